Background: an optimization exercise with open tools, aiming at small area, a short achievable clock period and few clock cycles per item. Do not read the settings as production practice. In this exercise RTL edits were held to simulation tests only and were not proved equivalent to the original. The runs stand in the order in which they began. Some may have run side by side, so a run need not build on the results above it, and the first need not be the original design. The series may have gaps, and a smaller design here may also do less where the tests do not look. The clock port is modelled as an ideal driver; clocking choices that lean on that would not hold on a real chip.

--- config.mk ---
export PLATFORM = sky130hd
export DESIGN_NAME = msr_codec
export DESIGN_NICKNAME = msr_codec
export VERILOG_FILES = /design/flow/design.v
export SDC_FILE = /design/flow/constraint.sdc
export NUM_CORES = 4
export LEC_CHECK = 0
export CAP_MARGIN = 20
export CORE_MARGIN = 2
export CORE_UTILIZATION = 40
export PLACE_DENSITY = 0.6
export SLEW_MARGIN = 20
--- design.v ---
module msr_codec (
    input  wire       clk,
    input  wire       rst,
    input  wire       cmd_valid,
    output wire       cmd_ready,
    input  wire [1:0] cmd_op,       
    input  wire [1:0] cmd_track,    
    input  wire [7:0] cmd_len,      
    input  wire       in_valid,
    output wire       in_ready,
    input  wire [7:0] in_data,
    output wire       out_valid,
    input  wire       out_ready,
    output wire [7:0] out_data,
    output wire       rsp_valid,
    input  wire       rsp_ready,
    output wire [3:0] rsp_err,      
    output wire       rsp_flag,     
    output wire [7:0] rsp_index,    
    output wire [7:0] rsp_char,     
    output wire [7:0] lrc
);
    localparam OP_ENCODE = 2'd0;
    localparam OP_DECODE = 2'd1;
    localparam OP_REVERSE = 2'd2;
    localparam OP_LRCCHK = 2'd3;
    localparam ERR_NONE = 4'd0;
    localparam ERR_CHAR = 4'd5;
    localparam ERR_INVOP = 4'd8;
    localparam S_IDLE = 2'd0;
    localparam S_LOAD = 2'd1;
    localparam S_EMIT = 2'd2;
    localparam S_RESP = 2'd3;
    reg [1:0] state;
    reg [1:0] op;
    reg       trk1;           
    reg [7:0] len;
    reg [7:0] cnt;            
    reg [7:0] out_len;
    reg       invalid;
    reg       bad;            
    reg [7:0] bad_index;
    reg [7:0] bad_char;
    reg [5:0] acc;            
    reg [5:0] chk;            
    reg [7:0] lrc_q;
    reg [7:0] buffer [0:254];
    function [5:0] rev6(input [5:0] v);
        rev6 = {v[0], v[1], v[2], v[3], v[4], v[5]};
    endfunction
    function [3:0] rev4(input [3:0] v);
        rev4 = {v[0], v[1], v[2], v[3]};
    endfunction
    function [5:0] sym_of(input t1, input [7:0] c);
        sym_of = t1 ? (c[5:0] - 6'h20) : {2'b00, c[3:0]};
    endfunction
    function in_alpha(input t1, input [7:0] c);
        in_alpha = t1 ? (c >= 8'h20 && c <= 8'h5F) : (c[7:4] == 4'h3);
    endfunction
    function [7:0] unit_of(input t1, input [5:0] s);
        unit_of = t1 ? {1'b0, rev6(s), ~^s}
                     : {3'b000, rev4(s[3:0]), ~^s[3:0]};
    endfunction
    function [5:0] unsym(input t1, input [7:0] u);
        unsym = t1 ? rev6(u[6:1]) : {2'b00, rev4(u[4:1])};
    endfunction
    function [7:0] char_of(input t1, input [5:0] s);
        char_of = t1 ? (8'h20 + {2'b00, s}) : (8'h30 + {4'h0, s[3:0]});
    endfunction
    function [7:0] rev8(input [7:0] v);
        rev8 = {v[0], v[1], v[2], v[3], v[4], v[5], v[6], v[7]};
    endfunction
    wire cmd_fire = cmd_valid && cmd_ready;
    wire in_fire  = in_valid && in_ready;
    wire out_fire = out_valid && out_ready;
    wire rsp_fire = rsp_valid && rsp_ready;
    assign cmd_ready = (state == S_IDLE);
    assign in_ready  = (state == S_LOAD) && (cnt != len);
    assign out_valid = (state == S_EMIT) && (cnt != out_len);
    assign rsp_valid = (state == S_RESP);
    wire cmd_invalid = (cmd_op == OP_ENCODE && (cmd_track == 2'd0 || cmd_len == 8'd255)) ||
                       (cmd_op == OP_DECODE && cmd_track == 2'd0) ||
                       (cmd_op == OP_LRCCHK && (cmd_track == 2'd0 || cmd_len == 8'd0));
    wire [7:0] cur  = buffer[cnt];
    wire       last_out = (op == OP_ENCODE) && (cnt == len);    
    reg [7:0] out_byte;
    always @(*) begin
        case (op)
            OP_ENCODE:  out_byte = last_out ? unit_of(trk1, acc) : unit_of(trk1, sym_of(trk1, cur));
            OP_REVERSE: out_byte = rev8(cur);
            default:    out_byte = char_of(trk1, unsym(trk1, cur));
        endcase
    end
    assign out_data = out_byte;
    wire [5:0] in_sym = (op == OP_ENCODE) ? sym_of(trk1, in_data) : unsym(trk1, in_data);
    wire       in_is_last = (cnt == len - 8'd1);
    always @(posedge clk) begin
        if (in_fire)
            buffer[cnt] <= in_data;
    end
    always @(posedge clk) begin
        if (rst) begin
            state     <= S_IDLE;
            op        <= 2'd0;
            trk1      <= 1'b0;
            len       <= 8'd0;
            cnt       <= 8'd0;
            out_len   <= 8'd0;
            invalid   <= 1'b0;
            bad       <= 1'b0;
            bad_index <= 8'd0;
            bad_char  <= 8'd0;
            acc       <= 6'd0;
            chk       <= 6'd0;
            lrc_q     <= 8'd0;
        end else begin
            case (state)
                S_IDLE: if (cmd_fire) begin
                    state     <= S_LOAD;
                    op        <= cmd_op;
                    trk1      <= (cmd_track == 2'd1);
                    len       <= cmd_len;
                    cnt       <= 8'd0;
                    invalid   <= cmd_invalid;
                    bad       <= 1'b0;
                    bad_index <= 8'd0;
                    bad_char  <= 8'd0;
                    acc       <= 6'd0;
                    chk       <= 6'd0;
                    case (cmd_op)
                        OP_ENCODE: out_len <= cmd_len + 8'd1;
                        OP_LRCCHK: out_len <= cmd_len - 8'd1;
                        default:   out_len <= cmd_len;
                    endcase
                end
                S_LOAD: begin
                    if (in_fire) begin
                        cnt <= cnt + 8'd1;
                        if (op == OP_ENCODE && !bad && !in_alpha(trk1, in_data)) begin
                            bad       <= 1'b1;
                            bad_index <= cnt;
                            bad_char  <= in_data;
                        end
                        if (op == OP_LRCCHK && in_is_last)
                            chk <= in_sym;
                        else
                            acc <= acc ^ in_sym;
                    end else if (cnt == len) begin
                        cnt <= 8'd0;
                        if (invalid || bad)
                            state <= S_RESP;
                        else
                            state <= S_EMIT;
                    end
                end
                S_EMIT: begin
                    if (out_fire)
                        cnt <= cnt + 8'd1;
                    else if (cnt == out_len) begin
                        state <= S_RESP;
                        if (op == OP_ENCODE)
                            lrc_q <= {1'b1, 1'b0, acc};
                        else if (op == OP_LRCCHK)
                            lrc_q <= {1'b1, acc == chk, acc};
                    end
                end
                S_RESP: if (rsp_fire) begin
                    state <= S_IDLE;
                end
            endcase
        end
    end
    assign rsp_err   = invalid ? ERR_INVOP : (bad ? ERR_CHAR : ERR_NONE);
    assign rsp_flag  = !invalid && !bad && (op == OP_LRCCHK) && (acc == chk);
    assign rsp_index = (!invalid && bad) ? bad_index : 8'd0;
    assign rsp_char  = (!invalid && bad) ? bad_char : 8'd0;
    assign lrc       = lrc_q;
endmodule
--- constraint.sdc ---
create_clock -name core_clock -period 10.0 [get_ports {clk}]
set_input_delay 2.0000 -clock core_clock [delete_from_list [all_inputs] [get_ports {clk}]]
set_output_delay 2.0000 -clock core_clock [all_outputs]
set_load 0.01 [all_outputs]
--- run.sh ---
#!/bin/bash
# synth_recipe.tcl (not shown) runs the flow's synth.tcl, then flattens the netlist and writes it again
# the make line also repeats each setting of config.mk as NAME=value (left out here)
make -C /OpenROAD-flow-scripts/flow DESIGN_CONFIG=/design/flow/config.mk WORK_HOME=/design/flow/orfs CLKGATE_MAP_FILE= SYNTH_SCRIPT=/design/flow/synth_recipe.tcl finish
==> run summary, run 1 <==
For this design, the sink count on the clock tree is 2115. The adder and majority cell fraction of the synthesized area was 0.335%. Counting every instance in the synthesized netlist gives 4323. Ranked by instance count, the synthesized netlist is headed by sky130_fd_sc_hd__edfxtp_1, sky130_fd_sc_hd__mux4_2, sky130_fd_sc_hd__nor2_1. The signal on the critical path passes through nand2_4, buf_4, o221ai_1, a21oi_1, o21ai_0, o21ai_0, or4_4, and2_1, a21o_1, o21a_1, o221ai_1, clkdlybuf4s50_1. The number of nets in the synthesized netlist is 4371.

Setup repair after global routing left no endpoint under its margin. After synthesis, the share of flip-flops with an asynchronous set or reset is 0%. At the later pin of the worst-skew pair, clock insertion delay measures 0.85 ns. The hold buffer count at CTS is 0, and the worst reg-to-reg path cell count is 6. Worst-margin pin slew: 1.23 ns. The worst register-to-register path begins at cnt[3]. The share of synthesized area spent on multiplexers was 15.3%; the tightest hold margin was 0.466 ns. The detail-routed net length per standard cell works out to 29.8 um.

Clock tree synthesis inserted a total of 209 buffers. From synthesis to final layout, the design area changed by 11.6%. The routed layout has 43300 vias. Averaged over all synthesized cells, the footprint is 19.5 um^2. The tools report the placed instance count as 7015. The run gives 130000 um as the detailed placement HPWL.

The overall die area was 0.214 mm^2. The region available for standard cell placement spans 0.210 mm^2. The initialized floorplan defines 168 standard-cell rows. Entering global routing, the biggest net connects 177 pins. The largest individual stage delay along the critical path comes from the cell sky130_fd_sc_hd__dfxtp_4. The run gives 0 as the post-detailed-route DRC marker count. Clock tree synthesis selected as its root buffer the cell sky130_fd_sc_hd__clkbuf_16. Of the cells placed in the final design, the portion with a size suffix greater than 1 is 18.5%.

XOR/XNOR share of the synthesized area: 0.488%. Of the post-synthesis cell area, the dominant cell type holds 72.7%. The overall overflow remaining after global route was 0; the clock transition time at the flip-flop clock pins of the worst setup and hold paths was 0.06 ns. By area the synthesized netlist is led by sky130_fd_sc_hd__edfxtp_1, sky130_fd_sc_hd__mux4_2, sky130_fd_sc_hd__mux2i_1. The synthesized netlist occupies a cell area of 0.0843 mm^2. The run gives 20.2% as the overall routing resource usage.

The final number of max-transition violations is 0, and the number of buffer cells added on primary ports is 65. The run gives 42400 as the number of global-route vias before repair. The worst setup path is captured at an output pin. The worst setup path is launched from a flop. The min-delay analysis places its worst path in the category reg -> reg. TritonCTS built the clock tree. The placed cell area was 0.0877 mm^2; the horizontal extent of the die was 463 um. In this run the deepest clock path goes through 3 buffers. The worst slew slack as a fraction of its limit was 18.1%; the required time at the worst-slack endpoint was 8.00 ns.

The number of different library cells used by synthesis comes to 81. The H-tree was split into 4 levels. Summing all non-filler instances in the final layout gives an area of 0.0941 mm^2. The tools report the sequential share of the synthesized area as 74.4%. The initial utilization of the core area, before any placement, comes to 40.2%. The number of cells upsized or downsized after cts was 0. The number of top-level pins was 67; the post-CTS setup repair buffer count was 0. Count of max-cap constraint violations: 0. For the worst clock skew, the log shows 0.0395 ns. By instance count, the leading cell after synthesis is sky130_fd_sc_hd__edfxtp_1. In this run the vertical extent of the chip is 463 um.

For the final cell count without fillers, the log shows 7396. The largest area contributor in the synthesized netlist is sky130_fd_sc_hd__edfxtp_1. The final hold violation count was 0; the setup TNS was 0 ns. After the first detailed-routing iteration, the DRC count stood at 5300. For the filler cell count in the final layout, the log shows 17700. Yosys mapped a number of flops with a built-in enable equal to 2040. Most instantiated flip-flop cell in the synthesis netlist: sky130_fd_sc_hd__edfxtp_1. The critical path is of the reg -> out type. The number of antenna violations at the first check in global routing came out at 10. Setup violations remaining at the end of the flow were counted as 0. The largest fanout of any net on the critical path is 48.

After synthesis the netlist holds a flip-flop and latch count of 2115. The run gives 315000 um as the global-route wire length before repair. The fraction of the mapped netlist area in simple logic gates is 3.42%, and the post-layout net count is 4469. The main combinational cell family by area after synthesis is multiplexers. For the finished layout, the period the worst path requires is 9.14 ns.

The run finished with no timing, DRC or antenna violations. Startpoint of the most critical hold path: out_len[0]. For this run, the slowest stage of the critical path takes 0.91 ns. In the routed layout, each cell is associated on average with a via count of 5.85. The arrival time of the worst setup path is 7.14 ns, and the depth of the worst hold-timing path is 2. The number of detailed-routing iterations run before antenna repair came out at 5. The count of nets left with antenna violations once routing finished came out at 0. The synthesized-area fraction occupied by ao, oa, aoi and oai cells came out at 3.75%. Dividing the final minimum period by the clock period gives 91.4%.

The routed design has 220000 um of wire. The total number of yosys warnings was 1; the global placer's final weighted congestion was 0.863. For this run, the top clock speed supported by timing is 109 MHz.
## kinds of logic (layout without fill, tap and decap cells)
logic type / count (synthesis) / in the layout
mux: 731 / 731
flops: 2115 / 2115
fa+ha+maj: 22 / 22
xor+xnor: 47 / 47
other cells: 1 / 5
compound gates: 454 / 454
buf+inv: 295 / 559
simple gates: 658 / 658
## final timing paths
path	end	slack, ns
max	out_data[3]	0.86
min	out_len[0]	0.47
max reg2reg	buffer[156][3]	4.83
min reg2reg	out_len[0]	0.47
## placed cells by master (no fill, tap or decap), types with 27 or more instances in the layout
cell type / count
sky130_fd_sc_hd__o21ai_0: 56
sky130_fd_sc_hd__o221ai_1: 111
sky130_fd_sc_hd__a21oi_1: 96
sky130_fd_sc_hd__edfxtp_1: 2040
sky130_fd_sc_hd__buf_4: 78
sky130_fd_sc_hd__mux4_2: 430
sky130_fd_sc_hd__clkinv_2: 33
sky130_fd_sc_hd__mux2i_1: 281
sky130_fd_sc_hd__clkinv_1: 59
sky130_fd_sc_hd__clkbuf_1: 48
sky130_fd_sc_hd__o22ai_1: 55
sky130_fd_sc_hd__nor2_1: 362
sky130_fd_sc_hd__nor3_1: 32
sky130_fd_sc_hd__clkbuf_16: 212
sky130_fd_sc_hd__clkdlybuf4s50_1: 56
sky130_fd_sc_hd__nand2_1: 107
sky130_fd_sc_hd__dfxtp_1: 70
sky130_fd_sc_hd__and2_1: 27
## final cells by class
type,count,area [um^2],share of cell area [%]
flip-flops and latches,2115,62800,66.7
multi-input cells,1913,19800,21.0
clock buffers,261,5500,5.84
well taps,2805,3510,3.73
repair buffers,153,1450,1.54
clock inverters,116,970,1.03
inverters,29,115,0.122
diodes,4,10.0,0.0106
## per-stage QoR
stage	utilization, %	setup slack [ns]
3_3_place_gp	41.8	1.87
5_1_grt	44.9	0.820
2_1_floorplan	-	4.64
3_5_place_dp	41.8	1.87
4_1_cts	44.9	0.966
6_report	44.9	0.856
## per-layer routing
layer | GRT usage, % | wire length, um | vias up
met3 | 3.37 | 17100 | 336
met4 | 6.26 | 6820 | 4
met5 | 0 | 27 | -
met1 | 29.4 | 93500 | 23100
met2 | 31.3 | 103000 | 1846
li1 | - | - | 17900
## flip-flops by register name, indices dropped and copies added, names as in the netlist, named ones only
name       flops
op             2
invalid        1
chk            6
bad_char       8
cnt            8
buffer      2040
trk1           1
len            8
acc            6
out_len        8
lrc_q          8
bad_index      8
state          2
bad            1
## critical path, delay by kind of cell, from the launching register on
| family | cells | cell delay (ns) |
|---|---|---|
| AND/OR/NAND/NOR | 3 | 1.56 |
| AO/OA/AOI/OAI | 7 | 2.52 |
| buffers and inverters | 2 | 1.18 |
| flip-flops | 1 | 0.91 |
Testbench counts, summed over its fixed seeds: cycles 41,226, ops 192.
Power of run 1 is not shown: the default activity estimate is doubtful for this run.
==> inputs of run 2 (changes only) <==
==> design.v (replaced) <==
module msr_codec (
    input  wire       clk,
    input  wire       rst,
    input  wire       cmd_valid,
    output wire       cmd_ready,
    input  wire [1:0] cmd_op,       
    input  wire [1:0] cmd_track,    
    input  wire [7:0] cmd_len,      
    input  wire       in_valid,
    output wire       in_ready,
    input  wire [7:0] in_data,
    output wire       out_valid,
    input  wire       out_ready,
    output wire [7:0] out_data,
    output wire       rsp_valid,
    input  wire       rsp_ready,
    output wire [3:0] rsp_err,      
    output wire       rsp_flag,     
    output wire [7:0] rsp_index,    
    output wire [7:0] rsp_char,     
    output wire [7:0] lrc
);
    localparam OP_ENCODE = 2'd0;
    localparam OP_DECODE = 2'd1;
    localparam OP_REVERSE = 2'd2;
    localparam OP_LRCCHK = 2'd3;
    reg        busy;          
    reg        cmd_rdy;
    reg [1:0]  op;
    reg        trk1;          
    reg        inv;           
    reg [7:0]  len;
    reg [7:0]  lenm1;
    reg [7:0]  rem;           
    reg        in_rdy;
    reg        a_v;           
    reg [7:0]  a_d;
    reg [7:0]  ka;            
    reg        a_done;        
    reg        bad;
    reg [7:0]  bad_index;
    reg [7:0]  bad_char;
    reg [3:0]  err_q;
    reg        flag_q;
    reg [5:0]  acc;           
    reg [7:0]  lrc_q;
    reg        rsp_v;
    reg        started;       
    reg [7:0]  wp;            
    reg [7:0]  rp;            
    reg [7:0]  kr;            
    reg        ck_done;       
    reg [1:0]  qc;            
    reg        ov;
    reg [7:0]  q0, q1, q2;
    function [5:0] rev6(input [5:0] v);
        rev6 = {v[0], v[1], v[2], v[3], v[4], v[5]};
    endfunction
    function [3:0] rev4(input [3:0] v);
        rev4 = {v[0], v[1], v[2], v[3]};
    endfunction
    function [7:0] rev8(input [7:0] v);
        rev8 = {v[0], v[1], v[2], v[3], v[4], v[5], v[6], v[7]};
    endfunction
    wire cmd_fire = cmd_valid && cmd_rdy;
    wire in_fire  = in_valid && in_rdy;
    wire pop      = ov && out_ready;
    wire rsp_fire = rsp_v && rsp_ready;
    wire cmd_invalid = (cmd_op == OP_ENCODE && (cmd_track == 2'd0 || cmd_len == 8'd255)) ||
                       (cmd_op == OP_DECODE && cmd_track == 2'd0) ||
                       (cmd_op == OP_LRCCHK && (cmd_track == 2'd0 || cmd_len == 8'd0));
    wire enc     = (op == OP_ENCODE) && !inv;
    wire wr_ok   = !started || (wp[7:4] == 4'd0);
    wire a_take  = a_v && (!enc || wr_ok);
    wire a_last  = (ka == lenm1);
    wire wr      = a_take && enc;
    wire [5:0] e_sym  = trk1 ? {~a_d[5], a_d[4:0]} : {2'b00, a_d[3:0]};
    wire       alpha  = trk1 ? (!a_d[7] && (a_d[6] ^ a_d[5])) : (a_d[7:4] == 4'h3);
    wire [5:0] d_sym  = trk1 ? rev6(a_d[6:1]) : {2'b00, rev4(a_d[4:1])};
    wire [7:0] d_char = trk1 ? {1'b0, d_sym[5], ~d_sym[5], d_sym[4:0]} : {4'h3, d_sym[3:0]};
    wire [7:0] a_conv = (op == OP_REVERSE) ? rev8(a_d) : d_char;
    wire a_push = a_take && !inv && (op != OP_ENCODE) && !(op == OP_LRCCHK && a_last);
    reg [5:0] ring [0:255];
    genvar gi;
    generate
        for (gi = 0; gi < 256; gi = gi + 1) begin : g_ring
            if (gi < 16) begin : g_entry
                always @(posedge clk)
                    ring[gi] <= (wr && wp[3:0] == gi) ? a_d[5:0] : ring[(gi + 255) % 256];
            end else begin : g_plain
                always @(posedge clk)
                    ring[gi] <= ring[gi - 1];
            end
        end
    endgenerate
    wire [5:0] tap = ring[{rp[7:4], 4'hF}];
    wire emit    = enc && a_done && !bad;
    wire kr_done = (kr == len);
    wire rd      = emit && !kr_done && (rp[3:0] == 4'hF) && (qc != 2'd3);
    wire ck      = emit && kr_done && !ck_done && (qc != 2'd3);
    wire [7:0] u_tap = trk1 ? {1'b0, tap[0], tap[1], tap[2], tap[3], tap[4], ~tap[5], ^tap[5:0]}
                            : {3'b000, tap[0], tap[1], tap[2], tap[3], ~^tap[3:0]};
    wire [7:0] u_acc = trk1 ? {1'b0, rev6(acc), ~^acc}
                            : {3'b000, rev4(acc[3:0]), ~^acc[3:0]};
    wire       push  = a_push || rd || ck;
    wire [7:0] pdata = (op != OP_ENCODE) ? a_conv : (kr_done ? u_acc : u_tap);
    wire [1:0] qc_n  = qc + {1'b0, push} - {1'b0, pop};
    always @(posedge clk) begin
        if (!pop && qc != 2'd0) q0 <= q0;
        else if (pop && qc[1])  q0 <= q1;
        else                    q0 <= pdata;
        if (!pop && qc[1])            q1 <= q1;
        else if (pop && qc == 2'd3)   q1 <= q2;
        else                          q1 <= pdata;
        if (!pop && qc == 2'd3) q2 <= q2;
        else                    q2 <= pdata;
    end
    wire [7:0] rem_n     = rem - {7'd0, in_fire};
    wire       a_v_n     = in_fire || (a_v && !a_take);
    wire       started_n = started || wr;
    wire [7:0] wp_n      = (started && !wr) ? wp + 8'd1 : wp;
    wire       a_done_n  = a_done || (a_take && a_last);
    wire       bad_n     = bad || (wr && !alpha);
    wire       ck_n      = ck_done || ck;
    wire       fin_n     = a_done_n && (!enc || bad_n || ck_n);
    wire       room_n    = inv ? 1'b1 :
                           enc ? (!a_v_n || !started_n || (wp_n[7:4] == 4'd0)) :
                                 ({1'b0, qc_n} + {2'b00, a_v_n} <= 3'd2);
    always @(posedge clk) begin
        if (rst) begin
            busy      <= 1'b0;
            cmd_rdy   <= 1'b1;
            op        <= 2'd0;
            trk1      <= 1'b0;
            inv       <= 1'b0;
            len       <= 8'd0;
            lenm1     <= 8'd0;
            rem       <= 8'd0;
            in_rdy    <= 1'b0;
            a_v       <= 1'b0;
            ka        <= 8'd0;
            a_done    <= 1'b0;
            bad       <= 1'b0;
            bad_index <= 8'd0;
            bad_char  <= 8'd0;
            err_q     <= 4'd0;
            flag_q    <= 1'b0;
            acc       <= 6'd0;
            lrc_q     <= 8'd0;
            rsp_v     <= 1'b0;
            started   <= 1'b0;
            wp        <= 8'd0;
            rp        <= 8'd0;
            kr        <= 8'd0;
            ck_done   <= 1'b0;
            qc        <= 2'd0;
            ov        <= 1'b0;
        end else if (cmd_fire) begin
            busy      <= 1'b1;
            cmd_rdy   <= 1'b0;
            op        <= cmd_op;
            trk1      <= (cmd_track == 2'd1);
            inv       <= cmd_invalid;
            len       <= cmd_len;
            lenm1     <= cmd_len - 8'd1;
            rem       <= cmd_len;
            in_rdy    <= (cmd_len != 8'd0);
            a_v       <= 1'b0;
            ka        <= 8'd0;
            a_done    <= (cmd_len == 8'd0);
            bad       <= 1'b0;
            bad_index <= 8'd0;
            bad_char  <= 8'd0;
            err_q     <= cmd_invalid ? 4'd8 : 4'd0;
            flag_q    <= 1'b0;
            acc       <= 6'd0;
            rsp_v     <= (cmd_len == 8'd0) && (cmd_op != OP_ENCODE || cmd_invalid);
            started   <= 1'b0;
            wp        <= {4'd0, 4'd0 - cmd_len[3:0]};
            rp        <= 8'd0;
            kr        <= 8'd0;
            ck_done   <= 1'b0;
        end else begin
            rem     <= rem_n;
            a_v     <= a_v_n;
            in_rdy  <= busy && (rem_n != 8'd0) && room_n;
            started <= started_n;
            wp      <= wp_n;
            if (wr && !started)
                rp <= {4'd0, wp[3:0]};
            else if (!rd)
                rp <= rp + 8'd1;
            if (a_take) begin
                ka <= ka + 8'd1;
                if (a_last)
                    a_done <= 1'b1;
                if (!inv) begin
                    case (op)
                        OP_ENCODE: begin
                            acc <= acc ^ e_sym;
                            if (!bad && !alpha) begin
                                bad       <= 1'b1;
                                bad_index <= ka;
                                bad_char  <= a_d;
                                err_q     <= 4'd5;
                            end
                        end
                        OP_LRCCHK: begin
                            if (a_last) begin
                                flag_q <= (acc == d_sym);
                                lrc_q  <= {1'b1, acc == d_sym, acc};
                            end else
                                acc <= acc ^ d_sym;
                        end
                        default: ;
                    endcase
                end
            end
            if (rd)
                kr <= kr + 8'd1;
            if (ck) begin
                ck_done <= 1'b1;
                lrc_q   <= {2'b10, acc};
            end
            if (rsp_fire) begin
                rsp_v   <= 1'b0;
                busy    <= 1'b0;
                cmd_rdy <= 1'b1;
            end else if (busy && !rsp_v && fin_n && qc_n == 2'd0)
                rsp_v <= 1'b1;
        end
        if (!rst) begin
            qc <= qc_n;
            ov <= (qc_n != 2'd0);
        end
    end
    always @(posedge clk) begin
        if (!a_v || a_take)
            a_d <= in_data;
    end
    assign cmd_ready = cmd_rdy;
    assign in_ready  = in_rdy;
    assign out_valid = ov;
    assign out_data  = q0;
    assign rsp_valid = rsp_v;
    assign rsp_err   = err_q;
    assign rsp_flag  = flag_q;
    assign rsp_index = bad_index;
    assign rsp_char  = bad_char;
    assign lrc       = lrc_q;
endmodule
==> run summary, run 2 <==
The flow ran to the end and the layout has no timing, DRC or antenna violations. The register with the most flip-flops in the layout has 1536 of them. The logs give 212 MHz for the highest achievable clock rate and 0 ns for the setup TNS.

The tools report the number of detailed-routing iterations run before antenna repair as 5. For this run, design rule violations remaining after detail routing come to 0. The largest fanout of any net on the critical path is 20, and the final hold violation count is 0.

The floorplan step defined a core boundary enclosing 0.0981 mm^2. In this run the horizontal extent of the chip is 318 um. The worst hold path belongs to the class reg -> reg. The tools report the startpoint of the most critical hold path as ring[37][5]. The clock tree root buffer cell is sky130_fd_sc_hd__clkbuf_16. The largest area contributor in the synthesized netlist was sky130_fd_sc_hd__dfxtp_1. For the worst flop-to-flop path, the logic depth is 17. The detailed-route wire length was 61400 um.

The number of vias after detailed routing is 17700. Post-CTS repair changed the size of 0 cells. The repair_antennas step left the layout with diodes totalling 0. Sequential cells were found to cover 85.5% of the synthesized design area. The synthesized design contains 32 enable-type register cells. Row generation in the floorplan step produced 115 rows. The number of H-tree branching levels was 4.

The tool flagged a number of max-cap violations equal to 0. Measured against its own limit, the worst slew margin works out to 32.4%. The number of buffers on the longest clock path was 3; the worst-margin pin slew was 1.01 ns. The tools report the final number of max-transition violations as 0. The commonest cells after synthesis are sky130_fd_sc_hd__dfxtp_1, sky130_fd_sc_hd__nand2_1, sky130_fd_sc_hd__nor2_1. The floorplan step set the die height to 318 um.

The number of clock sinks is 1673, and the overall die area is 0.101 mm^2. Of the available clock period, the critical path in the final layout requires 47.1%. On the final layout, the worst clock skew is 0.0263 ns. The number of nets handed over by synthesis was 2631.

The clock transition time at the flip-flop clock pins of the worst setup and hold paths was 0.06 ns. The tools report the reg-to-reg startpoint as op[0]. The global placer's final weighted congestion is 0.813. For the post-CTS setup repair buffer count, the log shows 0. Detail-routed net length per standard cell: 14.8 um. In the routed layout, each cell is associated on average with a via count of 4.27. By area the synthesized netlist is led by sky130_fd_sc_hd__dfxtp_1, sky130_fd_sc_hd__edfxtp_1, sky130_fd_sc_hd__mux2_2. The worst register-to-register path has a setup slack of 5.29 ns.

The number of top-level pins was 67. Data on the critical path arrives at its endpoint at 5.30 ns. The tightest hold margin is 0.304 ns, and the overall routing resource usage is 12.2%. The startpoint kind of the worst setup timing path is a flop.

Fraction of registers with async set/reset: 0%. TritonCTS built the clock tree. The hold buffer count at CTS was 0.

The library cell used most frequently in the layout, excluding fill and tap cells, is sky130_fd_sc_hd__dfxtp_1. The register with the most flip-flops in the final layout is ring. The count of final setup violators is 0, and the area share of the largest cell type after synthesis is 83.0%.

For this block, the initial DRC count from the detailed router was 1025. Class of the most critical setup path: reg -> reg. The critical register-to-register path endpoint is in_rdy. The number of antenna violations at the first check in global routing is 1, and the depth of the worst hold-timing path is 0.

The worst hold path terminates at ring[38][5]. The tools report the count of different cell masters after synthesis as 76. The cell count after synthesis came out at 2586.

During synthesis, Yosys emitted a total of 2 warnings. The final layout contains 2778 nets. The flip-flop and latch count after synthesis was 1673; the final period demand of the worst path was 4.71 ns. In the final layout, the share of cells above drive strength 1 is 12.1%. The clock reaches the later pin of the worst-skew pair after 0.72 ns. A synthesized cell averages 15.3 um^2. In this run the remaining antenna-violating nets after routing total 0.

The required time at the worst-slack endpoint was 10.60 ns; the detailed placement HPWL was 36300 um. The logs give 18000 for the number of global-route vias before repair and 52 for the maximum number of pins on one net before global-route repair. Summing every instance area after synthesis gives 0.0396 mm^2. Setup repair after global routing left no endpoint under its margin. Port buffering added 65 buffers.

The top cell types in the final layout, fill and taps aside, are sky130_fd_sc_hd__dfxtp_1, sky130_fd_sc_hd__nand2_1, sky130_fd_sc_hd__clkbuf_16, sky130_fd_sc_hd__nor2_1, sky130_fd_sc_hd__a21oi_1. Summed over all layers, the global routing overflow is 0. The tools report the global-route wire length before repair as 98100 um. The most common cell in the synthesized netlist is sky130_fd_sc_hd__dfxtp_1. The most used flip-flop cell after synthesis is sky130_fd_sc_hd__dfxtp_1. The TritonCTS buffer count came out at 144. For this configuration, the core starts out at a cell density of 40.3%. The kind of end point of the critical path is a flop.

The layout-stage area growth over the synthesis result works out to 17.7%.
[run 2: worst max-delay path, stage by stage (launching register included)]
cell                      delay [ns]
sky130_fd_sc_hd__dfxtp_1        0.33
sky130_fd_sc_hd__inv_1          0.09
sky130_fd_sc_hd__ha_1           0.59
sky130_fd_sc_hd__nor2b_1        0.35
sky130_fd_sc_hd__and2_1         0.19
sky130_fd_sc_hd__nand3_1        0.13
sky130_fd_sc_hd__nor3_2         0.80
sky130_fd_sc_hd__nor3_1         0.15
sky130_fd_sc_hd__ha_1           0.32
sky130_fd_sc_hd__inv_1          0.04
sky130_fd_sc_hd__ha_1           0.18
sky130_fd_sc_hd__xnor2_1        0.15
sky130_fd_sc_hd__xnor2_1        0.28
sky130_fd_sc_hd__ha_1           0.28
sky130_fd_sc_hd__nor3b_1        0.13
sky130_fd_sc_hd__or4_1          0.39
sky130_fd_sc_hd__nand4_1        0.11
sky130_fd_sc_hd__o32ai_1        0.09
[run 2: metal layers]
layer / vias to the layer above / global-route usage (%) / part of all wire [%]
met5: - / 0 / 0
met4: 0 / 5.95 / 3.1
met3: 140 / 2.77 / 4.4
met2: 351 / 17.8 / 42
met1: 8386 / 17.1 / 50
li1: 8780 / - / -
[run 2: how the worst max path moves through the flow]
stage	startpoint	end	slack, ns
2_1_floorplan	out_ready	in_rdy	5.99
3_3_place_gp	out_ready	in_rdy	5.29
3_5_place_dp	out_ready	in_rdy	5.32
4_1_cts	op[0]	in_rdy	5.36
5_1_grt	op[0]	in_rdy	4.93
6_report	op[0]	in_rdy	5.29
[run 2: cells by family (layout without fill, tap and decap cells)]
| kind of cell | Yosys count | count (layout) | share of synthesized area (%) |
|---|---|---|---|
| DFF | 1673 | 1673 | 85.5 |
| adders and majority gates | 19 | 19 | 0.601 |
| AOI/OAI and AO/OA | 218 | 218 | 3.41 |
| muxes | 109 | 109 | 3.12 |
| other | 1 | 1 | 0.00948 |
| and+or+nand+nor | 393 | 393 | 4.64 |
| xor gates and xnor gates | 71 | 71 | 1.61 |
| buffers and inverters | 102 | 363 | 1.13 |
[run 2: stage by stage]
step	util, %	area [um^2]	instances	worst slack, ns
6_report	47.5	46600	4134	5.29
5_1_grt	47.5	46600	4134	4.93
4_1_cts	47.4	46500	4133	5.36
3_5_place_dp	42.3	41500	3873	5.32
3_3_place_gp	42.3	41500	3873	5.29
2_1_floorplan	-	39600	2586	5.99
[run 2: area by class of cell]
class | count | area [um^2]
Timing Repair Buffer | 73 | 718
Multi-Input combinational cell | 811 | 5320
Sequential cell | 1673 | 33800
Clock buffer | 201 | 4180
Tap cell | 1287 | 1610
Fill cell | 8309 | 51600
Inverter | 30 | 113
Clock inverter | 59 | 820
Testbench counts for the RTL of run 2, summed over its fixed seeds: cycles 25,635, ops 192.
Power of run 2 is not shown: the default activity estimate is doubtful for this run.
==> inputs of run 3 (changes only) <==
==> design.v (replaced) <==
module msr_codec (
    input  wire       clk,
    input  wire       rst,
    input  wire       cmd_valid,
    output wire       cmd_ready,
    input  wire [1:0] cmd_op,       
    input  wire [1:0] cmd_track,    
    input  wire [7:0] cmd_len,      
    input  wire       in_valid,
    output wire       in_ready,
    input  wire [7:0] in_data,
    output wire       out_valid,
    input  wire       out_ready,
    output wire [7:0] out_data,
    output wire       rsp_valid,
    input  wire       rsp_ready,
    output wire [3:0] rsp_err,      
    output wire       rsp_flag,     
    output wire [7:0] rsp_index,    
    output wire [7:0] rsp_char,     
    output wire [7:0] lrc
);
    localparam OP_ENCODE = 2'd0;
    localparam OP_DECODE = 2'd1;
    localparam OP_REVERSE = 2'd2;
    localparam OP_LRCCHK = 2'd3;
    reg        busy;          
    reg        cmd_rdy;
    reg        trk1;          
    reg        enc;           
    reg        pt;            
    reg        rev;           
    reg        lrcop;         
    reg [7:0]  len;
    reg        len1;          
    reg        len2;          
    reg [7:0]  rem;           
    reg        rem1;          
    reg        remnz;         
    reg        in_rdy;
    reg        in_done;       
    reg        bad;
    reg [7:0]  bad_index;
    reg [7:0]  bad_char;
    reg [3:0]  err_q;
    reg        flag_q;
    reg [5:0]  acc;           
    reg [7:0]  lrc_q;
    reg        rsp_v;
    reg        started;       
    reg [7:0]  wp;            
    reg [7:0]  rp;            
    reg        ck_done;       
    reg        ov;            
    reg        v1;            
    reg [7:0]  q0, q1;
    function [5:0] rev6(input [5:0] v);
        rev6 = {v[0], v[1], v[2], v[3], v[4], v[5]};
    endfunction
    function [3:0] rev4(input [3:0] v);
        rev4 = {v[0], v[1], v[2], v[3]};
    endfunction
    function [7:0] rev8(input [7:0] v);
        rev8 = {v[0], v[1], v[2], v[3], v[4], v[5], v[6], v[7]};
    endfunction
    function [7:0] unit_c(input t1, input [5:0] c);
        unit_c = t1 ? {1'b0, c[0], c[1], c[2], c[3], c[4], ~c[5], ^c[5:0]}
                    : {3'b000, c[0], c[1], c[2], c[3], ~^c[3:0]};
    endfunction
    wire cmd_fire = cmd_valid && cmd_rdy;
    wire in_fire  = in_valid && in_rdy;
    wire pop      = ov && out_ready;
    wire rsp_fire = rsp_v && rsp_ready;
    wire cmd_invalid = (cmd_op == OP_ENCODE && (cmd_track == 2'd0 || cmd_len == 8'd255)) ||
                       (cmd_op == OP_DECODE && cmd_track == 2'd0) ||
                       (cmd_op == OP_LRCCHK && (cmd_track == 2'd0 || cmd_len == 8'd0));
    wire [5:0] e_sym  = trk1 ? {~in_data[5], in_data[4:0]} : {2'b00, in_data[3:0]};
    wire       alpha  = trk1 ? (!in_data[7] && (in_data[6] ^ in_data[5])) : (in_data[7:4] == 4'h3);
    wire [5:0] d_sym  = trk1 ? rev6(in_data[6:1]) : {2'b00, rev4(in_data[4:1])};
    wire [7:0] d_char = trk1 ? {1'b0, d_sym[5], ~d_sym[5], d_sym[4:0]} : {4'h3, d_sym[3:0]};
    wire [7:0] i_conv = rev ? rev8(in_data) : d_char;
    wire in_last = in_fire && rem1;
    wire wr      = in_fire && enc;
    reg [5:0] ring [0:255];
    genvar gi;
    generate
        for (gi = 0; gi < 256; gi = gi + 1) begin : g_ring
            if (gi < 16) begin : g_entry
                always @(posedge clk)
                    ring[gi] <= (wr && wp[3:0] == gi) ? in_data[5:0] : ring[(gi + 255) % 256];
            end else begin : g_plain
                always @(posedge clk)
                    ring[gi] <= ring[gi - 1];
            end
        end
    endgenerate
    wire [5:0] tap    = ring[{rp[7:4], 4'hF}];
    wire       rp_tap = (rp[3:0] == 4'hF);
    wire first = wr && rem1 && !bad && alpha && (len1 || rp_tap) && !v1;
    wire rd    = enc && in_done && !bad && remnz && rp_tap && !v1;
    wire ck    = enc && in_done && !bad && !remnz && !ck_done && !v1;
    wire [7:0] u_tap = unit_c(trk1, tap);
    wire [7:0] u_in  = unit_c(trk1, in_data[5:0]);
    wire [7:0] u_acc = trk1 ? {1'b0, rev6(acc), ~^acc}
                            : {3'b000, rev4(acc[3:0]), ~^acc[3:0]};
    wire       pt_push = in_fire && pt && !(lrcop && rem1);
    wire       push    = pt_push || first || rd || ck;
    wire [7:0] pdata   = !enc    ? i_conv :
                         in_done ? (remnz ? u_tap : u_acc) :
                                   (len1 ? u_in : u_tap);
    wire v1_n = !pop && (v1 || (ov && push));
    wire ov_n = v1 || push || (ov && !pop);
    always @(posedge clk) begin
        if (pop)
            q0 <= v1 ? q1 : pdata;
        else if (!ov)
            q0 <= pdata;
        if (!v1)
            q1 <= pdata;
    end
    wire       in_done_n = in_done || in_last;
    wire       remnz_n   = in_fire ? !rem1 : remnz;
    wire       started_n = started || wr;
    wire [7:0] wp_n      = (started && !wr) ? wp + 8'd1 : wp;
    wire       bad_n     = bad || (wr && !alpha);
    wire       ck_n      = ck_done || ck;
    wire       fin_n     = in_done_n && (!enc || bad_n || ck_n);
    wire       room_n    = enc ? (!started_n || wp_n[7:4] == 4'd0) :
                           pt  ? !v1_n : 1'b1;
    always @(posedge clk) begin
        if (rst) begin
            busy      <= 1'b0;
            cmd_rdy   <= 1'b1;
            trk1      <= 1'b0;
            enc       <= 1'b0;
            pt        <= 1'b0;
            rev       <= 1'b0;
            lrcop     <= 1'b0;
            len       <= 8'd0;
            len1      <= 1'b0;
            len2      <= 1'b0;
            rem       <= 8'd0;
            rem1      <= 1'b0;
            remnz     <= 1'b0;
            in_rdy    <= 1'b0;
            in_done   <= 1'b0;
            bad       <= 1'b0;
            bad_index <= 8'd0;
            bad_char  <= 8'd0;
            err_q     <= 4'd0;
            flag_q    <= 1'b0;
            acc       <= 6'd0;
            lrc_q     <= 8'd0;
            rsp_v     <= 1'b0;
            started   <= 1'b0;
            wp        <= 8'd0;
            rp        <= 8'd0;
            ck_done   <= 1'b0;
            ov        <= 1'b0;
            v1        <= 1'b0;
        end else if (cmd_fire) begin
            busy      <= 1'b1;
            cmd_rdy   <= 1'b0;
            trk1      <= (cmd_track == 2'd1);
            enc       <= (cmd_op == OP_ENCODE) && !cmd_invalid;
            pt        <= (cmd_op != OP_ENCODE) && !cmd_invalid;
            rev       <= (cmd_op == OP_REVERSE);
            lrcop     <= (cmd_op == OP_LRCCHK) && !cmd_invalid;
            len       <= cmd_len;
            len1      <= (cmd_len == 8'd1);
            len2      <= (cmd_len == 8'd2);
            rem       <= cmd_len;
            rem1      <= (cmd_len == 8'd1);
            remnz     <= (cmd_len != 8'd0);
            in_rdy    <= (cmd_len != 8'd0);
            in_done   <= (cmd_len == 8'd0);
            bad       <= 1'b0;
            bad_index <= 8'd0;
            bad_char  <= 8'd0;
            err_q     <= cmd_invalid ? 4'd8 : 4'd0;
            flag_q    <= 1'b0;
            acc       <= 6'd0;
            rsp_v     <= (cmd_len == 8'd0) && (cmd_op != OP_ENCODE || cmd_invalid);
            started   <= 1'b0;
            wp        <= {4'd0, 4'd1 - cmd_len[3:0]};
            ck_done   <= 1'b0;
        end else begin
            in_done <= in_done_n;
            started <= started_n;
            wp      <= wp_n;
            in_rdy  <= busy && !in_done_n && remnz_n && room_n;
            if (wr && !started)
                rp <= {4'd0, wp[3:0]};
            else if (!(rd || first))
                rp <= rp + 8'd1;
            if (in_last && enc) begin
                rem   <= first ? len - 8'd1 : len;
                rem1  <= first ? len2 : len1;
                remnz <= !(first && len1);
            end else if (in_fire || rd) begin
                rem   <= rem - 8'd1;
                rem1  <= (rem == 8'd2);
                remnz <= !rem1;
            end
            if (wr) begin
                acc <= acc ^ e_sym;
                if (!bad && !alpha) begin
                    bad       <= 1'b1;
                    bad_index <= len - rem;
                    bad_char  <= in_data;
                    err_q     <= 4'd5;
                end
            end
            if (in_fire && lrcop) begin
                if (rem1) begin
                    flag_q <= (acc == d_sym);
                    lrc_q  <= {1'b1, acc == d_sym, acc};
                end else
                    acc <= acc ^ d_sym;
            end
            if (ck) begin
                ck_done <= 1'b1;
                lrc_q   <= {2'b10, acc};
            end
            if (rsp_fire) begin
                rsp_v   <= 1'b0;
                busy    <= 1'b0;
                cmd_rdy <= 1'b1;
            end else if (busy && fin_n && !ov_n)
                rsp_v <= 1'b1;
        end
        if (!rst) begin
            ov <= ov_n;
            v1 <= v1_n;
        end
    end
    assign cmd_ready = cmd_rdy;
    assign in_ready  = in_rdy;
    assign out_valid = ov;
    assign out_data  = q0;
    assign rsp_valid = rsp_v;
    assign rsp_err   = err_q;
    assign rsp_flag  = flag_q;
    assign rsp_index = bad_index;
    assign rsp_char  = bad_char;
    assign lrc       = lrc_q;
endmodule
==> run summary, run 3 <==
The routed layout has 17200 vias. The tools report the placed cell area as 0.0406 mm^2. Filler cell count in the final layout: 8128. Routability-driven placement finished with a final weighted congestion of 0.837. The detail-routed net length per standard cell is 14.8 um, and the highest achievable clock rate is 219 MHz. Number of DRC markers after the initial detailed-route iteration: 922. Ratio of final minimum period to clock period: 45.7%. Global routing consumed, over all layers together, 12.4% of the routing resources. STA classifies the critical path startpoint as an input port. The share of synthesized area in the top cell type comes to 84.6%. The fraction of registers with async set/reset is 0%. After the last flow step, the layout net total stands at 2714. The total overflow left after global routing is 0.

The final number of max-transition violations was 0. Leaving out fill and tap cells, the most frequent cells in the layout are sky130_fd_sc_hd__dfxtp_1, sky130_fd_sc_hd__clkbuf_16, sky130_fd_sc_hd__nand2_1, sky130_fd_sc_hd__nor2_1, sky130_fd_sc_hd__mux2_2. The H-tree generated during clock tree synthesis spans 4 levels. The number of antenna violations at the first check in global routing is 0, and the total buffers and inverters traversed by the critical path is 1. Gates resized during post-CTS repair numbered 0.

The depth of the worst hold-timing path is 0. Once detail routing completed, the nets flagged for antenna violations numbered 0. Sorting the synthesized cells by area gives the leading types as sky130_fd_sc_hd__dfxtp_1, sky130_fd_sc_hd__mux2_2, sky130_fd_sc_hd__nand2_1.

Counting buffers and inverters, the worst setup path is 10 cells deep. At the worst endpoint, the required time is 10.65 ns. The reg-to-reg startpoint is rp[5]. The detailed placement HPWL was 35100 um. Entering global routing, the biggest net connects 53 pins. Measured against its own limit, the worst slew margin works out to 36.6%. The post-detailed-route DRC marker count was 0. The critical path starts at in_data[4]. In the routed layout, each cell is associated on average with a via count of 4.24. sky130_fd_sc_hd__dfxtp_1 is the most common cell in the netlist. At the pin with the least slew margin, the transition time is 0.950 ns.

The y dimension of the die is 314 um. Setup repair after global routing left no endpoint under its margin. The repair_antennas step left the layout with diodes totalling 0. Row generation in the floorplan step produced 113 rows. The count of max-cap constraint violations was 0. Traced cell by cell, the critical path runs through clkdlybuf4s50_1, ha_1, a22oi_1, nor3_4, nor2_1, and4bb_1, nand2_1, or4_1, a21o_1, a21oi_1. The most used flip-flop cell after synthesis is sky130_fd_sc_hd__dfxtp_1.

The worst reg-to-reg path cell count works out to 10. The detailed-route wire length was 59800 um; the number of detailed-routing iterations run before antenna repair was 5. For the placed instance count, the log shows 3784. Ranked by instance count, the synthesized netlist is headed by sky130_fd_sc_hd__dfxtp_1, sky130_fd_sc_hd__nand2_1, sky130_fd_sc_hd__nor2_1. Counting flops and latches in the post-synthesis netlist gives 1636.

Among all stages on the critical path, the largest delay is contributed by sky130_fd_sc_hd__clkdlybuf4s50_1. Counting every net in the synthesized netlist gives 2558. Once the floorplan was initialized, standard cells occupied 40.4% of the core.

Leaving out fill and tap cells, the most frequent cell in the layout is sky130_fd_sc_hd__dfxtp_1. Hold repair after CTS inserted 0 buffers. The critical path in this run is classified as in -> reg. At the worst endpoint, the arrival time is 5.23 ns. After routing the design area is 0.0457 mm^2. In the final layout, flip-flops and latches occupy 0.0328 mm^2. TritonCTS built the clock tree.

The largest fanout of any net on the critical path works out to 17. The flow ran to the end and the layout has no timing, DRC or antenna violations. The horizontal extent of the die is 314 um, and the fraction of final layout cells with drive strength greater than 1 is 13.4%.

The area of the mapped netlist is 0.0385 mm^2, and the number of clock sinks is 1636. The largest register by flop count is ring. The sequential share of the synthesized area is 85.2%. The register with the most flip-flops in the layout has 1536 of them. The startpoint of the most critical hold path is ring[22][5].

Timing analysis after detailed placement gives a worst setup slack of 4.76 ns. On the critical path the largest part of the delay comes from simple AND/OR/NAND/NOR gates. After layout, the worst setup slack is 5.43 ns. Pin placement for this block handled 67 I/O pins.

The worst min-delay path class was reg -> reg. The number of global-route vias before repair is 17700, and the mean instance size in the synthesized netlist is 15.3 um^2. The tools report the setup TNS as 0 ns. The number of enable-type register cells in the synthesized netlist was 8; the post-CTS setup repair buffer count was 0. The tools report the kind of end point of the critical path as a flop.

During synthesis, Yosys emitted a total of 2 warnings. The worst clock skew came out at 0.0550 ns. The multi-input combinational cells in the finished layout cover a total of 0.00529 mm^2.

After clock tree synthesis, the clock-pin slew on the worst setup and hold paths is 0.06 ns. Counting every instance in the synthesized netlist gives 2514. Summed over all instances, the cell type with the most area after synthesis is sky130_fd_sc_hd__dfxtp_1. Compared with the post-synthesis result, the final layout area differs by 18.5%.

Counting distinct cell types in the post-synthesis netlist gives 78. For the clock latency on the worst-skew pair, the log shows 0.73 ns. The global-route wire length before repair is 96800 um. The final hold violation count was 0; the overall die area was 0.0988 mm^2.

Buffers placed on the I/O ports in this run total 65. In this run the deepest clock path goes through 3 buffers. The finished layout holds 4054 standard cells, fillers aside. The worst path needs 4.57 ns of the cycle, external delays included. Setup violations remaining at the end of the flow were counted as 0.

Placeable core region: 0.0953 mm^2. In this run the clock root is driven by a sky130_fd_sc_hd__clkbuf_16. The stage delay of the slowest cell on the critical path works out to 0.74 ns. For the TritonCTS buffer count, the log shows 149.
==> run 3: cell types whose count changed after synthesis, moves of 13 or more <==
| cell | before | now |
|---|---|---|
| sky130_fd_sc_hd__nand2_1 | 164 | 115 |
| sky130_fd_sc_hd__edfxtp_1 | 32 | 8 |
| sky130_fd_sc_hd__mux2_2 | 78 | 101 |
| sky130_fd_sc_hd__o21ai_0 | 58 | 40 |
| sky130_fd_sc_hd__xnor2_1 | 44 | 26 |
| sky130_fd_sc_hd__nor2_1 | 93 | 109 |
| sky130_fd_sc_hd__dfxtp_1 | 1641 | 1628 |
==> run 3: worst paths after layout <==
| path | slack, ns | end |
|---|---|---|
| min reg2reg | 0.28 | ring[23][5] |
| min | 0.28 | ring[23][5] |
| max reg2reg | 6.09 | q0[0] |
| max | 5.43 | rsp_v |
==> run 3: final cells by class <==
cell class	instances	area share (%)
repair buffers	78	1.63
multi-input cells	776	11.6
clock buffers	206	9.36
well taps	1265	3.46
inverters	29	0.238
flip-flops and latches	1636	71.9
clock inverters	64	1.86
==> run 3: kinds of logic after synthesis <==
| family | count (synthesis) | synth area share, % |
|---|---|---|
| simple gates | 348 | 4.31 |
| mux | 134 | 3.85 |
| fa+ha+maj | 18 | 0.604 |
| buf+inv | 102 | 1.10 |
| flops | 1636 | 85.2 |
| xor+xnor | 50 | 1.14 |
| other cells | 1 | 0.00973 |
| compound gates | 225 | 3.80 |
==> run 3: metrics by stage <==
step / hold slack (ns) / util [%]
finish: 0.277 / 47.9
global route: 0.282 / 47.9
CTS: 0.275 / 47.9
detailed placement: 0.312 / 42.6
global placement: 0.310 / 42.6
floorplan: 0.310 / -
==> run 3: worst register-to-register path: stages, from the launching register on <==
cell and delay [ns]:
sky130_fd_sc_hd__dfxtp_1 0.89, sky130_fd_sc_hd__buf_4 0.46, sky130_fd_sc_hd__nand2_1 0.42, sky130_fd_sc_hd__a221oi_1 0.40, sky130_fd_sc_hd__a221o_1 0.18, sky130_fd_sc_hd__nand3_1 0.23, sky130_fd_sc_hd__xor2_1 0.23, sky130_fd_sc_hd__xnor2_1 0.33
sky130_fd_sc_hd__mux2i_1 0.13, sky130_fd_sc_hd__a31oi_1 0.26, sky130_fd_sc_hd__o22ai_1 0.13
==> run 3: metal layers <==
| metal | share of wire, % | GRT usage (%) | up-vias |
|---|---|---|---|
| li1 | - | - | 8583 |
| met1 | 51 | 17.6 | 8186 |
| met2 | 42 | 18.0 | 299 |
| met3 | 3.7 | 2.85 | 137 |
| met4 | 3.0 | 5.47 | 0 |
| met5 | 0 | 0 | - |
Testbench counts for the RTL of run 3, summed over its fixed seeds: cycles 25,403, ops 192.
Power of run 3 is not shown: the default activity estimate is doubtful for this run.
==> inputs of run 4 (changes only) <==
==> flow/run.sh (new file) <==
#!/bin/bash
set -euo pipefail
bash standard.sh SETUP_SLACK_MARGIN=6.5 finish > orfs_make.log 2>&1
==> standard.sh (new file) <==
#!/bin/bash
# synth_recipe.tcl (not shown) runs the flow's synth.tcl, then flattens the netlist and writes it again
# the make line also repeats each setting of config.mk as NAME=value (left out here)
make -C /OpenROAD-flow-scripts/flow DESIGN_CONFIG=/design/flow/config.mk WORK_HOME=/design/flow/orfs CLKGATE_MAP_FILE= SYNTH_SCRIPT=/design/flow/synth_recipe.tcl "${@:-finish}"
removed: run.sh
==> run summary, run 4 <==
The congestion estimate from routability-driven global placement came to 0.810. Overall routing resource usage: 12.6%. In the final layout, the share of cells above drive strength 1 is 14.9%. Number of global-route vias before repair: 17700. The adder and majority cell fraction of the synthesized area is 0.604%.

The flip-flop and latch count after synthesis works out to 1636. For the overall overflow remaining after global route, the log shows 0. The critical register-to-register path endpoint was q0[0]. The core region is 0.0953 mm^2.

Clock skew on the completed layout was measured at 0.0232 ns. The worst setup path is launched from an input port. Of all nets on the critical path, the largest fanout is 17. The worst reg-to-reg path cell count was 9; the number of antenna violations at the first check in global routing was 2. The most numerous cell in the Yosys netlist is sky130_fd_sc_hd__dfxtp_1. The floorplan has 113 rows.

More flip-flops sit in one register than any other, and that register is ring. Termination of the worst setup path: rsp_v. The critical path goes through buf_4, ha_2, a22oi_2, nor3_4, buf_4, nor2_4, and4bb_2, nand2_1, or4_1, a21o_1, a21oi_1. The die is 314 um wide.

Yosys mapped the design onto 78 distinct sky130hd cell types. The synthesized design contains 8 enable-type register cells. The class of the most critical setup path was in -> reg. The H-tree generated during clock tree synthesis spans 4 levels.

Most instantiated flip-flop cell in the synthesis netlist: sky130_fd_sc_hd__dfxtp_1. The number of clock sinks was 1636. The library cells used most frequently in the layout, excluding fill and tap cells, are sky130_fd_sc_hd__dfxtp_1, sky130_fd_sc_hd__clkbuf_16, sky130_fd_sc_hd__nand2_1, sky130_fd_sc_hd__nor2_1, sky130_fd_sc_hd__mux2_2. The synthesized design devotes to its leading area cell type 84.6% of total area. After Yosys synthesis, and, or, nand and nor cells account for 4.31% of the synthesized area.

From synthesis to final layout, the design area changed by 19.3%. Yosys printed 2 warnings. Sorting the synthesized cells by area gives the leading types as sky130_fd_sc_hd__dfxtp_1, sky130_fd_sc_hd__mux2_2, sky130_fd_sc_hd__nand2_1. Detailed placement finished with a half-perimeter wire length of 35300 um. The worst path needs 3.49 ns of the cycle, external delays included.

Across the run, the number of max-cap violations was 0. The path class of the tightest hold or removal check is reg -> reg. Synthesis handed over a netlist of 2514 instances.

The worst setup path startpoint is in_data[4]. The final hold violation count is 0. The number of flip-flops in the largest register works out to 1536.

The detail-routed net length per standard cell came out at 15.1 um. Based on the critical path, the design can be clocked at up to 287 MHz. The synthesized netlist net count is 2558. Setup violations remaining at the end of the flow were counted as 0.

After detailed routing, the met2 layer carries 25800 um of wire. Number of buffers on the longest clock path: 3. Setup repair after global routing could not meet its margin everywhere.

In the detailed route, the total length drawn on met3 is 2560 um. At the worst endpoint, the arrival time is 4.11 ns. The startpoint identified for the worst hold timing path is ring[198][4].

TritonCTS built the clock tree. For this design, the CTS-stage hold fixing added 0 buffers. The cell type with the highest occurrence count on the critical path is sky130_fd_sc_hd__buf_4. Setup slack on the worst reg-to-reg path comes out at 6.68 ns. Main combinational cell family by area after synthesis: simple AND/OR/NAND/NOR gates.

The worst slew slack as a fraction of its limit is 34.8%. The number of buffer cells added on primary ports came out at 65. For this block, the routed nets add up to 61200 um of wire. The initial utilization of the core area, before any placement, comes to 40.4%. The run finished with no timing, DRC or antenna violations. The run gives 10.62 ns as the required time at the worst-slack endpoint.

The biggest area contributor in the post-synthesis netlist is sky130_fd_sc_hd__dfxtp_1. The worst setup path is captured at a flop. The pre-antenna-repair detailed-routing pass consisted of 5 iterations. The utilization after layout came out at 48.2%.

The run gives 67 as the number of top-level pins. After synthesis, the mean cell area works out to 15.3 um^2. TritonCTS buffer count: 149. Leaving out fill and tap cells, the most frequent cell in the layout is sky130_fd_sc_hd__dfxtp_1.

The logs give 2725 for the post-layout net count and 0.0385 mm^2 for the area of the mapped netlist. The final number of max-transition violations is 0, and the count of nets left with antenna violations after detail routing is 0. For this block, wires on met1 add up to 31200 um. Among all stages on the critical path, the largest delay is contributed by sky130_fd_sc_hd__or4_1. The vias per cell was 4.27; the number of DRC markers after the initial detailed-route iteration was 923.

Entering global routing, the biggest net connects 53 pins. Clock latency on the worst-skew pair, taken at its later pin, is 0.71 ns. In this run the critical register-to-register path is launched from rp[5]. Counting flops with an async set or reset pin after synthesis yields a share of 0%. Ranked by instance count, the synthesized netlist is headed by sky130_fd_sc_hd__dfxtp_1, sky130_fd_sc_hd__nand2_1, sky130_fd_sc_hd__nor2_1. The overall die area was 0.0988 mm^2; the ratio of final minimum period to clock period was 34.9%. The synthesized-area fraction occupied by ao, oa, aoi and oai cells is 3.80%, and the y dimension of the die is 314 um. After Yosys synthesis, XOR and XNOR cells account for 1.14% of the synthesized area. For this run, design rule violations remaining after detail routing come to 0.

The global-route wire length before repair was 98900 um; the worst-margin pin slew was 0.976 ns. In this run the clock root is driven by a sky130_fd_sc_hd__clkbuf_16. The logs give 17400 for the number of vias after detailed routing and 85.2% for the sequential share of the synthesized area.

The stage delay of the slowest cell on the critical path was 0.42 ns; the setup TNS was 0 ns. The share of synthesized area spent on multiplexers works out to 3.85%. The highest metal layer with signal wires is met4. The clock transition time at the flip-flop clock pins of the worst setup and hold paths came out at 0.06 ns.
==> run 4: layout make-up <==
| cell class | instances | area [um^2] |
|---|---|---|
| Fill cell | 8088 | 49300 |
| Sequential cell | 1636 | 32800 |
| Multi-Input combinational cell | 776 | 5450 |
| Clock buffer | 219 | 4460 |
| Tap cell | 1265 | 1580 |
| Timing Repair Buffer | 89 | 887 |
| Clock inverter | 51 | 637 |
| Inverter | 29 | 109 |
| Antenna cell | 1 | 2.50 |
==> run 4: worst max-delay path, delay by kind of cell <==
family | cells | cell delay [ns]
fa+ha+maj | 1 | 0.20
simple gates | 5 | 0.95
compound gates | 3 | 0.60
buf+inv | 2 | 0.34
==> run 4: timing repair <==
| item | 4_1_cts | 5_1_grt |
|---|---|---|
| pin swaps | 4 | 9 |
| gates resized for setup | 100 | 23 |
| setup buffers | 7 | 0 |
| setup endpoints to repair | 179 | 10 |
| gates cloned | 3 | 0 |
==> run 4: kinds of logic (layout without fill, tap and decap cells) <==
family,Yosys count,after routing
xor gates and xnor gates,50,50
AOI/OAI and AO/OA,225,225
adders and majority gates,18,18
buffers and inverters,102,388
DFF,1636,1636
and+or+nand+nor,348,348
other,1,2
muxes,134,134
==> run 4: worst min path at each step <==
stage,depth (start not counted),endpoint,slack [ns]
global placement,0,ring[51][5],0.31
floorplan,0,ring[100][0],0.31
global route,0,ring[211][4],0.32
detailed placement,0,ring[120][2],0.31
CTS,0,ring[211][4],0.31
finish,0,ring[199][4],0.31
==> run 4: through the flow <==
stage / cells / hold WS (ns) / cell area [um^2] / setup slack, ns
floorplan: 2514 / 0.310 / 38600 / 6.21
global placement: 3785 / 0.310 / 40600 / 5.13
detailed placement: 3785 / 0.312 / 40600 / 5.03
CTS: 4065 / 0.307 / 45900 / 6.51
global route: 4065 / 0.316 / 46000 / 6.40
finish: 4066 / 0.313 / 46000 / 6.51
==> run 4: per-layer routing <==
layer  up-vias  global-route usage (%)
met5         -                       0
met2       330                    18.0
li1       8607                       -
met3       128                    2.95
met4         0                    5.65
met1      8305                    18.2
Power of run 4 is not shown: the default activity estimate is doubtful for this run.
==> inputs of run 5 (changes only) <==
==> flow/run.sh (replaced) <==
#!/bin/bash
set -euo pipefail
bash standard.sh SETUP_SLACK_MARGIN=7 finish > orfs_make.log 2>&1
==> run summary, run 5 <==
The run finished with no timing, DRC or antenna violations. The count of max-cap constraint violations is 0. The commonest cells after synthesis are sky130_fd_sc_hd__dfxtp_1, sky130_fd_sc_hd__nand2_1, sky130_fd_sc_hd__nor2_1. In this run the worst hold path is classified as reg -> reg. The critical path is of the in -> reg type. The number of H-tree branching levels is 4, and the mean instance size in the synthesized netlist is 15.3 um^2. For the number of antenna violations at the first check in global routing, the log shows 1. TritonCTS built the clock tree. The most instantiated flip-flop cell in the synthesis netlist is sky130_fd_sc_hd__dfxtp_1. Dividing the detail-routed wire length by the instance count gives 15.5 um.

By area the synthesized netlist is led by sky130_fd_sc_hd__dfxtp_1, sky130_fd_sc_hd__mux2_2, sky130_fd_sc_hd__nand2_1. The family with the most delay on the worst path was simple AND/OR/NAND/NOR gates. In the final design database the tool counted 2788 nets. After layout, the minimum clock period comes to 3.39 ns. The congestion estimate from routability-driven global placement came to 0.823.

Of the available clock period, the critical path in the final layout requires 33.9%. Clock skew on the completed layout was measured at 0.0459 ns. Leaving out fill and tap cells, the most frequent cell in the layout is sky130_fd_sc_hd__dfxtp_1. In this run, distinct cell masters in the synthesized netlist total 78. The detailed placement HPWL was 35600 um. For the initial standard-cell utilization of the core, the log shows 40.4%. The critical path contains buffers and inverters numbering 3 combined. The flip-flop and latch count after synthesis was 1636; the setup TNS was 0 ns. For this run, the number of standard cells in the final layout without fillers is 4127. At the pin with the least slew margin, the transition time is 0.771 ns. The tools report the startpoint kind of the worst setup timing path as an input port. In this run the tightest slew margin relative to its limit is 48.2%. The count of nets left with antenna violations after detail routing is 0, and the total number of yosys warnings is 2. The fraction of final layout cells with drive strength greater than 1 works out to 21.4%. The library cells used most frequently in the layout, excluding fill and tap cells, are sky130_fd_sc_hd__dfxtp_1, sky130_fd_sc_hd__clkbuf_16, sky130_fd_sc_hd__nand2_1, sky130_fd_sc_hd__mux2_2, sky130_fd_sc_hd__nor2_1.

For the synthesized netlist net count, the log shows 2558. The critical path's slowest cell is sky130_fd_sc_hd__or4_1. After detailed routing, the total wire length is 64000 um.

After floorplanning, the core was divided into 113 placement rows. Setup repair after global routing could not meet its margin everywhere. The number of flip-flops in the largest register is 1536. After the first detailed-routing iteration, the DRC count stood at 985. Before antenna repair, the detailed router went through 6 iterations. The vias per cell was 4.29; the number of clock sinks was 1636.

The horizontal extent of the die is 314 um. The final number of max-transition violations came out at 0. The critical path goes through buf_6, buf_8, ha_4, a22oi_2, buf_4, nor2_4, nor2_2, nor2_2, nor4b_2, or4_1, a21o_1, a21oi_2. The overall routing resource usage is 13.1%. The cell area that synthesis handed to floorplanning was 0.0385 mm^2.

The run gives 0.0953 mm^2 as the placeable core region. sky130_fd_sc_hd__dfxtp_1 is the most common cell in the netlist. The largest area contributor in the synthesized netlist was sky130_fd_sc_hd__dfxtp_1. TritonCTS buffer count: 149. Data arrives at the worst endpoint at 4.03 ns. The clock transition time at the flip-flop clock pins of the worst setup and hold paths is 0.06 ns. The logs give 2514 for the gate count after technology mapping and 18400 for the number of global-route vias before repair. The worst setup path is captured at a flop. For this design, the CTS-stage hold fixing added 0 buffers. For the worst setup path, the data required time is 10.64 ns. The post-detailed-route DRC marker count was 0; the maximum number of pins on one net before global-route repair was 53. Setup violations remaining at the end of the flow were counted as 0. For this run, the register share of the synthesized area comes to 85.2%.

Counting the fill cells in the layout gives 8001. The setup slack on the worst flop-to-flop path came out at 7.04 ns. The number of enable-type register cells in the synthesized netlist was 8; the layout-stage area growth over the synthesis result was 22.4%. Cell type with the highest occurrence count on the critical path: sky130_fd_sc_hd__nor2_2.

More flip-flops sit in one register than any other, and that register is ring. The clock passes through at most 3 buffers. The fraction of registers with async set/reset is 0%.

Along the worst path, the maximum fanout reaches 3. At the later pin of the worst-skew pair, clock insertion delay measures 0.73 ns. The final hold violation count came out at 0.

The first global-routing pass estimated 102000 um of wire. Summed over all layers, the global routing overflow is 0. In this design, the stage delay of the slowest critical-path cell is 0.47 ns.

The routed layout has 17700 vias. The die is 314 um tall. The area share of the largest cell type after synthesis was 84.6%; the placed instance count was 3787.

In this run the count of I/O pins placed on the die edge is 67. Static timing analysis puts the maximum clock frequency at 295 MHz. The number of buffer cells added on primary ports came out at 65. Overall die area: 0.0988 mm^2. The cell sitting at the root of the clock tree is a sky130_fd_sc_hd__clkbuf_16.
run 5: cell counts after synthesis:
No cell type changed its count.
run 5: routing by layer:
metal | vias up | global-route usage, % | routed length, um
met3 | 147 | 2.67 | 2640
met1 | 8478 | 18.6 | 31700
met4 | 0 | 5.71 | 1900
li1 | 8726 | - | -
met2 | 366 | 19.4 | 27700
met5 | - | 0 | 0
run 5: path summary, 6_finish.rpt:
kind / start / end / cells past startpoint
worst max-delay path: in_data[4] / rsp_v / 12
worst min-delay path: ring[218][4] / ring[219][4] / 0
worst max register to register: rp[7] / q0[0] / 11
worst min register to register: ring[218][4] / ring[219][4] / 0
run 5: timing repair:
item	4_1_cts	5_1_grt
setup endpoints to repair	217	84
setup buffers	43	23
pin swaps	28	38
resized for setup	359	71
cloned	4	1
hold endpoints to repair	0	0
run 5: cell families after synthesis:
group | Yosys count | synth area share, %
other | 1 | 0.00973
adder cells (fa/ha/maj) | 18 | 0.604
AO/OA/AOI/OAI | 225 | 3.80
AND/OR/NAND/NOR | 348 | 4.31
flip-flops | 1636 | 85.2
XOR/XNOR | 50 | 1.14
multiplexers | 134 | 3.85
buffers and inverters | 102 | 1.10
run 5: cell type report:
class | count | area (um^2) | area share, %
sequential | 1636 | 32900 | 69.7
multi-input combinational | 776 | 6040 | 12.8
clock buffer | 220 | 4250 | 9.00
tap | 1265 | 1580 | 3.36
timing repair buffer | 152 | 1580 | 3.35
clock inverter | 48 | 712 | 1.51
inverter | 29 | 119 | 0.252
antenna | 1 | 2.50 | 0.00531
run 5: stage by stage:
stage / worst slack [ns] / area (um^2) / utilization (%) / hold slack [ns]
2_1_floorplan: 6.21 / 39000 / - / 0.310
3_3_place_gp: 5.14 / 40900 / 43.0 / 0.310
3_5_place_dp: 5.02 / 40900 / 43.0 / 0.312
4_1_cts: 6.62 / 46700 / 49.0 / 0.287
5_1_grt: 6.59 / 47200 / 49.5 / 0.297
6_report: 6.61 / 47200 / 49.5 / 0.288
Power of run 5 is not shown: the default activity estimate is doubtful for this run.
==> inputs of run 6 (changes only) <==
==> flow/run.sh (replaced) <==
#!/bin/bash
set -euo pipefail
bash standard.sh SETUP_SLACK_MARGIN=6.5 finish > orfs_make.log 2>&1
--- a/config.mk
+++ b/config.mk
@@ -8,5 +8,6 @@
 export CAP_MARGIN = 20
 export CORE_MARGIN = 2
 export CORE_UTILIZATION = 40
+export CTS_BUF_LIST = sky130_fd_sc_hd__clkbuf_8
 export PLACE_DENSITY = 0.6
 export SLEW_MARGIN = 20
==> run summary, run 6 <==
The flow ran to the end and the layout has no timing, DRC or antenna violations. In this run the remaining antenna-violating nets after routing total 0. Summing every instance area after synthesis gives 0.0385 mm^2. The final hold violation count was 0. The required time at the worst-slack endpoint was 8.00 ns; the ratio of final minimum period to clock period was 35.7%. For the pin with the worst max-slew slack, the measured transition is 0.946 ns.

The HPWL after detailed placement is 35300 um. Synthesis produced a netlist whose cell count is 2514. TritonCTS built the clock tree. Kind of end point of the critical path: an output pin. The critical path's slowest cell was sky130_fd_sc_hd__edfxtp_1. For the count of final setup violators, the log shows 0.

The tools report the count of max-cap constraint violations as 0. Total buffers and inverters traversed by the critical path: 1. The number of antenna violations at the first check in global routing came out at 3.

In the layout the commonest cells are sky130_fd_sc_hd__dfxtp_1, sky130_fd_sc_hd__clkbuf_8, sky130_fd_sc_hd__nand2_1, sky130_fd_sc_hd__nor2_1, sky130_fd_sc_hd__mux2_2. The signal on the critical path passes through buf_2. The number of top-level pins is 67, and the total number of yosys warnings is 2. The count of different cell masters after synthesis is 78. The vias per cell was 4.25; the detail-routed net length per standard cell was 14.6 um. Worst min-delay path class: reg -> reg.

Across all layers, the routed design uses 17900 vias. The setup path with the least slack is of type reg -> out. The clock transition time at the flip-flop clock pins of the worst setup and hold paths came out at 0.07 ns. The number of enable-type register cells in the synthesized netlist is 8. Fill cells in the final layout number 8238. The fraction of registers with async set/reset is 0%. The global placer's final weighted congestion is 0.810.

The cell sitting at the root of the clock tree is a sky130_fd_sc_hd__clkbuf_8. The number of clock sinks came out at 1636. sky130_fd_sc_hd__dfxtp_1 takes more of the synthesized area than any other cell. After synthesis, the largest area contributor takes up 84.6% of total cell area. The floorplan step defined a core boundary enclosing 0.0953 mm^2.

The worst setup path is launched from a flop. The overall routing resource usage was 12.7%. Yosys instantiated no cell more often than sky130_fd_sc_hd__dfxtp_1.

The worst path in the final design needs a cycle of 3.57 ns, including I/O delays and setup. The worst clock skew is 0.0575 ns. CTS built an H-tree with a depth of 4.

In the synthesized netlist the dominant register cell turns out to be sky130_fd_sc_hd__dfxtp_1. The layout-stage area growth over the synthesis result works out to 18.3%. More flip-flops sit in one register than any other, and that register is ring. By area the synthesized netlist is led by sky130_fd_sc_hd__dfxtp_1, sky130_fd_sc_hd__mux2_2, sky130_fd_sc_hd__nand2_1. For this block, the routed nets add up to 61500 um of wire.

At the end of the flow, the number of nets in the layout was 2800. Summed over all layers, the global routing overflow is 0. The stage delay of the slowest cell on the critical path is 0.50 ns. The register with the most flip-flops in the layout has 1536 of them. Based on the critical path, the design can be clocked at up to 280 MHz.

For the setup TNS, the log shows 0 ns. Leaving out fill and tap cells, the most frequent cell in the layout is sky130_fd_sc_hd__dfxtp_1. After synthesis the netlist holds a flip-flop and latch count of 1636.

The logs give 40.4% for the initial standard-cell utilization of the core and 53 for the maximum number of pins on one net before global-route repair. The number of global-route vias before repair is 18700. By count the netlist is led by sky130_fd_sc_hd__dfxtp_1, sky130_fd_sc_hd__nand2_1, sky130_fd_sc_hd__nor2_1. The floorplan step set the die width to 314 um. The tools report the sequential share of the synthesized area as 85.2%. A synthesized cell averages 15.3 um^2. The cell family contributing the most delay on the critical path is flip-flops.

The synthesized netlist net count was 2558. From bottom edge to top edge, the die measures 314 um. Number of buffer cells added on primary ports: 65. In this run the core area contains 113 standard-cell rows. The logs give 0 for the final number of max-transition violations and 6.43 ns for the least setup slack across all paths after layout. Setup repair after global routing could not meet its margin everywhere. The number of DRC markers after the initial detailed-route iteration was 940; the number of detailed-routing iterations run before antenna repair was 7. The largest fanout of any net on the critical path is 1, and the post-detailed-route DRC marker count is 0.

At the later pin of the worst-skew pair, clock insertion delay measures 0.88 ns. The tools report the global-route wire length before repair as 99900 um. The fraction of final layout cells with drive strength greater than 1 was 19.1%; the TritonCTS buffer count was 228. Headroom to the max-slew limit came out at 36.8%. The number of buffers on the longest clock path came out at 3. Minimum setup slack after placement: 5.03 ns.

The tools report the arrival time of the worst setup path as 1.57 ns. The die covers 0.0988 mm^2.
## run 6: cell counts after synthesis
No cell type changed its count.
## run 6: cells by family after synthesis
group | synth area share, %
compound gates | 3.80
xor+xnor | 1.14
other cells | 0.00973
buf+inv | 1.10
mux | 3.85
fa+ha+maj | 0.604
flops | 85.2
simple gates | 4.31
## run 6: repair_timing
item / 4_1_cts / 5_1_grt
setup buffers: 6 / 0
pin swaps: 3 / 4
hold buffers: 0 / 0
resized for setup: 193 / 21
setup endpoints to repair: 154 / 33
## run 6: per-layer routing
layer  track usage [%]  vias up  share of wire [%]
met4              6.03        0                2.7
met2              18.2      383                 42
li1                  -     8801                  -
met3              3.57      159                4.4
met1              17.8     8546                 50
met5                 0        -                  0
## run 6: worst paths after layout
| check | start | end | slack, ns | depth (start not counted) |
|---|---|---|---|---|
| min | ring[82][4] | ring[83][4] | 0.28 | 0 |
| max reg2reg | rp[6] | q0[0] | 6.59 | 10 |
| max | q0[3] | out_data[3] | 6.43 | 1 |
| min reg2reg | ring[82][4] | ring[83][4] | 0.28 | 0 |
## run 6: stage by stage
| step | std cells | hold WS [ns] | area (um^2) | util (%) |
|---|---|---|---|---|
| 2_1_floorplan | 2514 | 0.310 | 38600 | - |
| 3_3_place_gp | 3785 | 0.310 | 40600 | 42.6 |
| 3_5_place_dp | 3785 | 0.312 | 40600 | 42.6 |
| 4_1_cts | 4205 | 0.270 | 45600 | 47.8 |
| 5_1_grt | 4206 | 0.275 | 45600 | 47.8 |
| 6_report | 4206 | 0.283 | 45600 | 47.8 |
## run 6: final cells by class
class / instances / area, um^2 / share of cell area (%)
sequential: 1636 / 32900 / 72.1
multi-input combinational: 776 / 5400 / 11.8
clock buffer: 297 / 4090 / 8.97
tap: 1265 / 1580 / 3.47
clock inverter: 117 / 922 / 2.02
timing repair buffer: 85 / 629 / 1.38
inverter: 29 / 109 / 0.239
antenna: 1 / 2.50 / 0.00549
Power of run 6 is not shown: the default activity estimate is doubtful for this run.
==> inputs of run 7 (changes only) <==
==> design.v (replaced) <==
module msr_codec (
    input  wire       clk,
    input  wire       rst,
    input  wire       cmd_valid,
    output wire       cmd_ready,
    input  wire [1:0] cmd_op,       
    input  wire [1:0] cmd_track,    
    input  wire [7:0] cmd_len,      
    input  wire       in_valid,
    output wire       in_ready,
    input  wire [7:0] in_data,
    output wire       out_valid,
    input  wire       out_ready,
    output wire [7:0] out_data,
    output wire       rsp_valid,
    input  wire       rsp_ready,
    output wire [3:0] rsp_err,      
    output wire       rsp_flag,     
    output wire [7:0] rsp_index,    
    output wire [7:0] rsp_char,     
    output wire [7:0] lrc
);
    localparam OP_ENCODE = 2'd0;
    localparam OP_DECODE = 2'd1;
    localparam OP_REVERSE = 2'd2;
    localparam OP_LRCCHK = 2'd3;
    reg        busy;          
    reg        cmd_rdy;       
    reg        trk1;          
    reg        enc;           
    reg        pt;            
    reg        rev;           
    reg        lrcop;         
    reg        nopush;        
    reg [7:0]  len;
    reg        len1;          
    reg        len2;          
    reg [7:0]  rem;           
    reg        rem1;          
    reg        remnz;         
    reg        in_rdy;
    reg        in_done;       
    reg        bad;
    reg [7:0]  bad_index;
    reg [7:0]  bad_char;
    reg [3:0]  err_q;
    reg        flag_q;
    reg [5:0]  acc;           
    reg [7:0]  lrc_q;
    reg        rsp_v;
    reg        started;       
    reg [7:0]  wp;            
    reg [7:0]  rp;            
    reg        fd;            
    reg        ck_done;       
    reg        ov;            
    reg        v1;            
    reg [7:0]  q0, q1;
    function [5:0] rev6(input [5:0] v);
        rev6 = {v[0], v[1], v[2], v[3], v[4], v[5]};
    endfunction
    function [3:0] rev4(input [3:0] v);
        rev4 = {v[0], v[1], v[2], v[3]};
    endfunction
    function [7:0] rev8(input [7:0] v);
        rev8 = {v[0], v[1], v[2], v[3], v[4], v[5], v[6], v[7]};
    endfunction
    function [7:0] unit_c(input t1, input [5:0] c);
        unit_c = t1 ? {1'b0, c[0], c[1], c[2], c[3], c[4], ~c[5], ^c[5:0]}
                    : {3'b000, c[0], c[1], c[2], c[3], ~^c[3:0]};
    endfunction
    wire in_fire  = in_valid && in_rdy;
    wire pop      = ov && out_ready;
    wire rsp_fire = rsp_v && rsp_ready;
    wire cmd_invalid = (cmd_op == OP_ENCODE && (cmd_track == 2'd0 || cmd_len == 8'd255)) ||
                       (cmd_op == OP_DECODE && cmd_track == 2'd0) ||
                       (cmd_op == OP_LRCCHK && (cmd_track == 2'd0 || cmd_len == 8'd0));
    wire [5:0] e_sym  = trk1 ? {~in_data[5], in_data[4:0]} : {2'b00, in_data[3:0]};
    wire       alpha  = trk1 ? (!in_data[7] && (in_data[6] ^ in_data[5])) : (in_data[7:4] == 4'h3);
    wire [5:0] d_sym  = trk1 ? rev6(in_data[6:1]) : {2'b00, rev4(in_data[4:1])};
    wire [7:0] d_char = trk1 ? {1'b0, d_sym[5], ~d_sym[5], d_sym[4:0]} : {4'h3, d_sym[3:0]};
    wire [7:0] i_conv = rev ? rev8(in_data) : d_char;
    wire wr      = in_fire && enc;
    wire new_bad = wr && !bad && !alpha;
    reg [5:0] ring [0:255];
    genvar gi;
    generate
        for (gi = 0; gi < 256; gi = gi + 1) begin : g_ring
            if (gi < 16) begin : g_entry
                wire sel = in_rdy && enc && (wp[3:0] == gi);
                always @(posedge clk)
                    ring[gi] <= (in_valid && sel) ? in_data[5:0] : ring[(gi + 255) % 256];
            end else begin : g_plain
                always @(posedge clk)
                    ring[gi] <= ring[gi - 1];
            end
        end
    endgenerate
    wire [5:0] tap    = ring[{rp[7:4], 4'hF}];
    wire       rp_tap = (rp[3:0] == 4'hF);
    wire first_ok = in_rdy && enc && rem1 && !bad && (len1 || rp_tap) && !v1;
    wire first    = in_valid && first_ok && alpha;
    wire rd_go    = enc && in_done && !bad && (remnz || !fd);
    wire rd       = rd_go && rp_tap && !v1;
    wire ck       = enc && in_done && !bad && !remnz && fd && !ck_done && !v1;
    wire [7:0] u_tap = unit_c(trk1, tap);
    wire [7:0] u_in  = unit_c(trk1, in_data[5:0]);
    wire [7:0] u_acc = trk1 ? {1'b0, rev6(acc), ~^acc}
                            : {3'b000, rev4(acc[3:0]), ~^acc[3:0]};
    wire       pt_push = in_fire && pt && !(lrcop && rem1);
    wire       push    = pt_push || first || rd || ck;
    wire [7:0] pdata   = !enc    ? i_conv :
                         in_done ? ((remnz || !fd) ? u_tap : u_acc) :
                                   (len1 ? u_in : u_tap);
    wire v1_n = !pop && (v1 || (ov && push));
    wire ov_n = v1 || push || (ov && !pop);
    wire qe_n = !v1 && (!ov || out_ready);      
    always @(posedge clk) begin
        if (pop)
            q0 <= v1 ? q1 : pdata;
        else if (!ov)
            q0 <= pdata;
        if (!v1)
            q1 <= pdata;
    end
    wire wz      = (wp[7:4] == 4'd0);
    wire [7:0] wp_inc = wp + 8'd1;
    wire wz_inc  = (wp_inc[7:4] == 4'd0);
    wire room_f  = enc ? wz : (pt ? (pop || (!v1 && !ov)) : 1'b1);
    wire room_nf = enc ? (!started || wz_inc) : (pt ? (pop || !v1) : 1'b1);
    wire rdy_n   = in_fire ? (!rem1 && room_f) : (remnz && !in_done && room_nf);
    wire fin     = in_done && (!enc || bad || ck_done);
    wire rsp_set = (fin && qe_n) || (in_fire && rem1 && nopush && qe_n);
    always @(posedge clk) begin
        if (rst) begin
            busy    <= 1'b0;
            cmd_rdy <= 1'b1;
            in_rdy  <= 1'b0;
            rsp_v   <= 1'b0;
            ov      <= 1'b0;
            v1      <= 1'b0;
            lrc_q   <= 8'd0;
        end else begin
            ov <= ov_n;
            v1 <= v1_n;
            if (!busy) begin
                busy    <= cmd_valid;
                cmd_rdy <= !cmd_valid;
                in_rdy  <= cmd_valid && (cmd_len != 8'd0);
                rsp_v   <= cmd_valid && (cmd_len == 8'd0) && (cmd_op != OP_ENCODE || cmd_invalid);
            end else begin
                in_rdy <= rdy_n;
                if (rsp_fire) begin
                    busy    <= 1'b0;
                    cmd_rdy <= 1'b1;
                    rsp_v   <= 1'b0;
                end else if (rsp_set)
                    rsp_v <= 1'b1;
            end
            if (in_fire && lrcop && rem1)
                lrc_q <= {1'b1, acc == d_sym, acc};
            if (ck)
                lrc_q <= {2'b10, acc};
        end
    end
    always @(posedge clk) begin
        if (rst) begin
            enc       <= 1'b0;
            pt        <= 1'b0;
        end else if (!busy) begin
            enc       <= (cmd_op == OP_ENCODE) && !cmd_invalid;
            pt        <= (cmd_op != OP_ENCODE) && !cmd_invalid;
        end
        if (!busy) begin
            trk1      <= (cmd_track == 2'd1);
            rev       <= (cmd_op == OP_REVERSE);
            lrcop     <= (cmd_op == OP_LRCCHK) && !cmd_invalid;
            nopush    <= (cmd_op == OP_LRCCHK) || cmd_invalid;
            len       <= cmd_len;
            len1      <= (cmd_len == 8'd1);
            len2      <= (cmd_len == 8'd2);
            rem       <= cmd_len;
            rem1      <= (cmd_len == 8'd1);
            remnz     <= (cmd_len != 8'd0);
            in_done   <= (cmd_len == 8'd0);
            bad       <= 1'b0;
            bad_index <= 8'd0;
            bad_char  <= 8'd0;
            err_q     <= cmd_invalid ? 4'd8 : 4'd0;
            flag_q    <= 1'b0;
            acc       <= 6'd0;
            started   <= 1'b0;
            wp        <= {4'd0, 4'd1 - cmd_len[3:0]};
            fd        <= 1'b1;
            ck_done   <= 1'b0;
        end else begin
            if (in_fire && rem1)
                in_done <= 1'b1;
            if (wr)
                started <= 1'b1;
            if (started && !wr)
                wp <= wp_inc;
            if (in_fire && rem1 && enc) begin
                rem   <= len - 8'd1;
                rem1  <= len2;
                remnz <= !len1;
                fd    <= first;
            end else if (in_fire || (rd && fd)) begin
                rem   <= rem - 8'd1;
                rem1  <= (rem == 8'd2);
                remnz <= !rem1;
            end
            if (rd)
                fd <= 1'b1;
            if (wr)
                acc <= acc ^ e_sym;
            else if (in_fire && lrcop && !rem1)
                acc <= acc ^ d_sym;
            if (new_bad) begin
                bad       <= 1'b1;
                bad_index <= len - rem;
                bad_char  <= in_data;
                err_q     <= 4'd5;
            end
            if (in_fire && lrcop && rem1)
                flag_q <= (acc == d_sym);
            if (ck)
                ck_done <= 1'b1;
        end
    end
    always @(posedge clk) begin
        if (busy && wr && !started)
            rp <= {4'd0, wp[3:0]};
        else if (!(rd || first))
            rp <= rp + 8'd1;
    end
    assign cmd_ready = cmd_rdy;
    assign in_ready  = in_rdy;
    assign out_valid = ov;
    assign out_data  = q0;
    assign rsp_valid = rsp_v;
    assign rsp_err   = err_q;
    assign rsp_flag  = flag_q;
    assign rsp_index = bad_index;
    assign rsp_char  = bad_char;
    assign lrc       = lrc_q;
endmodule
==> flow/run.sh (replaced) <==
#!/bin/bash
set -euo pipefail
bash standard.sh SETUP_SLACK_MARGIN=7 finish > orfs_make.log 2>&1
--- a/config.mk
+++ b/config.mk
@@ -8,6 +8,5 @@
 export CAP_MARGIN = 20
 export CORE_MARGIN = 2
 export CORE_UTILIZATION = 40
-export CTS_BUF_LIST = sky130_fd_sc_hd__clkbuf_8
 export PLACE_DENSITY = 0.6
 export SLEW_MARGIN = 20
==> run summary, run 7 <==
The die is 315 um wide. For the number of antenna violations at the first check in global routing, the log shows 2. For the worst setup path, the data arrival time is 1.26 ns. Across the routed clock network, the largest skew measured is 0.0279 ns. For this run, the detailed router's first-pass iteration total came to 5. The number of vias after detailed routing was 17200; the number of H-tree branching levels was 4. The worst hold path begins at ring[171][5]. After synthesis, the share of flip-flops with an asynchronous set or reset is 0%.

The die is 315 um tall. The top cell types in the final layout, fill and taps aside, are sky130_fd_sc_hd__dfxtp_1, sky130_fd_sc_hd__clkbuf_16, sky130_fd_sc_hd__nor2_1, sky130_fd_sc_hd__nand2_1, sky130_fd_sc_hd__mux2_2. Setup repair after global routing could not meet its margin everywhere. Measured against its own limit, the worst slew margin works out to 48.1%.

The utilization after layout was 49.6%. The fraction of final layout cells with drive strength greater than 1 works out to 21.4%. The cell family contributing the most delay on the critical path is flip-flops.

The maximum number of pins on one net before global-route repair is 45. Counting along the longest clock path gives a buffer depth of 3. The number of flip-flops in the largest register is 1536, and the number of enable-type register cells in the synthesized netlist is 43. Summing all flip-flop and latch instances after layout gives 0.0333 mm^2.

The count of nets left with antenna violations after detail routing is 0, and the placement row count is 113. The logs give 17700 for the number of global-route vias before repair and 0 for the number of diodes added for antenna fixing. Setup total negative slack on the finished layout was measured at 0 ns.

The routed design has 62500 um of wire. Along the worst path, the maximum fanout reaches 2. Vias per cell: 4.27. The ratio of final minimum period to clock period was 32.6%; the overall overflow remaining after global route was 0. The final period demand of the worst path was 3.26 ns. The layout-stage area growth over the synthesis result is 22.3%, and the worst reg-to-reg path cell count is 10.

The worst min-delay path class was reg -> reg. For the final hold violation count, the log shows 0. Number of top-level pins: 67. The class of the most critical setup path is reg -> out.

Final number of max-transition violations: 0. The total buffers and inverters traversed by the critical path was 1; the number of clock sinks was 1638. Summing every instance area after synthesis gives 0.0386 mm^2. For the pin with the worst max-slew slack, the measured transition is 0.777 ns. Ranked by total cell area, the synthesized netlist is headed by sky130_fd_sc_hd__dfxtp_1, sky130_fd_sc_hd__edfxtp_1, sky130_fd_sc_hd__mux2_2.

In this run the clock root is driven by a sky130_fd_sc_hd__clkbuf_16. The clock latency on the worst-skew pair was 0.72 ns. TritonCTS built the clock tree.

The number of clock buffers added by TritonCTS is 148. The clock transition time at the flip-flop clock pins of the worst setup and hold paths was 0.06 ns; the mean instance size in the synthesized netlist was 15.9 um^2. The hold buffer count at CTS was 0. For hold timing, the worst endpoint is ring[172][5].

The count of buffers added on input and output ports is 65. Highest achievable clock rate: 307 MHz. The cell depth of the worst setup path was 1. The logs give 12.7% for the overall routing resource usage and 98300 um for the global-route wire length before repair. Counting every net in the synthesized netlist gives 2478. The largest total area in the synthesized netlist belongs to sky130_fd_sc_hd__dfxtp_1. STA classifies the critical path endpoint as an output pin. Max-cap violations in this run came to 0. The logs give 8.00 ns for the required time at the worst-slack endpoint and 1069 for the number of DRC markers after the initial detailed-route iteration.

The worst setup path startpoint is err_q[2]. The setup slack on the worst flop-to-flop path was 6.86 ns; the flip-flop and latch count after synthesis was 1638. In this run the critical register-to-register path is launched from rp[6]. The die covers 0.0990 mm^2. For this run, the slowest stage of the critical path takes 0.39 ns. Leading cell type in the layout, fill and taps excluded: sky130_fd_sc_hd__dfxtp_1.

Walking the worst path, the cells encountered are buf_2. The most common cell in the synthesized netlist is sky130_fd_sc_hd__dfxtp_1. After synthesis, the most frequently instantiated cells are sky130_fd_sc_hd__dfxtp_1, sky130_fd_sc_hd__mux2_2, sky130_fd_sc_hd__nand2_1. The detail-routed net length per standard cell came out at 15.5 um. The depth of the worst hold-timing path was 0; the detailed placement HPWL was 35300 um. For the filler cell count in the final layout, the log shows 7896.

In this run the critical register-to-register path is captured at q0[0]. More flip-flops sit in one register than any other, and that register is ring. The count of final setup violators came out at 0. Synthesis produced a netlist whose cell count is 2436. The logs give 2 for the total number of yosys warnings and 0 for the post-detailed-route DRC marker count. The sequential share of the synthesized area came out at 86.0%. Startpoint kind of the worst setup timing path: a flop. The largest individual stage delay along the critical path comes from the cell sky130_fd_sc_hd__edfxtp_1. The floorplan step defined a core boundary enclosing 0.0953 mm^2.

The run finished with no timing, DRC or antenna violations. Summing all multi-input logic gate instances after layout gives 0.00559 mm^2. For this run, the post-layout net count is 2702. The most used flip-flop cell after synthesis is sky130_fd_sc_hd__dfxtp_1.

Synthesis instantiated 81 different standard cells from the library. In this run the biggest area consumer among cell types represents 82.7% of the synthesized area. For this configuration, the core starts out at a cell density of 40.5%. The global placer's final weighted congestion is 0.817.
-- run 7: worst register-to-register path, cell delays in order (launching register included) --
cell and delay, ns:
sky130_fd_sc_hd__dfxtp_4 0.41, sky130_fd_sc_hd__buf_12 0.16, sky130_fd_sc_hd__buf_8 0.13, sky130_fd_sc_hd__nand2b_4 0.13, sky130_fd_sc_hd__mux4_2 0.47, sky130_fd_sc_hd__a32o_2 0.30, sky130_fd_sc_hd__a211oi_2 0.22, sky130_fd_sc_hd__nor3b_2 0.08
sky130_fd_sc_hd__xnor3_2 0.43, sky130_fd_sc_hd__o2111a_1 0.28, sky130_fd_sc_hd__o31a_1 0.28
-- run 7: worst max path at each step --
stage	endpoint	slack (ns)
detailed placement	err_q[2]	4.64
global route	rsp_err[2]	6.67
finish	rsp_err[0]	6.74
CTS	out_data[0]	6.68
floorplan	rem[6]	6.40
global placement	err_q[2]	4.76
-- run 7: cells by family after synthesis --
| group | Yosys count | share of synthesized area, % |
|---|---|---|
| other cells | 1 | 0.00971 |
| xor+xnor | 46 | 1.08 |
| buf+inv | 104 | 1.16 |
| flops | 1638 | 86.0 |
| fa+ha+maj | 16 | 0.538 |
| simple gates | 302 | 3.80 |
| compound gates | 183 | 3.14 |
| mux | 146 | 4.24 |
-- run 7: timing repair --
item / CTS / global route
pin swaps: 22 / 26
setup endpoints to repair: 204 / 93
gates cloned: 5 / 1
setup buffers: 51 / 16
gates resized for setup: 330 / 52
-- run 7: metrics by stage --
| step | setup slack [ns] | area [um^2] | hold WS, ns | std cells |
|---|---|---|---|---|
| floorplan | 6.40 | 39100 | 0.310 | 2436 |
| detailed placement | 4.64 | 40900 | 0.312 | 3702 |
| finish | 6.74 | 47200 | 0.309 | 4038 |
| global placement | 4.76 | 40900 | 0.310 | 3702 |
| CTS | 6.68 | 46900 | 0.308 | 4021 |
| global route | 6.67 | 47200 | 0.308 | 4038 |
-- run 7: layer usage --
layer	part of all wire (%)	global-route usage, %	vias to the layer above
li1	-	-	8477
met1	50	18.1	8280
met2	43	18.6	368
met3	4.8	3.23	121
met4	2.3	4.92	0
met5	0	0	-
-- run 7: final cells by class --
class | count | area share (%)
well taps | 1265 | 3.35
repair buffers | 148 | 3.39
inverters | 29 | 0.260
clock buffers | 207 | 9.21
multi-input cells | 695 | 11.8
flip-flops and latches | 1638 | 70.5
clock inverters | 56 | 1.50
Testbench counts for the RTL of run 7, summed over its fixed seeds: cycles 25,408, ops 192.
Power of run 7 is not shown: the default activity estimate is doubtful for this run.
==> inputs of run 8 (changes only) <==
==> flow/run.sh (replaced) <==
#!/bin/bash
set -euo pipefail
bash standard.sh SETUP_SLACK_MARGIN=7 \
  "CTS_ARGS=-sink_clustering_enable -repair_clock_nets -sink_clustering_size 30 -sink_clustering_max_diameter 100 -dont_use_dummy_load" \
  finish > orfs_make.log 2>&1
==> run summary, run 8 <==
The total area of multi-input combinational cells was 0.00571 mm^2. The run gives 16600 as the number of global-route vias before repair. Setup repair after global routing could not meet its margin everywhere. The top cell types in the final layout, fill and taps aside, are sky130_fd_sc_hd__dfxtp_1, sky130_fd_sc_hd__nor2_1, sky130_fd_sc_hd__nand2_1, sky130_fd_sc_hd__clkbuf_16, sky130_fd_sc_hd__buf_4.

For the post-detailed-route DRC marker count, the log shows 0. The layout-stage area growth over the synthesis result was 14.1%. The most numerous cell in the Yosys netlist is sky130_fd_sc_hd__dfxtp_1. Routability-driven placement finished with a final weighted congestion of 0.817. Final hold violation count: 0. The largest fanout of any net on the critical path is 7.

The highest achievable clock rate came out at 313 MHz. The worst setup path is launched from an input port. By area the synthesized netlist is led by sky130_fd_sc_hd__dfxtp_1, sky130_fd_sc_hd__edfxtp_1, sky130_fd_sc_hd__mux2_2. The logs give 0 for the count of nets left with antenna violations after detail routing and 2478 for the synthesized netlist net count.

The endpoint identified for the worst register-to-register timing path is q0[0]. In this run the deepest clock path goes through 3 buffers. The worst pin sits at a relative slew slack of 43.4%. Number of top-level pins: 67. Startpoint of the most critical hold path: ring[181][0]. The worst setup path is captured at a flop. Across all layers, the routed design uses 16600 vias. The tightest hold margin came out at 0.269 ns. In this run the worst setup path begins at in_data[5]. The overall overflow remaining after global route came out at 0. The global-route wire length before repair is 94800 um, and the detailed placement HPWL is 35300 um.

The placeable core region came out at 0.0953 mm^2. The horizontal extent of the die works out to 315 um. TritonCTS buffer count: 66. The synthesized design devotes to its leading area cell type 82.7% of total area. After routing, the total negative slack on setup checks comes to 0 ns.

Worst min-delay path class: reg -> reg. For the worst clock skew, the log shows 0.0695 ns. In the final layout, the share of cells above drive strength 1 is 17.2%. Fill cells in the final layout number 8197. In the finished design, the share of the clock period the worst path needs comes to 31.9%. The die covers 0.0990 mm^2. After clock tree synthesis, the clock-pin slew on the worst setup and hold paths is 0.10 ns.

The run gives 0 as the hold buffer count at CTS. By count the netlist is led by sky130_fd_sc_hd__dfxtp_1, sky130_fd_sc_hd__mux2_2, sky130_fd_sc_hd__nand2_1. At the later pin of the worst-skew pair, clock insertion delay measures 0.63 ns. The flip-flop and latch count after synthesis came out at 1638. Of all cell types, the one taking the most synthesized area is sky130_fd_sc_hd__dfxtp_1.

Across every metal layer, demand over resource in global routing totals 12.2%. The worst-margin pin slew was 0.843 ns; the initial standard-cell utilization of the core was 40.5%. The root buffer cell chosen for the clock tree is sky130_fd_sc_hd__clkbuf_16. The logs give 1 for the number of antenna violations at the first check in global routing and 2630 for the post-layout net count. Before antenna repair, the detailed router went through 5 iterations.

In the routed layout, each cell is associated on average with a via count of 4.32. Leaving out fill and tap cells, the most frequent cell in the layout is sky130_fd_sc_hd__dfxtp_1. The final number of max-transition violations was 0. The register with the most flip-flops in the layout has 1536 of them. The clock tree synthesis step divided the H-tree into 3 levels. Of the synthesized area, sequential elements account for 86.0%.

Entering global routing, the biggest net connects 45 pins. The number of buffer cells added on primary ports was 65. The arrival time of the worst setup path is 3.67 ns, and the worst reg-to-reg path cell count is 13. The largest register by flop count was ring. For this run, the number of Yosys warnings is 2. The mapped netlist covers 0.0386 mm^2. The sequential cells in the finished layout cover a total of 0.0333 mm^2. The required time at the worst-slack endpoint came out at 10.48 ns. The class of the most critical setup path is in -> reg. For the placement row count, the log shows 113.

The tool flagged a number of max-cap violations equal to 0. The synthesized design contains 43 enable-type register cells. The run finished with no timing, DRC or antenna violations. The gate count after technology mapping was 2436.

The detailed-route wire length is 61000 um, and the y dimension of the die is 315 um. The most instantiated flip-flop cell in the synthesis netlist was sky130_fd_sc_hd__dfxtp_1. The run gives 1638 as the number of clock sinks.

The startpoint identified for the worst register-to-register timing path is rp[6]. The tools report the setup slack on the worst flop-to-flop path as 6.84 ns. After detailed routing, the average wire length per cell comes to 15.8 um.

Dividing the synthesized area by the synthesized cell count gives 15.9 um^2. Following the worst setup path forward leads to its endpoint at v1. TritonCTS built the clock tree. The count of final setup violators came out at 0. After synthesis, the share of flip-flops with an asynchronous set or reset is 0%. The count of different cell masters after synthesis was 81; the final period demand of the worst path was 3.19 ns.

The number of DRC markers after the initial detailed-route iteration is 1155.
==> run 8: cell type report <==
type                            instances  area share (%)
Timing Repair Buffer                  157            3.83
Inverter                               29           0.301
Antenna cell                            2          0.0114
Sequential cell                      1638            75.5
Multi-Input combinational cell        696            13.0
Tap cell                             1265            3.59
Clock buffer                           66            3.75
==> run 8: critical path, cell delays in order <==
cell	delay (ns)
sky130_fd_sc_hd__buf_16	0.11
sky130_fd_sc_hd__ha_4	0.14
sky130_fd_sc_hd__nor3b_4	0.15
sky130_fd_sc_hd__a21oi_2	0.14
sky130_fd_sc_hd__buf_4	0.14
sky130_fd_sc_hd__nor3_4	0.04
sky130_fd_sc_hd__a21oi_2	0.14
sky130_fd_sc_hd__a2bb2oi_2	0.19
sky130_fd_sc_hd__nor2_4	0.05
sky130_fd_sc_hd__buf_12	0.14
sky130_fd_sc_hd__a211oi_4	0.18
sky130_fd_sc_hd__nor2b_1	0.08
sky130_fd_sc_hd__o21a_1	0.16
==> run 8: cells by family (layout without fill, tap and decap cells) <==
kind of cell / count (synthesis) / after routing / share of synthesized area (%)
xor gates and xnor gates: 46 / 46 / 1.08
AOI/OAI and AO/OA: 183 / 183 / 3.14
DFF: 1638 / 1638 / 86.0
buffers and inverters: 104 / 252 / 1.16
muxes: 146 / 146 / 4.24
other: 1 / 3 / 0.00971
and+or+nand+nor: 302 / 304 / 3.80
adders and majority gates: 16 / 16 / 0.538
==> run 8: worst min-delay path by stage <==
| stage | to | slack, ns | cells after the start |
|---|---|---|---|
| after floorplan | ring[100][0] | 0.31 | 0 |
| after global placement | ring[252][1] | 0.31 | 0 |
| after detailed placement | ring[163][2] | 0.31 | 0 |
| after CTS | ring[182][0] | 0.27 | 0 |
| after global routing | ring[182][0] | 0.27 | 0 |
| final | ring[182][0] | 0.27 | 0 |
==> run 8: repair_timing <==
action	CTS	global route
setup buffers	57	17
pin swaps	32	30
setup endpoints to repair	217	109
gates cloned	8	1
gates resized for setup	370	52
==> run 8: per-stage QoR <==
| stage | instance area, um^2 | instances | utilization, % | worst slack, ns |
|---|---|---|---|---|
| final | 44000 | 3853 | 46.2 | 6.81 |
| after global routing | 44000 | 3851 | 46.2 | 6.72 |
| after CTS | 43700 | 3833 | 45.8 | 6.78 |
| after detailed placement | 40900 | 3702 | 42.9 | 4.64 |
| after global placement | 40900 | 3702 | 42.9 | 4.76 |
| after floorplan | 39100 | 2436 | - | 6.40 |
==> run 8: per-layer routing <==
metal	wire length [um]	global-route usage (%)	up-vias
met3	2250	1.99	94
met4	1740	4.17	0
met1	31400	18.1	8038
met5	0	0	-
li1	-	-	8197
met2	25600	18.1	298
Power of run 8 is not shown: the default activity estimate is doubtful for this run.
==> inputs of run 9 (changes only) <==
==> flow/run.sh (replaced) <==
#!/bin/bash
set -euo pipefail
bash standard.sh SETUP_SLACK_MARGIN=7 \
  "CTS_ARGS=-sink_clustering_enable -repair_clock_nets -sink_clustering_size 25 -sink_clustering_max_diameter 100 -dont_use_dummy_load" \
  finish > orfs_make.log 2>&1
==> run summary, run 9 <==
Main combinational cell family by area after synthesis: multiplexers. Traced cell by cell, the critical path runs through buf_2. After clock tree synthesis, the flow added hold-fix buffers numbering 0. On the final layout, the worst clock skew is 0.0525 ns. The run gives 1 as the number of antenna violations at the first check in global routing. After the first detailed-routing iteration, the DRC count stood at 1090.

The average instance in the mapped netlist occupies 15.9 um^2. The area of the mapped netlist came out at 0.0386 mm^2. The count of buffers added on input and output ports is 65. The family with the most delay on the worst path was flip-flops. The stage delay of the slowest cell on the critical path is 0.40 ns, and the worst slew slack as a fraction of its limit is 50.4%. For the worst setup path, the data required time is 8.00 ns.

Wires add up to 60900 um. The most common cell in the synthesized netlist is sky130_fd_sc_hd__dfxtp_1. The fraction of final layout cells with drive strength greater than 1 works out to 17.5%. The XOR/XNOR share of the synthesized area was 1.08%; the setup TNS was 0 ns. Max-cap violations in this run came to 0. Entering global routing, the biggest net connects 45 pins. For the finished layout, the period the worst path requires is 3.19 ns. Counting flops with a built-in enable in the synthesized netlist gives 43.

Setup repair after global routing could not meet its margin everywhere. The worst setup path is of the reg -> out kind. Relative to the synthesized area, the layout overhead comes to 14.8%. The synthesized-area fraction occupied by ao, oa, aoi and oai cells was 3.14%. After clock tree synthesis, the clock-pin slew on the worst setup and hold paths is 0.10 ns. In this run, distinct cell masters in the synthesized netlist total 81. Post-layout net count: 2644. Overall routing resource usage: 12.3%. The routed layout has 16700 vias. The largest register by flop count is ring. Yosys attributes the largest share of cell area to sky130_fd_sc_hd__dfxtp_1, sky130_fd_sc_hd__edfxtp_1, sky130_fd_sc_hd__mux2_2. The adder and majority cell fraction of the synthesized area was 0.538%. The worst setup path is launched from a flop.

The tools report the gate count after technology mapping as 2436. Detailed placement finished with a half-perimeter wire length of 35300 um. The share of synthesized area in the top cell type comes to 82.7%. The placeable core region came out at 0.0953 mm^2. The fraction of registers with async set/reset works out to 0%.

The logs give 0 for the final number of max-transition violations and 313 MHz for the highest achievable clock rate. The ratio of final minimum period to clock period works out to 31.9%. At the later pin of the worst-skew pair, clock insertion delay measures 0.65 ns. The largest fanout of any net on the critical path is 2.

The number of H-tree branching levels came out at 3. The total buffers and inverters traversed by the critical path was 1; the horizontal extent of the die was 315 um. The first global-routing pass estimated 95100 um of wire.

Overall overflow remaining after global route: 0. The critical path's slowest cell was sky130_fd_sc_hd__edfxtp_1. The worst setup path is captured at an output pin.

The worst-margin pin slew came out at 0.742 ns. The leading cell type in the layout, fill and taps excluded is sky130_fd_sc_hd__dfxtp_1. The detail-routed net length per standard cell was 15.8 um. The vias per cell works out to 4.31.

The run gives 16900 as the number of global-route vias before repair. Of the post-synthesis cell area, the part taken by muxes is 4.24%. In this run the remaining antenna-violating nets after routing total 0. The flow ran to the end and the layout has no timing, DRC or antenna violations. Setup violations remaining at the end of the flow were counted as 0. Summing the areas of all and, or, nand and nor instances in the mapped netlist gives 3.80% of the synthesized area. For this run, design rule violations remaining after detail routing come to 0. In the layout the commonest cells are sky130_fd_sc_hd__dfxtp_1, sky130_fd_sc_hd__clkbuf_16, sky130_fd_sc_hd__nand2_1, sky130_fd_sc_hd__nor2_1, sky130_fd_sc_hd__buf_4. Among all flip-flop cells after synthesis, the most frequent one is sky130_fd_sc_hd__dfxtp_1. The die covers 0.0990 mm^2. The largest total area in the synthesized netlist belongs to sky130_fd_sc_hd__dfxtp_1. The number of top-level pins is 67, and the placed cell area is 0.0409 mm^2. After routing the design area is 0.0443 mm^2.

Flip-flop and latch count after synthesis: 1638. Data on the critical path arrives at its endpoint at 1.19 ns. The tree built by TritonCTS fans out to 1638 sinks. For the final hold violation count, the log shows 0. Clock tree synthesis inserted a total of 76 buffers. The clock tree root buffer cell was sky130_fd_sc_hd__clkbuf_16.

The pre-antenna-repair detailed-routing pass consisted of 5 iterations. The number of buffers on the longest clock path was 3. The register with the most flip-flops in the layout has 1536 of them. For the global placer's final weighted congestion, the log shows 0.817. After synthesis, flip-flops and latches occupy 86.0% of the total area. Measured along the y axis, the die boundary spans 315 um.

The placement row count was 113. The logs give 40.5% for the initial standard-cell utilization of the core and 2 for the total number of yosys warnings. TritonCTS built the clock tree. The synthesized netlist net count was 2478.

The commonest cells after synthesis are sky130_fd_sc_hd__dfxtp_1, sky130_fd_sc_hd__mux2_2, sky130_fd_sc_hd__nand2_1. The worst min-delay path class is reg -> reg.
==> run 9: changes by cell type in the layout (fill, tap and decap cells not counted), moves of 2 or more <==
cell,change
sky130_fd_sc_hd__mux2i_2,-2
sky130_fd_sc_hd__buf_6,+2
sky130_fd_sc_hd__mux2i_1,+2
sky130_fd_sc_hd__and2_2,-2
sky130_fd_sc_hd__and2_1,+2
sky130_fd_sc_hd__buf_12,+3
sky130_fd_sc_hd__clkbuf_16,+10
sky130_fd_sc_hd__o21ai_2,-2
sky130_fd_sc_hd__nor2b_2,+2
==> run 9: cell type report <==
type / instances / area [um^2]
fill: 8180 / 51000
inverter: 29 / 123
multi-input combinational: 696 / 5690
antenna: 1 / 2.50
clock buffer: 76 / 1900
timing repair buffer: 161 / 1730
sequential: 1638 / 33300
tap: 1265 / 1580
==> run 9: timing repair <==
| action | CTS | global route |
|---|---|---|
| endpoints found under the hold margin | 0 | 0 |
| setup buffers | 63 | 16 |
| endpoints found under the setup margin | 213 | 114 |
| resized for setup | 353 | 59 |
| pin swaps | 32 | 31 |
| gates cloned | 7 | 1 |
==> run 9: per-layer routing <==
layer,global-route usage (%),vias up,part of all wire [%]
met2,18.3,275,43
met5,0,-,0
met4,4.03,0,2.5
met3,2.31,115,3.8
met1,17.9,8045,51
li1,-,8221,-
==> run 9: through the flow <==
stage	hold WS (ns)	utilization (%)	worst slack [ns]	cells
after floorplan	0.310	-	6.40	2436
after global placement	0.310	42.9	4.76	3702
after detailed placement	0.312	42.9	4.64	3702
after CTS	0.282	46.1	6.75	3848
after global routing	0.296	46.5	6.71	3865
final	0.290	46.5	6.81	3866
==> run 9: worst paths after layout <==
check	slack (ns)	from	cells after the start	to
max reg2reg	6.82	rp[6]	12	q0[0]
max	6.81	err_q[2]	1	rsp_err[0]
min	0.29	ring[245][1]	0	ring[246][1]
min reg2reg	0.29	ring[245][1]	0	ring[246][1]
==> run 9: cell families (layout without fill, tap and decap cells) <==
logic type      Yosys count  count (layout)
buf+inv                 104             266
flops                  1638            1638
xor+xnor                 46              46
simple gates            302             304
compound gates          183             183
mux                     146             146
other cells               1               2
fa+ha+maj                16              16
Power of run 9 is not shown: the default activity estimate is doubtful for this run.
==> inputs of run 10 (changes only) <==
==> flow/run.sh (replaced) <==
#!/bin/bash
set -euo pipefail
bash standard.sh SETUP_SLACK_MARGIN=7 \
  "CTS_ARGS=-sink_clustering_enable -repair_clock_nets -sink_clustering_size 20 -sink_clustering_max_diameter 100 -dont_use_dummy_load" \
  finish > orfs_make.log 2>&1
==> run summary, run 10 <==
The cell sitting at the root of the clock tree is a sky130_fd_sc_hd__clkbuf_16. The family with the most delay on the worst path is flip-flops. Setup slack on the critical path of the routed design comes to 6.79 ns.

Dividing the detail-routed via count by the number of cells gives 4.32. The run gives 0.0386 mm^2 as the area of the mapped netlist. The stage delay of the slowest cell on the critical path came out at 0.39 ns. Yosys instantiated no cell more often than sky130_fd_sc_hd__dfxtp_1. The number of global-route vias before repair is 16900. Walking the worst path, the cells encountered are buf_2. In the synthesized netlist the dominant register cell turns out to be sky130_fd_sc_hd__dfxtp_1. The run gives 0 as the final hold violation count. Flip-flop and latch count after synthesis: 1638. For this block, the via count after detailed routing is 16700. The fraction of registers with async set/reset was 0%. The required time at the worst-slack endpoint is 8.00 ns, and the number of detailed-routing iterations run before antenna repair is 7. The first global-routing pass estimated 95100 um of wire.

The register with the most flip-flops in the layout has 1536 of them. The startpoint kind of the worst setup timing path was a flop. The count of buffers added on input and output ports is 65. Synthesized netlist net count: 2478. The total number of yosys warnings is 2, and the final number of max-transition violations is 0. Worst min-delay path class: reg -> reg. The leading cell type in the layout, fill and taps excluded is sky130_fd_sc_hd__dfxtp_1. The critical path's slowest cell was sky130_fd_sc_hd__edfxtp_1. The worst pin sits at a relative slew slack of 48.9%. The initial standard-cell utilization of the core came out at 40.5%. In this run the cell area measured after placement is 0.0409 mm^2. The clock net in this run drives a total of 1638 sinks.

The final layout contains 2645 nets. The largest total area in the synthesized netlist belongs to sky130_fd_sc_hd__dfxtp_1. The count of max-cap constraint violations is 0, and the number of H-tree branching levels is 3.

The total buffers and inverters traversed by the critical path came out at 1. The tools report the arrival time of the worst setup path as 1.21 ns. The commonest cells after synthesis are sky130_fd_sc_hd__dfxtp_1, sky130_fd_sc_hd__mux2_2, sky130_fd_sc_hd__nand2_1. Setup repair after global routing could not meet its margin everywhere.

The worst setup path is captured at an output pin. The count of different cell masters after synthesis is 81. Entering global routing, the biggest net connects 45 pins. Dividing the synthesized area by the synthesized cell count gives 15.9 um^2. The flow ran to the end and the layout has no timing, DRC or antenna violations. The highest achievable clock rate is 312 MHz, and the number of enable-type register cells in the synthesized netlist is 43. The horizontal extent of the die is 315 um. The overall overflow remaining after global route is 0, and the clock transition time at the flip-flop clock pins of the worst setup and hold paths is 0.09 ns. The placed instance count is 3702, and the ratio of final minimum period to clock period is 32.1%. The number of antenna violations at the first check in global routing was 1; the detailed-route wire length was 60900 um. The post-detailed-route DRC marker count is 0, and the minimum setup slack after placement is 4.64 ns. The worst clock skew is 0.0489 ns. Fill cells in the final layout number 8180. After synthesis, the cell types taking the most area are sky130_fd_sc_hd__dfxtp_1, sky130_fd_sc_hd__edfxtp_1, sky130_fd_sc_hd__mux2_2. No sink is reached through more buffers than the 3 on the longest clock path. The overall die area was 0.0990 mm^2; the placement row count was 113. The final period demand of the worst path came out at 3.21 ns. Along the worst path, the maximum fanout reaches 2. Setup violations remaining at the end of the flow were counted as 0. The count of nets left with antenna violations after detail routing was 0; the fraction of final layout cells with drive strength greater than 1 was 17.3%. The detail-routed net length per standard cell came out at 15.7 um. The total area inside the core boundary comes to 0.0953 mm^2. The hold buffer count at CTS was 0. The library cells used most frequently in the layout, excluding fill and tap cells, are sky130_fd_sc_hd__dfxtp_1, sky130_fd_sc_hd__clkbuf_16, sky130_fd_sc_hd__nor2_1, sky130_fd_sc_hd__nand2_1, sky130_fd_sc_hd__mux2_2. The run gives 6.86 ns as the setup slack on the worst flop-to-flop path. TritonCTS built the clock tree. The run gives 0.0444 mm^2 as the design area.

The clock latency on the worst-skew pair is 0.64 ns, and the layout-stage area growth over the synthesis result is 15.0%. The area share of the largest cell type after synthesis was 82.7%; the overall routing resource usage was 12.2%. Largest register by flop count: ring.

For this block, the initial DRC count from the detailed router was 1143. The class of the most critical setup path is reg -> out. The cell count after synthesis came out at 2436. Measured along the y axis, the die boundary spans 315 um. Summed over all failing endpoints, the final setup total negative slack is 0 ns.

The TritonCTS buffer count was 92; the final cell count without fillers was 3867. At the pin with the least slew margin, the transition time is 0.761 ns. The number of top-level pins was 67; the global placer's final weighted congestion was 0.817. Detailed placement ended at an HPWL of 35300 um. Sequential elements use 86.0% of the synthesized area.
[run 10: layout make-up]
class                   count  area [um^2]  area share (%)
multi-input cells         696         5610            12.6
well taps                1265         1580            3.56
inverters                  29          125           0.282
flip-flops and latches   1638        33300            74.9
diodes                      1         2.50         0.00563
repair buffers            146         1510            3.41
clock buffers              92         2300            5.18
[run 10: repair_timing]
action / in CTS / in global routing
setup endpoints to repair: 212 / 104
pin swaps: 30 / 22
resized for setup: 343 / 49
setup buffers: 50 / 15
cloned: 5 / 2
hold endpoints to repair: 0 / 0
[run 10: cell families after synthesis]
kind of cell    synth area share, %
fa+ha+maj                     0.538
mux                            4.24
xor+xnor                       1.08
compound gates                 3.14
flops                          86.0
buf+inv                        1.16
other cells                 0.00971
simple gates                   3.80
[run 10: path summary, 6_finish.rpt]
check | start | cells past startpoint | end
worst min register to register | ring[199][5] | 0 | ring[200][5]
worst max register to register | rp[6] | 10 | q0[0]
worst max-delay path | err_q[2] | 1 | rsp_err[0]
worst min-delay path | ring[199][5] | 0 | ring[200][5]
[run 10: layer usage]
layer  wire (um)  up-vias  part of all wire, %  global-route usage, %
li1            -     8234                    -                      -
met1       30900     8082                   51                   17.9
met2       26100      299                   43                   18.4
met3        2460      104                  4.0                   2.18
met4        1440        0                  2.4                   4.03
met5           0        -                    0                      0
[run 10: metrics by stage]
| stage | hold WS [ns] | utilization (%) |
|---|---|---|
| final | 0.295 | 46.6 |
| after global routing | 0.292 | 46.6 |
| after CTS | 0.289 | 46.3 |
| after detailed placement | 0.312 | 42.9 |
| after global placement | 0.310 | 42.9 |
| after floorplan | 0.310 | - |
Power of run 10 is not shown: the default activity estimate is doubtful for this run.
==> inputs of run 11 (changes only) <==
--- a/design.v
+++ b/design.v
@@ -82,22 +82,30 @@
     wire [7:0] i_conv = rev ? rev8(in_data) : d_char;
     wire wr      = in_fire && enc;
     wire new_bad = wr && !bad && !alpha;
-    reg [5:0] ring [0:255];
+    localparam NSLOT = 254;
+    reg [5:0] ring [0:NSLOT-1];
     genvar gi;
     generate
-        for (gi = 0; gi < 256; gi = gi + 1) begin : g_ring
+        for (gi = 0; gi < NSLOT; gi = gi + 1) begin : g_ring
             if (gi < 16) begin : g_entry
                 wire sel = in_rdy && enc && (wp[3:0] == gi);
                 always @(posedge clk)
-                    ring[gi] <= (in_valid && sel) ? in_data[5:0] : ring[(gi + 255) % 256];
+                    ring[gi] <= (in_valid && sel) ? in_data[5:0] : ring[(gi + NSLOT - 1) % NSLOT];
             end else begin : g_plain
                 always @(posedge clk)
                     ring[gi] <= ring[gi - 1];
             end
         end
     endgenerate
-    wire [5:0] tap    = ring[{rp[7:4], 4'hF}];
-    wire       rp_tap = (rp[3:0] == 4'hF);
+    wire [5:0] taps [0:15];
+    generate
+        for (gi = 0; gi < 16; gi = gi + 1) begin : g_tap
+            assign taps[gi] = ring[(gi < 15) ? 16 * gi + 15 : NSLOT - 1];
+        end
+    endgenerate
+    wire [5:0] tap    = taps[rp[7:4]];
+    wire       rp_tap = (rp[3:0] == 4'hF) || (rp == 8'd253);
+    wire [7:0] rp_inc = (rp == 8'd253) ? 8'd0 : rp + 8'd1;
     wire first_ok = in_rdy && enc && rem1 && !bad && (len1 || rp_tap) && !v1;
     wire first    = in_valid && first_ok && alpha;
     wire rd_go    = enc && in_done && !bad && (remnz || !fd);
@@ -124,7 +132,7 @@
             q1 <= pdata;
     end
     wire wz      = (wp[7:4] == 4'd0);
-    wire [7:0] wp_inc = wp + 8'd1;
+    wire [7:0] wp_inc = (wp == 8'd253) ? 8'd0 : wp + 8'd1;
     wire wz_inc  = (wp_inc[7:4] == 4'd0);
     wire room_f  = enc ? wz : (pt ? (pop || (!v1 && !ov)) : 1'b1);
     wire room_nf = enc ? (!started || wz_inc) : (pt ? (pop || !v1) : 1'b1);
@@ -190,7 +198,7 @@
             flag_q    <= 1'b0;
             acc       <= 6'd0;
             started   <= 1'b0;
-            wp        <= {4'd0, 4'd1 - cmd_len[3:0]};
+            wp        <= (cmd_len >= 8'd242) ? 8'd255 - cmd_len : {4'd0, 4'd1 - cmd_len[3:0]};
             fd        <= 1'b1;
             ck_done   <= 1'b0;
         end else begin
@@ -232,7 +240,7 @@
         if (busy && wr && !started)
             rp <= {4'd0, wp[3:0]};
         else if (!(rd || first))
-            rp <= rp + 8'd1;
+            rp <= rp_inc;
     end
     assign cmd_ready = cmd_rdy;
     assign in_ready  = in_rdy;
==> run summary, run 11 <==
For this block, the routed nets add up to 63000 um of wire. Dividing the detail-routed wire length by the instance count gives 16.2 um. Clock-pin slew was measured on the worst setup and hold paths at 0.09 ns. The critical path's slowest cell was sky130_fd_sc_hd__edfxtp_1. In the synthesized netlist the async set-or-reset flop fraction comes to 0%. The total buffers and inverters traversed by the critical path was 1. The critical path in this run is classified as reg -> out.

For the TritonCTS buffer count, the log shows 91. The path class of the tightest hold or removal check is reg -> reg. The top cell type by area accounts for 81.9% of the synthesized area.

STA classifies the critical path endpoint as an output pin. The wire-length estimate of the detail-placed layout is 36800 um. Counting instances in the post-synthesis netlist gives the leading cell types as sky130_fd_sc_hd__dfxtp_1, sky130_fd_sc_hd__mux2_2, sky130_fd_sc_hd__nand2_1.

Signal routing reaches up to met4. The setup slack on the worst flop-to-flop path was 6.99 ns; the global-route wire length before repair was 98600 um. Count of max-cap constraint violations: 0. The number of buffers on the longest clock path is 3, and the number of global-route vias before repair is 17300. In this run, synthesis produced a sequential element count of 1626. At the end of routability-driven placement, the weighted congestion stood at 0.798.

On the critical path the largest part of the delay comes from flip-flops. In this run, distinct cell masters in the synthesized netlist total 74. The overall routing resource usage is 12.7%, and the placement row count is 113. The startpoint identified for the worst register-to-register timing path is rp[5].

The logs give 0.0386 mm^2 for the area of the mapped netlist and 16900 for the number of vias after detailed routing. Entering global routing, the biggest net connects 47 pins. The tools report the count of nets left with antenna violations after detail routing as 0.

The most critical setup path has its startpoint at err_q[2]. The total area inside the core boundary comes to 0.0953 mm^2. Cells with a size suffix above 1 make up 18.0% of the layout.

The number of flip-flops in the largest register was 1524; the wire length on met3 was 2440 um. The signal on the critical path passes through buf_2. TritonCTS built the clock tree. For the area taken by flip-flops and latches, the log shows 0.0331 mm^2. The first detailed-routing pass took 5 iterations. The logs give 0 for the count of final setup violators and 3 for the number of H-tree branching levels. The count of cells in the finished layout, fillers not included, comes to 3897. The worst setup path is launched from a flop. The cell depth of the worst setup path works out to 1.

The count of buffers added on input and output ports is 65. The most common cell in the synthesized netlist is sky130_fd_sc_hd__dfxtp_1. The final number of max-transition violations is 0, and the number of DRC markers after the initial detailed-route iteration is 916.

The run gives 40.5% as the initial standard-cell utilization of the core. Largest register by flop count: ring. Data arrives at the worst endpoint at 1.20 ns. The worst reg-to-reg path cell count was 12; the amount of wire on met2 after detailed routing was 28200 um.

Final hold violation count: 0. The clock tree root buffer cell was sky130_fd_sc_hd__clkbuf_16. The vias per cell is 4.34. The synthesized netlist net count is 2506. After detailed placement, the design holds a cell count of 3733. The mean instance size in the synthesized netlist is 15.7 um^2. Synthesis produced 2463 cells. Termination of the worst setup path: rsp_err[0]. The detailed router put a total of 31000 um of wire on met1. Setup repair after global routing could not meet its margin everywhere. Post-detailed-route DRC marker count: 0. The number of clock sinks was 1626; the sequential share of the synthesized area was 85.6%. The required time at the worst-slack endpoint was 8.00 ns; the number of enable-type register cells in the synthesized netlist was 47. During I/O placement, the number of pins put on the boundary was 67.

From bottom edge to top edge, the die measures 315 um. The die covers 0.0990 mm^2. The run gives 0.67 ns as the clock latency on the worst-skew pair.

Leaving out fill and tap cells, the most frequent cells in the layout are sky130_fd_sc_hd__dfxtp_1, sky130_fd_sc_hd__clkbuf_16, sky130_fd_sc_hd__nand2_1, sky130_fd_sc_hd__nor2_1, sky130_fd_sc_hd__mux2_2. The run gives 0 as the number of antenna violations at the first check in global routing. The die is 315 um wide.

For the design area, the log shows 0.0445 mm^2. Sorting the synthesized cells by area gives the leading types as sky130_fd_sc_hd__dfxtp_1, sky130_fd_sc_hd__edfxtp_1, sky130_fd_sc_hd__mux2_2. In this run the cell area measured after placement is 0.0409 mm^2. The tools report the total number of yosys warnings as 2.

The multi-input combinational cells in the finished layout cover a total of 0.00598 mm^2. For this run, the top clock speed supported by timing is 312 MHz. Adding up every negative setup slack in the final design gives 0 ns.

The largest single stage delay on the critical path is 0.40 ns. At the end of the flow, the number of nets in the layout was 2675. Across the routed clock network, the largest skew measured is 0.0880 ns.

The final period demand of the worst path is 3.20 ns. The most instantiated flip-flop cell in the synthesis netlist is sky130_fd_sc_hd__dfxtp_1. After filler insertion, the fill cell instance count of the layout stands at 8255. The endpoint identified for the worst register-to-register timing path is q0[0].

Of all nets on the critical path, the largest fanout is 2. For this run the aggregate overflow at the end of global routing stands at 0. For the pin with the worst max-slew slack, the measured transition is 0.790 ns. Compared with the post-synthesis result, the final layout area differs by 15.4%. The leading cell type in the layout, fill and taps excluded is sky130_fd_sc_hd__dfxtp_1.

The largest area contributor in the synthesized netlist is sky130_fd_sc_hd__dfxtp_1. The worst slew slack as a fraction of its limit was 47.2%. The flow ran to the end and the layout has no timing, DRC or antenna violations. The ratio of final minimum period to clock period is 32.0%.
run 11: cell types whose count changed after synthesis, moves of 7 or more:
cell and delta:
sky130_fd_sc_hd__nand3b_1 +12, sky130_fd_sc_hd__a211oi_1 -9, sky130_fd_sc_hd__nand2_1 +19, sky130_fd_sc_hd__mux2_2 +11
sky130_fd_sc_hd__mux2i_1 -9, sky130_fd_sc_hd__o21ai_0 +7, sky130_fd_sc_hd__dfxtp_1 -16, sky130_fd_sc_hd__a21oi_1 +8
run 11: routing by layer:
metal  GRT usage [%]  vias up
li1                -     8315
met1            17.9     8222
met2            20.1      279
met3            2.31       90
met4            3.77        0
met5               0        -
run 11: stage by stage:
stage	worst slack, ns	utilization [%]	hold WS [ns]
6_report	6.80	46.7	0.258
5_1_grt	6.73	46.7	0.256
2_1_floorplan	6.43	-	0.310
3_3_place_gp	5.12	42.9	0.310
4_1_cts	6.75	46.4	0.244
3_5_place_dp	5.00	42.9	0.312
run 11: final cells by class:
class,instances,area share (%)
well taps,1265,3.55
multi-input cells,737,13.4
flip-flops and latches,1626,74.3
diodes,2,0.0112
repair buffers,144,3.32
clock buffers,91,5.11
inverters,32,0.295
run 11: how the worst min path moves through the flow:
stage,start,to,slack [ns],cells after the start
2_1_floorplan,ring[99][0],ring[100][0],0.31,0
3_3_place_gp,ring[50][0],ring[51][0],0.31,0
3_5_place_dp,ring[106][4],ring[107][4],0.31,0
4_1_cts,ring[120][1],ring[121][1],0.24,0
5_1_grt,ring[120][1],ring[121][1],0.26,0
6_report,ring[252][1],ring[253][1],0.26,0
run 11: worst register-to-register path: stages, from the launching register on:
cell	delay, ns
sky130_fd_sc_hd__dfxtp_4	0.39
sky130_fd_sc_hd__buf_12	0.13
sky130_fd_sc_hd__buf_12	0.14
sky130_fd_sc_hd__mux2i_2	0.23
sky130_fd_sc_hd__o31ai_1	0.09
sky130_fd_sc_hd__a222oi_1	0.46
sky130_fd_sc_hd__a31oi_4	0.23
sky130_fd_sc_hd__buf_4	0.20
sky130_fd_sc_hd__xor2_1	0.13
sky130_fd_sc_hd__xnor3_1	0.28
sky130_fd_sc_hd__mux2i_1	0.17
sky130_fd_sc_hd__a22oi_1	0.15
sky130_fd_sc_hd__o21ai_1	0.10
run 11: timing repair:
action                     in CTS  in global routing
setup endpoints to repair     219                 71
pin swaps                      25                 33
setup buffers                  55                 12
cloned                          4                  0
resized for setup             372                 49
hold buffers                    0                  0
run 11: cell families (layout without fill, tap and decap cells):
family,Yosys count,in the layout,share of synthesized area [%]
AOI/OAI and AO/OA,188,188,3.04
xor gates and xnor gates,44,44,1.03
adders and majority gates,17,17,0.571
buffers and inverters,100,267,1.20
DFF,1626,1626,85.6
muxes,146,146,4.25
other,1,3,0.00972
and+or+nand+nor,341,341,4.31
Testbench counts for the RTL of run 11, summed over its fixed seeds: cycles 25,408, ops 192.
Power of run 11 is not shown: the default activity estimate is doubtful for this run.
==> inputs of run 12 (changes only) <==
--- a/config.mk
+++ b/config.mk
@@ -7,6 +7,6 @@
 export LEC_CHECK = 0
 export CAP_MARGIN = 20
 export CORE_MARGIN = 2
-export CORE_UTILIZATION = 40
-export PLACE_DENSITY = 0.6
+export CORE_UTILIZATION = 65
+export PLACE_DENSITY = 0.75
 export SLEW_MARGIN = 20
==> run summary, run 12 <==
The number of antenna diodes in the final layout is 0. Synthesized netlist net count: 2506. Leaving out fill and tap cells, the most frequent cells in the layout are sky130_fd_sc_hd__dfxtp_1, sky130_fd_sc_hd__clkbuf_16, sky130_fd_sc_hd__nand2_1, sky130_fd_sc_hd__nor2_1, sky130_fd_sc_hd__mux2_2. The tools report the total number of yosys warnings as 2. For the placement row count, the log shows 89. The mean instance size in the synthesized netlist works out to 15.7 um^2. The worst-margin pin slew works out to 1.07 ns. In this run the count of I/O pins placed on the die edge is 67.

The library cell used most frequently in the layout, excluding fill and tap cells, is sky130_fd_sc_hd__dfxtp_1. The detailed-route wire length was 65500 um. The tools report the filler cell count in the final layout as 3460.

Summed over all nets, the half-perimeter wirelength after detailed placement is 36600 um. The sequential share of the synthesized area is 85.6%. The clock net in this run drives a total of 1626 sinks. The startpoint kind of the worst setup timing path is a flop. Across all layers, the routed design uses 17100 vias. The run gives 0 as the final number of max-transition violations.

The count of final setup violators was 0. Sorting the synthesized cells by area gives the leading types as sky130_fd_sc_hd__dfxtp_1, sky130_fd_sc_hd__edfxtp_1, sky130_fd_sc_hd__mux2_2. Clock-pin slew was measured on the worst setup and hold paths at 0.07 ns. The number of flip-flops in the largest register was 1524; the total buffers and inverters traversed by the critical path was 1. The worst path in the final design needs a cycle of 3.23 ns, including I/O delays and setup.

For this run the aggregate overflow at the end of global routing stands at 0. In this run, distinct cell masters in the synthesized netlist total 74. The stage delay of the slowest cell on the critical path is 0.44 ns. Number of global-route vias before repair: 17800.

The overall routing resource usage was 21.4%; the worst slew slack as a fraction of its limit was 28.8%. The detailed router finished its first iteration with 1097 violations. Summed over all failing endpoints, the final setup total negative slack is 0 ns. Number of antenna violations at the first check in global routing: 4.

Relative to the synthesized area, the layout overhead comes to 13.2%. For this run, asynchronously set or reset flops after synthesis account for 0%. The worst min-delay path class was reg -> reg.

TritonCTS buffer count: 91. Once detail routing completed, the nets flagged for antenna violations numbered 0. The synthesized design contains 47 enable-type register cells. The biggest area contributor in the post-synthesis netlist is sky130_fd_sc_hd__dfxtp_1.

The die is 248 um wide. Routability-driven placement finished with a final weighted congestion of 0.827. After detailed routing, the average wire length per cell comes to 19.3 um. The kind of end point of the critical path is an output pin. For this configuration, the core starts out at a cell density of 65.5%. The tool flagged a number of max-cap violations equal to 0. Y dimension of the die: 248 um. The largest fanout of any net on the critical path was 1.

The multi-input combinational cells in the finished layout cover a total of 0.00584 mm^2. At the end of the flow the core is filled with cells to 74.1%. At the worst endpoint, the arrival time is 1.23 ns. The core region is 0.0589 mm^2. Summing all flip-flop and latch instances after layout gives 0.0331 mm^2. The worst setup path is of the reg -> out kind. The first global-routing pass estimated 99900 um of wire. The largest register by flop count was ring.

Setup repair after global routing could not meet its margin everywhere. For this run, design rule violations remaining after detail routing come to 0. The flip-flop and latch count after synthesis is 1626. On the critical path, the stage with the largest delay is an instance of sky130_fd_sc_hd__edfxtp_1.

The cell family contributing the most delay on the critical path is flip-flops. The highest achievable clock rate was 309 MHz; the number of buffer cells added on primary ports was 65. Entering global routing, the biggest net connects 48 pins. Sorting the synthesized cells by how often they occur yields sky130_fd_sc_hd__dfxtp_1, sky130_fd_sc_hd__mux2_2, sky130_fd_sc_hd__nand2_1. Yosys instantiated no cell more often than sky130_fd_sc_hd__dfxtp_1. The required time at the worst-slack endpoint was 8.00 ns. Setup slack on the worst flop-to-flop path: 7.03 ns. The die covers 0.0613 mm^2. In the routed layout, each cell is associated on average with a via count of 5.05. The clock latency on the worst-skew pair was 0.65 ns; the area share of the largest cell type after synthesis was 81.9%. Post-layout net count: 2659.

Traced cell by cell, the critical path runs through buf_6. The post-route netlist has 17.3% of its cells at a drive strength greater than 1. The run finished with no timing, DRC or antenna violations. The number of detailed-routing iterations run before antenna repair is 5.

The cell sitting at the root of the clock tree is a sky130_fd_sc_hd__clkbuf_16. The gate count after technology mapping was 2463; the number of H-tree branching levels was 3. The area of the mapped netlist is 0.0386 mm^2.

The logs give 0 for the final hold violation count and 3 for the number of buffers on the longest clock path. TritonCTS built the clock tree. For the worst clock skew, the log shows 0.0486 ns. Among all flip-flop cells after synthesis, the most frequent one is sky130_fd_sc_hd__dfxtp_1. The ratio of final minimum period to clock period is 32.3%.
-- run 12: per-layer routing --
metal	GRT usage, %	share of wire, %	up-vias
li1	-	-	8292
met1	29.3	45	8286
met2	34.8	47	411
met3	3.81	4.6	125
met4	7.34	2.6	0
met5	0	0	-
-- run 12: kinds of logic after synthesis --
| logic type | share of synthesized area [%] |
|---|---|
| other | 0.00972 |
| buffers and inverters | 1.20 |
| adder cells (fa/ha/maj) | 0.571 |
| multiplexers | 4.25 |
| XOR/XNOR | 1.03 |
| AND/OR/NAND/NOR | 4.31 |
| AO/OA/AOI/OAI | 3.04 |
| flip-flops | 85.6 |
-- run 12: timing repair --
action,4_1_cts,5_1_grt
resized for setup,351,57
cloned,2,2
endpoints found under the setup margin,214,76
setup buffers,33,19
hold buffers,0,0
pin swaps,24,29
-- run 12: final timing paths --
| check | from | end | cells past startpoint |
|---|---|---|---|
| worst max-delay path | q0[1] | out_data[1] | 1 |
| worst min-delay path | ring[128][5] | ring[129][5] | 0 |
| worst max register to register | rp[6] | q0[1] | 9 |
| worst min register to register | ring[128][5] | ring[129][5] | 0 |
-- run 12: final cells by class --
cell class,instances,share of cell area (%)
sequential,1626,75.8
multi-input combinational,737,13.4
clock buffer,91,5.21
timing repair buffer,128,3.13
tap,773,2.21
inverter,32,0.301
-- run 12: through the flow --
step                worst slack, ns  hold WS, ns  instance area, um^2  instances
finish                         6.77        0.283                43700       3387
global route                   6.71        0.287                43700       3387
CTS                            6.72        0.277                43200       3366
detailed placement             5.03        0.312                40300       3240
global placement               5.13        0.310                40300       3240
floorplan                      6.43        0.310                39100       2463
Power of run 12 is not shown: the default activity estimate is doubtful for this run.
==> inputs of run 13 (changes only) <==
--- a/design.v
+++ b/design.v
@@ -124,7 +124,9 @@
     wire ov_n = v1 || push || (ov && !pop);
     wire qe_n = !v1 && (!ov || out_ready);      
     always @(posedge clk) begin
-        if (pop)
+        if (rst)
+            q0 <= 8'd0;
+        else if (pop)
             q0 <= v1 ? q1 : pdata;
         else if (!ov)
             q0 <= pdata;
@@ -148,7 +150,12 @@
             ov      <= 1'b0;
             v1      <= 1'b0;
             lrc_q   <= 8'd0;
+            err_q   <= 4'd0;
         end else begin
+            if (!busy)
+                err_q <= cmd_invalid ? 4'd8 : 4'd0;
+            else if (new_bad)
+                err_q <= 4'd5;
             ov <= ov_n;
             v1 <= v1_n;
             if (!busy) begin
@@ -194,7 +201,6 @@
             bad       <= 1'b0;
             bad_index <= 8'd0;
             bad_char  <= 8'd0;
-            err_q     <= cmd_invalid ? 4'd8 : 4'd0;
             flag_q    <= 1'b0;
             acc       <= 6'd0;
             started   <= 1'b0;
@@ -228,7 +234,6 @@
                 bad       <= 1'b1;
                 bad_index <= len - rem;
                 bad_char  <= in_data;
-                err_q     <= 4'd5;
             end
             if (in_fire && lrcop && rem1)
                 flag_q <= (acc == d_sym);
--- a/config.mk
+++ b/config.mk
@@ -7,6 +7,6 @@
 export LEC_CHECK = 0
 export CAP_MARGIN = 20
 export CORE_MARGIN = 2
-export CORE_UTILIZATION = 65
-export PLACE_DENSITY = 0.75
+export CORE_UTILIZATION = 40
+export PLACE_DENSITY = 0.6
 export SLEW_MARGIN = 20
==> run summary, run 13 <==
The met1 track demand over resource in global routing was 18.1%; the number of flip-flops in the largest register was 1524. Global routing used 12.7% of the available tracks. Averaged over all synthesized cells, the footprint is 15.6 um^2. The final hold violation count came out at 0.

The class of the most critical setup path is in -> reg. Leaving out fill and tap cells, the most frequent cells in the layout are sky130_fd_sc_hd__dfxtp_1, sky130_fd_sc_hd__clkbuf_16, sky130_fd_sc_hd__nor2_1, sky130_fd_sc_hd__nand2_1. The required time at the worst-slack endpoint came out at 10.55 ns. For this run the aggregate overflow at the end of global routing stands at 0. After the last flow step, the layout net total stands at 2687.

The run gives 36600 um as the detailed placement HPWL. Worst setup path startpoint: in_data[4]. After detailed routing, the average wire length per cell comes to 16.2 um. In this run the remaining antenna-violating nets after routing total 0. Of all nets on the critical path, the largest fanout is 3. STA classifies the critical path endpoint as a flop. The tools report the global placer's final weighted congestion as 0.805. The logs give 3 for the number of buffers on the longest clock path and 0.0412 mm^2 for the placed cell area. The tools report the critical register-to-register path endpoint as rp[3]. The design area is 0.0448 mm^2. The number of nets handed over by synthesis was 2527. The largest single stage delay on the critical path is 0.34 ns. From bottom edge to top edge, the die measures 315 um. Hold is met by 0.300 ns. Sorting the synthesized cells by how often they occur yields sky130_fd_sc_hd__dfxtp_1, sky130_fd_sc_hd__mux2_2, sky130_fd_sc_hd__nor2_1. The total buffers and inverters traversed by the critical path came out at 1. The final number of max-transition violations was 0; the number of enable-type register cells in the synthesized netlist was 37. The met2 track demand over resource in global routing was 18.8%; the count of max-cap constraint violations was 0.

For the worst-skew pair, the clock arrives at the later sink with an insertion delay of 0.65 ns. The synthesized netlist occupies a cell area of 0.0388 mm^2. The worst pin sits at a relative slew slack of 17.3%.

For the worst clock skew, the log shows 0.0547 ns. Grouping stages by cell kind, the critical path spends the most delay in simple AND/OR/NAND/NOR gates. During synthesis, Yosys emitted a total of 2 warnings. For this run, the leading register cell type out of synthesis is sky130_fd_sc_hd__dfxtp_1.

The clock transition time at the flip-flop clock pins of the worst setup and hold paths is 0.08 ns. The number of H-tree branching levels was 3. 67 I/O pins were placed.

Arrival time of the worst setup path: 3.75 ns. The depth of the worst hold-timing path is 0, and the number of detailed-routing iterations run before antenna repair is 5. The worst path uses 32.0% of the clock period. Setup total negative slack on the finished layout was measured at 0 ns. Derived from the worst setup path, the maximum achievable clock frequency is 312 MHz.

Summing the sequential cell areas from Yosys gives 84.9% of the chip area. The flow ran to the end and the layout has no timing, DRC or antenna violations. Setup repair after global routing could not meet its margin everywhere.

Setup violations remaining at the end of the flow were counted as 0. During placement, the flow inserted port buffers numbering 65. The tools report the TritonCTS buffer count as 91. By area the synthesized netlist is led by sky130_fd_sc_hd__dfxtp_1, sky130_fd_sc_hd__mux2_2, sky130_fd_sc_hd__edfxtp_1. Among all cell types in the netlist, the one instantiated most often is sky130_fd_sc_hd__dfxtp_1. The fraction of final layout cells with drive strength greater than 1 is 18.8%, and the worst-margin pin slew is 1.24 ns. The floorplan step defined a die boundary enclosing 0.0994 mm^2. The tightest min-delay check is of the reg -> reg type. Setup slack on the worst reg-to-reg path comes out at 6.93 ns. For this run, design rule violations remaining after detail routing come to 0.

Startpoint kind of the worst setup timing path: an input port. Measured along the x axis, the die boundary spans 315 um. The critical path goes through buf_16, ha_4, nor3b_2, a21oi_1, nor2_1, and3_4, a21oi_4, a2bb2oi_4, nand4_1, or3_4, a21oi_2. Number of antenna violations at the first check in global routing: 1. TritonCTS built the clock tree. The synthesized netlist contains 84 unique library cells. The worst register-to-register path has a depth of 8. In the global route stage, met3 resource usage came out at 2.57%. In this run the most used layer during global routing was met2. For the number of DRC markers after the initial detailed-route iteration, the log shows 942. The initial standard-cell utilization of the core was 40.2%; the placement row count was 114. Synthesis produced a netlist whose cell count is 2484.

The largest individual stage delay along the critical path comes from the cell sky130_fd_sc_hd__or3_4. For this design, the CTS-stage hold fixing added 0 buffers. The startpoint identified for the worst register-to-register timing path is enc.

The fraction of registers with async set/reset was 0%; the number of clock sinks was 1626. For the placeable core region, the log shows 0.0964 mm^2. The first global-routing pass estimated 98200 um of wire.

Area share of the largest cell type after synthesis: 82.1%. Dividing the detail-routed via count by the number of cells gives 4.34. Layout-stage area growth over the synthesis result: 15.7%.

The tools report the maximum number of pins on one net before global-route repair as 52. The number of antenna diodes in the final layout is 0. Subtracting the final worst setup slack from the clock period gives 3.20 ns. Summed over all layers, the routed wires come to 63500 um. The flip-flop and latch count after synthesis works out to 1626. The end point of the most critical hold path was ring[165][3]. The largest area contributor in the synthesized netlist is sky130_fd_sc_hd__dfxtp_1. The startpoint identified for the worst hold timing path is ring[164][3].

The tools report the clock tree root buffer cell as sky130_fd_sc_hd__clkbuf_16. The number of global-route vias before repair was 17400. ring holds more flip-flops than any other register.

The library cell used most frequently in the layout, excluding fill and tap cells, is sky130_fd_sc_hd__dfxtp_1. For the number of vias after detailed routing, the log shows 17000.
[run 13: cell count changes after synthesis, moves of 7 or more]
cell                       change
sky130_fd_sc_hd__o21ai_0       -9
sky130_fd_sc_hd__a211oi_1      +9
sky130_fd_sc_hd__nand4_1       +8
sky130_fd_sc_hd__nand2_1      -36
sky130_fd_sc_hd__a22oi_1       -9
sky130_fd_sc_hd__edfxtp_1     -10
sky130_fd_sc_hd__nor3_1       -14
sky130_fd_sc_hd__a31oi_1       +7
sky130_fd_sc_hd__dfxtp_1      +10
sky130_fd_sc_hd__clkbuf_1      +8
[run 13: what timing repair did]
action                                  4_1_cts  5_1_grt
gates resized for setup                     380       81
setup buffers                                38       23
pin swaps                                    14       28
cloned                                        8        1
endpoints found under the setup margin      237      125
[run 13: kinds of logic (layout without fill, tap and decap cells)]
group	count (synthesis)	count (layout)	synth area share [%]
flip-flops	1626	1626	84.9
AND/OR/NAND/NOR	328	329	4.43
AO/OA/AOI/OAI	201	201	3.48
multiplexers	149	149	4.27
buffers and inverters	116	273	1.26
XOR/XNOR	46	46	1.04
adder cells (fa/ha/maj)	17	17	0.568
other	1	1	0.00968
[run 13: layout make-up]
class	count	area, um^2
clock buffer	91	2280
timing repair buffer	146	1620
tap	1276	1600
multi-input combinational	743	6210
inverter	36	135
sequential	1626	33000
fill	8346	51600
[run 13: through the flow]
step | util [%] | instances | worst slack, ns
finish | 46.5 | 3918 | 6.80
global route | 46.5 | 3918 | 6.76
CTS | 46.0 | 3894 | 6.81
detailed placement | 42.7 | 3757 | 4.90
global placement | 42.7 | 3757 | 4.94
floorplan | - | 2484 | 6.39
[run 13: worst max path at each step]
stage	to	slack (ns)	depth (start not counted)
2_1_floorplan	rp[7]	6.39	10
3_3_place_gp	rp[7]	4.94	11
3_5_place_dp	rp[7]	4.90	11
4_1_cts	rp[7]	6.81	11
5_1_grt	rp[7]	6.76	11
6_report	rp[7]	6.80	11
[run 13: layer usage]
layer / part of all wire (%) / wire length, um
met5: 0.020 / 13
met4: 3.3 / 2090
met3: 3.7 / 2370
met2: 43 / 27200
met1: 50 / 31700
Testbench counts for the RTL of run 13, summed over its fixed seeds: cycles 25,408, ops 192.
Power of run 13 is not shown: the default activity estimate is doubtful for this run.
==> inputs of run 14 (changes only) <==
==> flow/run.sh (replaced) <==
#!/bin/bash
set -euo pipefail
bash standard.sh SETUP_SLACK_MARGIN=7 \
  "CTS_ARGS=-sink_clustering_enable -repair_clock_nets -sink_clustering_size 26 -sink_clustering_max_diameter 100 -dont_use_dummy_load" \
  finish > orfs_make.log 2>&1
==> run summary, run 14 <==
The family with the most delay on the worst path is simple AND/OR/NAND/NOR gates. The first global-routing pass estimated 97200 um of wire. After detailed routing, the number of vias per cell comes to 4.37. Entering global routing, the biggest net connects 52 pins. The logs give 1626 for the number of clock sinks and 17100 for the number of global-route vias before repair. The mapped netlist covers 0.0388 mm^2. Class of the most critical setup path: in -> reg. The worst slew slack as a fraction of its limit is 23.6%, and the number of diodes added for antenna fixing is 0.

Flip-flop and latch count after synthesis: 1626. The worst-margin pin slew came out at 1.15 ns. Data on the critical path is required at its endpoint by 10.56 ns. The gate count after technology mapping was 2484; the y dimension of the die was 315 um. In this run the standard cell core region covers 0.0964 mm^2. The layout-stage area growth over the synthesis result is 13.7%. The logs give 17000 for the number of vias after detailed routing and 84.9% for the sequential share of the synthesized area. The library cell used most frequently in the layout, excluding fill and tap cells, is sky130_fd_sc_hd__dfxtp_1. The post-detailed-route DRC marker count is 0, and the hold buffer count at CTS is 0. For the clock latency on the worst-skew pair, the log shows 0.64 ns. The run finished with no timing, DRC or antenna violations. After floorplanning, the core was divided into 114 placement rows.

The overall overflow remaining after global route was 0; the number of enable-type register cells in the synthesized netlist was 37. The count of final setup violators came out at 0. The number of DRC markers after the initial detailed-route iteration came out at 870. The logs give 3 for the number of H-tree branching levels and 0 for the final number of max-transition violations. For this block, the routed nets add up to 63500 um of wire. CTS placed an instance of sky130_fd_sc_hd__clkbuf_16 at the clock tree root. The count of different cell masters after synthesis came out at 84.

TritonCTS built the clock tree. The count of nets left with antenna violations once routing finished came out at 0. In the layout the commonest cells are sky130_fd_sc_hd__dfxtp_1, sky130_fd_sc_hd__nor2_1, sky130_fd_sc_hd__clkbuf_16, sky130_fd_sc_hd__nand2_1, sky130_fd_sc_hd__mux2_2.

The tools report the number of top-level pins as 67. Most instantiated flip-flop cell in the synthesis netlist: sky130_fd_sc_hd__dfxtp_1. The arrival time of the worst setup path was 3.70 ns; the global placer's final weighted congestion was 0.805. In this run, CTS created clock tree buffers numbering 72. The number of antenna violations at the first check in global routing was 2; the detailed placement HPWL was 36600 um. The die covers 0.0994 mm^2.

The most numerous cell in the Yosys netlist is sky130_fd_sc_hd__dfxtp_1. Among all stages on the critical path, the largest delay is contributed by sky130_fd_sc_hd__or3_1. The logs give 0.0410 ns for the worst clock skew and 5 for the number of detailed-routing iterations run before antenna repair. Setup repair after global routing could not meet its margin everywhere. Largest register by flop count: ring. Across the run, the number of max-cap violations was 0. The initial standard-cell utilization of the core came out at 40.2%. After detailed routing, the average wire length per cell comes to 16.3 um. Global routing consumed, over all layers together, 12.6% of the routing resources. The longest clock path from root to sink contains 3 buffers. The mean instance size in the synthesized netlist is 15.6 um^2, and the filler cell count in the final layout is 8410. The worst min-delay path class was reg -> reg. Of all cell types, the one taking the most synthesized area is sky130_fd_sc_hd__dfxtp_1. Yosys attributes the largest share of cell area to sky130_fd_sc_hd__dfxtp_1, sky130_fd_sc_hd__mux2_2, sky130_fd_sc_hd__edfxtp_1. The fraction of final layout cells with drive strength greater than 1 is 17.0%, and the clock transition time at the flip-flop clock pins of the worst setup and hold paths is 0.09 ns. For this run, the number of Yosys warnings is 2. STA classifies the critical path endpoint as a flop.

The area share of the largest cell type after synthesis was 82.1%; the final hold violation count was 0. Final period demand of the worst path: 3.14 ns. The critical path goes through buf_16, ha_4, nor3b_4, a21oi_2, nor2_2, and3_4, a21oi_4, a2bb2oi_4, nand4_1, or3_1, a21oi_2.

Counting flops with an async set or reset pin after synthesis yields a share of 0%. When the netlist entered floorplanning its net count stood at 2527. The largest single stage delay on the critical path is 0.35 ns. The worst path uses 31.4% of the clock period. The total buffers and inverters traversed by the critical path works out to 1. Static timing analysis puts the maximum clock frequency at 319 MHz.

Startpoint kind of the worst setup timing path: an input port. Along the worst path, the maximum fanout reaches 3. After synthesis, the most frequently instantiated cells are sky130_fd_sc_hd__dfxtp_1, sky130_fd_sc_hd__mux2_2, sky130_fd_sc_hd__nor2_1.

The register with the most flip-flops in the layout has 1524 of them. The cell type with the highest occurrence count on the critical path was sky130_fd_sc_hd__a21oi_2. The horizontal extent of the die is 315 um. Port buffering added 65 buffers.

After routing, the total negative slack on setup checks comes to 0 ns. The tools report the post-layout net count as 2653.
-- run 14: cell counts after synthesis --
No cell type changed its count.
-- run 14: final timing paths --
path         depth (start not counted)           to  slack (ns)   startpoint
max                                 11        rp[7]        6.86   in_data[5]
min reg2reg                          0  ring[45][1]        0.31  ring[44][1]
max reg2reg                          7           v1        7.08          enc
min                                  0  ring[45][1]        0.31  ring[44][1]
-- run 14: through the flow --
step	utilization [%]	std cells	hold WS [ns]	cell area [um^2]	setup WS, ns
after floorplan	-	2484	0.310	39300	6.39
after global placement	42.7	3757	0.310	41200	4.94
after detailed placement	42.7	3757	0.312	41200	4.90
after CTS	45.4	3871	0.317	43800	6.82
after global routing	45.7	3884	0.319	44100	6.81
final	45.7	3884	0.312	44100	6.86
-- run 14: timing repair --
| item | 4_1_cts | 5_1_grt |
|---|---|---|
| setup buffers | 34 | 10 |
| gates cloned | 8 | 3 |
| setup endpoints to repair | 228 | 106 |
| hold endpoints to repair | 0 | 0 |
| pin swaps | 13 | 15 |
| gates resized for setup | 365 | 53 |
-- run 14: cell families (layout without fill, tap and decap cells) --
logic type / after synthesis / in the layout / synth area share (%)
flops: 1626 / 1626 / 84.9
compound gates: 201 / 201 / 3.48
fa+ha+maj: 17 / 17 / 0.568
mux: 149 / 149 / 4.27
simple gates: 328 / 329 / 4.43
xor+xnor: 46 / 46 / 1.04
other cells: 1 / 1 / 0.00968
buf+inv: 116 / 239 / 1.26
-- run 14: final cells by class --
class	instances	area (um^2)	share of cell area (%)
clock buffer	72	1800	4.09
sequential	1626	33000	74.8
multi-input combinational	743	6070	13.8
timing repair buffer	131	1490	3.37
inverter	36	135	0.307
tap	1276	1600	3.62
-- run 14: metal layers --
layer / global-route usage, % / vias to the layer above / wire length, um
li1: - / 8325 / -
met1: 18.1 / 8294 / 32000
met2: 18.6 / 258 / 27300
met3: 2.89 / 99 / 2520
met4: 4.06 / 2 / 1720
met5: 0 / - / 13
Power of run 14 is not shown: the default activity estimate is doubtful for this run.
==> inputs of run 15 (changes only) <==
--- a/design.v
+++ b/design.v
@@ -53,6 +53,9 @@
     reg [7:0]  rp;            
     reg        fd;            
     reg        ck_done;       
+    reg [7:0]  a_d;           
+    reg        a_chk;         
+    reg        a_last;        
     reg        ov;            
     reg        v1;            
     reg [7:0]  q0, q1;
@@ -81,7 +84,10 @@
     wire [7:0] d_char = trk1 ? {1'b0, d_sym[5], ~d_sym[5], d_sym[4:0]} : {4'h3, d_sym[3:0]};
     wire [7:0] i_conv = rev ? rev8(in_data) : d_char;
     wire wr      = in_fire && enc;
-    wire new_bad = wr && !bad && !alpha;
+    wire a_alpha  = trk1 ? (!a_d[7] && (a_d[6] ^ a_d[5])) : (a_d[7:4] == 4'h3);
+    wire pend_bad = a_chk && !a_alpha;           
+    wire new_bad  = pend_bad && !bad;
+    wire ok_so_far = !bad && !pend_bad;
     localparam NSLOT = 254;
     reg [5:0] ring [0:NSLOT-1];
     genvar gi;
@@ -106,11 +112,12 @@
     wire [5:0] tap    = taps[rp[7:4]];
     wire       rp_tap = (rp[3:0] == 4'hF) || (rp == 8'd253);
     wire [7:0] rp_inc = (rp == 8'd253) ? 8'd0 : rp + 8'd1;
-    wire first_ok = in_rdy && enc && rem1 && !bad && (len1 || rp_tap) && !v1;
-    wire first    = in_valid && first_ok && alpha;
-    wire rd_go    = enc && in_done && !bad && (remnz || !fd);
+    wire first_ok  = in_rdy && enc && rem1 && ok_so_far && (len1 || rp_tap) && !v1;
+    wire first_try = in_valid && first_ok;       
+    wire first     = first_try && alpha;
+    wire rd_go    = enc && in_done && ok_so_far && (remnz || !fd);
     wire rd       = rd_go && rp_tap && !v1;
-    wire ck       = enc && in_done && !bad && !remnz && fd && !ck_done && !v1;
+    wire ck       = enc && in_done && ok_so_far && !remnz && fd && !ck_done && !v1;
     wire [7:0] u_tap = unit_c(trk1, tap);
     wire [7:0] u_in  = unit_c(trk1, in_data[5:0]);
     wire [7:0] u_acc = trk1 ? {1'b0, rev6(acc), ~^acc}
@@ -218,7 +225,7 @@
                 rem   <= len - 8'd1;
                 rem1  <= len2;
                 remnz <= !len1;
-                fd    <= first;
+                fd    <= first_try;
             end else if (in_fire || (rd && fd)) begin
                 rem   <= rem - 8'd1;
                 rem1  <= (rem == 8'd2);
@@ -232,8 +239,8 @@
                 acc <= acc ^ d_sym;
             if (new_bad) begin
                 bad       <= 1'b1;
-                bad_index <= len - rem;
-                bad_char  <= in_data;
+                bad_index <= len + ~(a_last ? 8'd0 : rem);    
+                bad_char  <= a_d;
             end
             if (in_fire && lrcop && rem1)
                 flag_q <= (acc == d_sym);
@@ -242,9 +249,14 @@
         end
     end
     always @(posedge clk) begin
+        a_d    <= in_data;
+        a_chk  <= wr && !bad;
+        a_last <= in_fire && rem1;
+    end
+    always @(posedge clk) begin
         if (busy && wr && !started)
             rp <= {4'd0, wp[3:0]};
-        else if (!(rd || first))
+        else if (!(rd || first_try))
             rp <= rp_inc;
     end
     assign cmd_ready = cmd_rdy;
==> run summary, run 15 <==
The logs give 0 for the final hold violation count and 6.85 ns for the least setup slack across all paths after layout. Of all nets on the critical path, the largest fanout is 2. The final layout contains 2689 nets.

On the final layout, the worst clock skew is 0.0503 ns. The overall routing resource usage was 13.3%; the count of max-cap constraint violations was 0. The number of buffer cells added on primary ports was 65.

sky130_fd_sc_hd__dfxtp_1 is the most common cell in the netlist. The top cell type by area accounts for 82.3% of the synthesized area. The run gives 0.0997 mm^2 as the overall die area. The die is 316 um tall. For the number of detailed-routing iterations run before antenna repair, the log shows 5. In the finished design, the share of the clock period the worst path needs comes to 31.5%. Ranked by instance count, the synthesized netlist is headed by sky130_fd_sc_hd__dfxtp_1, sky130_fd_sc_hd__nand2_1, sky130_fd_sc_hd__mux2_2.

The logs give 3 for the number of buffers on the longest clock path and 3 for the number of H-tree branching levels. The logs give 17400 for the number of global-route vias before repair and 0.821 for the global placer's final weighted congestion. The initial standard-cell utilization of the core was 40.3%; the flip-flop and latch count after synthesis was 1636.

The run gives 46.0% as the utilization after layout. Broken down by cell family, the worst path's largest delay share belongs to flip-flops. The logs give 0.0966 mm^2 for the placeable core region and 1.15 ns for the arrival time of the worst setup path.

The leading cell type in the layout, fill and taps excluded was sky130_fd_sc_hd__dfxtp_1. The worst setup path is launched from a flop. The fraction of final layout cells with drive strength greater than 1 was 16.9%. In the final timing run, aggregate negative setup slack is 0 ns. Counting I/O delays and the setup requirement, the final critical path takes 3.15 ns.

Worst-margin pin slew: 0.771 ns. Synthesized netlist net count: 2535. CTS placed an instance of sky130_fd_sc_hd__clkbuf_16 at the clock tree root. Sorting the synthesized cells by area gives the leading types as sky130_fd_sc_hd__dfxtp_1, sky130_fd_sc_hd__mux2_2, sky130_fd_sc_hd__edfxtp_1. ring holds more flip-flops than any other register. The top cell types in the final layout, fill and taps aside, are sky130_fd_sc_hd__dfxtp_1, sky130_fd_sc_hd__mux2_2, sky130_fd_sc_hd__nand2_1, sky130_fd_sc_hd__nor2_1, sky130_fd_sc_hd__clkbuf_16.

The sequential share of the synthesized area is 85.2%, and the detail-routed net length per standard cell is 17.0 um. Yosys printed 2 warnings. Based on the critical path, the design can be clocked at up to 318 MHz.

The tools report the clock latency on the worst-skew pair as 0.61 ns. The die is 316 um wide. The mean instance size in the synthesized netlist came out at 15.6 um^2. For this run, the leading register cell type out of synthesis is sky130_fd_sc_hd__dfxtp_1. Setup repair after global routing could not meet its margin everywhere. The synthesized design spends more area on one cell type than any other, namely sky130_fd_sc_hd__dfxtp_1. At the worst endpoint, the required time is 8.00 ns. The count of different cell masters after synthesis is 79. The detailed router finished its first iteration with 1139 violations. For the gate count after technology mapping, the log shows 2492. Worst min-delay path class: reg -> reg. Of all flip-flops after synthesis, the portion carrying an async set or reset was 0%.

The count of final setup violators is 0. The logs give 0 for the post-detailed-route DRC marker count and 5.40 ns for the minimum setup slack after placement. The overall overflow remaining after global route was 0; the number of flip-flops in the largest register was 1524. Traced cell by cell, the critical path runs through buf_6. Pin placement for this block handled 67 I/O pins. The number of antenna violations at the first check in global routing came out at 2. Class of the most critical setup path: reg -> out. In this run the tightest slew margin relative to its limit is 48.5%. Dividing the detail-routed via count by the number of cells gives 4.37. The total buffers and inverters traversed by the critical path was 1; the clock transition time at the flip-flop clock pins of the worst setup and hold paths was 0.11 ns. The run finished with no timing, DRC or antenna violations.

The logs give 45 for the maximum number of pins on one net before global-route repair and 0 for the final number of max-transition violations. For the number of vias after detailed routing, the log shows 17100. Detailed-route wire length: 66600 um. The slowest stage of the critical path is the sky130_fd_sc_hd__dfxtp_2 cell. The final cell count without fillers is 3923. The count of nets left with antenna violations once routing finished came out at 0. The synthesized design contains 37 enable-type register cells. For this run, the slowest stage of the critical path takes 0.38 ns.

The first global-routing pass estimated 102000 um of wire. In this run the core area contains 114 standard-cell rows. TritonCTS built the clock tree. Counting tap cells, the placed design contains a total of 3772 instances. The layout-stage area growth over the synthesis result is 14.3%. The tools report the number of clock sinks as 1636.

STA classifies the critical path endpoint as an output pin. The detailed placement HPWL was 38800 um; the TritonCTS buffer count was 73. The area of the mapped netlist was 0.0389 mm^2.
## run 15: cell count changes after synthesis, moves of 6 or more
cell / previous run / this run
sky130_fd_sc_hd__a31oi_1: 14 / 6
sky130_fd_sc_hd__xnor2_1: 28 / 37
sky130_fd_sc_hd__nand2_1: 68 / 103
sky130_fd_sc_hd__a22o_1: 2 / 10
sky130_fd_sc_hd__nand3b_1: 20 / 6
sky130_fd_sc_hd__o21ai_0: 49 / 39
sky130_fd_sc_hd__dfxtp_1: 1589 / 1599
sky130_fd_sc_hd__nor2b_1: 19 / 26
sky130_fd_sc_hd__nor3b_1: 10 / 4
sky130_fd_sc_hd__a21oi_1: 49 / 55
sky130_fd_sc_hd__inv_1: 34 / 19
sky130_fd_sc_hd__buf_2: 13 / 6
## run 15: path summary, 6_finish.rpt
| path | start | end | slack (ns) | depth (start not counted) |
|---|---|---|---|---|
| worst min register to register | ring[89][4] | ring[90][4] | 0.29 | 0 |
| worst max-delay path | q0[0] | out_data[0] | 6.85 | 1 |
| worst min-delay path | ring[89][4] | ring[90][4] | 0.29 | 0 |
| worst max register to register | rp[7] | q0[0] | 6.88 | 11 |
## run 15: repair_timing
item                                    4_1_cts  5_1_grt
pin swaps                                    21       20
setup buffers                                43       21
hold buffers                                  0        0
cloned                                       10        1
gates resized for setup                     396       54
endpoints found under the setup margin      187       91
## run 15: per-stage QoR
step,area [um^2],hold slack (ns)
final,44400,0.287
after global routing,44400,0.282
after CTS,44000,0.280
after detailed placement,41100,0.312
after global placement,41100,0.310
after floorplan,39100,0.310
## run 15: per-layer routing
layer | global-route usage [%] | vias to the layer above | part of all wire (%)
li1 | - | 8424 | -
met1 | 19.3 | 8346 | 51
met2 | 19.6 | 261 | 42
met3 | 3.13 | 117 | 4.0
met4 | 4.46 | 0 | 2.7
met5 | 0 | - | 0
## run 15: final cells by class
cell class | instances | area, um^2
fill | 8258 | 52100
sequential | 1636 | 33200
multi-input combinational | 762 | 5930
clock buffer | 73 | 1830
timing repair buffer | 153 | 1810
tap | 1276 | 1600
inverter | 20 | 82.6
antenna | 3 | 7.51
## run 15: cell families after synthesis
logic type,share of synthesized area [%]
other,0.00964
flip-flops,85.2
multiplexers,4.06
AO/OA/AOI/OAI,3.73
XOR/XNOR,1.19
adder cells (fa/ha/maj),0.566
AND/OR/NAND/NOR,4.21
buffers and inverters,1.06
Testbench counts for the RTL of run 15, summed over its fixed seeds: cycles 25,408, ops 192.
Power of run 15 is not shown: the default activity estimate is doubtful for this run.
==> inputs of run 16 (changes only) <==
--- a/design.v
+++ b/design.v
@@ -90,26 +90,31 @@
     wire ok_so_far = !bad && !pend_bad;
     localparam NSLOT = 254;
     reg [5:0] ring [0:NSLOT-1];
+    wire [15:0] esel;             
     genvar gi;
     generate
         for (gi = 0; gi < NSLOT; gi = gi + 1) begin : g_ring
             if (gi < 16) begin : g_entry
-                wire sel = in_rdy && enc && (wp[3:0] == gi);
+                assign esel[gi] = in_rdy && enc && (wp[3:0] == gi);
                 always @(posedge clk)
-                    ring[gi] <= (in_valid && sel) ? in_data[5:0] : ring[(gi + NSLOT - 1) % NSLOT];
+                    ring[gi] <= (in_valid && esel[gi]) ? in_data[5:0] : ring[(gi + NSLOT - 1) % NSLOT];
             end else begin : g_plain
                 always @(posedge clk)
                     ring[gi] <= ring[gi - 1];
             end
         end
     endgenerate
-    wire [5:0] taps [0:15];
+    wire [5:0] pre [0:15];
     generate
         for (gi = 0; gi < 16; gi = gi + 1) begin : g_tap
-            assign taps[gi] = ring[(gi < 15) ? 16 * gi + 15 : NSLOT - 1];
+            assign pre[gi] = ring[(gi < 15) ? 16 * gi + 14 : NSLOT - 2];
         end
     endgenerate
-    wire [5:0] tap    = taps[rp[7:4]];
+    wire [3:0] t_idx  = started ? rp[7:4] : 4'd0;
+    wire [5:0] t_next = (t_idx == 4'd0 && in_valid && esel[15]) ? in_data[5:0] : pre[t_idx];
+    reg  [6:0] u_tq;              
+    always @(posedge clk)
+        u_tq <= unit_c(trk1, t_next);
     wire       rp_tap = (rp[3:0] == 4'hF) || (rp == 8'd253);
     wire [7:0] rp_inc = (rp == 8'd253) ? 8'd0 : rp + 8'd1;
     wire first_ok  = in_rdy && enc && rem1 && ok_so_far && (len1 || rp_tap) && !v1;
@@ -118,7 +123,7 @@
     wire rd_go    = enc && in_done && ok_so_far && (remnz || !fd);
     wire rd       = rd_go && rp_tap && !v1;
     wire ck       = enc && in_done && ok_so_far && !remnz && fd && !ck_done && !v1;
-    wire [7:0] u_tap = unit_c(trk1, tap);
+    wire [7:0] u_tap = {1'b0, u_tq};
     wire [7:0] u_in  = unit_c(trk1, in_data[5:0]);
     wire [7:0] u_acc = trk1 ? {1'b0, rev6(acc), ~^acc}
                             : {3'b000, rev4(acc[3:0]), ~^acc[3:0]};
==> run summary, run 16 <==
The flow ran to the end and the layout has no timing, DRC or antenna violations. The tools report the required time at the worst-slack endpoint as 10.36 ns. The library cell used most frequently in the layout, excluding fill and tap cells, is sky130_fd_sc_hd__dfxtp_1.

In the synthesized netlist, the number of instances is 2497. In this run the cell area measured after placement is 0.0411 mm^2. The TritonCTS buffer count came out at 73.

Clock-pin slew was measured on the worst setup and hold paths at 0.10 ns. Clock skew on the completed layout was measured at 0.0525 ns. The worst reg-to-reg path cell count was 7; the number of flip-flops in the largest register was 1524. The startpoint identified for the worst register-to-register timing path is rp[5]. The global-route wire length before repair is 96800 um, and the depth of the worst hold-timing path is 0. The mean instance size in the synthesized netlist is 15.6 um^2, and the count of nets left with antenna violations after detail routing is 0.

End point of the most critical hold path: ring[69][3]. With fillers left out, the area of the finished cells amounts to 0.0438 mm^2. In the final layout, the share of cells above drive strength 1 is 15.4%. Once detailed placement completed, the half-perimeter wirelength came to 38200 um.

The count of different cell masters after synthesis was 80. The floorplan has 114 rows. For this configuration, the core starts out at a cell density of 40.3%. Among all cell types in the netlist, the one instantiated most often is sky130_fd_sc_hd__dfxtp_1. The run gives 39 as the maximum number of pins on one net before global-route repair. In this run the most critical hold path is launched from ring[68][3]. From left edge to right edge, the die measures 316 um. The total overflow left after global routing is 0. The top cell types in the final layout, fill and taps aside, are sky130_fd_sc_hd__dfxtp_1, sky130_fd_sc_hd__nand2_1, sky130_fd_sc_hd__mux2_2, sky130_fd_sc_hd__nor2_1, sky130_fd_sc_hd__clkbuf_16. Global routing consumed, over all layers together, 12.5% of the routing resources. The placeable core region is 0.0966 mm^2, and the total buffers and inverters traversed by the critical path is 1. The tools report the number of H-tree branching levels as 3. In the synthesized netlist the async set-or-reset flop fraction comes to 0%. The clock net in this run drives a total of 1643 sinks. The number of top-level pins came out at 67. The sequential share of the synthesized area was 85.5%. Sorting the synthesized cells by how often they occur yields sky130_fd_sc_hd__dfxtp_1, sky130_fd_sc_hd__nand2_1, sky130_fd_sc_hd__mux2_2. Setup repair after global routing could not meet its margin everywhere. Flip-flop and latch count after synthesis: 1643. Final number of max-transition violations: 0. TritonCTS built the clock tree. Kind of end point of the critical path: a flop. Clock tree root buffer cell: sky130_fd_sc_hd__clkbuf_16. The most instantiated flip-flop cell in the synthesis netlist is sky130_fd_sc_hd__dfxtp_1. Of all cell types, the one taking the most synthesized area is sky130_fd_sc_hd__dfxtp_1. For the area of the mapped netlist, the log shows 0.0389 mm^2. Across all register-to-register paths, the minimum setup slack is 6.83 ns. For the final hold violation count, the log shows 0. The synthesized design devotes to its leading area cell type 82.6% of total area.

The run gives 3.57 ns as the arrival time of the worst setup path. The longest clock path from root to sink contains 3 buffers. Layout-stage area growth over the synthesis result: 12.6%. Synthesized netlist net count: 2540.

Grouping stages by cell kind, the critical path spends the most delay in simple AND/OR/NAND/NOR gates. The post-layout net count was 2669. Dividing the final minimum period by the clock period gives 32.1%. The final period demand of the worst path was 3.21 ns. In this run the critical register-to-register path is captured at u_tq[0].

Hold is met by 0.274 ns. The routed layout has 17000 vias. Worst slew slack as a fraction of its limit: 24.2%. The highest achievable clock rate came out at 312 MHz.

Adding up every negative setup slack in the final design gives 0 ns. In this design, the stage delay of the slowest critical-path cell is 0.34 ns. The number of antenna violations at the first check in global routing is 1, and the worst-margin pin slew is 1.13 ns. In the routed layout, each cell is associated on average with a via count of 4.37. In this run the worst path has a maximum fanout of 4. The detail-routed net length per standard cell works out to 16.0 um.

Walking the worst path, the cells encountered are buf_8, and3_4, and2_4, mux2i_4, nand3_4, nor3b_2, xnor2_1, mux2_2. The path class of the tightest hold or removal check is reg -> reg. The global placer's final weighted congestion is 0.798. The filler cell count in the final layout came out at 8311. For the post-detailed-route DRC marker count, the log shows 0.

The class of the most critical setup path was in -> reg. The run gives 0.63 ns as the clock latency on the worst-skew pair. In this run the tool buffered the top-level ports with 65 buffer cells.

The number of detailed-routing iterations run before antenna repair was 5; the number of DRC markers after the initial detailed-route iteration was 1007. More flip-flops sit in one register than any other, and that register is ring. Yosys printed 2 warnings.

The number of global-route vias before repair is 16900. The die is 316 um tall. The number of enable-type register cells in the synthesized netlist is 37, and the count of final setup violators is 0. Across the run, the number of max-cap violations was 0.

For this design, the slowest cell found on the critical path is sky130_fd_sc_hd__mux2i_4. The die covers 0.0998 mm^2. The worst setup path is launched from an input port.

Sorting the synthesized cells by area gives the leading types as sky130_fd_sc_hd__dfxtp_1, sky130_fd_sc_hd__edfxtp_1, sky130_fd_sc_hd__mux2_2. The final layout contains routed wiring with a total length of 62600 um.
## run 16: changes by cell type in the layout (fill, tap and decap cells not counted), moves of 6 or more
cell and change:
sky130_fd_sc_hd__nand3_1 +23, sky130_fd_sc_hd__nand3b_1 +12, sky130_fd_sc_hd__buf_12 -9, sky130_fd_sc_hd__mux2_2 -9, sky130_fd_sc_hd__nand2_1 -6, sky130_fd_sc_hd__dfxtp_1 +11, sky130_fd_sc_hd__o22ai_1 +7, sky130_fd_sc_hd__a22oi_1 +7
sky130_fd_sc_hd__a22o_1 -9, sky130_fd_sc_hd__nand4_1 +6, sky130_fd_sc_hd__inv_1 +6, sky130_fd_sc_hd__nor2b_1 -8
## run 16: how the worst max path moves through the flow
stage               cells past startpoint  slack [ns]     endpoint  startpoint
CTS                                     1        6.82  out_data[3]       q0[3]
global placement                        9        5.17        q0[0]  in_data[4]
floorplan                              10        6.18       rem[4]    in_valid
finish                                  8        6.79       rem[7]    in_valid
global route                            8        6.76       rem[7]    in_valid
detailed placement                      9        5.20        q0[0]  in_data[4]
## run 16: metal layers
metal / routed length [um] / track usage, %
met1: 32100 / 18.3
met4: 1620 / 3.78
met5: 0 / 0
met2: 26700 / 18.6
met3: 2190 / 2.33
## run 16: repair_timing
item | CTS | global route
endpoints found under the setup margin | 196 | 139
setup buffers | 33 | 15
gates resized for setup | 360 | 34
pin swaps | 15 | 15
gates cloned | 3 | 2
hold buffers | 0 | 0
## run 16: area by class of cell
| class | instances | area (um^2) | share of cell area, % |
|---|---|---|---|
| repair buffers | 130 | 1370 | 3.12 |
| diodes | 2 | 5.00 | 0.0114 |
| clock buffers | 73 | 1830 | 4.17 |
| well taps | 1276 | 1600 | 3.64 |
| multi-input cells | 752 | 5600 | 12.8 |
| flip-flops and latches | 1643 | 33300 | 76.1 |
| inverters | 26 | 97.6 | 0.223 |
## run 16: per-stage QoR
| stage | setup WS [ns] | cells | util [%] |
|---|---|---|---|
| 3_5_place_dp | 5.20 | 3774 | 42.5 |
| 6_report | 6.79 | 3902 | 45.4 |
| 2_1_floorplan | 6.18 | 2497 | - |
| 5_1_grt | 6.76 | 3900 | 45.4 |
| 4_1_cts | 6.82 | 3883 | 45.1 |
| 3_3_place_gp | 5.17 | 3774 | 42.5 |
## run 16: kinds of logic after synthesis
kind of cell	share of synthesized area, %
flip-flops	85.5
AND/OR/NAND/NOR	4.68
AO/OA/AOI/OAI	3.36
multiplexers	3.70
buffers and inverters	1.17
XOR/XNOR	1.05
adder cells (fa/ha/maj)	0.566
other	0.00964
Testbench counts for the RTL of run 16, summed over its fixed seeds: cycles 25,408, ops 192.
Power of run 16 is not shown: the default activity estimate is doubtful for this run.
==> inputs of run 17 (changes only) <==
--- a/design.v
+++ b/design.v
@@ -32,16 +32,14 @@
     reg        rev;           
     reg        lrcop;         
     reg        nopush;        
-    reg [7:0]  len;
     reg        len1;          
-    reg        len2;          
     reg [7:0]  rem;           
     reg        rem1;          
     reg        remnz;         
     reg        in_rdy;
     reg        in_done;       
     reg        bad;
-    reg [7:0]  bad_index;
+    reg [7:0]  bad_index;     
     reg [7:0]  bad_char;
     reg [3:0]  err_q;
     reg        flag_q;
@@ -51,11 +49,10 @@
     reg        started;       
     reg [7:0]  wp;            
     reg [7:0]  rp;            
-    reg        fd;            
+    reg        rd_all;        
     reg        ck_done;       
     reg [7:0]  a_d;           
     reg        a_chk;         
-    reg        a_last;        
     reg        ov;            
     reg        v1;            
     reg [7:0]  q0, q1;
@@ -120,9 +117,10 @@
     wire first_ok  = in_rdy && enc && rem1 && ok_so_far && (len1 || rp_tap) && !v1;
     wire first_try = in_valid && first_ok;       
     wire first     = first_try && alpha;
-    wire rd_go    = enc && in_done && ok_so_far && (remnz || !fd);
+    wire rd_go    = enc && in_done && ok_so_far && !rd_all;
     wire rd       = rd_go && rp_tap && !v1;
-    wire ck       = enc && in_done && ok_so_far && !remnz && fd && !ck_done && !v1;
+    wire rd_last  = (rp == wp);
+    wire ck       = enc && in_done && ok_so_far && rd_all && !ck_done && !v1;
     wire [7:0] u_tap = {1'b0, u_tq};
     wire [7:0] u_in  = unit_c(trk1, in_data[5:0]);
     wire [7:0] u_acc = trk1 ? {1'b0, rev6(acc), ~^acc}
@@ -130,7 +128,7 @@
     wire       pt_push = in_fire && pt && !(lrcop && rem1);
     wire       push    = pt_push || first || rd || ck;
     wire [7:0] pdata   = !enc    ? i_conv :
-                         in_done ? ((remnz || !fd) ? u_tap : u_acc) :
+                         in_done ? (!rd_all ? u_tap : u_acc) :
                                    (len1 ? u_in : u_tap);
     wire v1_n = !pop && (v1 || (ov && push));
     wire ov_n = v1 || push || (ov && !pop);
@@ -203,9 +201,7 @@
             rev       <= (cmd_op == OP_REVERSE);
             lrcop     <= (cmd_op == OP_LRCCHK) && !cmd_invalid;
             nopush    <= (cmd_op == OP_LRCCHK) || cmd_invalid;
-            len       <= cmd_len;
             len1      <= (cmd_len == 8'd1);
-            len2      <= (cmd_len == 8'd2);
             rem       <= cmd_len;
             rem1      <= (cmd_len == 8'd1);
             remnz     <= (cmd_len != 8'd0);
@@ -217,7 +213,7 @@
             acc       <= 6'd0;
             started   <= 1'b0;
             wp        <= (cmd_len >= 8'd242) ? 8'd255 - cmd_len : {4'd0, 4'd1 - cmd_len[3:0]};
-            fd        <= 1'b1;
+            rd_all    <= (cmd_len == 8'd0);
             ck_done   <= 1'b0;
         end else begin
             if (in_fire && rem1)
@@ -226,27 +222,25 @@
                 started <= 1'b1;
             if (started && !wr)
                 wp <= wp_inc;
-            if (in_fire && rem1 && enc) begin
-                rem   <= len - 8'd1;
-                rem1  <= len2;
-                remnz <= !len1;
-                fd    <= first_try;
-            end else if (in_fire || (rd && fd)) begin
+            if (in_fire) begin
                 rem   <= rem - 8'd1;
                 rem1  <= (rem == 8'd2);
                 remnz <= !rem1;
             end
-            if (rd)
-                fd <= 1'b1;
+            if ((first && len1) || (rd && rd_last))
+                rd_all <= 1'b1;
             if (wr)
                 acc <= acc ^ e_sym;
             else if (in_fire && lrcop && !rem1)
                 acc <= acc ^ d_sym;
             if (new_bad) begin
                 bad       <= 1'b1;
-                bad_index <= len + ~(a_last ? 8'd0 : rem);    
                 bad_char  <= a_d;
             end
+            if (a_chk && !bad && a_alpha)
+                bad_index <= bad_index + 8'd1;
+            else if (enc && in_done && !a_chk && ok_so_far)
+                bad_index <= 8'd0;
             if (in_fire && lrcop && rem1)
                 flag_q <= (acc == d_sym);
             if (ck)
@@ -256,7 +250,6 @@
     always @(posedge clk) begin
         a_d    <= in_data;
         a_chk  <= wr && !bad;
-        a_last <= in_fire && rem1;
     end
     always @(posedge clk) begin
         if (busy && wr && !started)
==> run summary, run 17 <==
The run finished with no timing, DRC or antenna violations. The count of final setup violators is 0, and the routed length on met1 is 31600 um. In the routed design, unresolved DRC markers number 0.

The tree is rooted in a sky130_fd_sc_hd__clkbuf_16. Of all flip-flops after synthesis, the portion carrying an async set or reset was 0%. Most numerous cell in the Yosys netlist: sky130_fd_sc_hd__dfxtp_1. The number of flip-flops in the largest register was 1524; the number of H-tree branching levels was 3. After synthesis, the largest area contributor takes up 83.2% of total cell area. Entering global routing, the biggest net connects 37 pins.

Dividing the synthesized area by the synthesized cell count gives 15.6 um^2. The most instantiated flip-flop cell in the synthesis netlist is sky130_fd_sc_hd__dfxtp_1. The path class of the tightest hold or removal check is reg -> reg. The largest register by flop count is ring.

Total number of yosys warnings: 2. Fill cells in the final layout number 8256. The largest single stage delay on the critical path is 0.39 ns. The number of DRC markers after the initial detailed-route iteration was 1182.

67 I/O pins were placed. The largest area contributor in the synthesized netlist is sky130_fd_sc_hd__dfxtp_1. The number of clock sinks is 1633, and the global-route wire length before repair is 97500 um. For the number of global-route vias before repair, the log shows 16700.

The count of nets left with antenna violations after detail routing is 0. The synthesized design contains 1633 register bits. Class of the most critical setup path: reg -> out. Leaving out fill and tap cells, the most frequent cells in the layout are sky130_fd_sc_hd__dfxtp_1, sky130_fd_sc_hd__mux2_2, sky130_fd_sc_hd__nor2_1, sky130_fd_sc_hd__nand2_1, sky130_fd_sc_hd__clkbuf_16. The critical path goes through buf_6. Setup repair after global routing could not meet its margin everywhere. The detailed-route wire length was 62700 um. The detailed router used layers up to and including met4. The number of enable-type register cells in the synthesized netlist was 29. Startpoint kind of the worst setup timing path: a flop. The worst pin sits at a relative slew slack of 43.2%. Global placer's final weighted congestion: 0.802. Adding up every negative setup slack in the final design gives 0 ns. STA classifies the critical path endpoint as an output pin. At the pin with the least slew margin, the transition time is 0.844 ns. The leading cell type in the layout, fill and taps excluded is sky130_fd_sc_hd__dfxtp_1.

For the placement row count, the log shows 113. By count the netlist is led by sky130_fd_sc_hd__dfxtp_1, sky130_fd_sc_hd__nor2_1, sky130_fd_sc_hd__mux2_2. Number of antenna violations at the first check in global routing: 1.

The arrival time of the worst setup path was 1.16 ns. By area the synthesized netlist is led by sky130_fd_sc_hd__dfxtp_1, sky130_fd_sc_hd__mux2_2, sky130_fd_sc_hd__edfxtp_1. Summed over all layers, the global routing overflow is 0. The clock period could shrink to 3.16 ns. From left edge to right edge, the die measures 315 um. Summed over all nets, the half-perimeter wirelength after detailed placement is 37200 um.

The total buffers and inverters traversed by the critical path is 1, and the vias per cell is 4.35. 0 antenna diodes ended up in the layout. The tools report the post-layout net count as 2631. The number of vias after detailed routing was 16800; the TritonCTS buffer count was 72.

Counting every instance in the synthesized netlist gives 2467. Synthesis produced a netlist with a net count of 2504. Summed over all nets, wire length on met2 after detailed routing comes to 26200 um.

The hold buffer count at CTS is 0. The tool flagged a number of max-cap violations equal to 0. The highest achievable clock rate was 317 MHz; the y dimension of the die was 315 um.

The number of different library cells used by synthesis comes to 82. The slowest stage of the critical path is the sky130_fd_sc_hd__dfxtp_4 cell. The run gives 6 as the number of detailed-routing iterations run before antenna repair.

For the area of the mapped netlist, the log shows 0.0386 mm^2. The layout-stage area growth over the synthesis result was 12.4%; the final hold violation count was 0. The final critical path takes up 31.6% of the cycle. Global routing used 12.7% of the available tracks. The clock transition time at the flip-flop clock pins of the worst setup and hold paths came out at 0.12 ns. Required time at the worst-slack endpoint: 8.00 ns. The initial utilization of the core area, before any placement, comes to 40.5%. The overall die area is 0.0990 mm^2, and the fraction of final layout cells with drive strength greater than 1 is 15.8%. The later pin in the worst-skew pair is clocked with a latency of 0.65 ns. Of all nets on the critical path, the largest fanout is 2.

Family with the most delay on the worst path: flip-flops. The floorplan step defined a core boundary enclosing 0.0953 mm^2. The run gives 0 as the final number of max-transition violations. After detailed routing, the average wire length per cell comes to 16.3 um.

The number of buffer cells added on primary ports came out at 65. TritonCTS built the clock tree. The routed design uses 2700 um of met3 wire. In this run the deepest clock path goes through 3 buffers.

The run gives 0.0549 ns as the worst clock skew. After synthesis, flip-flops and latches occupy 85.5% of the total area.
-- run 17: timing repair --
action | in CTS | in global routing
setup buffers | 30 | 13
gates resized for setup | 311 | 24
cloned | 5 | 1
pin swaps | 15 | 14
setup endpoints to repair | 176 | 59
-- run 17: metal layers --
metal | track usage, % | vias up
met4 | 5.17 | 0
met1 | 18.4 | 8109
li1 | - | 8245
met5 | 0 | -
met2 | 18.5 | 312
met3 | 2.54 | 122
-- run 17: metrics by stage --
step | setup WS, ns | utilization [%] | hold slack (ns) | area [um^2] | cells
2_1_floorplan | 6.50 | - | 0.310 | 39000 | 2467
6_report | 6.84 | 45.5 | 0.290 | 43400 | 3857
3_5_place_dp | 5.43 | 42.8 | 0.312 | 40800 | 3736
3_3_place_gp | 5.42 | 42.8 | 0.310 | 40800 | 3736
5_1_grt | 6.80 | 45.5 | 0.295 | 43400 | 3857
4_1_cts | 6.79 | 45.3 | 0.288 | 43200 | 3843
-- run 17: final cells by class --
class,instances,area [um^2],area share (%)
Clock buffer,72,1800,4.15
Sequential cell,1633,33000,76.2
Multi-Input combinational cell,731,5450,12.6
Tap cell,1265,1580,3.65
Inverter,26,97.6,0.225
Timing Repair Buffer,130,1400,3.23
-- run 17: path summary, 6_finish.rpt --
| kind | start | endpoint | slack [ns] | depth (start not counted) |
|---|---|---|---|---|
| worst max register to register | rp[6] | u_tq[0] | 7.06 | 9 |
| worst max-delay path | ov | out_valid | 6.84 | 1 |
| worst min register to register | ring[124][0] | ring[125][0] | 0.29 | 0 |
| worst min-delay path | ring[124][0] | ring[125][0] | 0.29 | 0 |
-- run 17: cell families after synthesis --
family	Yosys count	share of synthesized area [%]
adder cells (fa/ha/maj)	11	0.357
other	1	0.00972
AND/OR/NAND/NOR	328	4.11
buffers and inverters	103	1.42
AO/OA/AOI/OAI	192	3.27
flip-flops	1633	85.5
multiplexers	150	4.26
XOR/XNOR	49	1.11
Testbench counts for the RTL of run 17, summed over its fixed seeds: cycles 25,408, ops 192.
Power of run 17 is not shown: the default activity estimate is doubtful for this run.
==> inputs of run 18 (changes only) <==
--- a/design.v
+++ b/design.v
@@ -87,14 +87,14 @@
     wire ok_so_far = !bad && !pend_bad;
     localparam NSLOT = 254;
     reg [5:0] ring [0:NSLOT-1];
-    wire [15:0] esel;             
+    wire [15:0] esel;
     genvar gi;
     generate
         for (gi = 0; gi < NSLOT; gi = gi + 1) begin : g_ring
             if (gi < 16) begin : g_entry
                 assign esel[gi] = in_rdy && enc && (wp[3:0] == gi);
                 always @(posedge clk)
-                    ring[gi] <= (in_valid && esel[gi]) ? in_data[5:0] : ring[(gi + NSLOT - 1) % NSLOT];
+                    ring[gi] <= esel[gi] ? in_data[5:0] : ring[(gi + NSLOT - 1) % NSLOT];
             end else begin : g_plain
                 always @(posedge clk)
                     ring[gi] <= ring[gi - 1];
@@ -108,10 +108,10 @@
         end
     endgenerate
     wire [3:0] t_idx  = started ? rp[7:4] : 4'd0;
-    wire [5:0] t_next = (t_idx == 4'd0 && in_valid && esel[15]) ? in_data[5:0] : pre[t_idx];
-    reg  [6:0] u_tq;              
+    wire [5:0] t_next = (t_idx == 4'd0 && esel[15]) ? in_data[5:0] : pre[t_idx];
+    reg  [5:0] tq;                
     always @(posedge clk)
-        u_tq <= unit_c(trk1, t_next);
+        tq <= t_next;
     wire       rp_tap = (rp[3:0] == 4'hF) || (rp == 8'd253);
     wire [7:0] rp_inc = (rp == 8'd253) ? 8'd0 : rp + 8'd1;
     wire first_ok  = in_rdy && enc && rem1 && ok_so_far && (len1 || rp_tap) && !v1;
@@ -121,7 +121,7 @@
     wire rd       = rd_go && rp_tap && !v1;
     wire rd_last  = (rp == wp);
     wire ck       = enc && in_done && ok_so_far && rd_all && !ck_done && !v1;
-    wire [7:0] u_tap = {1'b0, u_tq};
+    wire [7:0] u_tap = unit_c(trk1, tq);
     wire [7:0] u_in  = unit_c(trk1, in_data[5:0]);
     wire [7:0] u_acc = trk1 ? {1'b0, rev6(acc), ~^acc}
                             : {3'b000, rev4(acc[3:0]), ~^acc[3:0]};
@@ -202,9 +202,6 @@
             lrcop     <= (cmd_op == OP_LRCCHK) && !cmd_invalid;
             nopush    <= (cmd_op == OP_LRCCHK) || cmd_invalid;
             len1      <= (cmd_len == 8'd1);
-            rem       <= cmd_len;
-            rem1      <= (cmd_len == 8'd1);
-            remnz     <= (cmd_len != 8'd0);
             in_done   <= (cmd_len == 8'd0);
             bad       <= 1'b0;
             bad_index <= 8'd0;
@@ -222,11 +219,6 @@
                 started <= 1'b1;
             if (started && !wr)
                 wp <= wp_inc;
-            if (in_fire) begin
-                rem   <= rem - 8'd1;
-                rem1  <= (rem == 8'd2);
-                remnz <= !rem1;
-            end
             if ((first && len1) || (rd && rd_last))
                 rd_all <= 1'b1;
             if (wr)
@@ -248,6 +240,21 @@
         end
     end
     always @(posedge clk) begin
+        if (rst) begin
+            rem   <= 8'd0;
+            rem1  <= 1'b0;
+            remnz <= 1'b0;
+        end else if (!busy) begin
+            rem   <= cmd_len;
+            rem1  <= (cmd_len == 8'd1);
+            remnz <= (cmd_len != 8'd0);
+        end else if (in_fire) begin
+            rem   <= rem - 8'd1;
+            rem1  <= (rem == 8'd2);
+            remnz <= !rem1;
+        end
+    end
+    always @(posedge clk) begin
         a_d    <= in_data;
         a_chk  <= wr && !bad;
     end
==> run summary, run 18 <==
The library cells used most frequently in the layout, excluding fill and tap cells, are sky130_fd_sc_hd__dfxtp_1, sky130_fd_sc_hd__nand2_1, sky130_fd_sc_hd__nor2_1, sky130_fd_sc_hd__mux2_2, sky130_fd_sc_hd__clkbuf_16. The total buffers and inverters traversed by the critical path was 1. The clock transition time at the flip-flop clock pins of the worst setup and hold paths was 0.11 ns. The run gives 0.0612 ns as the worst clock skew. The run gives 95800 um as the global-route wire length before repair. The count of nets left with antenna violations after detail routing is 0, and the layout-stage area growth over the synthesis result is 11.5%. Setup violations remaining at the end of the flow were counted as 0.

Largest register by flop count: ring. After detailed routing, the number of remaining DRC violations is 0. The flip-flop and latch count after synthesis is 1632, and the detail-routed net length per standard cell is 16.0 um. In this run the mean area of a mapped cell was 15.7 um^2. Max-cap violations in this run came to 0. The commonest cells after synthesis are sky130_fd_sc_hd__dfxtp_1, sky130_fd_sc_hd__nand2_1, sky130_fd_sc_hd__nor2_1.

Counting along the longest clock path gives a buffer depth of 3. For this run, the leading register cell type out of synthesis is sky130_fd_sc_hd__dfxtp_1. STA classifies the critical path endpoint as an output pin. The H-tree generated during clock tree synthesis spans 3 levels. The fraction of the mapped netlist area in simple logic gates was 3.79%. TritonCTS built the clock tree.

For this run, the number of Yosys warnings is 2. The number of hold buffers added after CTS was 0. Worst min-delay path class: reg -> reg. The run gives 0.65 ns as the clock latency on the worst-skew pair. In this design, the stage delay of the slowest critical-path cell is 0.37 ns. Traced cell by cell, the critical path runs through buf_6. The number of nets handed over by synthesis was 2480. Data on the critical path arrives at its endpoint at 1.13 ns.

The region available for standard cell placement spans 0.0949 mm^2. Among all stages on the critical path, the largest delay is contributed by sky130_fd_sc_hd__dfxtp_2. The overall routing resource usage is 12.4%, and the number of diodes added for antenna fixing is 0. Sequential elements use 85.9% of the synthesized area. The number of antenna violations at the first check in global routing is 5. The fraction of registers with async set/reset was 0%; the synthesized-area fraction occupied by ao, oa, aoi and oai cells was 3.85%. Number of global-route vias before repair: 16700. 67 I/O pins were placed. Leaving out fill and tap cells, the most frequent cell in the layout is sky130_fd_sc_hd__dfxtp_1. Of the post-synthesis cell area, the dominant cell type holds 84.4%. The worst-margin pin slew works out to 1.02 ns.

The run gives 0 as the overall overflow remaining after global route. After layout, the worst path uses 31.3% of the clock period. The number of detailed-routing iterations run before antenna repair is 5, and the initial standard-cell utilization of the core is 40.3%. The tools report the count of different cell masters after synthesis as 81. The horizontal extent of the die works out to 313 um.

The cell family contributing the most delay on the critical path is flip-flops. The tools report the clock tree root buffer cell as sky130_fd_sc_hd__clkbuf_16. The die covers 0.0982 mm^2. Subtracting the final worst setup slack from the clock period gives 3.13 ns. Yosys instantiated no cell more often than sky130_fd_sc_hd__dfxtp_1. After filler insertion, the fill cell instance count of the layout stands at 8224. The maximum number of pins on one net before global-route repair came out at 47. Vias per cell: 4.36. For the final hold violation count, the log shows 0. The run gives 0 as the final number of max-transition violations. Setup repair after global routing could not meet its margin everywhere. In the synthesized netlist, mux cells make up 3.84% of the area. Of all cell types, the one taking the most synthesized area is sky130_fd_sc_hd__dfxtp_1.

The tools report the placement row count as 113. Startpoint kind of the worst setup timing path: a flop. The setup TNS was 0 ns.

The logs give 8.00 ns for the required time at the worst-slack endpoint and 0.0383 mm^2 for the area of the mapped netlist. After synthesis, the cell types taking the most area are sky130_fd_sc_hd__dfxtp_1, sky130_fd_sc_hd__mux2_2, sky130_fd_sc_hd__edfxtp_1. Yosys mapped a number of flops with a built-in enable equal to 19.

Port buffering added 65 buffers. Based on the critical path, the design can be clocked at up to 320 MHz. The y dimension of the die was 313 um. The post-layout net count came out at 2595. The first routing iteration left 1060 violations. The largest fanout of any net on the critical path was 2. After legalization and detailed placement, the total HPWL measured 38300 um.

Of the total synthesized cell area, the portion taken by XOR and XNOR cells is 1.19%. The worst setup path is of the reg -> out kind. The clock drives 1632 sinks.

The adder and majority cell fraction of the synthesized area was 0.360%. The flow ran to the end and the layout has no timing, DRC or antenna violations. Wires add up to 61200 um. TritonCTS buffer count: 73. The cell count after synthesis came out at 2443. Of the cells placed in the final design, the portion with a size suffix greater than 1 is 13.0%. In the final layout, the multi-input gates occupy 0.00513 mm^2.

Across the whole layout, storage elements account for 0.0329 mm^2. The number of flip-flops in the largest register came out at 1524. After synthesis, the largest family of logic cells by area is compound AO/OA/AOI/OAI gates. The routed layout has 16700 vias. Measured against its own limit, the worst slew margin works out to 32.1%.

Global placer's final weighted congestion: 0.824.
[run 18: cell types whose count changed in the layout (fill, tap and decap cells not counted), sizes merged, moves of 7 or more]
cell,change
buf,-24
a22oi,+19
mux2i,-17
mux2,-16
nand2,+15
nor2,-15
a21oi,-14
edfxtp,-10
nand3,-10
dfxtp,+9
nand3b,-8
nor3,+7
[run 18: area by class of cell]
cell class | count | area share, %
clock buffer | 73 | 4.28
inverter | 32 | 0.293
multi-input combinational | 713 | 12.0
sequential | 1632 | 77.2
tap | 1265 | 3.71
timing repair buffer | 106 | 2.54
[run 18: worst paths after layout]
| kind | cells after the start | to | startpoint | slack, ns |
|---|---|---|---|---|
| max | 1 | out_data[1] | q0[1] | 6.87 |
| min | 0 | ring[70][4] | ring[69][4] | 0.27 |
| max reg2reg | 5 | rp[5] | v1 | 7.24 |
| min reg2reg | 0 | ring[70][4] | ring[69][4] | 0.27 |
[run 18: worst register-to-register path, stage by stage, from the launching register on]
cell and delay, ns:
sky130_fd_sc_hd__dfxtp_1 1.00, sky130_fd_sc_hd__clkinv_1 0.62, sky130_fd_sc_hd__and3_1 0.44, sky130_fd_sc_hd__nand3_1 0.20, sky130_fd_sc_hd__nand2b_1 0.12, sky130_fd_sc_hd__a221oi_1 0.31
[run 18: metal layers]
layer / GRT usage (%) / part of all wire, %
met2: 19.8 / 45
met3: 2.22 / 4.6
met5: 0 / 0
met1: 17.3 / 48
met4: 3.77 / 2.1
[run 18: cell families (layout without fill, tap and decap cells)]
logic type / after synthesis / after routing
AND/OR/NAND/NOR: 311 / 311
other: 1 / 1
adder cells (fa/ha/maj): 11 / 11
XOR/XNOR: 52 / 52
flip-flops: 1632 / 1632
AO/OA/AOI/OAI: 215 / 215
buffers and inverters: 98 / 211
multiplexers: 123 / 123
[run 18: stage by stage]
stage                     worst slack (ns)  util (%)  cells  instance area [um^2]  hold slack (ns)
final                                 6.87      45.0   3821                 42700            0.268
after global routing                  6.82      45.0   3821                 42700            0.269
after CTS                             6.82      44.9   3815                 42600            0.267
after detailed placement              5.44      42.5   3713                 40300            0.312
after global placement                5.44      42.5   3713                 40300            0.310
after floorplan                       6.64         -   2443                 38400            0.310
[run 18: repair_timing]
action                                  CTS  global route
pin swaps                                 6             6
resized for setup                       304            21
cloned                                    2             1
endpoints found under the setup margin  111            58
setup buffers                            27             5
Testbench counts for the RTL of run 18, summed over its fixed seeds: cycles 25,408, ops 192.
Power of run 18 is not shown: the default activity estimate is doubtful for this run.
==> inputs of run 19 (changes only) <==
--- a/design.v
+++ b/design.v
@@ -31,16 +31,13 @@
     reg        pt;            
     reg        rev;           
     reg        lrcop;         
-    reg        nopush;        
     reg        len1;          
     reg [7:0]  rem;           
     reg        rem1;          
     reg        remnz;         
     reg        in_rdy;
-    reg        in_done;       
     reg        bad;
     reg [7:0]  bad_index;     
-    reg [7:0]  bad_char;
     reg [3:0]  err_q;
     reg        flag_q;
     reg [5:0]  acc;           
@@ -81,38 +78,43 @@
     wire [7:0] d_char = trk1 ? {1'b0, d_sym[5], ~d_sym[5], d_sym[4:0]} : {4'h3, d_sym[3:0]};
     wire [7:0] i_conv = rev ? rev8(in_data) : d_char;
     wire wr      = in_fire && enc;
+    wire in_done = !remnz;                       
+    wire nopush  = lrcop || (!enc && !pt);       
+    wire [4:0] e_best  = (cmd_len >= 8'd226) ? 5'd31 - cmd_len[4:0] : 5'd1 - cmd_len[4:0];
+    wire [4:0] e_first = {e_best[4:3], 3'b000};
     wire a_alpha  = trk1 ? (!a_d[7] && (a_d[6] ^ a_d[5])) : (a_d[7:4] == 4'h3);
     wire pend_bad = a_chk && !a_alpha;           
     wire new_bad  = pend_bad && !bad;
     wire ok_so_far = !bad && !pend_bad;
     localparam NSLOT = 254;
+    localparam NENT  = 4;         
     reg [5:0] ring [0:NSLOT-1];
-    wire [15:0] esel;
+    wire [NENT-1:0] esel;
     genvar gi;
     generate
         for (gi = 0; gi < NSLOT; gi = gi + 1) begin : g_ring
-            if (gi < 16) begin : g_entry
-                assign esel[gi] = in_rdy && enc && (wp[3:0] == gi);
+            if (gi < 8 * NENT && gi % 8 == 0) begin : g_entry
+                assign esel[gi / 8] = in_rdy && enc && (wp[4:3] == gi / 8);
                 always @(posedge clk)
-                    ring[gi] <= esel[gi] ? in_data[5:0] : ring[(gi + NSLOT - 1) % NSLOT];
+                    ring[gi] <= esel[gi / 8] ? in_data[5:0] : ring[(gi + NSLOT - 1) % NSLOT];
             end else begin : g_plain
                 always @(posedge clk)
                     ring[gi] <= ring[gi - 1];
             end
         end
     endgenerate
-    wire [5:0] pre [0:15];
+    wire [5:0] pre [0:7];
     generate
-        for (gi = 0; gi < 16; gi = gi + 1) begin : g_tap
-            assign pre[gi] = ring[(gi < 15) ? 16 * gi + 14 : NSLOT - 2];
+        for (gi = 0; gi < 8; gi = gi + 1) begin : g_tap
+            assign pre[gi] = ring[(gi < 7) ? 32 * gi + 30 : NSLOT - 2];
         end
     endgenerate
-    wire [3:0] t_idx  = started ? rp[7:4] : 4'd0;
-    wire [5:0] t_next = (t_idx == 4'd0 && esel[15]) ? in_data[5:0] : pre[t_idx];
+    wire [2:0] t_idx  = started ? rp[7:5] : 3'd0;
+    wire [5:0] t_next = pre[t_idx];
     reg  [5:0] tq;                
     always @(posedge clk)
         tq <= t_next;
-    wire       rp_tap = (rp[3:0] == 4'hF) || (rp == 8'd253);
+    wire       rp_tap = (rp[4:0] == 5'h1F) || (rp == 8'd253);
     wire [7:0] rp_inc = (rp == 8'd253) ? 8'd0 : rp + 8'd1;
     wire first_ok  = in_rdy && enc && rem1 && ok_so_far && (len1 || rp_tap) && !v1;
     wire first_try = in_valid && first_ok;       
@@ -143,12 +145,12 @@
         if (!v1)
             q1 <= pdata;
     end
-    wire wz      = (wp[7:4] == 4'd0);
+    wire wz      = (wp[7:5] == 3'd0) && (wp[2:0] == 3'd0);
     wire [7:0] wp_inc = (wp == 8'd253) ? 8'd0 : wp + 8'd1;
-    wire wz_inc  = (wp_inc[7:4] == 4'd0);
+    wire wz_inc  = (wp_inc[7:5] == 3'd0) && (wp_inc[2:0] == 3'd0);
     wire room_f  = enc ? wz : (pt ? (pop || (!v1 && !ov)) : 1'b1);
     wire room_nf = enc ? (!started || wz_inc) : (pt ? (pop || !v1) : 1'b1);
-    wire rdy_n   = in_fire ? (!rem1 && room_f) : (remnz && !in_done && room_nf);
+    wire rdy_n   = in_fire ? (!rem1 && room_f) : (remnz && room_nf);
     wire fin     = in_done && (!enc || bad || ck_done);
     wire rsp_set = (fin && qe_n) || (in_fire && rem1 && nopush && qe_n);
     always @(posedge clk) begin
@@ -200,21 +202,16 @@
             trk1      <= (cmd_track == 2'd1);
             rev       <= (cmd_op == OP_REVERSE);
             lrcop     <= (cmd_op == OP_LRCCHK) && !cmd_invalid;
-            nopush    <= (cmd_op == OP_LRCCHK) || cmd_invalid;
             len1      <= (cmd_len == 8'd1);
-            in_done   <= (cmd_len == 8'd0);
             bad       <= 1'b0;
             bad_index <= 8'd0;
-            bad_char  <= 8'd0;
             flag_q    <= 1'b0;
             acc       <= 6'd0;
             started   <= 1'b0;
-            wp        <= (cmd_len >= 8'd242) ? 8'd255 - cmd_len : {4'd0, 4'd1 - cmd_len[3:0]};
+            wp        <= {3'd0, e_first};
             rd_all    <= (cmd_len == 8'd0);
             ck_done   <= 1'b0;
         end else begin
-            if (in_fire && rem1)
-                in_done <= 1'b1;
             if (wr)
                 started <= 1'b1;
             if (started && !wr)
@@ -225,10 +222,8 @@
                 acc <= acc ^ e_sym;
             else if (in_fire && lrcop && !rem1)
                 acc <= acc ^ d_sym;
-            if (new_bad) begin
-                bad       <= 1'b1;
-                bad_char  <= a_d;
-            end
+            if (new_bad)
+                bad <= 1'b1;
             if (a_chk && !bad && a_alpha)
                 bad_index <= bad_index + 8'd1;
             else if (enc && in_done && !a_chk && ok_so_far)
@@ -255,12 +250,15 @@
         end
     end
     always @(posedge clk) begin
-        a_d    <= in_data;
-        a_chk  <= wr && !bad;
+        if (!busy)
+            a_d <= 8'd0;
+        else if (!(bad || new_bad))
+            a_d <= (enc && remnz) ? in_data : 8'd0;
+        a_chk <= wr && !bad;
     end
     always @(posedge clk) begin
         if (busy && wr && !started)
-            rp <= {4'd0, wp[3:0]};
+            rp <= {3'd0, wp[4:0]};
         else if (!(rd || first_try))
             rp <= rp_inc;
     end
@@ -272,6 +270,6 @@
     assign rsp_err   = err_q;
     assign rsp_flag  = flag_q;
     assign rsp_index = bad_index;
-    assign rsp_char  = bad_char;
+    assign rsp_char  = a_d;
     assign lrc       = lrc_q;
 endmodule
==> run summary, run 19 <==
The logs give 21400 um for the amount of wire on met2 after detailed routing and 5.53 ns for the minimum setup slack after placement. The most instantiated flip-flop cell in the synthesis netlist was sky130_fd_sc_hd__dfxtp_1. The tools report the number of DRC markers after the initial detailed-route iteration as 809.

Detail-routed net length per standard cell: 14.7 um. The detailed router used layers up to and including met4. By instance count, the cell type seen most on the critical path is sky130_fd_sc_hd__buf_6. Detailed placement HPWL: 31000 um. The largest total area in the synthesized netlist belongs to sky130_fd_sc_hd__dfxtp_1. Of the cells placed in the final design, the portion with a size suffix greater than 1 is 11.4%.

After synthesis, the largest area contributor takes up 87.7% of total cell area. The stage delay of the slowest cell on the critical path was 0.33 ns. The run gives 8.00 ns as the required time at the worst-slack endpoint.

The number of enable-type register cells in the synthesized netlist works out to 12. Summed over all layers, the routed wires come to 52600 um. The kind of end point of the critical path was an output pin. The tools report the clock tree root buffer cell as sky130_fd_sc_hd__clkbuf_16. The placeable core region is 0.0914 mm^2. Setup repair after global routing could not meet its margin everywhere.

The run gives 3 as the number of buffers on the longest clock path. For the pin with the worst max-slew slack, the measured transition is 1.03 ns. The highest achievable clock rate came out at 313 MHz. The design area was 0.0410 mm^2; the clock transition time at the flip-flop clock pins of the worst setup and hold paths was 0.11 ns.

The clock latency on the worst-skew pair was 0.63 ns; the horizontal extent of the die was 307 um. The most common cell in the synthesized netlist is sky130_fd_sc_hd__dfxtp_1. TritonCTS built the clock tree. After the last flow step, the layout net total stands at 2425. The first global-routing pass estimated 83800 um of wire.

The run gives 27700 um as the routed length on met1. In the synthesized netlist the async set-or-reset flop fraction comes to 0%. In the layout the commonest cells are sky130_fd_sc_hd__dfxtp_1, sky130_fd_sc_hd__clkbuf_16, sky130_fd_sc_hd__nor2_1, sky130_fd_sc_hd__nand2_1, sky130_fd_sc_hd__a21oi_1. In the synthesized netlist, the number of instances is 2274.

During synthesis, Yosys emitted a total of 2 warnings. Dividing the synthesized area by the synthesized cell count gives 16.2 um^2. Class of the most critical setup path: reg -> out.

The count of different cell masters after synthesis was 79. Traced cell by cell, the critical path runs through buf_6, buf_6. Layout-stage area growth over the synthesis result: 11.5%. Number of antenna violations at the first check in global routing: 0. The vias per cell was 4.20. The path class of the tightest hold or removal check is reg -> reg.

The overall routing resource usage is 11.2%, and the count of final setup violators is 0. The ratio of final minimum period to clock period is 31.9%, and the final number of max-transition violations is 0. The clock arrives with 0.0434 ns of skew. On the critical path, the stage with the largest delay is an instance of sky130_fd_sc_hd__dfxtp_2.

The run gives 1622 as the number of clock sinks. In this run the cell area of the synthesized design comes to 0.0367 mm^2. The number of global-route vias before repair was 15100.

Entering global routing, the biggest net connects 35 pins. The number of top-level pins came out at 67. Synthesis inferred 1622 register bits. The clock period could shrink to 3.19 ns. The flow ran to the end and the layout has no timing, DRC or antenna violations.

The sequential share of the synthesized area is 88.7%. The number of detailed-routing iterations run before antenna repair came out at 5. Buffers inserted to repair hold after CTS numbered 0.

Counting the buffers created by CTS gives 72. For the worst setup path, the data arrival time is 1.19 ns. Headroom to the max-slew limit came out at 31.5%. In the routed design, unresolved DRC markers number 0.

The utilization after layout is 44.8%. After detailed routing, the met3 layer carries 2190 um of wire. The floorplan step set the die height to 307 um. Final hold violation count: 0. The logs give 0 ns for the setup TNS and 0 for the count of max-cap constraint violations. 0 antenna diodes ended up in the layout.

The register with the most flip-flops in the layout has 1524 of them. In the post-route analysis, the smallest setup slack over all paths is 6.81 ns. The logs give 40.2% for the initial standard-cell utilization of the core and 0 for the overall overflow remaining after global route. The leading cell type in the layout, fill and taps excluded was sky130_fd_sc_hd__dfxtp_1.

For the count of nets left with antenna violations after detail routing, the log shows 0. By count the netlist is led by sky130_fd_sc_hd__dfxtp_1, sky130_fd_sc_hd__nor2_1, sky130_fd_sc_hd__nand2_1. The H-tree generated during clock tree synthesis spans 3 levels. Largest fanout of any net on the critical path: 2. The logs give 15000 for the number of vias after detailed routing and 0.0943 mm^2 for the overall die area. Port buffering added 65 buffers.

The worst setup path is launched from a flop. At the end of routability-driven placement, the weighted congestion stood at 0.791. Counting flops per register, the top entry is ring. By area the synthesized netlist is led by sky130_fd_sc_hd__dfxtp_1, sky130_fd_sc_hd__mux2_2, sky130_fd_sc_hd__edfxtp_1. Once placement finished, the instance area stood at 0.0388 mm^2. Synthesis produced a netlist with a net count of 2310. After floorplanning, the core was divided into 111 placement rows.
==> run 19: cell count changes in the layout (fill, tap and decap cells not counted), sizes merged, moves of 7 or more <==
| cell | before | now |
|---|---|---|
| a22oi | 29 | 9 |
| o21ai | 50 | 29 |
| a21oi | 37 | 51 |
| nor2 | 91 | 72 |
| edfxtp | 19 | 12 |
| mux2 | 88 | 39 |
| clkbuf | 80 | 73 |
| nand3 | 27 | 38 |
| nand2 | 103 | 70 |
| nor2b | 8 | 15 |
==> run 19: critical path: cells and delay by family, from the launching register on <==
| family | cells | cell delay [ns] |
|---|---|---|
| buffers and inverters | 2 | 0.26 |
| DFF | 1 | 0.33 |
==> run 19: stage by stage <==
stage          instances  hold slack, ns
6_report            3573           0.280
5_1_grt             3573           0.293
4_1_cts             3570           0.284
3_5_place_dp        3473           0.312
3_3_place_gp        3473           0.310
2_1_floorplan       2274           0.310
==> run 19: logic make-up after synthesis <==
group | after synthesis | share of synthesized area, %
simple gates | 274 | 3.69
other cells | 1 | 0.0102
flops | 1622 | 88.7
compound gates | 171 | 3.14
mux | 66 | 1.99
xor+xnor | 49 | 1.17
buf+inv | 81 | 0.954
fa+ha+maj | 10 | 0.341
==> run 19: final timing paths <==
path	endpoint	depth (start not counted)	slack, ns	start
max reg2reg	rp[5]	7	7.26	rp[5]
min	ring[141][5]	0	0.28	ring[140][5]
max	in_ready	2	6.81	in_rdy
min reg2reg	ring[141][5]	0	0.28	ring[140][5]
==> run 19: repair_timing <==
action,4_1_cts,5_1_grt
gates resized for setup,303,24
setup endpoints to repair,92,54
setup buffers,25,3
pin swaps,2,5
==> run 19: cell type report <==
class | instances | area [um^2]
fillers | 7996 | 50400
flip-flops and latches | 1622 | 32700
multi-input cells | 571 | 3960
clock buffers | 72 | 1800
well taps | 1186 | 1480
repair buffers | 100 | 970
inverters | 22 | 82.6
==> run 19: per-layer routing <==
| metal | global-route usage (%) | vias to the layer above |
|---|---|---|
| met5 | 0 | - |
| met4 | 3.65 | 0 |
| met3 | 2.31 | 90 |
| met2 | 16.0 | 212 |
| met1 | 16.9 | 7202 |
| li1 | - | 7505 |
Testbench counts for the RTL of run 19, summed over its fixed seeds: cycles 25,565, ops 192.
Power of run 19 is not shown: the default activity estimate is doubtful for this run.
==> inputs of run 20 (changes only) <==
--- a/design.v
+++ b/design.v
@@ -38,6 +38,7 @@
     reg        in_rdy;
     reg        bad;
     reg [7:0]  bad_index;     
+    reg [7:0]  bad_char;
     reg [3:0]  err_q;
     reg        flag_q;
     reg [5:0]  acc;           
@@ -205,6 +206,7 @@
             len1      <= (cmd_len == 8'd1);
             bad       <= 1'b0;
             bad_index <= 8'd0;
+            bad_char  <= 8'd0;
             flag_q    <= 1'b0;
             acc       <= 6'd0;
             started   <= 1'b0;
@@ -222,8 +224,10 @@
                 acc <= acc ^ e_sym;
             else if (in_fire && lrcop && !rem1)
                 acc <= acc ^ d_sym;
-            if (new_bad)
-                bad <= 1'b1;
+            if (new_bad) begin
+                bad      <= 1'b1;
+                bad_char <= a_d;
+            end
             if (a_chk && !bad && a_alpha)
                 bad_index <= bad_index + 8'd1;
             else if (enc && in_done && !a_chk && ok_so_far)
@@ -250,10 +254,7 @@
         end
     end
     always @(posedge clk) begin
-        if (!busy)
-            a_d <= 8'd0;
-        else if (!(bad || new_bad))
-            a_d <= (enc && remnz) ? in_data : 8'd0;
+        a_d   <= in_data;
         a_chk <= wr && !bad;
     end
     always @(posedge clk) begin
@@ -270,6 +271,6 @@
     assign rsp_err   = err_q;
     assign rsp_flag  = flag_q;
     assign rsp_index = bad_index;
-    assign rsp_char  = a_d;
+    assign rsp_char  = bad_char;
     assign lrc       = lrc_q;
 endmodule
==> flow/run.sh (replaced) <==
#!/bin/bash
set -euo pipefail
bash standard.sh SETUP_SLACK_MARGIN=7 \
  "CTS_ARGS=-sink_clustering_enable -repair_clock_nets -sink_clustering_size 30 -sink_clustering_max_diameter 100 -dont_use_dummy_load" \
  finish > orfs_make.log 2>&1
--- a/config.mk
+++ b/config.mk
@@ -5,6 +5,7 @@
 export SDC_FILE = /design/flow/constraint.sdc
 export NUM_CORES = 4
 export LEC_CHECK = 0
+export ABC_AREA = 1
 export CAP_MARGIN = 20
 export CORE_MARGIN = 2
 export CORE_UTILIZATION = 40
==> run summary, run 20 <==
The post-route netlist has 8.76% of its cells at a drive strength greater than 1. The final period demand of the worst path is 3.13 ns, and the overall die area is 0.0947 mm^2. The total buffers and inverters traversed by the critical path works out to 1. Leaving out fill and tap cells, the most frequent cell in the layout is sky130_fd_sc_hd__dfxtp_1. The logs give 1 for the number of antenna violations at the first check in global routing and 0 for the count of final setup violators. The gate count after technology mapping was 2448; the number of flip-flops in the largest register was 1524.

Most numerous cell in the Yosys netlist: sky130_fd_sc_hd__dfxtp_1. TritonCTS buffer count: 61. Setup repair after global routing could not meet its margin everywhere.

The final hold violation count came out at 0. The count of buffers added on input and output ports is 65. The logs give 32.0% for the worst slew slack as a fraction of its limit and 111 for the placement row count.

Summed over all layers, the routed wires come to 52500 um. After floorplanning, the core was sized to cover 0.0915 mm^2. Entering global routing, the biggest net connects 35 pins.

The repair_antennas step left the layout with diodes totalling 0. Setup TNS: 0 ns. The family with the most delay on the worst path is flip-flops. The layout-stage area growth over the synthesis result is 10.3%.

For the number of global-route vias before repair, the log shows 15400. The largest register by flop count was ring. The largest fanout of any net on the critical path was 2. Sorting the synthesized cells by area gives the leading types as sky130_fd_sc_hd__dfxtp_1, sky130_fd_sc_hd__nand2_1, sky130_fd_sc_hd__inv_1. TritonCTS built the clock tree.

The run gives 88.7% as the sequential share of the synthesized area. The total number of yosys warnings is 2, and the count of different cell masters after synthesis is 56. The global-route wire length before repair is 83600 um. The synthesized netlist net count was 2484; the count of nets left with antenna violations after detail routing was 0. After synthesis, the share of flip-flops with an asynchronous set or reset is 0%.

Between clock sinks in the finished design, the worst skew comes to 0.0949 ns. The number of top-level pins was 67; the count of max-cap constraint violations was 0. The final number of max-transition violations is 0. The vias per cell is 4.20, and the overall overflow remaining after global route is 0.

The y dimension of the die is 308 um. The flow ran to the end and the layout has no timing, DRC or antenna violations. The mean instance size in the synthesized netlist works out to 15.1 um^2. The worst min-delay path class is reg -> reg. The biggest area contributor in the post-synthesis netlist is sky130_fd_sc_hd__dfxtp_1. After synthesis, the most frequently instantiated cells are sky130_fd_sc_hd__dfxtp_1, sky130_fd_sc_hd__nand2_1, sky130_fd_sc_hd__inv_1.

Number of detailed-routing iterations run before antenna repair: 5. The detail-routed net length per standard cell works out to 14.0 um. The required time at the worst-slack endpoint is 8.00 ns. STA classifies the critical path endpoint as an output pin. For this design, the slowest cell found on the critical path is sky130_fd_sc_hd__dfxtp_4. The clock passes through at most 3 buffers. The synthesized design contains 12 enable-type register cells. Area share of the largest cell type after synthesis: 87.7%. Traced cell by cell, the critical path runs through buf_6. The worst path uses 31.3% of the clock period. The run gives 15700 as the number of vias after detailed routing. In this run the number of H-tree levels came out at 2. The wire-length estimate of the detail-placed layout is 32900 um. The run gives 1.13 ns as the arrival time of the worst setup path. Buffers inserted to repair hold after CTS numbered 0. The logs give 40.3% for the initial standard-cell utilization of the core and 2595 for the post-layout net count. The tree is rooted in a sky130_fd_sc_hd__clkbuf_16.

For this run, the top clock speed supported by timing is 319 MHz. Worst-margin pin slew: 1.02 ns. For this design, the sink count on the clock tree is 1630. Counting flops and latches in the post-synthesis netlist gives 1630. The congestion estimate from routability-driven global placement came to 0.844. In the layout the commonest cells are sky130_fd_sc_hd__dfxtp_1, sky130_fd_sc_hd__nand2_1, sky130_fd_sc_hd__inv_1, sky130_fd_sc_hd__o21ai_0, sky130_fd_sc_hd__nor2_1.

Most instantiated flip-flop cell in the synthesis netlist: sky130_fd_sc_hd__dfxtp_1. In this run the horizontal extent of the chip is 308 um. The tools report the overall routing resource usage as 11.1%. Stage delay of the slowest cell on the critical path: 0.38 ns. The critical path is of the reg -> out type. STA classifies the critical path startpoint as a flop. The post-detailed-route DRC marker count is 0. Clock latency on the worst-skew pair, taken at its later pin, is 0.66 ns. For this block, the initial DRC count from the detailed router was 1077.

The area of the mapped netlist is 0.0369 mm^2. After clock tree synthesis, the clock-pin slew on the worst setup and hold paths is 0.11 ns.
-- run 20: changes by cell type in the layout (fill, tap and decap cells not counted), sizes merged, moves of 13 or more --
cell	change
mux2	-39
xnor2	-23
o21ai	+53
nand3	+29
a21oi	+14
buf	-20
nand4	+13
nand2	+151
inv	+89
nor2b	-15
mux2i	-26
-- run 20: metal layers --
metal	vias up	routed length, um	global-route usage, %
met1	7439	26900	16.3
li1	7930	-	-
met4	0	1370	3.64
met2	252	22200	16.5
met3	97	1950	1.92
met5	-	0	0
-- run 20: layout make-up --
cell class	instances	area, um^2
Sequential cell	1630	32800
Inverter	112	433
Multi-Input combinational cell	669	3630
Timing Repair Buffer	85	833
Tap cell	1186	1480
Fill cell	7952	50800
Clock buffer	61	1530
-- run 20: stage by stage --
step / instance area [um^2] / setup slack [ns] / std cells / hold WS [ns] / utilization, %
6_report: 40700 / 6.87 / 3743 / 0.283 / 44.5
3_3_place_gp: 38900 / 5.92 / 3666 / 0.310 / 42.5
4_1_cts: 40700 / 6.82 / 3739 / 0.289 / 44.4
2_1_floorplan: 37000 / 6.87 / 2448 / 0.310 / -
5_1_grt: 40700 / 6.80 / 3743 / 0.286 / 44.5
3_5_place_dp: 38900 / 5.90 / 3666 / 0.312 / 42.5
-- run 20: path summary, 6_finish.rpt --
check | start | to | slack (ns) | depth (start not counted)
worst max register to register | trk1 | lrc_q[5] | 7.60 | 11
worst max-delay path | lrc_q[3] | lrc[3] | 6.87 | 1
worst min register to register | ring[60][2] | ring[61][2] | 0.28 | 0
worst min-delay path | ring[60][2] | ring[61][2] | 0.28 | 0
-- run 20: cell families after synthesis --
logic type	count (synthesis)	synth area share (%)
buffers and inverters	149	1.72
and+or+nand+nor	419	5.17
AOI/OAI and AO/OA	221	3.61
other	1	0.0102
xor gates and xnor gates	18	0.427
adders and majority gates	10	0.339
DFF	1630	88.7
-- run 20: timing repair --
item	4_1_cts	5_1_grt
endpoints found under the hold margin	0	0
endpoints found under the setup margin	95	63
gates cloned	0	0
pin swaps	1	3
gates resized for setup	265	23
setup buffers	12	4
Testbench counts for the RTL of run 20, summed over its fixed seeds: cycles 25,565, ops 192.
Power of run 20 is not shown: the default activity estimate is doubtful for this run.
==> inputs of run 21 (changes only) <==
--- a/design.v
+++ b/design.v
@@ -49,8 +49,8 @@
     reg [7:0]  rp;            
     reg        rd_all;        
     reg        ck_done;       
-    reg [7:0]  a_d;           
-    reg        a_chk;         
+    reg [7:0]  hd;            
+    reg        hv;            
     reg        ov;            
     reg        v1;            
     reg [7:0]  q0, q1;
@@ -81,23 +81,25 @@
     wire wr      = in_fire && enc;
     wire in_done = !remnz;                       
     wire nopush  = lrcop || (!enc && !pt);       
-    wire [4:0] e_best  = (cmd_len >= 8'd226) ? 5'd31 - cmd_len[4:0] : 5'd1 - cmd_len[4:0];
+    wire [4:0] e_best  = (cmd_len >= 8'd227) ? 5'd0 - cmd_len[4:0] : 5'd2 - cmd_len[4:0];
     wire [4:0] e_first = {e_best[4:3], 3'b000};
-    wire a_alpha  = trk1 ? (!a_d[7] && (a_d[6] ^ a_d[5])) : (a_d[7:4] == 4'h3);
-    wire pend_bad = a_chk && !a_alpha;           
+    wire h_alpha  = trk1 ? (!hd[7] && (hd[6] ^ hd[5])) : (hd[7:4] == 4'h3);
+    wire pend_bad = hv && !h_alpha;              
     wire new_bad  = pend_bad && !bad;
     wire ok_so_far = !bad && !pend_bad;
     localparam NSLOT = 254;
     localparam NENT  = 4;         
     reg [5:0] ring [0:NSLOT-1];
+    wire wz      = (wp[7:5] == 3'd0) && (wp[2:0] == 3'd0);
+    wire h_wr    = hv && wz;                     
     wire [NENT-1:0] esel;
     genvar gi;
     generate
         for (gi = 0; gi < NSLOT; gi = gi + 1) begin : g_ring
             if (gi < 8 * NENT && gi % 8 == 0) begin : g_entry
-                assign esel[gi / 8] = in_rdy && enc && (wp[4:3] == gi / 8);
+                assign esel[gi / 8] = h_wr && enc && (wp[4:3] == gi / 8);
                 always @(posedge clk)
-                    ring[gi] <= esel[gi / 8] ? in_data[5:0] : ring[(gi + NSLOT - 1) % NSLOT];
+                    ring[gi] <= esel[gi / 8] ? hd[5:0] : ring[(gi + NSLOT - 1) % NSLOT];
             end else begin : g_plain
                 always @(posedge clk)
                     ring[gi] <= ring[gi - 1];
@@ -117,12 +119,12 @@
         tq <= t_next;
     wire       rp_tap = (rp[4:0] == 5'h1F) || (rp == 8'd253);
     wire [7:0] rp_inc = (rp == 8'd253) ? 8'd0 : rp + 8'd1;
-    wire first_ok  = in_rdy && enc && rem1 && ok_so_far && (len1 || rp_tap) && !v1;
+    wire first_ok  = in_rdy && enc && rem1 && ok_so_far && (len1 || (started && rp_tap)) && !v1;
     wire first_try = in_valid && first_ok;       
     wire first     = first_try && alpha;
+    wire rd_last  = (rp == wp);
     wire rd_go    = enc && in_done && ok_so_far && !rd_all;
-    wire rd       = rd_go && rp_tap && !v1;
-    wire rd_last  = (rp == wp);
+    wire rd       = rd_go && rp_tap && !v1 && !(hv && rd_last);
     wire ck       = enc && in_done && ok_so_far && rd_all && !ck_done && !v1;
     wire [7:0] u_tap = unit_c(trk1, tq);
     wire [7:0] u_in  = unit_c(trk1, in_data[5:0]);
@@ -146,11 +148,13 @@
         if (!v1)
             q1 <= pdata;
     end
-    wire wz      = (wp[7:5] == 3'd0) && (wp[2:0] == 3'd0);
     wire [7:0] wp_inc = (wp == 8'd253) ? 8'd0 : wp + 8'd1;
     wire wz_inc  = (wp_inc[7:5] == 3'd0) && (wp_inc[2:0] == 3'd0);
-    wire room_f  = enc ? wz : (pt ? (pop || (!v1 && !ov)) : 1'b1);
-    wire room_nf = enc ? (!started || wz_inc) : (pt ? (pop || !v1) : 1'b1);
+    wire wz_n    = (started && !h_wr) ? wz_inc : wz;
+    wire bad_n   = bad || new_bad;
+    wire hv_keep = hv && !h_wr && !bad;
+    wire room_f  = enc ? (wz_n || bad_n) : (pt ? (pop || (!v1 && !ov)) : 1'b1);
+    wire room_nf = enc ? (!hv_keep || wz_n || bad_n) : (pt ? (pop || !v1) : 1'b1);
     wire rdy_n   = in_fire ? (!rem1 && room_f) : (remnz && room_nf);
     wire fin     = in_done && (!enc || bad || ck_done);
     wire rsp_set = (fin && qe_n) || (in_fire && rem1 && nopush && qe_n);
@@ -214,9 +218,9 @@
             rd_all    <= (cmd_len == 8'd0);
             ck_done   <= 1'b0;
         end else begin
-            if (wr)
+            if (h_wr)
                 started <= 1'b1;
-            if (started && !wr)
+            if (started && !h_wr)
                 wp <= wp_inc;
             if ((first && len1) || (rd && rd_last))
                 rd_all <= 1'b1;
@@ -226,11 +230,11 @@
                 acc <= acc ^ d_sym;
             if (new_bad) begin
                 bad      <= 1'b1;
-                bad_char <= a_d;
+                bad_char <= hd;
             end
-            if (a_chk && !bad && a_alpha)
+            if (h_wr && !bad && h_alpha)
                 bad_index <= bad_index + 8'd1;
-            else if (enc && in_done && !a_chk && ok_so_far)
+            else if (enc && in_done && !hv && !bad)
                 bad_index <= 8'd0;
             if (in_fire && lrcop && rem1)
                 flag_q <= (acc == d_sym);
@@ -254,11 +258,15 @@
         end
     end
     always @(posedge clk) begin
-        a_d   <= in_data;
-        a_chk <= wr && !bad;
-    end
-    always @(posedge clk) begin
-        if (busy && wr && !started)
+        if (rst || !busy)
+            hv <= 1'b0;
+        else
+            hv <= wr || (hv && !h_wr && !bad);
+        if (wr)
+            hd <= in_data;
+    end
+    always @(posedge clk) begin
+        if (busy && h_wr && !started)
             rp <= {3'd0, wp[4:0]};
         else if (!(rd || first_try))
             rp <= rp_inc;
==> flow/run.sh (replaced) <==
#!/bin/bash
set -euo pipefail
bash standard.sh SETUP_SLACK_MARGIN=7 \
  "CTS_ARGS=-sink_clustering_enable -repair_clock_nets -sink_clustering_size 26 -sink_clustering_max_diameter 100 -dont_use_dummy_load" \
  finish > orfs_make.log 2>&1
==> run summary, run 21 <==
The total number of yosys warnings came out at 2. TritonCTS built the clock tree. The worst min-delay path class was reg -> reg.

After detailed routing, the number of vias per cell comes to 4.18. Final period demand of the worst path: 3.14 ns. Most instantiated flip-flop cell in the synthesis netlist: sky130_fd_sc_hd__dfxtp_1. The TritonCTS buffer count came out at 74. Ranked by total cell area, the synthesized netlist is headed by sky130_fd_sc_hd__dfxtp_1, sky130_fd_sc_hd__nand2_1, sky130_fd_sc_hd__edfxtp_1. The synthesized netlist net count is 2506. The run finished with no timing, DRC or antenna violations. Y dimension of the die: 308 um. The critical path is of the reg -> out type.

Across the routed clock network, the largest skew measured is 0.0514 ns. The logs give 1 for the number of antenna violations at the first check in global routing and 0.0918 mm^2 for the placeable core region. The final hold violation count came out at 0. The family with the most delay on the worst path is flip-flops. The run gives 0 ns as the setup TNS.

For this design, the CTS-stage hold fixing added 0 buffers. Summing every instance area after synthesis gives 0.0371 mm^2. The count of buffers added on input and output ports is 65. After detailed routing, the average wire length per cell comes to 14.4 um. The tools report the final number of max-transition violations as 0. Synthesis instantiated 53 different standard cells from the library. The detailed router placed 16100 vias in this run. Detailed placement ended at an HPWL of 34300 um. The later pin in the worst-skew pair is clocked with a latency of 0.64 ns. For this run, design rule violations remaining after detail routing come to 0.

The total buffers and inverters traversed by the critical path came out at 1. For the worst slew slack as a fraction of its limit, the log shows 26.3%. The flip-flop and latch count after synthesis came out at 1630. The die is 308 um wide.

The run gives 11.7% as the overall routing resource usage. In the final layout, the share of cells above drive strength 1 is 9.84%. Of all nets on the critical path, the largest fanout is 3.

The sequential share of the synthesized area came out at 88.6%. The final layout contains routed wiring with a total length of 55300 um. In this run, the number of DRC markers left after iteration 0 of detailed routing was 1031. The mean instance size in the synthesized netlist was 15.0 um^2.

The clock tree root buffer cell was sky130_fd_sc_hd__clkbuf_16. Routability-driven placement finished with a final weighted congestion of 0.843. At the worst endpoint, the required time is 8.00 ns. The count of nets left with antenna violations after detail routing is 0, and the post-layout net count is 2641. For the pin with the worst max-slew slack, the measured transition is 1.11 ns. The count of final setup violators was 0; the maximum number of pins on one net before global-route repair was 39.

The H-tree was split into 3 levels. Ratio of final minimum period to clock period: 31.4%. The largest total area in the synthesized netlist belongs to sky130_fd_sc_hd__dfxtp_1. The global-route wire length before repair is 87500 um, and the number of detailed-routing iterations run before antenna repair is 6. The initial standard-cell utilization of the core was 40.4%. Kind of end point of the critical path: an output pin. In the synthesized netlist the async set-or-reset flop fraction comes to 0%. Hold is met by 0.281 ns.

The gate count after technology mapping is 2469. Minimum setup slack after placement: 5.80 ns. The synthesized design contains 20 enable-type register cells.

For this run, the top clock speed supported by timing is 319 MHz. The arrival time of the worst setup path was 1.14 ns. In this design, the stage delay of the slowest critical-path cell is 0.38 ns. After synthesis, the largest area contributor takes up 87.0% of total cell area. Compared with the post-synthesis result, the final layout area differs by 11.6%. By count the netlist is led by sky130_fd_sc_hd__dfxtp_1, sky130_fd_sc_hd__nand2_1, sky130_fd_sc_hd__inv_1. The most numerous cell in the Yosys netlist was sky130_fd_sc_hd__dfxtp_1.

The tree built by TritonCTS fans out to 1630 sinks. The run gives 15900 as the number of global-route vias before repair. Critical path's slowest cell: sky130_fd_sc_hd__dfxtp_4.

The number of flip-flops in the largest register works out to 1524. The overall die area is 0.0951 mm^2, and the overall overflow remaining after global route is 0. Largest register by flop count: ring.

The worst path meets setup with 6.86 ns of slack. Traced cell by cell, the critical path runs through buf_6. Setup repair after global routing could not meet its margin everywhere. Pin placement for this block handled 67 I/O pins.

In this run the core area contains 111 standard-cell rows. For the filler cell count in the final layout, the log shows 8073. Across the run, the number of max-cap violations was 0.

For the number of buffers on the longest clock path, the log shows 3. Leaving out fill and tap cells, the most frequent cells in the layout are sky130_fd_sc_hd__dfxtp_1, sky130_fd_sc_hd__nand2_1, sky130_fd_sc_hd__inv_1, sky130_fd_sc_hd__clkbuf_16, sky130_fd_sc_hd__o21ai_0. Leaving out fill and tap cells, the most frequent cell in the layout is sky130_fd_sc_hd__dfxtp_1. The clock transition time at the flip-flop clock pins of the worst setup and hold paths is 0.10 ns. The worst setup path is launched from a flop.
-- run 21: metrics by stage --
stage | area (um^2) | instances | utilization [%]
after detailed placement | 39200 | 3749 | 42.7
after global routing | 41400 | 3846 | 45.0
final | 41400 | 3847 | 45.1
after global placement | 39200 | 3749 | 42.7
after floorplan | 37100 | 2469 | -
after CTS | 41300 | 3837 | 45.0
-- run 21: layout make-up --
type / instances / area, um^2 / share of cell area, %
Sequential cell: 1630 / 32900 / 79.6
Antenna cell: 2 / 5.00 / 0.0121
Clock buffer: 74 / 1850 / 4.48
Tap cell: 1243 / 1560 / 3.76
Multi-Input combinational cell: 679 / 3720 / 9.00
Inverter: 130 / 488 / 1.18
Timing Repair Buffer: 89 / 830 / 2.01
-- run 21: final timing paths --
| check | slack [ns] | endpoint | startpoint | depth (start not counted) |
|---|---|---|---|---|
| worst max-delay path | 6.86 | rsp_err[0] | err_q[2] | 1 |
| worst min-delay path | 0.28 | ring[111][5] | ring[110][5] | 0 |
| worst max register to register | 7.32 | rd_all | trk1 | 8 |
| worst min register to register | 0.28 | ring[111][5] | ring[110][5] | 0 |
-- run 21: cells by family after synthesis --
family,count (synthesis),share of synthesized area [%]
DFF,1630,88.6
and+or+nand+nor,424,5.14
AOI/OAI and AO/OA,222,3.62
buffers and inverters,160,1.78
xor gates and xnor gates,21,0.496
adders and majority gates,11,0.371
other,1,0.0101
-- run 21: routing by layer --
metal  global-route usage, %  wire length (um)  share of wire [%]
met4                    3.93              1570                2.8
met3                    2.54              2210                4.0
met2                    17.4             23300                 42
met1                    16.8             28200                 51
met5                       0                 0                  0
-- run 21: what timing repair did --
action	in CTS	in global routing
setup buffers	14	8
gates resized for setup	283	26
setup endpoints to repair	93	53
pin swaps	4	3
Testbench counts for the RTL of run 21, summed over its fixed seeds: cycles 25,597, ops 192.
Power of run 21 is not shown: the default activity estimate is doubtful for this run.
==> inputs of run 22 (changes only) <==
==> run.sh (new file) <==
#!/bin/bash
# synth_recipe.tcl (not shown) runs the flow's synth.tcl, then flattens the netlist and writes it again
# the make line also repeats each setting of config.mk as NAME=value (left out here)
make -C /OpenROAD-flow-scripts/flow DESIGN_CONFIG=/design/flow/config.mk WORK_HOME=/design/flow/orfs CLKGATE_MAP_FILE= SYNTH_SCRIPT=/design/flow/synth_recipe.tcl finish
--- a/config.mk
+++ b/config.mk
@@ -9,5 +9,8 @@
 export CAP_MARGIN = 20
 export CORE_MARGIN = 2
 export CORE_UTILIZATION = 40
+export CTS_CLUSTER_DIAMETER = 100
+export CTS_CLUSTER_SIZE = 26
 export PLACE_DENSITY = 0.6
+export SETUP_SLACK_MARGIN = 5
 export SLEW_MARGIN = 20
removed: flow/run.sh
removed: standard.sh
==> run summary, run 22 <==
The flow ran to the end and the layout has no timing, DRC or antenna violations. The family with the most delay on the worst path is buffers and inverters. The clock latency on the worst-skew pair was 0.66 ns; the layout-stage area growth over the synthesis result was 11.0%. The tools report the number of detailed-routing iterations run before antenna repair as 5. For the pin with the worst max-slew slack, the measured transition is 0.955 ns. The number of H-tree branching levels is 3, and the post-detailed-route DRC marker count is 0. The worst reg-to-reg path cell count was 7. Setup repair after global routing left no endpoint under its margin. At the worst endpoint, the required time is 8.00 ns.

The number of antenna violations at the first check in global routing is 3, and the maximum number of pins on one net before global-route repair is 39. The tools report the number of global-route vias before repair as 16100. The floorplan step set the die height to 308 um. Input and output buffers added on the ports amount to 65. The logs give 0 for the count of max-cap constraint violations and 0 for the final number of max-transition violations. The worst setup path is captured at an output pin.

The worst pin sits at a relative slew slack of 36.1%. Along the worst path, the maximum fanout reaches 5. Setup violations remaining at the end of the flow were counted as 0.

Leaving out fill and tap cells, the most frequent cells in the layout are sky130_fd_sc_hd__dfxtp_1, sky130_fd_sc_hd__nand2_1, sky130_fd_sc_hd__inv_1, sky130_fd_sc_hd__clkbuf_16, sky130_fd_sc_hd__o21ai_0. Summed over its instances, the top area cell type makes up 87.0% of the synthesized netlist area. The initial utilization of the core area, before any placement, comes to 40.4%. In this run the standard cell core region covers 0.0918 mm^2. The detailed placement HPWL was 33900 um; the setup TNS was 0 ns.

The critical path's slowest cell is sky130_fd_sc_hd__clkdlybuf4s50_1. Summed over all layers, the routed wires come to 54700 um. Ranked by flip-flop count, first place goes to ring.

The ratio of final minimum period to clock period works out to 37.9%. For this design, the sink count on the clock tree is 1630. Counting distinct cell types in the post-synthesis netlist gives 53. After synthesis the netlist holds a flip-flop and latch count of 1630.

The overall overflow remaining after global route was 0. The highest achievable clock rate was 264 MHz; the setup slack on the worst flop-to-flop path was 7.41 ns. The arrival time of the worst setup path is 1.79 ns, and the final hold violation count is 0. For the number of vias after detailed routing, the log shows 16100.

For the sequential share of the synthesized area, the log shows 88.6%. The run gives 0.0345 ns as the worst clock skew. The floorplan has 111 rows. The number of cells upsized or downsized after cts is 0. The tightest min-delay check is of the reg -> reg type. The library cell used most frequently in the layout, excluding fill and tap cells, is sky130_fd_sc_hd__dfxtp_1. The path with the worst hold slack has its endpoint at ring[53][0].

The routed design could run at a clock period as short as 3.79 ns. Counting instances, the worst hold path has a depth of 0. The critical path is of the reg -> out type. After detailed routing, the average wire length per cell comes to 14.2 um.

In this run the post-CTS setup repair buffer count came out at 0. In this run the worst setup path begins at ov. The number of buffers on the longest clock path is 3. The vias per cell came out at 4.18.

The horizontal extent of the die was 308 um. Summed over all instances, the cell type with the most area after synthesis is sky130_fd_sc_hd__dfxtp_1. Of the cells placed in the final design, the portion with a size suffix greater than 1 is 5.12%. In the post-synthesis netlist, the cell with the most instances is sky130_fd_sc_hd__dfxtp_1. In the global route stage, overall resource usage came out at 11.7%. The signal on the critical path passes through clkdlybuf4s50_1.

The floorplan step defined a die boundary enclosing 0.0951 mm^2. Post-layout net count: 2619. The tools report the synthesized netlist net count as 2506. The root buffer cell chosen for the clock tree is sky130_fd_sc_hd__clkbuf_16. TritonCTS built the clock tree. The reg-to-reg startpoint was enc. The startpoint of the most critical hold path is ring[52][0]. Ranked by total cell area, the synthesized netlist is headed by sky130_fd_sc_hd__dfxtp_1, sky130_fd_sc_hd__nand2_1, sky130_fd_sc_hd__edfxtp_1.

Among all flip-flop cells after synthesis, the most frequent one is sky130_fd_sc_hd__dfxtp_1. In this run, the number of DRC markers left after iteration 0 of detailed routing was 1087. The number of hold buffers added after CTS was 0. The total buffers and inverters traversed by the critical path was 1. The run gives 7981 as the filler cell count in the final layout.

Yosys mapped a number of flops with a built-in enable equal to 20. In this run the remaining antenna-violating nets after routing total 0. The number of clock buffers added by TritonCTS is 73. Of all flip-flops after synthesis, the portion carrying an async set or reset was 0%. Counting instances in the post-synthesis netlist gives the leading cell types as sky130_fd_sc_hd__dfxtp_1, sky130_fd_sc_hd__nand2_1, sky130_fd_sc_hd__inv_1.

The mean instance size in the synthesized netlist came out at 15.0 um^2. The area of the mapped netlist was 0.0371 mm^2. The global-route wire length before repair is 88500 um, and the clock transition time at the flip-flop clock pins of the worst setup and hold paths is 0.11 ns. 67 I/O pins were placed. Yosys printed 2 warnings.

The register with the most flip-flops in the layout has 1524 of them. The tools report the critical register-to-register path endpoint as acc[3]. At the end of routability-driven placement, the weighted congestion stood at 0.827. The largest single stage delay on the critical path is 0.60 ns.

The startpoint kind of the worst setup timing path was a flop. The gate count after technology mapping came out at 2469.
run 22: routing by layer:
layer  share of wire, %  track usage [%]  up-vias
met5                  0                0        -
met4                3.1             4.37        0
met3                3.4             2.19      119
met2                 42             17.2      276
met1                 52             17.2     7652
li1                   -                -     8030
run 22: cell type report:
cell class / instances / area [um^2] / share of cell area (%)
timing repair buffer: 68 / 681 / 1.65
tap: 1243 / 1560 / 3.78
sequential: 1630 / 32800 / 79.8
clock buffer: 81 / 1890 / 4.59
inverter: 130 / 488 / 1.19
clock inverter: 9 / 108 / 0.262
multi-input combinational: 679 / 3580 / 8.69
antenna: 3 / 7.51 / 0.0183
run 22: cell families after synthesis:
kind of cell,synth area share (%)
AO/OA/AOI/OAI,3.62
XOR/XNOR,0.496
adder cells (fa/ha/maj),0.371
buffers and inverters,1.78
flip-flops,88.6
other,0.0101
AND/OR/NAND/NOR,5.14
run 22: per-stage QoR:
stage          setup slack [ns]  std cells  cell area, um^2  hold slack [ns]  utilization [%]
5_1_grt                    6.13       3842            41100            0.325             44.8
4_1_cts                    6.15       3839            41100            0.318             44.8
3_5_place_dp               5.70       3749            39100            0.312             42.6
3_3_place_gp               5.73       3749            39100            0.310             42.6
6_report                   6.21       3843            41100            0.311             44.8
2_1_floorplan              6.63       2469            37100            0.310                -
run 22: how the worst max path moves through the flow:
stage / end / slack (ns) / cells past startpoint
2_1_floorplan: wp[4] / 6.63 / 9
3_3_place_gp: acc[5] / 5.73 / 8
3_5_place_dp: acc[2] / 5.70 / 8
4_1_cts: out_valid / 6.15 / 1
5_1_grt: out_valid / 6.13 / 1
6_report: out_valid / 6.21 / 1
Power of run 22 is not shown: the default activity estimate is doubtful for this run.
==> inputs of run 23 (changes only) <==
--- a/design.v
+++ b/design.v
@@ -106,17 +106,13 @@
             end
         end
     endgenerate
-    wire [5:0] pre [0:7];
+    wire [5:0] taps [0:7];
     generate
         for (gi = 0; gi < 8; gi = gi + 1) begin : g_tap
-            assign pre[gi] = ring[(gi < 7) ? 32 * gi + 30 : NSLOT - 2];
+            assign taps[gi] = ring[(gi < 7) ? 32 * gi + 31 : NSLOT - 1];
         end
     endgenerate
-    wire [2:0] t_idx  = started ? rp[7:5] : 3'd0;
-    wire [5:0] t_next = pre[t_idx];
-    reg  [5:0] tq;                
-    always @(posedge clk)
-        tq <= t_next;
+    wire [5:0] tq     = taps[rp[7:5]];    
     wire       rp_tap = (rp[4:0] == 5'h1F) || (rp == 8'd253);
     wire [7:0] rp_inc = (rp == 8'd253) ? 8'd0 : rp + 8'd1;
     wire first_ok  = in_rdy && enc && rem1 && ok_so_far && (len1 || (started && rp_tap)) && !v1;
==> flow/run.sh (new file) <==
#!/bin/bash
set -euo pipefail
bash standard.sh SETUP_SLACK_MARGIN=7 \
  "CTS_ARGS=-sink_clustering_enable -repair_clock_nets -sink_clustering_size 26 -sink_clustering_max_diameter 100 -dont_use_dummy_load" \
  finish > orfs_make.log 2>&1
==> standard.sh (new file) <==
#!/bin/bash
# synth_recipe.tcl (not shown) runs the flow's synth.tcl, then flattens the netlist and writes it again
# the make line also repeats each setting of config.mk as NAME=value (left out here)
make -C /OpenROAD-flow-scripts/flow DESIGN_CONFIG=/design/flow/config.mk WORK_HOME=/design/flow/orfs CLKGATE_MAP_FILE= SYNTH_SCRIPT=/design/flow/synth_recipe.tcl "${@:-finish}"
--- a/config.mk
+++ b/config.mk
@@ -9,8 +9,5 @@
 export CAP_MARGIN = 20
 export CORE_MARGIN = 2
 export CORE_UTILIZATION = 40
-export CTS_CLUSTER_DIAMETER = 100
-export CTS_CLUSTER_SIZE = 26
 export PLACE_DENSITY = 0.6
-export SETUP_SLACK_MARGIN = 5
 export SLEW_MARGIN = 20
removed: run.sh
==> run summary, run 23 <==
The flow ran to the end and the layout has no timing, DRC or antenna violations. After layout, the minimum clock period comes to 3.13 ns. The gate count after technology mapping was 2457; the detailed-route wire length was 56000 um. Sorting the synthesized cells by area gives the leading types as sky130_fd_sc_hd__dfxtp_1, sky130_fd_sc_hd__nand2_1, sky130_fd_sc_hd__edfxtp_1. The worst clock skew was 0.0718 ns. The worst slew slack as a fraction of its limit was 58.6%; the horizontal extent of the die was 307 um.

The class of the most critical setup path is reg -> out. The count of different cell masters after synthesis is 50. Ranked by flip-flop count, first place goes to ring.

Most numerous cell in the Yosys netlist: sky130_fd_sc_hd__dfxtp_1. Total buffers and inverters traversed by the critical path: 1. Setup repair after global routing could not meet its margin everywhere. The y dimension of the die is 307 um. The kind of end point of the critical path is an output pin. The stage delay of the slowest cell on the critical path is 0.38 ns. The clock passes through at most 3 buffers. The setup TNS is 0 ns. In the layout the commonest cells are sky130_fd_sc_hd__dfxtp_1, sky130_fd_sc_hd__nand2_1, sky130_fd_sc_hd__inv_1, sky130_fd_sc_hd__o21ai_0, sky130_fd_sc_hd__clkbuf_16. The worst-margin pin slew was 0.621 ns; the mean instance size in the synthesized netlist was 15.0 um^2. The logs give 0 for the final number of max-transition violations and 0 for the count of nets left with antenna violations after detail routing. The tools report the number of antenna violations at the first check in global routing as 1. The fraction of registers with async set/reset was 0%; the total number of yosys warnings was 2. The largest fanout of any net on the critical path is 2.

Vias per cell: 4.27. On the critical path the largest part of the delay comes from flip-flops. In the final layout, the share of cells above drive strength 1 is 9.68%. Placeable core region: 0.0914 mm^2.

The run gives 111 as the placement row count. Walking the worst path, the cells encountered are buf_6. The run gives 1.13 ns as the arrival time of the worst setup path. When the netlist entered floorplanning its net count stood at 2494. The number of enable-type register cells in the synthesized netlist was 20.

In this run, the number of DRC markers left after iteration 0 of detailed routing was 1026. The root buffer cell chosen for the clock tree is sky130_fd_sc_hd__clkbuf_16. 67 I/O pins were placed.

TritonCTS built the clock tree. Routability-driven placement finished with a final weighted congestion of 0.828. Summed over all layers, the global routing overflow is 0. For the final hold violation count, the log shows 0. The mapped netlist covers 0.0368 mm^2.

For this run, the top clock speed supported by timing is 319 MHz. Setup violations remaining at the end of the flow were counted as 0. The initial standard-cell utilization of the core came out at 40.3%. The tools report the startpoint kind of the worst setup timing path as a flop. The overall die area is 0.0944 mm^2, and the layout-stage area growth over the synthesis result is 11.7%. The adder and majority cell fraction of the synthesized area was 0.374%. Main combinational cell family by area after synthesis: simple AND/OR/NAND/NOR gates. The most instantiated flip-flop cell in the synthesis netlist was sky130_fd_sc_hd__dfxtp_1. Synthesis inferred 1624 register bits. In this run the tool buffered the top-level ports with 65 buffer cells.

The hold buffer count at CTS came out at 0. The largest area contributor in the synthesized netlist was sky130_fd_sc_hd__dfxtp_1. Clock latency on the worst-skew pair, taken at its later pin, is 0.64 ns.

After synthesis, the most frequently instantiated cells are sky130_fd_sc_hd__dfxtp_1, sky130_fd_sc_hd__nand2_1, sky130_fd_sc_hd__inv_1. Measured on the finished design, the core utilization comes to 45.0%. The fraction of the mapped netlist area in simple logic gates works out to 4.96%. The worst min-delay path class is reg -> reg.

After synthesis, the share of cell area in mux cells is 0%. For the number of global-route vias before repair, the log shows 16100. For this run, the total global-route usage over all layers was measured as 11.8%. The first TritonRoute pass finished after 5 iterations.

The synthesized-area fraction occupied by ao, oa, aoi and oai cells is 3.53%, and the minimum setup slack after placement is 5.93 ns. Entering global routing, the biggest net connects 28 pins. The detailed placement HPWL is 34600 um. The leading cell type in the layout, fill and taps excluded was sky130_fd_sc_hd__dfxtp_1. In the final design database the tool counted 2632 nets. In this run the number of H-tree levels came out at 3. The required time at the worst-slack endpoint was 8.00 ns.

Of the synthesized area, sequential elements account for 88.9%. For the number of clock sinks, the log shows 1624. The run gives 6.87 ns as the least setup slack across all paths after layout. The largest individual stage delay along the critical path comes from the cell sky130_fd_sc_hd__dfxtp_2. Dividing the final minimum period by the clock period gives 31.3%.

Summing the areas of all xor and xnor instances in the mapped netlist gives 0.571% of the synthesized area. After synthesis, the largest area contributor takes up 87.3% of total cell area. The number of vias after detailed routing is 16200. The first global-routing pass estimated 88700 um of wire.

Counting the buffers created by CTS gives 73. In the routed design, unresolved DRC markers number 0. The number of flip-flops in the largest register was 1524; the count of max-cap constraint violations was 0. The clock transition time at the flip-flop clock pins of the worst setup and hold paths was 0.09 ns. The detail-routed net length per standard cell came out at 14.8 um.
==> run 23: changes by cell type after synthesis, moves of 6 or more <==
cell                       change
sky130_fd_sc_hd__inv_1        -12
sky130_fd_sc_hd__nor2_1       +17
sky130_fd_sc_hd__o2111a_1      -6
sky130_fd_sc_hd__a21oi_1       +9
sky130_fd_sc_hd__nand3_1      -17
sky130_fd_sc_hd__buf_2         -6
sky130_fd_sc_hd__a22oi_1       -9
sky130_fd_sc_hd__dfxtp_1       -6
sky130_fd_sc_hd__nand2_1      -18
sky130_fd_sc_hd__clkbuf_1     +13
sky130_fd_sc_hd__nand4_1      +18
sky130_fd_sc_hd__o21ai_0      +33
==> run 23: routing by layer <==
layer	part of all wire (%)	track usage, %	routed length (um)
met2	43	17.8	23800
met4	2.5	3.58	1390
met5	0	0	0
met1	50	17.2	28100
met3	4.7	2.31	2620
==> run 23: logic make-up (layout without fill, tap and decap cells) <==
| family | Yosys count | after routing |
|---|---|---|
| flops | 1624 | 1624 |
| simple gates | 417 | 417 |
| compound gates | 231 | 231 |
| buf+inv | 149 | 285 |
| xor+xnor | 24 | 24 |
| fa+ha+maj | 11 | 11 |
| other cells | 1 | 3 |
==> run 23: final timing paths <==
check / startpoint / endpoint / slack [ns] / depth (start not counted)
max: q0[5] / out_data[5] / 6.87 / 1
min reg2reg: ring[61][1] / ring[62][1] / 0.29 / 0
min: ring[61][1] / ring[62][1] / 0.29 / 0
max reg2reg: rp[6] / q0[1] / 7.11 / 13
==> run 23: repair_timing <==
| action | CTS | global route |
|---|---|---|
| setup buffers | 16 | 11 |
| endpoints found under the setup margin | 72 | 78 |
| resized for setup | 290 | 31 |
| pin swaps | 7 | 6 |
| endpoints found under the hold margin | 0 | 0 |
==> run 23: final cells by class <==
cell class / count / area (um^2)
diodes: 2 / 5.00
multi-input cells: 684 / 3590
clock buffers: 73 / 1830
fillers: 8014 / 50300
well taps: 1186 / 1480
repair buffers: 99 / 956
inverters: 113 / 438
flip-flops and latches: 1624 / 32800
==> run 23: stage by stage <==
stage,cells,hold slack (ns),instance area (um^2)
3_3_place_gp,3679,0.310,38800
2_1_floorplan,2457,0.310,36800
4_1_cts,3768,0.283,40900
5_1_grt,3779,0.293,41100
6_report,3781,0.293,41100
3_5_place_dp,3679,0.312,38800
Testbench counts for the RTL of run 23, summed over its fixed seeds: cycles 25,597, ops 192.
Power of run 23 is not shown: the default activity estimate is doubtful for this run.

static timing again, ports no longer ideal:
No port has a modelled driver above. Below, the same layouts with a new extraction and two added sets of constraints. Step 1, drivers: a clkbuf_16 drives clk and a buf_2 each remaining input, both assumed. Step 2 moves the port delays by t, midway between the first and last clock arrival at a register: inputs arrive t later, outputs are due t later. That takes back most of the time a late clock gives input paths. Slacks: ideal / step 1 / step 2; pairs: ideal / step 1.
run	t (ns)	slack for setup (ns)	worst setup path at the end
run 1	0.935	0.856 / 0.754 / 1.690	register to output
run 2	0.778	5.292 / 5.292 / 5.272	input to register
run 3	0.760	5.428 / 5.464 / 4.705	input to register
run 4	0.764	6.515 / 6.532 / 5.777	input to register
run 5	0.772	6.608 / 6.640 / 5.869	input to register
run 6	0.910	6.432 / 6.371 / 5.644	input to register
run 7	0.776	6.743 / 6.677 / 6.108	input to register
run 8	0.665	6.806 / 6.755 / 6.101	input to register
run 9	0.688	6.807 / 6.742 / 6.181	input to register
run 10	0.688	6.795 / 6.731 / 6.230	input to register
run 11	0.680	6.797 / 6.738 / 6.225	input to register
run 12	0.691	6.766 / 6.701 / 6.163	input to register
run 13	0.687	6.797 / 6.716 / 6.029	input to register
run 14	0.686	6.861 / 6.800 / 6.118	input to register
run 15	0.666	6.852 / 6.792 / 6.209	input to register
run 16	0.663	6.794 / 6.793 / 6.129	input to register
run 17	0.674	6.841 / 6.779 / 6.315	input to register
run 18	0.664	6.873 / 6.807 / 6.394	input to register
run 19	0.665	6.810 / 6.749 / 6.319	input to register
run 20	0.679	6.869 / 6.804 / 6.410	input to register
run 21	0.667	6.862 / 6.803 / 6.418	input to register
run 22	0.708	6.207 / 6.138 / 5.662	input to register
run 23	0.675	6.869 / 6.802 / 6.407	input to register
After both steps every run listed still meets setup and hold. The setup slack of run 6, which loses most, moves by -0.061 ns with the drivers and by -0.788 ns with both steps.
